This design comes from an exercise in tuning for small area, a short achievable clock period and few clock cycles per item on the open sky130 flow, not from production work.
RTL that was checked went through simulation tests only; none was proved equivalent to the original.
Runs are listed by start time; runs that overlapped did not see each other's results, and the first one shown may already differ from the original design.
The series may have gaps, and a smaller design here may also do less where the tests do not look.
No functional check of the RTL was part of runs 2 to 4, 6, 8 and 12.
Power figures rest on the tool's default switching activity, not on a simulated workload.

### flow/config.mk
export PLATFORM = sky130hd
export DESIGN_NAME = fquot
export DESIGN_NICKNAME = fquot
export VERILOG_FILES = /design/flow/design.v
export SDC_FILE = /design/flow/constraint.sdc
export NUM_CORES = 4
export LEC_CHECK = 0
export CAP_MARGIN = 20
export CORE_MARGIN = 2
export CORE_UTILIZATION = 40
export SLEW_MARGIN = 20
### flow/constraint.sdc
create_clock -name core_clock -period 10.0 [get_ports {clk}]
set_input_delay 2.0000 -clock core_clock [delete_from_list [all_inputs] [get_ports {clk}]]
set_output_delay 2.0000 -clock core_clock [all_outputs]
set_load 0.01 [all_outputs]
### flow/design.v
module fquot (
    input  wire        clk,
    input  wire        rst,         
    input  wire        start,
    input  wire [47:0] n,
    input  wire [31:0] d,
    output reg         busy,
    output reg         done,
    output reg  [63:0] q
);
    localparam S_IDLE    = 2'd0;
    localparam S_DIV     = 2'd1;
    localparam S_ROUND   = 2'd2;
    localparam S_SPECIAL = 2'd3;
    reg [1:0]  state;
    reg [48:0] rem;             
    reg [47:0] div;             
    reg [54:0] quo;             
    reg [5:0]  cnt;
    reg signed [12:0] exp_base;  
    reg [5:0] ln;
    reg [5:0] ld;
    integer i;
    always @* begin
        ln = 6'd0;
        for (i = 0; i < 48; i = i + 1)
            if (n[i]) ln = i[5:0];
        ld = 6'd0;
        for (i = 0; i < 32; i = i + 1)
            if (d[i]) ld = i[5:0];
    end
    wire [47:0] n_norm = n << (6'd47 - ln);
    wire [47:0] d_norm = {d, 16'd0} << (6'd31 - ld);
    wire        ge      = rem >= {1'b0, div};
    wire [48:0] rem_sub = ge ? rem - {1'b0, div} : rem;
    wire        top     = quo[54];
    wire [52:0] sig     = top ? quo[54:2] : quo[53:1];
    wire        rbit    = top ? quo[1] : quo[0];
    wire        sticky  = (top & quo[0]) | (rem != 49'd0);
    wire        inc     = rbit & (sticky | sig[0]);
    wire [53:0] sig_rnd = {1'b0, sig} + {53'd0, inc};
    wire signed [12:0] exp_unb = exp_base - (top ? 13'sd0 : 13'sd1) + (sig_rnd[53] ? 13'sd1 : 13'sd0);
    wire [10:0] exp_bits = exp_unb[10:0] + 11'd1023;
    wire [51:0] frac     = sig_rnd[53] ? sig_rnd[52:1] : sig_rnd[51:0];
    always @(posedge clk) begin
        if (rst) begin
            state    <= S_IDLE;
            busy     <= 1'b0;
            done     <= 1'b0;
            q        <= 64'd0;
            rem      <= 49'd0;
            div      <= 48'd0;
            quo      <= 55'd0;
            cnt      <= 6'd0;
            exp_base <= 13'sd0;
        end else begin
            done <= 1'b0;
            case (state)
                S_IDLE: begin
                    if (start) begin
                        busy <= 1'b1;
                        if (d == 32'd0) begin
                            q     <= 64'h7FF0_0000_0000_0000;
                            state <= S_SPECIAL;
                        end else if (n == 48'd0) begin
                            q     <= 64'd0;
                            state <= S_SPECIAL;
                        end else begin
                            rem      <= {1'b0, n_norm};
                            div      <= d_norm;
                            quo      <= 55'd0;
                            cnt      <= 6'd0;
                            exp_base <= $signed({7'd0, ln}) - $signed({7'd0, ld});
                            state    <= S_DIV;
                        end
                    end
                end
                S_DIV: begin
                    quo <= {quo[53:0], ge};
                    rem <= {rem_sub[47:0], 1'b0};
                    cnt <= cnt + 6'd1;
                    if (cnt == 6'd54) state <= S_ROUND;
                end
                S_ROUND: begin
                    q     <= {1'b0, exp_bits, frac};
                    busy  <= 1'b0;
                    done  <= 1'b1;
                    state <= S_IDLE;
                end
                S_SPECIAL: begin
                    busy  <= 1'b0;
                    done  <= 1'b1;
                    state <= S_IDLE;
                end
                default: state <= S_IDLE;
            endcase
        end
    end
endmodule
### flow/run.sh
#!/bin/bash
# synth_recipe.tcl (not shown) runs the flow's synth.tcl, then flattens the netlist and writes it again
# the make line also repeats each setting of config.mk as NAME=value (left out here)
make -C /OpenROAD-flow-scripts/flow DESIGN_CONFIG=/design/flow/config.mk WORK_HOME=/design/flow/orfs CLKGATE_MAP_FILE= SYNTH_SCRIPT=/design/flow/synth_recipe.tcl finish
==> impl_results.md, run 1 <==
* Number of H-tree levels at 1
* Layout cell share with drive strength beyond 1 at roughly 7.2%
* Buffer type at the clock tree root: clkbuf_16
* Xor and xnor fraction of the mapped netlist area at roughly 3.3%
* RSZ-0062 raised after global routing: no
* Max clock buf depth at 3
* Initial core utilization at ~40%
* Nets at 2,670
* Largest net degree at the start of global routing at 75
* CP Cell Sequence: clkdlybuf4s50_1 -> or4_1 -> o211ai_1 -> a31o_2 -> nand2_2 -> buf_4 -> inv_2 -> buf_4 -> nand2_1 -> nor2_1 -> o22ai_1 -> nor4_1
* Synth top area share at 23.4%
* Synthesis-to-layout area growth at 14.2%
* Detailed Route WL at roughly 73,000 um
* Critical path's slowest cell: nor2_1
* Wire per inst at 23.1 um
* Buffers on Ports at 147
* Clk Latency, worst-skew pair at ~0.56 ns
* Die area at roughly 48,000 um2
* Syn Area/Cell at 7.35 um2
* Prevailing post-synth register cell: dfxtp_1
* Worst path most repeated cell: buf_4
* Pre-CTS setup slack at approximately 3.3 ns
* CTS tree: done
* CP Class: in2reg
* P_leak at about 7.6 nW
* R2r worst-path depth at 20
* Worst-path fanout max at between 50 and 60
* Largest area contributor in the netlist: dfxtp_1
* Setup bufs post-CTS at 0
* R2r setup slk at around 4.6 ns
* Antenna cell count at 0
* Critical Path RT at roughly 10 ns
* #FFs+latches synth at between 200 and 250
* Die height at about 220 um
* Row count at 78
* GRT Total Usage at approximately 30%
* Area contributors post-synth: dfxtp_1, mux2i_1, nor2_1
* Worst slew pin tran at approximately 0.91 ns
* Core Box Area at approximately 45,000 um2
* EDFF count, synth at 0
* Via-to-Cell Ratio at approximately 6.4
* Multi-input gate area at between 10,000 and 15,000 um2
* Compound-Gate Fraction of Synth Area at a little under a third
* GRT overflow at 0
* Final HPWL DP at between 50,000 and 60,000 um
* Post-synth cell types at roughly 100
* Main combinational cell family by area after synthesis: compound AO/OA/AOI/OAI gates
* Finish-stage setup viols at 0
* Crit end category: register
* Synthesized area at 18,500 um2
* Critical Path Source: n[9]
* Tightest Hold Check Type: reg2reg
* Seq. cell area at 4330 um2
* Worst rel slew slack at roughly two fifths
* DRC at 0
* Top post-synthesis cells by count: nor2_1, nand2_1, dfxtp_1
* DRT iter0 DRCs at ~2,100
* Delay of the slowest critical-path stage at between 0.6 and 0.7 ns
* First-pass GRT wire length at between 100,000 and 150,000 um
* Final WS setup at between 3 and 4 ns
* Hold_ws at between 0.4 and 0.5 ns
* Drt pass-1 iters at 6
* TritonCTS Sinks at roughly 220
* Vias at approximately 20,000
* F_max at around 0.16 GHz
* Fillers at 4,661
* Gpl congestion at 0.991
* CTS Buf Count at 26
* Hold Fails Final Rpt at 0
* Setup Skew at ~0.024 ns
* Critical path destination: rem[32]
* Worst Setup Start Kind: input port
* Number of global-route vias before repair at about 19,000
* Final min period at 6.30 ns
* Clock-pin transition on the worst setup and hold timing paths at 0.06 ns
* Setup TNS Final at 0 ns
* Reg-to-Reg End: q[56]
* Mapped Cells at 2,518
* Top-count cell post-synth: nor2_1
* Period utilisation layout at a little over three fifths
* Initial antenna violation count at 2
* Peak VDD IR at between 0.1 and 0.15 mV
* Multiplexer share of the synthesized area at under 10%
* Outcome: timing/DRC/antenna clean
* R2r startpoint: quo[54]
* Register area share after synthesis at 23.4%
* Post-CTS Hold Buffers at 0
* Io pins at around 150
* Die width at about 220 um
* Max-cap violations at 0
* Adder-cell share of the synthesized area at slightly above 3%
* CP Data Arrival Time at between 6 and 7 ns
* ANT nets after route at 0
* Post-CTS sizing at 0
* Simple-Gate Fraction of Synth Area at about 24%
* Syn nets at between 2,000 and 3,000
* Slew Viols, Final at 0
* Async set-reset flop share out of synthesis at 0%
* Yosys Warn Count at 1
* Pwr dens at roughly 150 nW/um2
## layout make-up
| type | count | area share (%) |
|---|---|---|
| Timing Repair Buffer | 184 | 8.28 |
| Multi-Input combinational cell | 2030 | 61.8 |
| Tap cell | 600 | 3.55 |
| Sequential cell | 216 | 20.5 |
| Clock inverter | 11 | 0.781 |
| Inverter | 84 | 1.49 |
| Clock buffer | 36 | 3.64 |
## placed cells by master, fill, tap and decap left out, types with 48 or more instances in the layout
cell / count
nand3_1: 80
a21oi_1: 187
inv_1: 75
clkdlybuf4s50_1: 146
a211oi_1: 48
nand2_1: 233
mux2i_1: 115
nor3_1: 61
a22oi_1: 94
nor2_1: 287
o21ai_0: 122
dfxtp_1: 215
## stage by stage
step / instance area, um2 / total power [mW] / util (%) / cells
floorplan: 18500 / 1.70 / - / 2518
global placement: 20200 / 2.04 / 44.4 / 3114
detailed placement: 20200 / 2.04 / 44.4 / 3114
CTS: 21100 / 3.08 / 46.5 / 3161
global route: 21100 / 3.23 / 46.5 / 3161
finish: 21100 / 3.09 / 46.5 / 3161
## registers in the layout (all words and copies together) (netlist names)
name and cells:
rem 49, div 32, quo 55, state 2
q 63, cnt 6, done 1, exp_base 7
busy 1
## critical path, delay by kind of cell
| family | cells | cell delay (ns) |
|---|---|---|
| AND/OR/NAND/NOR | 5 | 2.18 |
| buffers and inverters | 4 | 1.74 |
| AO/OA/AOI/OAI | 3 | 0.81 |
## cell families (layout without fill, tap and decap cells)
| family | count (synthesis) | count (layout) |
|---|---|---|
| simple gates | 920 | 920 |
| compound gates | 843 | 843 |
| buf+inv | 272 | 315 |
| flops | 216 | 216 |
| mux | 151 | 151 |
| xor+xnor | 70 | 70 |
| fa+ha+maj | 45 | 45 |
| other cells | 1 | 1 |
## routing by layer
layer  GRT usage [%]  vias up  routed length [um]
met5               0        -                  31
met4            10.7        6                2750
met3            6.13      164                6160
met2            46.2      902               32400
met1            40.0     9758               31600
li1                -     9501                   -
## how the worst min path moves through the flow
stage                 start       to  slack (ns)  depth (start not counted)
global placement       q[1]     q[1]        0.44                          2
CTS                   q[41]    q[41]        0.45                          2
finish                 q[9]     q[9]        0.45                          2
floorplan           div[47]  div[47]        0.44                          2
global route          q[51]    q[51]        0.47                          2
detailed placement    q[41]    q[41]        0.45                          2
## power breakdown
part / internal (mW) / switching (mW) / total (mW)
Clock: 0.638 / 0.394 / 1.03
Sequential: 0.908 / 0.0537 / 0.961
Combinational: 0.402 / 0.698 / 1.10
Testbench counts, summed over its fixed seeds: cycles 28,799, divisions 512.
==> run 2: changes to the inputs <==
==> flow/design.v (replaced) <==
module fquot (
    input  wire        clk,
    input  wire        rst,         
    input  wire        start,
    input  wire [47:0] n,
    input  wire [31:0] d,
    output reg         busy,
    output reg         done,
    output reg  [63:0] q
);
    reg        run;             
    reg        dvd;             
    reg [31:0] rem;             
    reg [31:0] dv;              
    reg [6:0]  em1;             
    reg [5:0]  cnt;             
    wire        n_ok  = rem[30];
    wire        n_z8  = (rem[30:23] == 8'd0);
    wire        n_z   = n_z8 && (rem[22:0] == 23'd0) && (q[63:47] == 17'd0);
    wire        d_ok  = dv[31];
    wire        d_z8  = (dv[31:24] == 8'd0);
    wire        d_z   = (dv == 32'd0);
    wire        norm  = dvd || (n_ok && d_ok);
    wire [32:0] x     = {rem, q[63]};
    wire [32:0] diff  = x - {1'b0, dv};
    wire        ge    = norm && !diff[32];
    wire [31:0] rnext = ge ? diff[31:0] : x[31:0];
    wire [6:0]  sn    = n_ok ? 7'd0 : (n_z8 ? 7'd8 : 7'd1);
    wire [6:0]  sd    = d_ok ? 7'd0 : (d_z8 ? 7'd8 : 7'd1);
    wire        sticky = (rem != 32'd0);
    wire        inc    = q[0] & (sticky | q[1]);
    wire [52:0] frnd   = {1'b0, q[52:1]} + {52'd0, inc};
    wire [6:0]  ez     = em1 + {6'd0, frnd[52]};
    wire [10:0] ebits  = {~ez[6], {3{ez[6]}}, ez};
    always @(posedge clk) begin
        if (rst) begin
            busy <= 1'b0;
            done <= 1'b0;
            run  <= 1'b0;
        end else begin
            done <= 1'b0;
            if (!busy) begin
                if (start) begin
                    busy <= 1'b1;
                    run  <= 1'b1;
                end
            end else if (run) begin
                if (!dvd && (d_z || n_z)) begin
                    busy <= 1'b0;
                    done <= 1'b1;
                    run  <= 1'b0;
                end else if (norm && cnt == 6'd53) begin
                    run <= 1'b0;
                end
            end else begin
                busy <= 1'b0;
                done <= 1'b1;
            end
        end
    end
    always @(posedge clk) begin
        if (!busy) begin
            if (start) begin
                rem <= {1'b0, n[47:17]};
                q   <= {n[16:0], 47'd0};
                dv  <= d;
                em1 <= 7'd15;
                cnt <= 6'd0;
                dvd <= 1'b0;
            end
        end else if (run) begin
            if (!dvd && d_z) begin
                q <= 64'h7FF0_0000_0000_0000;
            end else if (!dvd && n_z) begin
                q <= 64'd0;
            end else if (norm) begin
                dvd <= 1'b1;
                rem <= rnext;
                q   <= {q[62:0], ge};
                if (ge || cnt != 6'd0) cnt <= cnt + 6'd1;
                else em1 <= em1 - 7'd1;
            end else begin
                if (!n_ok) begin
                    if (n_z8) begin
                        rem <= {rem[23:0], q[63:56]};
                        q   <= {q[55:0], 8'd0};
                    end else begin
                        rem <= {rem[30:0], q[63]};
                        q   <= {q[62:0], 1'b0};
                    end
                end
                if (!d_ok) dv <= d_z8 ? {dv[23:0], 8'd0} : {dv[30:0], 1'b0};
                em1 <= em1 + sd - sn;
            end
        end else begin
            q <= {1'b0, ebits, frnd[51:0]};
        end
    end
endmodule
==> impl_results.md, run 2 <==
* P_int at 1.37 mW (was 1.95 mW)
* Number of H-tree levels at 4 (was 1)
* EDFF count, synth at 142 (was 0)
* DRT iter0 DRCs at 1,159 (was 2,127)
* Sw Ratio at 36.7% (was 37.0%)
* Largest registers: q x64, dv x32, rem x32 (was q x63, quo x55, rem x49)
* Setup bufs post-CTS at 0 (unchanged)
* Crit end category: register (unchanged)
* Setup Skew at 0.0218 ns (was 0.0238 ns)
* Buffers on Ports at 148 (was 147)
* Synth top area share at 37.3% (was 23.4%)
* Peak VDD IR at 0.0860 mV (was 0.112 mV)
* Most common cell after layout, fill and taps aside: clkdlybuf4s50_1 (was nor2_1)
* Setup TNS Final at 0 ns (unchanged)
* ANT nets after route at 0 (unchanged)
* Syn nets at 1,428 (was 2,646)
* Synthesis-to-layout area growth at 21.4% (was 14.2%)
* Sequential power share at 39.3% (was 31.1%)
* Post-CTS sizing at 0 (unchanged)
* CTS tree: done (unchanged)
* Mapped Cells at 1,289 (was 2,518)
* Commonest non-fill, non-tap cells in the layout: clkdlybuf4s50_1, edfxtp_1, nand2_1, a21oi_1, nor2_1 (was nor2_1, nand2_1, dfxtp_1, a21oi_1, clkdlybuf4s50_1)
* Layout cell share with drive strength beyond 1 at 5.33% (was 7.18%)
* Power share of the clock group at 29.9% (was 33.4%)
* Io pins at 149 (unchanged)
* Worst path most repeated cell: ha_1 (was buf_4)
* Die height at 173 um (was 219 um)
* Final min period at 5.12 ns (was 6.30 ns)
* DRC at 0 (unchanged)
* Post-synth cell types at 71 (was 103)
* Largest register FFs at 64 (was 63)
* GRT overflow at 0 (unchanged)
* Die width at 173 um (was 219 um)
* Layer with the highest usage: met2 (unchanged)
* Wire per inst at 21.3 um (was 23.1 um)
* Pwr Total at 2.16 mW (was 3.09 mW)
* CTS Buf Count at 17 (was 26)
* GRT Total Usage at 25.0% (was 29.5%)
* Combinational fraction of design power at 30.8% (was 35.6%)
* GR Layer Usage met1 at 37.3% (was 40.0%)
* Drt pass-1 iters at 5 (was 6)
* Min-delay src: dv[24] (was q[9])
* TritonCTS Sinks at 145 (was 216)
* Top-count cell post-synth: edfxtp_1 (was nor2_1)
* Delay of the slowest critical-path stage at 0.76 ns (was 0.69 ns)
* Tightest Hold Check Type: reg2reg (unchanged)
* Vias at 10,700 (was 20,300)
* Slew Viols, Final at 0 (unchanged)
* Finish-stage setup viols at 0 (unchanged)
* Largest delay share family, worst path: simple AND/OR/NAND/NOR gates (unchanged)
* Hold Fails Final Rpt at 0 (unchanged)
* R2r startpoint: rem[25] (was quo[54])
* Worst Setup Start Kind: register (was input port)
* Period utilisation layout at 51.2% (was 63.0%)
* Max clock buf depth at 2 (was 3)
* Post-CTS Hold Buffers at 0 (unchanged)
* CP Data Arrival Time at 5.32 ns (was 6.75 ns)
* Max-cap violations at 0 (unchanged)
* Top reg by flops: q (unchanged)
* Top post-synthesis cells by count: edfxtp_1, nand2_1, a21oi_1 (was nor2_1, nand2_1, dfxtp_1)
* First-pass GRT wire length at 59,500 um (was 112,000 um)
* Async set-reset flop share out of synthesis at 0% (unchanged)
* Crit path buf inv count at 0 (was 4)
* Number of global-route vias before repair at 10,100 (was 18,800)
* CP Cell Sequence: nor4_1 -> nand2_1 -> or4_1 -> o31a_1 -> ha_1 -> ha_1 -> nand4_1 -> or4_1 -> or3_1 -> nor3_1 -> ha_1 -> ha_1 -> nand4_1 -> xor2_1 -> o21ai_0 -> a21oi_1 -> nor2_1 (was clkdlybuf4s50_1 -> or4_1 -> o211ai_1 -> a31o_2 -> nand2_2 -> buf_4 -> inv_2 -> buf_4 -> nand2_1 -> nor2_1 -> o22ai_1 -> nor4_1)
* Clk Latency, worst-skew pair at 0.45 ns (was 0.56 ns)
* Prevailing post-synth register cell: edfxtp_1 (was dfxtp_1)
* #FFs+latches synth at 145 (was 216)
* Register area share after synthesis at 37.8% (was 23.4%)
* Pre-CTS setup slack at 4.97 ns (was 3.30 ns)
* Final HPWL DP at 27,400 um (was 54,300 um)
* CP Class: reg2reg (was in2reg)
* Outcome: timing/DRC/antenna clean (unchanged)
* Largest net degree at the start of global routing at 69 (was 75)
* Worst-path fanout max at 18 (was 52)
* Core Box Area at 27,900 um2 (was 45,500 um2)
* Worst slew pin tran at 1.01 ns (was 0.911 ns)
* Initial antenna violation count at 1 (was 2)
* Initial core utilization at 40.9% (was 40.7%)
* Multi-input gate area at 6570 um2 (was 13,100 um2)
* Synthesized area at 11,400 um2 (was 18,500 um2)
* RSZ-0062 raised after global routing: no (unchanged)
* Seq. cell area at 4330 um2 (about the same)
* Syn Area/Cell at 8.87 um2 (was 7.35 um2)
* R2r setup slk at 4.88 ns (was 4.64 ns)
* F_max at 0.195 GHz (was 0.159 GHz)
* Met3 usage at 3.41% (was 6.13%)
* Critical path's slowest cell: or4_1 (was nor2_1)
* Critical Path RT at 10.20 ns (was 10.45 ns)
* Via-to-Cell Ratio at 6.00 (was 6.43)
* Buffer type at the clock tree root: clkbuf_16 (unchanged)
* Worst rel slew slack at 31.5% (was 38.7%)
* Largest area contributor in the netlist: edfxtp_1 (was dfxtp_1)
* Met2 GRT Util at 37.8% (was 46.2%)
* Critical Path Source: rem[25] (was n[9])
* Yosys Warn Count at 1 (unchanged)
* P_leak at 4.86 nW (was 7.55 nW)
* Pwr dens at 156 nW/um2 (was 146 nW/um2)
* Clock-pin transition on the worst setup and hold timing paths at 0.08 ns (was 0.06 ns)
* Area contributors post-synth: edfxtp_1, ha_1, a21oi_1 (was dfxtp_1, mux2i_1, nor2_1)
* Die area at 29,900 um2 (was 48,000 um2)
* Detailed Route WL at 38,100 um (was 72,900 um)
* Row count at 61 (was 78)
* Gpl congestion at 0.883 (was 0.991)
* Final WS setup at 4.88 ns (was 3.70 ns)
* Nets at 1,532 (was 2,670)
* Fillers at 2,740 (was 4,661)
* NetSw at 793 uW (was 1.15 mW)
==> run 2: worst paths after layout <==
check            to  cells after the start
min          dv[25]                      2
max reg2reg   q[60]                     17
max           q[60]                     17
min reg2reg  dv[25]                      2
==> run 2: through the flow <==
stage | hold WS [ns] | cell area (um2) | cells | utilization, %
final | 0.654 | 13900 | 1785 | 49.7
after global routing | 0.691 | 13900 | 1785 | 49.7
after CTS | 0.662 | 13800 | 1781 | 49.4
after detailed placement | 0.644 | 13200 | 1749 | 47.3
after global placement | 0.624 | 13200 | 1749 | 47.3
after floorplan | 0.555 | 11400 | 1289 | -
==> run 2: kinds of logic (layout without fill, tap and decap cells) <==
group                      after synthesis  after routing  share of synthesized area [%]
and+or+nand+nor                        430            430                           18.5
AOI/OAI and AO/OA                      354            354                           19.9
buffers and inverters                  152            269                           5.14
DFF                                    145            145                           37.8
xor gates and xnor gates                95             95                           7.28
muxes                                   57             57                           5.01
adders and majority gates               56             56                           6.33
other                                    0              1                              0
==> run 2: power groups by stage <==
stage | Combinational [mW] | Sequential [mW] | Clock, mW
2_1_floorplan | 0.424 | 0.833 | 0
3_3_place_gp | 0.651 | 0.861 | 0
3_5_place_dp | 0.650 | 0.863 | 0
4_1_cts | 0.655 | 0.850 | 0.653
5_1_grt | 0.723 | 0.860 | 0.678
6_report | 0.665 | 0.850 | 0.648
==> run 2: cell type report <==
cell class	instances	share of cell area [%]
Inverter	73	1.97
Clock inverter	15	1.20
Sequential cell	145	31.2
Clock buffer	17	3.07
Multi-Input combinational cell	992	47.3
Tap cell	378	3.41
Timing Repair Buffer	164	11.8
Antenna cell	1	0.0180
==> run 2: routing by layer <==
layer  routed length [um]  vias to the layer above
met5                    0                        -
met4                  577                        0
met2                17300                      395
met1                17800                     5294
met3                 2410                       36
li1                     -                     4992
==> run 2: tightest hold or removal path: cells and delay by family (launching register included) <==
kind	cells	cell delay (ns)
flip-flops	1	0.38
AO/OA/AOI/OAI	2	0.16
==> run 3: changes to the inputs <==
--- a/flow/config.mk
+++ b/flow/config.mk
@@ -6,6 +6,8 @@
 export NUM_CORES = 4
 export LEC_CHECK = 0
+export ABC_CLOCK_PERIOD_IN_PS = 2000
 export CAP_MARGIN = 20
 export CORE_MARGIN = 2
 export CORE_UTILIZATION = 40
+export SETUP_SLACK_MARGIN = 5
 export SLEW_MARGIN = 20
==> impl_results.md, run 3 <==
* Critical Path RT at 10.20 ns (about the same)
* Die area at 29,900 um2 (unchanged)
* Worst path most repeated cell: ha_1 (unchanged)
* Detailed Route WL at 38,000 um (was 38,100 um)
* Die width at 173 um (unchanged)
* Register area share after synthesis at 37.8% (unchanged)
* Largest register FFs at 64 (unchanged)
* Async set-reset flop share out of synthesis at 0% (unchanged)
* Prevailing post-synth register cell: edfxtp_1 (unchanged)
* Largest registers: q x64, dv x32, rem x32 (unchanged)
* Setup bufs post-CTS at 0 (unchanged)
* Wire per inst at 21.3 um (about the same)
* Via-to-Cell Ratio at 5.93 (was 6.00)
* Post-CTS sizing at 0 (unchanged)
* Pwr dens at 157 nW/um2 (was 156 nW/um2)
* Mapped Cells at 1,289 (unchanged)
* Die height at 173 um (unchanged)
* Worst slew pin tran at 1.07 ns (was 1.01 ns)
* Worst rel slew slack at 28.5% (was 31.5%)
* Final WS setup at 5.39 ns (was 4.88 ns)
* R2r startpoint: rem[25] (unchanged)
* ANT nets after route at 0 (unchanged)
* Syn nets at 1,428 (unchanged)
* Post-synth cell types at 71 (unchanged)
* R2r setup slk at 5.39 ns (was 4.88 ns)
* Top reg by flops: q (unchanged)
* Number of global-route vias before repair at 10,200 (was 10,100)
* Min-delay src: dv[3] (was dv[24])
* Max clock buf depth at 2 (unchanged)
* Final HPWL DP at 27,400 um (about the same)
* Layout cell share with drive strength beyond 1 at 5.48% (was 5.33%)
* Top-count cell post-synth: edfxtp_1 (unchanged)
* Drt pass-1 iters at 6 (was 5)
* Worst Setup Start Kind: register (unchanged)
* Most common cell after layout, fill and taps aside: clkdlybuf4s50_1 (unchanged)
* RSZ-0062 raised after global routing: no (unchanged)
* Finish-stage setup viols at 0 (unchanged)
* Io pins at 149 (unchanged)
* TritonCTS Sinks at 145 (unchanged)
* Area contributors post-synth: edfxtp_1, ha_1, a21oi_1 (unchanged)
* Crit path buf inv count at 1 (was 0)
* Nets at 1,531 (was 1,532)
* Max-cap violations at 0 (unchanged)
* Top post-synthesis cells by count: edfxtp_1, nand2_1, a21oi_1 (unchanged)
* Commonest non-fill, non-tap cells in the layout: clkdlybuf4s50_1, edfxtp_1, nand2_1, a21oi_1, nor2_1 (unchanged)
* CP Class: reg2reg (unchanged)
* Largest delay share family, worst path: simple AND/OR/NAND/NOR gates (unchanged)
* CTS Buf Count at 17 (unchanged)
* Crit end category: register (unchanged)
* Worst-path fanout max at 18 (unchanged)
* GRT Total Usage at 24.8% (was 25.0%)
* Period utilisation layout at 46.1% (was 51.2%)
* Delay of the slowest critical-path stage at 0.59 ns (was 0.76 ns)
* Initial antenna violation count at 0 (was 1)
* Reg-to-Reg End: q[59] (was q[60])
* Buffers on Ports at 148 (unchanged)
* Slew Viols, Final at 0 (unchanged)
* Synthesis-to-layout area growth at 21.2% (was 21.4%)
* CTS tree: done (unchanged)
* Antenna cell count at 0 (was 1)
* DRT iter0 DRCs at 1,176 (was 1,159)
* Syn Area/Cell at 8.87 um2 (unchanged)
* Buffer type at the clock tree root: clkbuf_16 (unchanged)
* Number of H-tree levels at 4 (unchanged)
* Worst Hold Depth at 2 (unchanged)
* Clock-pin transition on the worst setup and hold timing paths at 0.08 ns (about the same)
* Outcome: timing/DRC/antenna clean (unchanged)
* Critical path's slowest cell: or4_1 (unchanged)
* DRC at 0 (unchanged)
* Yosys Warn Count at 1 (unchanged)
* Setup Skew at 0.0254 ns (was 0.0218 ns)
* Vias at 10,600 (was 10,700)
* CP Cell Sequence: nor4_1 -> nand2_1 -> buf_4 -> or4_1 -> o31a_1 -> ha_1 -> ha_1 -> nand4_1 -> or4_1 -> or3_4 -> nor3_1 -> ha_1 -> ha_1 -> nand4_1 -> xor2_1 -> o21ai_2 -> a21oi_1 -> nor2_1 (was nor4_1 -> nand2_1 -> or4_1 -> o31a_1 -> ha_1 -> ha_1 -> nand4_1 -> or4_1 -> or3_1 -> nor3_1 -> ha_1 -> ha_1 -> nand4_1 -> xor2_1 -> o21ai_0 -> a21oi_1 -> nor2_1)
* Largest area contributor in the netlist: edfxtp_1 (unchanged)
* #FFs+latches synth at 145 (unchanged)
* F_max at 0.217 GHz (was 0.195 GHz)
* Setup TNS Final at 0 ns (unchanged)
* R2r worst-path depth at 18 (was 17)
* Largest net degree at the start of global routing at 74 (was 69)
* Final min period at 4.61 ns (was 5.12 ns)
* Hold EP: dv[4] (was dv[25])
* Clk Latency, worst-skew pair at 0.45 ns (about the same)
* P_leak at 4.86 nW (about the same)
* Post-CTS Hold Buffers at 0 (unchanged)
* CP Data Arrival Time at 4.81 ns (was 5.32 ns)
* Pre-CTS setup slack at 5.08 ns (was 4.97 ns)
* Row count at 61 (unchanged)
* Peak VDD IR at 0.0881 mV (was 0.0860 mV)
* Core Box Area at 27,900 um2 (unchanged)
* Gpl congestion at 0.911 (was 0.883)
* Synth top area share at 37.3% (unchanged)
* Synthesized area at 11,400 um2 (unchanged)
* GRT overflow at 0 (unchanged)
* EDFF count, synth at 142 (unchanged)
* Tightest Hold Check Type: reg2reg (unchanged)
* First-pass GRT wire length at 59,100 um (was 59,500 um)
* Hold Fails Final Rpt at 0 (unchanged)
* Initial core utilization at 40.9% (unchanged)
run 3: cell counts after synthesis:
No cell type changed its count.
run 3: cell families (layout without fill, tap and decap cells):
logic type,Yosys count,after routing,share of synthesized area [%]
buf+inv,152,268,5.14
compound gates,354,354,19.9
simple gates,430,430,18.5
mux,57,57,5.01
xor+xnor,95,95,7.28
fa+ha+maj,56,56,6.33
flops,145,145,37.8
run 3: area by class of cell:
class	instances	area, um2
repair buffers	162	1590
well taps	378	473
flip-flops and latches	145	4330
clock inverters	15	186
fillers	2702	14100
inverters	73	278
repair inverters	1	5.00
multi-input cells	992	6570
clock buffers	17	425
run 3: worst min-delay path, stage by stage, from the launching register on:
cell	delay, ns
edfxtp_1	0.37
nand2_1	0.06
o2bb2ai_1	0.11
run 3: metal layers:
metal / part of all wire [%] / wire (um) / up-vias / global-route usage [%]
met5: 0 / 0 / - / 0
met4: 1.9 / 739 / 0 / 6.46
met3: 6.7 / 2560 / 54 / 3.78
met2: 45 / 17000 / 440 / 37.7
met1: 47 / 17700 / 5083 / 36.7
li1: - / - / 4992 / -
run 3: worst max-delay path by stage:
stage,from,endpoint,cells after the start
floorplan,start,q[0],2
detailed placement,rem[25],q[62],17
global placement,rem[25],q[62],17
finish,rem[25],q[59],18
global route,rem[25],q[60],18
CTS,rem[25],q[62],17
run 3: power by group:
group | switching (mW) | total [mW] | internal [mW]
combinational | 0.376 | 0.657 | 0.281
sequential | 0.102 | 0.853 | 0.751
clock | 0.318 | 0.658 | 0.339
total | 0.797 | 2.17 | 1.37
run 3: metrics by stage:
| stage | instance area (um2) | hold WS (ns) | std cells | total power [mW] | util (%) |
|---|---|---|---|---|---|
| after CTS | 13800 | 0.652 | 1782 | 2.17 | 49.5 |
| final | 13800 | 0.645 | 1783 | 2.17 | 49.6 |
| after global placement | 13200 | 0.632 | 1750 | 1.51 | 47.3 |
| after detailed placement | 13200 | 0.637 | 1750 | 1.51 | 47.3 |
| after global routing | 13800 | 0.675 | 1783 | 2.27 | 49.6 |
| after floorplan | 11400 | 0.555 | 1289 | 1.26 | - |
==> run 4: changes to the inputs <==
--- a/flow/design.v
+++ b/flow/design.v
@@ -11,4 +11,5 @@
     reg        run;             
     reg        dvd;             
+    reg        zn, zd;          
     reg [31:0] rem;             
     reg [31:0] dv;              
@@ -17,13 +18,17 @@
     wire        n_ok  = rem[30];
     wire        n_z8  = (rem[30:23] == 8'd0);
-    wire        n_z   = n_z8 && (rem[22:0] == 23'd0) && (q[63:47] == 17'd0);
     wire        d_ok  = dv[31];
     wire        d_z8  = (dv[31:24] == 8'd0);
-    wire        d_z   = (dv == 32'd0);
-    wire        norm  = dvd || (n_ok && d_ok);
-    wire [32:0] x     = {rem, q[63]};
-    wire [32:0] diff  = x - {1'b0, dv};
-    wire        ge    = norm && !diff[32];
-    wire [31:0] rnext = ge ? diff[31:0] : x[31:0];
+    wire        go    = dvd || (n_ok && d_ok);
+    wire        spec  = zn || zd;
+    wire        last1 = (cnt == 6'd53);             
+    wire [32:0] x1    = {rem, q[63]};
+    wire [32:0] df1   = x1 - {1'b0, dv};
+    wire        ge1   = go && !df1[32];
+    wire [31:0] r1    = ge1 ? df1[31:0] : x1[31:0];
+    wire [32:0] x2    = {r1, q[62]};
+    wire [32:0] df2   = x2 - {1'b0, dv};
+    wire        ge2   = !df2[32];
+    wire [31:0] r2    = ge2 ? df2[31:0] : x2[31:0];
     wire [6:0]  sn    = n_ok ? 7'd0 : (n_z8 ? 7'd8 : 7'd1);
     wire [6:0]  sd    = d_ok ? 7'd0 : (d_z8 ? 7'd8 : 7'd1);
@@ -46,9 +51,9 @@
                 end
             end else if (run) begin
-                if (!dvd && (d_z || n_z)) begin
+                if (spec) begin
                     busy <= 1'b0;
                     done <= 1'b1;
                     run  <= 1'b0;
-                end else if (norm && cnt == 6'd53) begin
+                end else if (dvd && (last1 || cnt == 6'd52)) begin
                     run <= 1'b0;
                 end
@@ -61,23 +66,31 @@
     always @(posedge clk) begin
         if (!busy) begin
-            if (start) begin
-                rem <= {1'b0, n[47:17]};
-                q   <= {n[16:0], 47'd0};
-                dv  <= d;
-                em1 <= 7'd15;
-                cnt <= 6'd0;
-                dvd <= 1'b0;
-            end
+            rem <= {1'b0, n[47:17]};
+            dv  <= d;
+            zn  <= (n == 48'd0);
+            zd  <= (d == 32'd0);
+            em1 <= 7'd15;
+            cnt <= 6'd0;
+            dvd <= 1'b0;
+            if (start)
+                q <= {n[16:0], 47'd0};
         end else if (run) begin
-            if (!dvd && d_z) begin
-                q <= 64'h7FF0_0000_0000_0000;
-            end else if (!dvd && n_z) begin
-                q <= 64'd0;
-            end else if (norm) begin
+            if (spec) begin
+                q <= {1'b0, {11{zd}}, 52'd0};
+            end else if (go) begin
                 dvd <= 1'b1;
-                rem <= rnext;
-                q   <= {q[62:0], ge};
-                if (ge || cnt != 6'd0) cnt <= cnt + 6'd1;
-                else em1 <= em1 - 7'd1;
+                if (last1) begin
+                    rem <= r1;
+                    q   <= {q[62:0], ge1};
+                    cnt <= cnt + 6'd1;
+                end else begin
+                    rem <= r2;
+                    q   <= {q[61:0], ge1, ge2};
+                    if (ge1 || cnt != 6'd0) cnt <= cnt + 6'd2;
+                    else begin
+                        cnt <= 6'd1;
+                        em1 <= em1 - 7'd1;
+                    end
+                end
             end else begin
                 if (!n_ok) begin
@@ -86,5 +99,5 @@
                         q   <= {q[55:0], 8'd0};
                     end else begin
-                        rem <= {rem[30:0], q[63]};
+                        rem <= r1;
                         q   <= {q[62:0], 1'b0};
                     end
--- a/flow/config.mk
+++ b/flow/config.mk
@@ -6,8 +6,6 @@
 export NUM_CORES = 4
 export LEC_CHECK = 0
-export ABC_CLOCK_PERIOD_IN_PS = 2000
 export CAP_MARGIN = 20
 export CORE_MARGIN = 2
 export CORE_UTILIZATION = 40
-export SETUP_SLACK_MARGIN = 5
 export SLEW_MARGIN = 20
==> impl_results.md, run 4 <==
* P_leak at 5.93 nW (was 4.86 nW)
* Sequential power share at 28.6% (was 39.4%)
* Pwr dens at 191 nW/um2 (was 157 nW/um2)
* CTS Buf Count at 17 (unchanged)
* Io pins at 149 (unchanged)
* Finish-stage setup viols at 0 (unchanged)
* F_max at 0.125 GHz (was 0.217 GHz)
* Hold Fails Final Rpt at 0 (unchanged)
* Peak VDD IR at 0.163 mV (was 0.0881 mV)
* Clk Latency, worst-skew pair at 0.45 ns (about the same)
* P_int at 1.75 mW (was 1.37 mW)
* Crit end category: register (unchanged)
* RSZ-0062 raised after global routing: no (unchanged)
* Largest registers: q x64, dv x32, rem x32 (unchanged)
* Pre-CTS setup slack at 2.15 ns (was 5.08 ns)
* Worst-path fanout max at 17 (was 18)
* Setup TNS Final at 0 ns (unchanged)
* Post-synth cell types at 79 (was 71)
* Synth top area share at 28.4% (was 37.3%)
* Gpl congestion at 0.957 (was 0.911)
* CTS tree: done (unchanged)
* Syn nets at 1,834 (was 1,428)
* Detailed Route WL at 49,400 um (was 38,000 um)
* Synthesized area at 13,700 um2 (was 11,400 um2)
* Met3 usage at 4.66% (was 3.78%)
* Layout cell share with drive strength beyond 1 at 4.75% (was 5.48%)
* Number of H-tree levels at 4 (unchanged)
* Vias at 13,700 (was 10,600)
* EDFF count, synth at 129 (was 142)
* Slew Viols, Final at 0 (unchanged)
* Top reg by flops: q (unchanged)
* Initial core utilization at 40.6% (was 40.9%)
* Die height at 189 um (was 173 um)
* Row count at 67 (was 61)
* Die area at 35,600 um2 (was 29,900 um2)
* Post-CTS sizing at 0 (unchanged)
* Drt pass-1 iters at 6 (unchanged)
* Most common cell after layout, fill and taps aside: nor2_1 (was clkdlybuf4s50_1)
* GRT Total Usage at 27.5% (was 24.8%)
* Power share of the clock group at 23.3% (was 30.3%)
* DRT iter0 DRCs at 1,551 (was 1,176)
* DRC at 0 (unchanged)
* Async set-reset flop share out of synthesis at 0% (unchanged)
* Period utilisation layout at 79.9% (was 46.1%)
* GRT overflow at 0 (unchanged)
* Core Box Area at 33,600 um2 (was 27,900 um2)
* Clock-pin transition on the worst setup and hold timing paths at 0.07 ns (was 0.08 ns)
* Final HPWL DP at 37,200 um (was 27,400 um)
* Final min period at 7.99 ns (was 4.61 ns)
* ANT nets after route at 0 (unchanged)
* Via-to-Cell Ratio at 6.25 (was 5.93)
* Largest net degree at the start of global routing at 65 (was 74)
* GR Layer Usage met1 at 39.2% (was 36.7%)
* NetSw at 1.31 mW (was 797 uW)
* Buffer type at the clock tree root: clkbuf_16 (unchanged)
* Yosys Warn Count at 1 (unchanged)
* Wire per inst at 22.5 um (was 21.3 um)
* Combinational fraction of design power at 48.1% (was 30.3%)
* First-pass GRT wire length at 76,700 um (was 59,100 um)
* Commonest non-fill, non-tap cells in the layout: nor2_1, clkdlybuf4s50_1, edfxtp_1, a21oi_1, nand2_1 (was clkdlybuf4s50_1, edfxtp_1, nand2_1, a21oi_1, nor2_1)
* Worst Setup Start Kind: register (unchanged)
* Worst rel slew slack at 31.5% (was 28.5%)
* Number of global-route vias before repair at 13,000 (was 10,200)
* Sw Ratio at 42.9% (was 36.7%)
* Tightest Hold Check Type: reg2reg (unchanged)
* Layer with the highest usage: met2 (unchanged)
* Prevailing post-synth register cell: edfxtp_1 (unchanged)
* Outcome: timing/DRC/antenna clean (unchanged)
* Synthesis-to-layout area growth at 17.7% (was 21.2%)
* Top post-synthesis cells by count: nor2_1, edfxtp_1, a21oi_1, nand2_1, clkbuf_1 (was edfxtp_1, nand2_1, a21oi_1)
* #FFs+latches synth at 147 (was 145)
* Area contributors post-synth: edfxtp_1, ha_1, nor2_1 (was edfxtp_1, ha_1, a21oi_1)
* CP Data Arrival Time at 8.19 ns (was 4.81 ns)
* Critical Path RT at 10.20 ns (about the same)
* CP Class: reg2reg (unchanged)
* Max-cap violations at 0 (unchanged)
* Buffers on Ports at 148 (unchanged)
* Final WS setup at 2.01 ns (was 5.39 ns)
* Initial antenna violation count at 0 (unchanged)
* Nets at 1,907 (was 1,531)
* Mapped Cells at 1,662 (was 1,289)
* Post-layout util at 47.8% (was 49.6%)
* Hold_ws at 0.531 ns (was 0.645 ns)
* Met2 GRT Util at 42.2% (was 37.7%)
* Top-count cell post-synth: nor2_1 (was edfxtp_1)
* Largest area contributor in the netlist: edfxtp_1 (unchanged)
* Largest register FFs at 64 (unchanged)
* Syn Area/Cell at 8.22 um2 (was 8.87 um2)
* Setup bufs post-CTS at 0 (unchanged)
* TritonCTS Sinks at 147 (was 145)
* Max clock buf depth at 2 (unchanged)
* Post-CTS Hold Buffers at 0 (unchanged)
* Worst slew pin tran at 1.02 ns (was 1.07 ns)
* Register area share after synthesis at 31.0% (was 37.8%)
* Antenna cell count at 0 (unchanged)
* Setup Skew at 0.0199 ns (was 0.0254 ns)
* Die width at 189 um (was 173 um)
==> run 4: worst paths after layout <==
path         startpoint      end  slack [ns]  depth (start not counted)
min reg2reg         dvd      dvd        0.53                          2
max               q[63]  rem[26]        2.01                         26
max reg2reg       q[63]  rem[26]        2.01                         26
min                 dvd      dvd        0.53                          2
==> run 4: area by class of cell <==
class / instances / area, um2
inverter: 84 / 315
tap: 448 / 561
fill: 3235 / 17500
multi-input combinational: 1319 / 8700
clock buffer: 17 / 425
timing repair buffer: 166 / 1620
clock inverter: 15 / 215
sequential: 147 / 4240
==> run 4: power by group through the flow <==
stage	logic [mW]	clock network, mW	registers (mW)
6_report	1.47	0.715	0.876
5_1_grt	1.61	0.745	0.885
4_1_cts	1.45	0.723	0.873
3_5_place_dp	1.44	0	0.886
3_3_place_gp	1.44	0	0.885
2_1_floorplan	1.05	0	0.842
==> run 4: metrics by stage <==
stage,area [um2],std cells,power (mW)
2_1_floorplan,13700,1662,1.89
6_report,16100,2196,3.06
5_1_grt,16100,2196,3.24
3_5_place_dp,15400,2164,2.32
4_1_cts,16100,2196,3.04
3_3_place_gp,15400,2164,2.32
==> run 4: cell families after synthesis <==
group           Yosys count  share of synthesized area (%)
buf+inv                 196                           5.64
compound gates          521                           26.1
flops                   147                           31.0
xor+xnor                110                           7.05
mux                      20                           1.56
fa+ha+maj                89                           8.37
simple gates            579                           20.3
==> run 4: critical path, cell delays in order (launching register included) <==
cell and delay [ns]:
edfxtp_1 0.44, inv_1 0.08, ha_1 0.16, inv_1 0.05
fa_1 0.43, a211oi_2 0.24, o21ai_2 0.13, o21ai_2 0.31
a2111o_1 0.28, a311oi_2 0.14, or3_1 0.48, nand2_1 0.74
mux2i_1 0.31, inv_1 0.12, ha_1 0.34, a21o_1 0.20
or3_1 0.30, o21a_1 0.23, a311o_1 0.41, a41oi_1 0.26
nand3b_1 0.19, a21oi_1 0.13, a21oi_1 0.26, or2_1 0.60
buf_4 0.34, mux2_4 0.32, a31o_1 0.21
==> run 4: metal layers <==
layer	wire length, um	part of all wire (%)	vias up
met5	0	0	-
met4	1530	3.1	0
met3	3850	7.8	97
met2	21600	44	634
met1	22300	45	6546
li1	-	-	6446
==> run 5: changes to the inputs <==
==> flow/design.v (replaced) <==
module fquot (
    input  wire        clk,
    input  wire        rst,         
    input  wire        start,
    input  wire [47:0] n,
    input  wire [31:0] d,
    output reg         busy,
    output reg         done,
    output reg  [63:0] q
);
    reg        run;             
    reg        dvd;             
    reg        fst;             
    reg        zn, zd;          
    reg [31:0] rem;             
    reg [31:0] dv;              
    reg [33:0] d3;              
    reg [6:0]  em1;             
    reg [4:0]  cnt;             
    wire        n_ok  = rem[31] || rem[30];
    wire        n_z8  = (rem[30:23] == 8'd0);
    wire        n_z2  = (rem[30:29] == 2'd0);
    wire        d_ok  = dv[31];
    wire        d_z8  = (dv[31:24] == 8'd0);
    wire        d_z2  = (dv[31:30] == 2'd0);
    wire        spec  = zn || zd;
    wire [33:0] x     = {rem, q[63:62]};
    wire [34:0] s1    = {1'b0, x} - {3'd0, dv};
    wire [34:0] s2    = {1'b0, x} - {2'd0, dv, 1'b0};
    wire [34:0] s3    = {1'b0, x} - {1'b0, d3};
    wire        c1    = !s1[34];
    wire        c2    = !s2[34];
    wire        c3    = !s3[34];
    wire        go    = dvd || (n_ok && d_ok && !fst);
    wire        fix   = !dvd && !c2;                
    wire        last  = (cnt == 5'd26);
    wire        qh    = c2;
    wire        ql    = c3 || (c1 && !c2);
    wire [31:0] rd    = c3 ? s3[31:0] : c2 ? s2[31:0] : c1 ? s1[31:0] : x[31:0];
    wire [1:0]  dsh   = d_ok ? 2'd0 : d_z8 ? 2'd3 : d_z2 ? 2'd2 : 2'd1;
    wire [6:0]  sn    = (go && fix) ? 7'd1 : go ? 7'd0 :
                        n_ok ? 7'd0 : n_z8 ? 7'd8 : n_z2 ? 7'd2 : 7'd1;
    wire [6:0]  sd    = dsh == 2'd3 ? 7'd8 : {5'd0, dsh};
    wire [31:0] dvn   = dsh == 2'd3 ? {dv[23:0], 8'd0} :
                        dsh == 2'd2 ? {dv[29:0], 2'd0} :
                        dsh == 2'd1 ? {dv[30:0], 1'b0} : dv;
    wire [33:0] d3r   = {2'd0, dv} + {1'b0, dv, 1'b0};
    wire [33:0] d3n   = dsh == 2'd3 ? {d3r[25:0], 8'd0} :
                        dsh == 2'd2 ? {d3r[31:0], 2'd0} :
                        dsh == 2'd1 ? {d3r[32:0], 1'b0} : d3r;
    wire [51:0] ones;           
    genvar gi;
    generate
        for (gi = 0; gi < 52; gi = gi + 1) begin : g_inc
            assign ones[gi] = &q[gi:0];
        end
    endgenerate
    wire [51:0] frnd   = q[52:1] ^ ones;
    wire [10:0] ebits  = {~em1[6], {3{em1[6]}}, em1};
    always @(posedge clk) begin
        if (rst) begin
            busy <= 1'b0;
            done <= 1'b0;
            run  <= 1'b0;
        end else begin
            done <= 1'b0;
            if (!busy) begin
                if (start) begin
                    busy <= 1'b1;
                    run  <= 1'b1;
                end
            end else if (run) begin
                if (spec) begin
                    busy <= 1'b0;
                    done <= 1'b1;
                    run  <= 1'b0;
                end else if (dvd && last) begin
                    run <= 1'b0;
                end
            end else begin
                busy <= 1'b0;
                done <= 1'b1;
            end
        end
    end
    always @(posedge clk) begin
        d3 <= d3n;
        if (!busy) begin
            rem <= {1'b0, n[47:17]};
            dv  <= d;
            zn  <= (n == 48'd0);
            zd  <= (d == 32'd0);
            em1 <= 7'd15;
            cnt <= 5'd0;
            dvd <= 1'b0;
            fst <= 1'b1;
            if (start)
                q <= {n[16:0], 47'd0};
        end else if (run) begin
            fst <= 1'b0;
            if (spec) begin
                q <= {1'b0, {11{zd}}, 52'd0};
            end else if (go && !fix) begin
                dvd <= 1'b1;
                rem <= rd;
                q   <= {q[61:0], qh, ql};
                cnt <= cnt + 5'd1;
            end else begin
                if (go || !n_ok) begin
                    if (go || (!n_z8 && !n_z2)) begin
                        rem <= x[32:1];
                        q   <= {q[62:0], 1'b0};
                    end else if (n_z8) begin
                        rem <= {rem[23:0], q[63:56]};
                        q   <= {q[55:0], 8'd0};
                    end else begin
                        rem <= x[31:0];
                        q   <= {q[61:0], 2'd0};
                    end
                end
                dv  <= dvn;
                em1 <= em1 + sd - sn;
            end
        end else begin
            q <= {1'b0, ebits, frnd};
        end
    end
endmodule
==> flow/flow/run.sh (new file) <==
#!/bin/bash
set -euo pipefail
bash standard.sh SETUP_SLACK_MARGIN=6.5 finish > make_finish.log 2>&1
==> flow/standard.sh (new file) <==
#!/bin/bash
# synth_recipe.tcl (not shown) runs the flow's synth.tcl, then flattens the netlist and writes it again
# the make line also repeats each setting of config.mk as NAME=value (left out here)
make -C /OpenROAD-flow-scripts/flow DESIGN_CONFIG=/design/flow/config.mk WORK_HOME=/design/flow/orfs CLKGATE_MAP_FILE= SYNTH_SCRIPT=/design/flow/synth_recipe.tcl "${@:-finish}"
--- a/flow/config.mk
+++ b/flow/config.mk
@@ -6,4 +6,5 @@
 export NUM_CORES = 4
 export LEC_CHECK = 0
+export ABC_CLOCK_PERIOD_IN_PS = 2000
 export CAP_MARGIN = 20
 export CORE_MARGIN = 2
removed: flow/run.sh
==> impl_results.md, run 5 <==
* Syn Area/Cell at 7.67 um2 (was 8.22 um2)
* GRT Total Usage at 31.1% (was 27.5%)
* Peak VDD IR at 0.143 mV (was 0.163 mV)
* Post-route cell area at 25,500 um2 (was 16,100 um2)
* Register area share after synthesis at 24.7% (was 31.0%)
* Vias at 22,200 (was 13,700)
* P_int at 2.75 mW (was 1.75 mW)
* Number of global-route vias before repair at 20,600 (was 13,000)
* Async set-reset flop share out of synthesis at 0% (unchanged)
* CP Class: reg2reg (unchanged)
* Hold EP: em1[5] (was dvd)
* Initial core utilization at 40.6% (about the same)
* Worst slew pin tran at 1.16 ns (was 1.02 ns)
* Io pins at 149 (unchanged)
* Via-to-Cell Ratio at 6.31 (was 6.25)
* Gpl congestion at 0.920 (was 0.957)
* Top post-synthesis cells by count: a21oi_1, nand2_1, nor2_1 (was nor2_1, edfxtp_1, a21oi_1, nand2_1, clkbuf_1)
* Final HPWL DP at 56,100 um (was 37,200 um)
* Worst Hold Depth at 2 (unchanged)
* Nets at 3,081 (was 1,907)
* Row count at 81 (was 67)
* CP Data Arrival Time at 4.76 ns (was 8.19 ns)
* Syn nets at 2,832 (was 1,834)
* Largest register FFs at 64 (unchanged)
* Buffer type at the clock tree root: clkbuf_16 (unchanged)
* Top reg by flops: q (unchanged)
* EDFF count, synth at 129 (unchanged)
* Final min period at 4.30 ns (was 7.99 ns)
* Largest registers: q x64, d3 x34 (was q x64, dv x32, rem x32)
* Die area at 51,500 um2 (was 35,600 um2)
* NetSw at 2.61 mW (was 1.31 mW)
* Initial antenna violation count at 1 (was 0)
* Post-synth cell types at 89 (was 79)
* DRC at 0 (unchanged)
* Max-cap violations at 0 (unchanged)
* Buffers on Ports at 148 (unchanged)
* Sw Ratio at 48.7% (was 42.9%)
* Critical Path RT at 10.46 ns (was 10.20 ns)
* Setup Skew at 0.0250 ns (was 0.0199 ns)
* Fillers at 4,597 (was 3,235)
* Min-delay src: em1[5] (was dvd)
* Synthesis-to-layout area growth at 28.1% (was 17.7%)
* Area contributors post-synth: edfxtp_1, ha_1, a21oi_1 (was edfxtp_1, ha_1, nor2_1)
* Crit end category: register (unchanged)
* Top-count cell post-synth: a21oi_1 (was nor2_1)
* Clk Latency, worst-skew pair at 0.53 ns (was 0.45 ns)
* Wire per inst at 23.9 um (was 22.5 um)
* Largest net degree at the start of global routing at 91 (was 65)
* Worst Setup Start Kind: register (unchanged)
* Setup TNS Final at 0 ns (unchanged)
* #FFs+latches synth at 181 (was 147)
* P_leak at 10.3 nW (was 5.93 nW)
* CTS tree: done (unchanged)
* Prevailing post-synth register cell: edfxtp_1 (unchanged)
* Finish-stage setup viols at 0 (unchanged)
* Tightest Hold Check Type: reg2reg (unchanged)
* Drt pass-1 iters at 6 (unchanged)
* Die height at 227 um (was 189 um)
* TritonCTS Sinks at 181 (was 147)
* Seq. cell area at 4920 um2 (was 4240 um2)
* DRT iter0 DRCs at 2,109 (was 1,551)
* Multi-input gate area at 14,800 um2 (was 8700 um2)
* RSZ-0062 raised after global routing: yes (was no)
* Synthesized area at 19,900 um2 (was 13,700 um2)
* R2r startpoint: rem[3] (was q[63])
* Most common cell after layout, fill and taps aside: nor2_1 (unchanged)
* Sequential power share at 20.0% (was 28.6%)
* Core Box Area at 49,000 um2 (was 33,600 um2)
* CTS Buf Count at 17 (unchanged)
* ANT nets after route at 0 (unchanged)
* GRT overflow at 0 (unchanged)
* Yosys Warn Count at 1 (unchanged)
* Combinational fraction of design power at 66.6% (was 48.1%)
* Number of H-tree levels at 4 (unchanged)
* Period utilisation layout at 43.0% (was 79.9%)
* Synth top area share at 19.5% (was 28.4%)
* First-pass GRT wire length at 122,000 um (was 76,700 um)
* Mapped Cells at 2,589 (was 1,662)
* Power share of the clock group at 13.4% (was 23.3%)
* R2r setup slk at 5.70 ns (was 2.01 ns)
* Placed Area at 21,700 um2 (was 15,400 um2)
* Reg-to-Reg End: em1[6] (was rem[26])
* Commonest non-fill, non-tap cells in the layout: nor2_1, a21oi_1, nand2_1, buf_4, o21ai_0 (was nor2_1, clkdlybuf4s50_1, edfxtp_1, a21oi_1, nand2_1)
* Worst rel slew slack at 20.8% (was 31.5%)
* Detailed Route WL at 83,900 um (was 49,400 um)
* Worst-path fanout max at 4 (was 17)
* Layout cell share with drive strength beyond 1 at 17.9% (was 4.75%)
* Outcome: timing/DRC/antenna clean (unchanged)
* R2r worst-path depth at 21 (was 26)
* Largest area contributor in the netlist: edfxtp_1 (unchanged)
* Slew Viols, Final at 0 (unchanged)
* Clock-pin transition on the worst setup and hold timing paths at 0.09 ns (was 0.07 ns)
* Max clock buf depth at 2 (unchanged)
* Pwr dens at 211 nW/um2 (was 191 nW/um2)
* F_max at 0.232 GHz (was 0.125 GHz)
* Hold Fails Final Rpt at 0 (unchanged)
* Die width at 227 um (was 189 um)
run 5: cell count changes in the layout (fill, tap and decap cells not counted), sizes merged, moves of 30 or more:
cell     previous run  this run
o32ai              40         2
dfxtp              18        52
o21ai              83       177
buf                18       237
inv                89       159
o22ai              64        16
a21oi             113       274
o221ai              7        57
ha                 85       153
o211ai              8        86
nor2              189       258
o2bb2ai            30         0
a211oi              9        41
nand2             110       258
run 5: cell type report:
type                            count  area share (%)
Inverter                          154            2.33
Timing Repair Buffer              388            14.5
Multi-Input combinational cell   2096            58.3
Antenna cell                        1         0.00983
Clock inverter                     15           0.619
Clock buffer                       17            1.67
Tap cell                          664            3.26
Sequential cell                   181            19.3
run 5: worst max-delay path by stage:
stage                  from  depth (start not counted)  slack [ns]  endpoint
global placement      dv[1]                         12        4.93     dv[1]
detailed placement    dv[1]                         12        4.80     dv[2]
CTS                  rem[0]                         21        5.77    em1[6]
floorplan             dv[1]                         24        5.50    em1[6]
global route        rem[25]                         20        5.50    em1[6]
finish               rem[3]                         21        5.70    em1[6]
run 5: metrics by stage:
stage	instances	setup WS (ns)	hold WS (ns)	utilization, %	power (mW)
detailed placement	3263	4.80	0.493	44.3	3.90
CTS	3452	5.77	0.510	49.6	4.99
finish	3516	5.70	0.512	52.0	5.36
global placement	3263	4.93	0.494	44.3	3.87
global route	3516	5.50	0.552	52.0	5.64
floorplan	2589	5.50	0.432	-	3.10
run 5: timing repair:
item,4_1_cts,5_1_grt
setup buffers,153,58
hold buffers,0,0
setup endpoints to repair,218,156
pin swaps,55,103
cloned,4,5
resized for setup,175,157
run 5: power groups by stage:
stage / logic (mW) / clock network [mW] / registers (mW)
finish: 3.57 / 0.717 / 1.07
global route: 3.81 / 0.747 / 1.08
CTS: 3.20 / 0.728 / 1.07
detailed placement: 2.75 / 0 / 1.15
global placement: 2.72 / 0 / 1.15
floorplan: 2.03 / 0 / 1.07
run 5: metal layers:
layer | track usage [%] | routed length (um) | vias to the layer above
li1 | - | - | 10100
met1 | 39.5 | 33700 | 10700
met2 | 51.1 | 38900 | 1120
met3 | 5.36 | 7050 | 237
met4 | 14.5 | 4270 | 0
met5 | 0 | 0 | -
run 5: cells by family after synthesis:
family          after synthesis  synth area share (%)
compound gates              930                  30.5
xor+xnor                    148                  6.52
fa+ha+maj                   160                  10.3
simple gates                827                  19.5
mux                          28                  1.43
flops                       181                  24.7
buf+inv                     315                  6.95
run 5: worst max-delay path, stage by stage, from the launching register on:
cell       delay (ns)
edfxtp_1         0.48
ha_4             0.34
o21ai_1          0.13
nor4_4           0.36
o31ai_4          0.18
a21oi_4          0.20
nand4bb_4        0.17
and2_4           0.18
a21oi_4          0.06
a22oi_2          0.16
nor2_1           0.07
ha_1             0.30
inv_2            0.04
ha_4             0.16
fa_2             0.37
a21oi_2          0.12
o21bai_1         0.08
a21o_1           0.17
a21oi_2          0.17
xnor2_1          0.09
or3_1            0.31
a21oi_1          0.12
Testbench counts for the RTL of run 5, summed over its fixed seeds: cycles 17,137, divisions 512.
==> run 6: changes to the inputs <==
==> flow/design.v (replaced) <==
module fquot (
    input  wire        clk,
    input  wire        rst,         
    input  wire        start,
    input  wire [47:0] n,
    input  wire [31:0] d,
    output reg         busy,
    output reg         done,
    output reg  [63:0] q
);
    reg        run;             
    reg        dvd;             
    reg        zn, zd;          
    reg [31:0] rem;             
    reg [31:0] dv;              
    reg [6:0]  em1;             
    reg [5:0]  cnt;             
    wire        n_ok  = rem[30];
    wire        n_z8  = (rem[30:23] == 8'd0);
    wire        n_z2  = (rem[30:29] == 2'd0);
    wire        d_ok  = dv[31];
    wire        d_z8  = (dv[31:24] == 8'd0);
    wire        d_z2  = (dv[31:30] == 2'd0);
    wire        go    = dvd || (n_ok && d_ok);
    wire        spec  = zn || zd;
    wire        last1 = (cnt == 6'd53);             
    wire [32:0] x1    = {rem, q[63]};
    wire [32:0] df1   = x1 - {1'b0, dv};
    wire        ge1   = go && !df1[32];
    wire [31:0] r1    = ge1 ? df1[31:0] : x1[31:0];
    wire [32:0] x2    = {r1, q[62]};
    wire [32:0] df2   = x2 - {1'b0, dv};
    wire        ge2   = go && !df2[32];
    wire [31:0] r2    = ge2 ? df2[31:0] : x2[31:0];
    wire [6:0]  sn    = n_ok ? 7'd0 : n_z8 ? 7'd8 : n_z2 ? 7'd2 : 7'd1;
    wire [6:0]  sd    = d_ok ? 7'd0 : d_z8 ? 7'd8 : d_z2 ? 7'd2 : 7'd1;
    wire        sticky = (rem != 32'd0);
    wire        inc    = q[0] & (sticky | q[1]);
    wire [52:0] frnd   = {1'b0, q[52:1]} + {52'd0, inc};
    wire [6:0]  ez     = em1 + {6'd0, frnd[52]};
    wire [10:0] ebits  = {~ez[6], {3{ez[6]}}, ez};
    always @(posedge clk) begin
        if (rst) begin
            busy <= 1'b0;
            done <= 1'b0;
            run  <= 1'b0;
        end else begin
            done <= 1'b0;
            if (!busy) begin
                if (start) begin
                    busy <= 1'b1;
                    run  <= 1'b1;
                end
            end else if (run) begin
                if (spec) begin
                    busy <= 1'b0;
                    done <= 1'b1;
                    run  <= 1'b0;
                end else if (dvd && (last1 || cnt == 6'd52)) begin
                    run <= 1'b0;
                end
            end else begin
                busy <= 1'b0;
                done <= 1'b1;
            end
        end
    end
    always @(posedge clk) begin
        if (!busy) begin
            rem <= {1'b0, n[47:17]};
            dv  <= d;
            zn  <= (n == 48'd0);
            zd  <= (d == 32'd0);
            em1 <= 7'd15;
            cnt <= 6'd0;
            dvd <= 1'b0;
            if (start)
                q <= {n[16:0], 47'd0};
        end else if (run) begin
            if (spec) begin
                q <= {1'b0, {11{zd}}, 52'd0};
            end else if (go) begin
                dvd <= 1'b1;
                if (last1) begin
                    rem <= r1;
                    q   <= {q[62:0], ge1};
                    cnt <= cnt + 6'd1;
                end else begin
                    rem <= r2;
                    q   <= {q[61:0], ge1, ge2};
                    if (ge1 || cnt != 6'd0) cnt <= cnt + 6'd2;
                    else begin
                        cnt <= 6'd1;
                        em1 <= em1 - 7'd1;
                    end
                end
            end else begin
                if (!n_ok) begin
                    if (n_z8) begin
                        rem <= {rem[23:0], q[63:56]};
                        q   <= {q[55:0], 8'd0};
                    end else if (n_z2) begin
                        rem <= r2;
                        q   <= {q[61:0], 2'd0};
                    end else begin
                        rem <= r1;
                        q   <= {q[62:0], 1'b0};
                    end
                end
                if (!d_ok) dv <= d_z8 ? {dv[23:0], 8'd0} : d_z2 ? {dv[29:0], 2'd0} : {dv[30:0], 1'b0};
                em1 <= em1 + sd - sn;
            end
        end else begin
            q <= {1'b0, ebits, frnd[51:0]};
        end
    end
endmodule
==> flow/run.sh (new file) <==
#!/bin/bash
# synth_recipe.tcl (not shown) runs the flow's synth.tcl, then flattens the netlist and writes it again
# the make line also repeats each setting of config.mk as NAME=value (left out here)
make -C /OpenROAD-flow-scripts/flow DESIGN_CONFIG=/design/flow/config.mk WORK_HOME=/design/flow/orfs CLKGATE_MAP_FILE= SYNTH_SCRIPT=/design/flow/synth_recipe.tcl finish
--- a/flow/config.mk
+++ b/flow/config.mk
@@ -6,7 +6,7 @@
 export NUM_CORES = 4
 export LEC_CHECK = 0
-export ABC_CLOCK_PERIOD_IN_PS = 2000
 export CAP_MARGIN = 20
 export CORE_MARGIN = 2
 export CORE_UTILIZATION = 40
+export SETUP_SLACK_MARGIN = 5
 export SLEW_MARGIN = 20
removed: flow/flow/run.sh
removed: flow/standard.sh
==> impl_results.md, run 6 <==
* Outcome: timing/DRC/antenna clean (unchanged)
* Hold_ws at 0.525 ns (was 0.512 ns)
* Mapped Cells at 1,968 (was 2,589)
* TritonCTS Sinks at 147 (was 181)
* Initial core utilization at 40.7% (was 40.6%)
* Yosys Warn Count at 1 (unchanged)
* Io pins at 149 (unchanged)
* Finished Layout Cells at 2,639 (was 3,516)
* Critical Path RT at 10.27 ns (was 10.46 ns)
* Synthesized area at 15,400 um2 (was 19,900 um2)
* Max-cap violations at 0 (unchanged)
* Initial antenna violation count at 1 (unchanged)
* Worst Hold Depth at 2 (unchanged)
* Worst rel slew slack at 28.1% (was 20.8%)
* Final WS setup at 4.14 ns (was 5.70 ns)
* Synth top area share at 25.2% (was 19.5%)
* Clk Latency, worst-skew pair at 0.45 ns (was 0.53 ns)
* R2r setup slk at 4.14 ns (was 5.70 ns)
* Layout cell share with drive strength beyond 1 at 16.1% (was 17.9%)
* Critical path's slowest cell: edfxtp_1 (unchanged)
* Top post-synthesis cells by count: nand2_1, a21oi_1, nor2_1 (was a21oi_1, nand2_1, nor2_1)
* R2r startpoint: rem[27] (was rem[3])
* Die width at 200 um (was 227 um)
* ANT nets after route at 0 (unchanged)
* Core Box Area at 37,800 um2 (was 49,000 um2)
* Reg-to-Reg End: rem[8] (was em1[6])
* CTS tree: done (unchanged)
* Hold EP: cnt[0] (was em1[5])
* Async set-reset flop share out of synthesis at 0% (unchanged)
* Largest register FFs at 64 (unchanged)
* Via-to-Cell Ratio at 6.44 (was 6.31)
* Pwr Total at 3.90 mW (was 5.36 mW)
* CP Data Arrival Time at 6.13 ns (was 4.76 ns)
* Worst path most repeated cell: o21ai_4
* Setup TNS Final at 0 ns (unchanged)
* Slew Viols, Final at 0 (unchanged)
* First-pass GRT wire length at 95,300 um (was 122,000 um)
* Top reg by flops: q (unchanged)
* Peak VDD IR at 0.139 mV (was 0.143 mV)
* Pwr dens at 197 nW/um2 (was 211 nW/um2)
* CP Class: reg2reg (unchanged)
* Crit end category: register (unchanged)
* Final min period at 5.86 ns (was 4.30 ns)
* Largest net degree at the start of global routing at 85 (was 91)
* Most common cell after layout, fill and taps aside: nand2_1 (was nor2_1)
* Worst slew pin tran at 1.08 ns (was 1.16 ns)
* Post-synth cell types at 78 (was 89)
* CTS Buf Count at 17 (unchanged)
* Period utilisation layout at 58.6% (was 43.0%)
* Antenna cell count at 0 (was 1)
* Syn Area/Cell at 7.82 um2 (was 7.67 um2)
* Max clock buf depth at 2 (unchanged)
* Detailed Route WL at 64,000 um (was 83,900 um)
* Synthesis-to-layout area growth at 28.6% (was 28.1%)
* Die area at 40,000 um2 (was 51,500 um2)
* #FFs+latches synth at 147 (was 181)
* Number of H-tree levels at 4 (unchanged)
* R2r worst-path depth at 21 (unchanged)
* Commonest non-fill, non-tap cells in the layout: nand2_1, a21oi_1, nor2_1, clkdlybuf4s50_1, edfxtp_1 (was nor2_1, a21oi_1, nand2_1, buf_4, o21ai_0)
* Register area share after synthesis at 27.5% (was 24.7%)
* Tightest Hold Check Type: reg2reg (unchanged)
* Wire per inst at 24.2 um (was 23.9 um)
* GRT Total Usage at 31.5% (was 31.1%)
* Setup Skew at 0.0125 ns (was 0.0250 ns)
* Area contributors post-synth: edfxtp_1, ha_1, nand2_1 (was edfxtp_1, ha_1, a21oi_1)
* Syn nets at 2,138 (was 2,832)
* Gpl congestion at 0.986 (was 0.920)
* Largest registers: q x64, dv x32, rem x32 (was q x64, d3 x34)
* Number of global-route vias before repair at 15,600 (was 20,600)
* Placed Cells incl. Taps at 2,498 (was 3,263)
* Prevailing post-synth register cell: edfxtp_1 (unchanged)
* Nets at 2,285 (was 3,081)
* Die height at 200 um (was 227 um)
* Buffer type at the clock tree root: clkbuf_16 (unchanged)
* Hold Fails Final Rpt at 0 (unchanged)
* CP Cell Sequence: ha_4 -> and3_4 -> a221o_1 -> a21o_1 -> a2111o_1 -> o21ai_4 -> nand3_4 -> buf_12 -> nand2_1 -> o21ai_1 -> ha_1 -> and4_1 -> nand2_2 -> or3_1 -> a211o_1 -> a211oi_4 -> o21ai_4 -> and2_4 -> mux2_4 -> or4_4 -> o311ai_1 (was ha_4 -> o21ai_1 -> nor4_4 -> o31ai_4 -> a21oi_4 -> nand4bb_4 -> and2_4 -> a21oi_4 -> a22oi_2 -> nor2_1 -> ha_1 -> inv_2 -> ha_4 -> fa_2 -> a21oi_2 -> o21bai_1 -> a21o_1 -> a21oi_2 -> xnor2_1 -> or3_1 -> a21oi_1)
* Worst Setup Start Kind: register (unchanged)
* Top-count cell post-synth: nand2_1 (was a21oi_1)
* Vias at 17,000 (was 22,200)
* DRC at 0 (unchanged)
* F_max at 0.171 GHz (was 0.232 GHz)
* Post-CTS Hold Buffers at 0 (unchanged)
* Buffers on Ports at 148 (unchanged)
* Row count at 71 (was 81)
* Pre-CTS setup slack at 2.87 ns (was 4.80 ns)
* Worst-path fanout max at 8 (was 4)
* DRT iter0 DRCs at 2,255 (was 2,109)
* Clock-pin transition on the worst setup and hold timing paths at 0.07 ns (was 0.09 ns)
* EDFF count, synth at 129 (unchanged)
* Min-delay src: cnt[0] (was em1[5])
* Largest area contributor in the netlist: edfxtp_1 (unchanged)
* Finish-stage setup viols at 0 (unchanged)
* P_leak at 7.14 nW (was 10.3 nW)
* RSZ-0062 raised after global routing: yes (unchanged)
* GRT overflow at 0 (unchanged)
* Drt pass-1 iters at 6 (unchanged)
* Delay of the slowest critical-path stage at 0.51 ns (was 0.48 ns)
* Final HPWL DP at 43,700 um (was 56,100 um)
run 6: logic make-up after synthesis:
family	synth area share (%)
adder cells (fa/ha/maj)	7.32
multiplexers	6.78
AND/OR/NAND/NOR	19.2
XOR/XNOR	6.32
buffers and inverters	6.03
flip-flops	27.5
AO/OA/AOI/OAI	26.8
run 6: cell type report:
cell class / count / area [um2]
fillers: 3569 / 18000
multi-input cells: 1592 / 11400
flip-flops and latches: 147 / 4240
repair buffers: 275 / 2660
well taps: 511 / 639
clock buffers: 20 / 437
inverters: 82 / 320
clock inverters: 12 / 133
run 6: timing repair:
| item | CTS | global route |
|---|---|---|
| endpoints found under the setup margin | 33 | 33 |
| resized for setup | 163 | 60 |
| cloned | 9 | 0 |
| pin swaps | 55 | 40 |
| setup buffers | 62 | 38 |
run 6: worst max path at each step:
stage	from	to	slack, ns	depth (start not counted)
after floorplan	dv[29]	rem[8]	4.08	26
after global placement	dv[30]	rem[17]	3.03	22
after detailed placement	dv[30]	rem[27]	2.87	22
after CTS	dv[30]	rem[10]	4.18	23
after global routing	dv[28]	rem[24]	4.03	22
final	rem[27]	rem[8]	4.14	21
run 6: power breakdown:
| group | leakage (nW) | internal (mW) | switching [mW] | total [mW] |
|---|---|---|---|---|
| clock network | 0.282 | 0.369 | 0.300 | 0.669 |
| logic | 5.38 | 1.04 | 1.28 | 2.31 |
| registers | 1.47 | 0.764 | 0.155 | 0.918 |
| total | 7.14 | 2.17 | 1.73 | 3.90 |
run 6: layer usage:
metal | share of wire, % | global-route usage (%) | up-vias
met5 | 0.020 | 0 | -
met4 | 3.9 | 13.2 | 2
met3 | 11 | 5.65 | 152
met2 | 44 | 48.5 | 1124
met1 | 42 | 43.4 | 8106
li1 | - | - | 7619
run 6: through the flow:
step	util (%)	area, um2
6_report	52.4	19800
5_1_grt	52.4	19800
4_1_cts	50.9	19200
3_5_place_dp	45.5	17200
3_3_place_gp	45.5	17200
2_1_floorplan	-	15500
run 6: critical path: cells and delay by family, from the launching register on:
family / cells / cell delay (ns)
buffers and inverters: 1 / 0.24
DFF: 1 / 0.51
muxes: 1 / 0.35
adders and majority gates: 2 / 0.68
AOI/OAI and AO/OA: 9 / 2.21
and+or+nand+nor: 8 / 1.69
==> run 7: changes to the inputs <==
==> flow/design.v: back to that of run 5 <==
--- a/flow/config.mk
+++ b/flow/config.mk
@@ -6,4 +6,5 @@
 export NUM_CORES = 4
 export LEC_CHECK = 0
+export ABC_CLOCK_PERIOD_IN_PS = 2000
 export CAP_MARGIN = 20
 export CORE_MARGIN = 2
==> impl_results.md, run 7 <==
* Row count at 81 (was 71)
* Main combinational cell family by area after synthesis: compound AO/OA/AOI/OAI gates (unchanged)
* Largest area contributor in the netlist: edfxtp_1 (unchanged)
* TritonCTS Sinks at 181 (was 147)
* Prevailing post-synth register cell: edfxtp_1 (unchanged)
* Worst rel slew slack at 32.3% (was 28.1%)
* Largest registers: q x64, d3 x34 (was q x64, dv x32, rem x32)
* Register area share after synthesis at 24.7% (was 27.5%)
* Multiplexer share of the synthesized area at 1.43% (was 6.78%)
* Layout cell share with drive strength beyond 1 at 6.12% (was 16.1%)
* Nets at 2,894 (was 2,285)
* Yosys Warn Count at 1 (unchanged)
* Worst Setup Start Kind: register (unchanged)
* Fillers at 4,908 (was 3,569)
* Clk Latency, worst-skew pair at 0.51 ns (was 0.45 ns)
* Worst-path fanout max at 7 (was 8)
* Synth top area share at 19.5% (was 25.2%)
* Worst slew pin tran at 1.01 ns (was 1.08 ns)
* DRT iter0 DRCs at 2,254 (was 2,255)
* Compound-Gate Fraction of Synth Area at 30.5% (was 26.8%)
* Drt pass-1 iters at 5 (was 6)
* Syn nets at 2,832 (was 2,138)
* P_int at 2.46 mW (was 2.17 mW)
* ANT nets after route at 0 (unchanged)
* Syn Area/Cell at 7.67 um2 (was 7.82 um2)
* Peak VDD IR at 0.142 mV (was 0.139 mV)
* Multi-input gate area at 13,800 um2 (was 11,400 um2)
* Mapped Cells at 2,589 (was 1,968)
* Post-layout util at 46.2% (was 52.4%)
* Seq. cell area at 4920 um2 (was 4240 um2)
* Largest register FFs at 64 (unchanged)
* Final min period at 4.77 ns (was 5.86 ns)
* NetSw at 2.27 mW (was 1.73 mW)
* Die width at 227 um (was 200 um)
* Io pins at 149 (unchanged)
* Setup Skew at 0.0198 ns (was 0.0125 ns)
* Pwr Total at 4.73 mW (was 3.90 mW)
* Pwr dens at 209 nW/um2 (was 197 nW/um2)
* Xor and xnor fraction of the mapped netlist area at 6.52% (was 6.32%)
* Crit end category: register (unchanged)
* Number of global-route vias before repair at 19,500 (was 15,600)
* #FFs+latches synth at 181 (was 147)
* Hold Fails Final Rpt at 0 (unchanged)
* Synthesized area at 19,900 um2 (was 15,400 um2)
* Top-count cell post-synth: a21oi_1 (was nand2_1)
* Max clock buf depth at 2 (unchanged)
* Top post-synthesis cells by count: a21oi_1, nand2_1, nor2_1 (was nand2_1, a21oi_1, nor2_1)
* CTS Buf Count at 17 (unchanged)
* DRC at 0 (unchanged)
* Initial core utilization at 40.6% (was 40.7%)
* Top reg by flops: q (unchanged)
* Via-to-Cell Ratio at 6.26 (was 6.44)
* CTS tree: done (unchanged)
* Die area at 51,500 um2 (was 40,000 um2)
* Most common cell after layout, fill and taps aside: a21oi_1 (was nand2_1)
* Period utilisation layout at 47.7% (was 58.6%)
* Critical Path RT at 10.43 ns (was 10.27 ns)
* Number of H-tree levels at 4 (unchanged)
* Vias at 20,800 (was 17,000)
* Clock-pin transition on the worst setup and hold timing paths at 0.09 ns (was 0.07 ns)
* Setup TNS Final at 0 ns (unchanged)
* Antenna cell count at 0 (unchanged)
* CP Data Arrival Time at 5.20 ns (was 6.13 ns)
* Gpl congestion at 0.939 (was 0.986)
* RSZ-0062 raised after global routing: no (was yes)
* GRT Total Usage at 29.3% (was 31.5%)
* Largest net degree at the start of global routing at 100 (was 85)
* Simple-Gate Fraction of Synth Area at 19.5% (was 19.2%)
* Power share of the clock group at 15.9% (was 17.1%)
* First-pass GRT wire length at 116,000 um (was 95,300 um)
* Tightest Hold Check Type: reg2reg (unchanged)
* F_max at 0.210 GHz (was 0.171 GHz)
* Async set-reset flop share out of synthesis at 0% (unchanged)
* Synthesis-to-layout area growth at 13.8% (was 28.6%)
* Buffer type at the clock tree root: clkbuf_16 (unchanged)
* Sw Ratio at 48.1% (was 44.4%)
* GRT overflow at 0 (unchanged)
* Slew Viols, Final at 0 (unchanged)
* Post-CTS Hold Buffers at 0 (unchanged)
* Initial antenna violation count at 2 (was 1)
* Outcome: timing/DRC/antenna clean (unchanged)
* P_leak at 8.97 nW (was 7.14 nW)
* Wire per inst at 23.0 um (was 24.2 um)
* CP Class: reg2reg (unchanged)
* Die height at 227 um (was 200 um)
* Finish-stage setup viols at 0 (unchanged)
* Sequential power share at 24.0% (was 23.5%)
* Max-cap violations at 0 (unchanged)
* EDFF count, synth at 129 (unchanged)
* Adder-cell share of the synthesized area at 10.3% (was 7.32%)
* Detailed Route WL at 76,400 um (was 64,000 um)
* Post-synth cell types at 89 (was 78)
* Commonest non-fill, non-tap cells in the layout: a21oi_1, nor2_1, nand2_1, o21ai_0, clkdlybuf4s50_1 (was nand2_1, a21oi_1, nor2_1, clkdlybuf4s50_1, edfxtp_1)
* Core Box Area at 49,000 um2 (was 37,800 um2)
* Buffers on Ports at 148 (unchanged)
* Combinational fraction of design power at 60.0% (was 59.3%)
* Area contributors post-synth: edfxtp_1, ha_1, a21oi_1 (was edfxtp_1, ha_1, nand2_1)
* Final HPWL DP at 56,200 um (was 43,700 um)
## run 7: changes by cell type after synthesis, sizes merged, moves of 39 or more
cell / previous run / this run
nor2: 162 / 258
a21oi: 189 / 274
ha: 82 / 153
inv: 82 / 152
mux2i: 91 / 25
o211ai: 24 / 86
o21ai: 127 / 176
o22ai: 65 / 16
o221ai: 18 / 57
## run 7: stage by stage
step | std cells | hold slack, ns | setup WS (ns) | area (um2)
after floorplan | 2589 | 0.432 | 5.05 | 19900
after global placement | 3262 | 0.481 | 4.73 | 21600
after detailed placement | 3263 | 0.468 | 4.65 | 21700
after CTS | 3296 | 0.487 | 5.02 | 22300
after global routing | 3328 | 0.501 | 4.98 | 22600
final | 3328 | 0.496 | 5.23 | 22600
## run 7: power by group through the flow
stage	Combinational, mW	Sequential [mW]	Clock (mW)
2_1_floorplan	2.01	1.07	0
3_3_place_gp	2.70	1.15	0
3_5_place_dp	2.72	1.15	0
4_1_cts	2.74	1.13	0.761
5_1_grt	3.10	1.15	0.785
6_report	2.84	1.14	0.753
## run 7: timing repair
action | 4_1_cts | 5_1_grt
setup buffers | 1 | 32
pin swaps | 1 | 0
endpoints found under the setup margin | 19 | 1
gates resized for setup | 6 | 19
## run 7: critical path, stage by stage, from the launching register on
cell,delay (ns)
edfxtp_1,0.51
ha_1,0.44
a21o_1,0.24
a21o_1,0.18
a211o_1,0.33
nor2_1,0.22
nand4bb_4,0.16
and2_2,0.26
a21oi_4,0.13
a22oi_1,0.09
nor2_1,0.15
ha_1,0.14
inv_1,0.04
ha_1,0.21
fa_1,0.47
a21oi_1,0.17
o21bai_1,0.10
a21o_1,0.20
a21oi_2,0.15
xnor2_1,0.09
or3_1,0.31
a21oi_1,0.14
## run 7: logic make-up after synthesis
group                    count (synthesis)
adder cells (fa/ha/maj)                160
XOR/XNOR                               148
multiplexers                            28
buffers and inverters                  315
AND/OR/NAND/NOR                        827
flip-flops                             181
AO/OA/AOI/OAI                          930
## run 7: final timing paths
check	cells past startpoint	slack (ns)	startpoint	end
hold reg to reg	1	0.50	fst	fst
setup reg to reg	21	5.23	rem[17]	em1[6]
hold / removal	1	0.50	fst	fst
setup / recovery	21	5.23	rem[17]	em1[6]
## run 7: area by class of cell
| cell class | instances | area share, % |
|---|---|---|
| clock inverters | 14 | 0.763 |
| repair buffers | 204 | 8.51 |
| flip-flops and latches | 181 | 21.7 |
| clock buffers | 18 | 1.90 |
| multi-input cells | 2093 | 60.8 |
| inverters | 154 | 2.57 |
| well taps | 664 | 3.67 |
## run 7: layer usage
layer  GRT usage (%)  vias to the layer above  part of all wire (%)
li1                -                     9713                     -
met4            11.2                        4                   3.6
met2            48.1                     1025                    46
met1            38.6                     9929                    42
met5               0                        -                 0.041
met3            4.41                      166                   8.1
Testbench counts for the RTL of run 7, summed over its fixed seeds: cycles 17,137, divisions 512.
==> run 8: changes to the inputs <==
--- a/flow/design.v
+++ b/flow/design.v
@@ -16,11 +16,23 @@
     reg [31:0] dv;              
     reg [33:0] d3;              
-    reg [6:0]  em1;             
+    reg [5:0]  en;              
+    reg [4:0]  ed;              
     reg [4:0]  cnt;             
+    reg [2:0] bn;
+    reg [1:0] bd;
+    integer i;
+    always @* begin
+        bn = 3'd5;
+        for (i = 0; i < 6; i = i + 1)
+            if (n[8*i +: 8] != 8'd0) bn = 3'd5 - i[2:0];
+        bd = 2'd3;
+        for (i = 0; i < 4; i = i + 1)
+            if (d[8*i +: 8] != 8'd0) bd = 2'd3 - i[1:0];
+    end
+    wire [47:0] n_b = n << {bn, 3'd0};
+    wire [31:0] d_b = d << {bd, 3'd0};
     wire        n_ok  = rem[31] || rem[30];
-    wire        n_z8  = (rem[30:23] == 8'd0);
     wire        n_z2  = (rem[30:29] == 2'd0);
     wire        d_ok  = dv[31];
-    wire        d_z8  = (dv[31:24] == 8'd0);
     wire        d_z2  = (dv[31:30] == 2'd0);
     wire        spec  = zn || zd;
@@ -38,23 +50,12 @@
     wire        ql    = c3 || (c1 && !c2);
     wire [31:0] rd    = c3 ? s3[31:0] : c2 ? s2[31:0] : c1 ? s1[31:0] : x[31:0];
-    wire [1:0]  dsh   = d_ok ? 2'd0 : d_z8 ? 2'd3 : d_z2 ? 2'd2 : 2'd1;
-    wire [6:0]  sn    = (go && fix) ? 7'd1 : go ? 7'd0 :
-                        n_ok ? 7'd0 : n_z8 ? 7'd8 : n_z2 ? 7'd2 : 7'd1;
-    wire [6:0]  sd    = dsh == 2'd3 ? 7'd8 : {5'd0, dsh};
-    wire [31:0] dvn   = dsh == 2'd3 ? {dv[23:0], 8'd0} :
-                        dsh == 2'd2 ? {dv[29:0], 2'd0} :
+    wire [1:0]  dsh   = d_ok ? 2'd0 : d_z2 ? 2'd2 : 2'd1;
+    wire [31:0] dvn   = dsh == 2'd2 ? {dv[29:0], 2'd0} :
                         dsh == 2'd1 ? {dv[30:0], 1'b0} : dv;
     wire [33:0] d3r   = {2'd0, dv} + {1'b0, dv, 1'b0};
-    wire [33:0] d3n   = dsh == 2'd3 ? {d3r[25:0], 8'd0} :
-                        dsh == 2'd2 ? {d3r[31:0], 2'd0} :
+    wire [33:0] d3n   = dsh == 2'd2 ? {d3r[31:0], 2'd0} :
                         dsh == 2'd1 ? {d3r[32:0], 1'b0} : d3r;
-    wire [51:0] ones;           
-    genvar gi;
-    generate
-        for (gi = 0; gi < 52; gi = gi + 1) begin : g_inc
-            assign ones[gi] = &q[gi:0];
-        end
-    endgenerate
-    wire [51:0] frnd   = q[52:1] ^ ones;
+    wire [51:0] frnd   = q[52:1] + {51'd0, q[0]};
+    wire [6:0]  em1    = 7'd15 + {2'd0, ed} - {1'b0, en};
     wire [10:0] ebits  = {~em1[6], {3{em1[6]}}, em1};
     always @(posedge clk) begin
@@ -87,14 +88,15 @@
         d3 <= d3n;
         if (!busy) begin
-            rem <= {1'b0, n[47:17]};
-            dv  <= d;
+            rem <= {1'b0, n_b[47:17]};
+            dv  <= d_b;
             zn  <= (n == 48'd0);
             zd  <= (d == 32'd0);
-            em1 <= 7'd15;
+            en  <= {bn, 3'd0};
+            ed  <= {bd, 3'd0};
             cnt <= 5'd0;
             dvd <= 1'b0;
             fst <= 1'b1;
             if (start)
-                q <= {n[16:0], 47'd0};
+                q <= {n_b[16:0], 47'd0};
         end else if (run) begin
             fst <= 1'b0;
@@ -108,17 +110,16 @@
             end else begin
                 if (go || !n_ok) begin
-                    if (go || (!n_z8 && !n_z2)) begin
+                    if (go || !n_z2) begin
                         rem <= x[32:1];
                         q   <= {q[62:0], 1'b0};
-                    end else if (n_z8) begin
-                        rem <= {rem[23:0], q[63:56]};
-                        q   <= {q[55:0], 8'd0};
+                        en <= en + 6'd1;
                     end else begin
                         rem <= x[31:0];
                         q   <= {q[61:0], 2'd0};
+                        en <= en + 6'd2;
                     end
                 end
-                dv  <= dvn;
-                em1 <= em1 + sd - sn;
+                dv <= dvn;
+                ed[2:0] <= ed[2:0] + {1'b0, dsh};
             end
         end else begin
--- a/flow/config.mk
+++ b/flow/config.mk
@@ -6,8 +6,7 @@
 export NUM_CORES = 4
 export LEC_CHECK = 0
-export ABC_CLOCK_PERIOD_IN_PS = 2000
 export CAP_MARGIN = 20
 export CORE_MARGIN = 2
-export CORE_UTILIZATION = 40
+export CORE_UTILIZATION = 55
 export SETUP_SLACK_MARGIN = 5
 export SLEW_MARGIN = 20
==> impl_results.md, run 8 <==
* Core Box Area at 33,700 um2 (was 49,000 um2)
* ANT nets after route at 0 (unchanged)
* Largest net degree at the start of global routing at 68 (was 100)
* Outcome: timing/DRC/antenna clean (unchanged)
* F_max at 0.204 GHz (was 0.210 GHz)
* Register area share after synthesis at 26.6% (was 24.7%)
* Reg-to-Reg End: rem[21] (was em1[6])
* Period utilisation layout at 49.1% (was 47.7%)
* Antenna cell count at 0 (unchanged)
* Delay of the slowest critical-path stage at 0.69 ns (was 0.51 ns)
* Wire length on met2 at 28,500 um (was 35,500 um)
* Worst Setup Start Kind: input port (was register)
* P_leak at 8.55 nW (was 8.97 nW)
* Die height at 190 um (was 227 um)
* Critical path's slowest cell: a2111oi_0 (was edfxtp_1)
* Buffers on Ports at 148 (unchanged)
* Synth top area share at 21.2% (was 19.5%)
* Synthesized area at 18,900 um2 (was 19,900 um2)
* Max-cap violations at 0 (unchanged)
* Metal-1 WL at 27,500 um (was 31,900 um)
* CTS tree: done (unchanged)
* Number of H-tree levels at 4 (unchanged)
* Tightest Hold Check Type: reg2reg (unchanged)
* Via-to-Cell Ratio at 6.53 (was 6.26)
* Initial core utilization at 56.2% (was 40.6%)
* Commonest non-fill, non-tap cells in the layout: nand2_1, a21oi_1, nor2_1, ha_1, clkdlybuf4s50_1 (was a21oi_1, nor2_1, nand2_1, o21ai_0, clkdlybuf4s50_1)
* Vias at 18,800 (was 20,800)
* Fillers at 2,953 (was 4,908)
* Final HPWL DP at 49,100 um (was 56,200 um)
* Initial antenna violation count at 0 (was 2)
* DRC at 0 (unchanged)
* Syn nets at 2,565 (was 2,832)
* R2r worst-path depth at 12 (was 21)
* Crit end category: register (unchanged)
* Critical Path RT at 10.21 ns (was 10.43 ns)
* Slew Viols, Final at 0 (unchanged)
* Worst rel slew slack at 27.7% (was 32.3%)
* Yosys Warn Count at 1 (unchanged)
* Peak VDD IR at 0.152 mV (was 0.142 mV)
* CTS Buf Count at 17 (unchanged)
* Async set-reset flop share out of synthesis at 0% (unchanged)
* TritonCTS Sinks at 185 (was 181)
* R2r startpoint: q[63] (was rem[17])
* Final WS setup at 5.09 ns (was 5.23 ns)
* First-pass GRT wire length at 98,900 um (was 116,000 um)
* GRT Total Usage at 34.9% (was 29.3%)
* Drt pass-1 iters at 5 (unchanged)
* Post-CTS Hold Buffers at 0 (unchanged)
* Post-synth cell types at 76 (was 89)
* Clk Latency, worst-skew pair at 0.46 ns (was 0.51 ns)
* Min-delay src: fst (unchanged)
* Top reg by flops: q (unchanged)
* Syn Area/Cell at 8.14 um2 (was 7.67 um2)
* DRT iter0 DRCs at 1,849 (was 2,254)
* Worst slew pin tran at 1.08 ns (was 1.01 ns)
* Io pins at 149 (unchanged)
* Clock-pin transition on the worst setup and hold timing paths at 0.07 ns (was 0.09 ns)
* Largest register FFs at 64 (unchanged)
* Detailed Route WL at 63,400 um (was 76,400 um)
* Most common cell after layout, fill and taps aside: nand2_1 (was a21oi_1)
* Nets at 2,648 (was 2,894)
* Max clock buf depth at 2 (unchanged)
* Buffer type at the clock tree root: clkbuf_16 (unchanged)
* Number of global-route vias before repair at 17,400 (was 19,500)
* Top-count cell post-synth: nand2_1 (was a21oi_1)
* Synthesis-to-layout area growth at 13.0% (was 13.8%)
* Setup Skew at 0.0126 ns (was 0.0198 ns)
* Prevailing post-synth register cell: edfxtp_1 (unchanged)
* Worst Hold Depth at 2 (was 1)
* Row count at 67 (was 81)
* Hold Fails Final Rpt at 0 (unchanged)
* Seq. cell area at 5050 um2 (was 4920 um2)
* GRT overflow at 0 (unchanged)
* RSZ-0062 raised after global routing: no (unchanged)
* Pre-CTS setup slack at 4.07 ns (was 4.65 ns)
* EDFF count, synth at 134 (was 129)
* Largest registers: q x64, d3 x34 (unchanged)
* Multi-input gate area at 13,100 um2 (was 13,800 um2)
* CP Class: in2reg (was reg2reg)
* Largest area contributor in the netlist: edfxtp_1 (unchanged)
* Pwr dens at 195 nW/um2 (was 209 nW/um2)
* R2r setup slk at 5.29 ns (was 5.23 ns)
* CP Cell Sequence: clkdlybuf4s50_1 -> or4_1 -> nor2_1 -> a21oi_2 -> o21ai_4 -> buf_4 -> mux2i_1 -> nor2_1 -> a2111oi_0 -> o22ai_1 -> a21o_1 (was ha_1 -> a21o_1 -> a21o_1 -> a211o_1 -> nor2_1 -> nand4bb_4 -> and2_2 -> a21oi_4 -> a22oi_1 -> nor2_1 -> ha_1 -> inv_1 -> ha_1 -> fa_1 -> a21oi_1 -> o21bai_1 -> a21o_1 -> a21oi_2 -> xnor2_1 -> or3_1 -> a21oi_1)
* Wire per inst at 22.1 um (was 23.0 um)
* Gpl congestion at 1.04 (was 0.939)
* Met3 WL at 5100 um (was 6210 um)
* Worst path most repeated cell: nor2_1
* Mapped Cells at 2,326 (was 2,589)
* Final min period at 4.91 ns (was 4.77 ns)
* Setup TNS Final at 0 ns (unchanged)
* Die area at 35,900 um2 (was 51,500 um2)
* Top post-synthesis cells by count: nand2_1, a21oi_1, nor2_1 (was a21oi_1, nand2_1, nor2_1)
* #FFs+latches synth at 185 (was 181)
* CP Data Arrival Time at 5.12 ns (was 5.20 ns)
* Hold EP: fst (unchanged)
* Die width at 190 um (was 227 um)
* Finish-stage setup viols at 0 (unchanged)
* Area contributors post-synth: edfxtp_1, ha_1, mux2i_1 (was edfxtp_1, ha_1, a21oi_1)
* Layout cell share with drive strength beyond 1 at 4.54% (was 6.12%)
* Top routing layer in use: met4 (was met5)
* Worst-path fanout max at 4 (was 7)
-- run 8: worst max path at each step --
stage	from	endpoint	slack (ns)	depth (start not counted)
after detailed placement	n[21]	rem[28]	4.07	10
after global placement	n[16]	rem[28]	4.19	10
after CTS	n[21]	rem[28]	5.06	12
final	n[19]	rem[23]	5.09	11
after floorplan	dv[31]	q[0]	5.32	4
after global routing	d[28]	dv[25]	4.99	9
-- run 8: per-stage QoR --
stage          cells  hold slack [ns]  cell area, um2  utilization (%)  total power, mW
6_report        2870            0.470           21400             63.5             4.17
5_1_grt         2870            0.515           21400             63.5             4.44
4_1_cts         2870            0.474           21400             63.5             4.11
3_5_place_dp    2832            0.459           20700             61.6             3.42
3_3_place_gp    2832            0.459           20700             61.6             3.40
2_1_floorplan   2326            0.445           18900                -             2.77
-- run 8: layer usage --
metal | vias to the layer above | track usage [%]
met3 | 128 | 4.48
li1 | 8845 | -
met4 | 0 | 14.6
met2 | 851 | 55.5
met5 | - | 0
met1 | 8928 | 48.0
-- run 8: worst max-delay path: cells and delay by family --
kind	cells	cell delay, ns
buffers and inverters	2	0.67
AO/OA/AOI/OAI	5	1.44
multiplexers	1	0.23
AND/OR/NAND/NOR	3	0.79
-- run 8: cells by family (layout without fill, tap and decap cells) --
| group | after synthesis | after routing | share of synthesized area, % |
|---|---|---|---|
| simple gates | 682 | 682 | 16.6 |
| xor+xnor | 166 | 166 | 7.68 |
| mux | 147 | 147 | 7.80 |
| buf+inv | 222 | 317 | 4.64 |
| flops | 185 | 185 | 26.6 |
| fa+ha+maj | 156 | 156 | 10.5 |
| compound gates | 768 | 769 | 26.2 |
-- run 8: where the power goes --
group | internal [mW] | total [mW] | switching (mW)
Clock | 0.356 | 0.688 | 0.332
Sequential | 0.976 | 1.15 | 0.178
Combinational | 0.936 | 2.33 | 1.39
-- run 8: timing repair --
item                                    4_1_cts  5_1_grt
endpoints found under the setup margin       16       18
setup buffers                                 5        0
pin swaps                                     1        0
gates resized for setup                       5        7
cloned                                        1        0
-- run 8: cell type report --
type                       instances  area share (%)
tap                              448            2.62
timing repair buffer             174            7.83
sequential                       185            23.6
inverter                         111            1.95
multi-input combinational       1920            61.3
clock buffer                      20            2.24
clock inverter                    12           0.479
==> run 9: changes to the inputs <==
==> flow/design.v (replaced) <==
module fquot (
    input  wire        clk,
    input  wire        rst,         
    input  wire        start,
    input  wire [47:0] n,
    input  wire [31:0] d,
    output reg         busy,
    output reg         done,
    output reg  [63:0] q
);
    reg        dvd;             
    reg        zn, zd;          
    reg [31:0] rem;             
    reg [31:0] dv;              
    reg [5:0]  en;              
    reg [4:0]  ed;              
    reg [4:0]  cnt;             
    reg [2:0] bn;
    reg [1:0] bd;
    integer i;
    always @* begin
        bn = 3'd5;
        for (i = 0; i < 6; i = i + 1)
            if (n[8*i +: 8] != 8'd0) bn = 3'd5 - i[2:0];
        bd = 2'd3;
        for (i = 0; i < 4; i = i + 1)
            if (d[8*i +: 8] != 8'd0) bd = 2'd3 - i[1:0];
    end
    wire [47:0] n_b = n << {bn, 3'd0};
    wire [31:0] d_b = d << {bd, 3'd0};
    wire        n_ok  = rem[31] || rem[30];
    wire        n_z2  = (rem[30:29] == 2'd0);
    wire        d_ok  = dv[31];
    wire        d_z2  = (dv[31:30] == 2'd0);
    wire        spec  = zn || zd;
    wire [33:0] x     = {rem, q[63:62]};
    wire [34:0] a3    = {1'b0, x};
    wire [34:0] b3    = ~{3'd0, dv};
    wire [34:0] e3    = ~{2'd0, dv, 1'b0};
    wire [34:0] ss3   = a3 ^ b3 ^ e3;
    wire [34:0] cc3   = (a3 & b3) | (a3 & e3) | (b3 & e3);
    wire [34:0] s1    = {1'b0, x} - {3'd0, dv};
    wire [34:0] s2    = {1'b0, x} - {2'd0, dv, 1'b0};
    wire [34:0] s3    = ss3 + {cc3[33:0], 1'b0} + 35'd2;
    wire        c1    = !s1[34];
    wire        c2    = !s2[34];
    wire        c3    = !s3[34];
    wire        go    = dvd || (n_ok && d_ok);
    wire        fix   = !dvd && !c2;                
    wire        last  = (cnt == 5'd26);
    wire        qh    = c2;
    wire        ql    = c3 || (c1 && !c2);
    wire [31:0] rd    = c3 ? s3[31:0] : c2 ? s2[31:0] : c1 ? s1[31:0] : x[31:0];
    wire [1:0]  dsh   = d_ok ? 2'd0 : d_z2 ? 2'd2 : 2'd1;
    wire [31:0] dvn   = dsh == 2'd2 ? {dv[29:0], 2'd0} :
                        dsh == 2'd1 ? {dv[30:0], 1'b0} : dv;
    wire [51:0] frac   = {q[50:0], qh};
    wire [51:0] frnd   = frac + {51'd0, ql};
    wire [6:0]  em1    = 7'd15 + {2'd0, ed} - {1'b0, en};
    wire [10:0] ebits  = {~em1[6], {3{em1[6]}}, em1};
    always @(posedge clk) begin
        if (rst) begin
            busy <= 1'b0;
            done <= 1'b0;
        end else begin
            done <= 1'b0;
            if (!busy) begin
                if (start)
                    busy <= 1'b1;
            end else if (spec || (go && !fix && last)) begin
                busy <= 1'b0;
                done <= 1'b1;
            end
        end
    end
    always @(posedge clk) begin
        if (!busy) begin
            rem <= {1'b0, n_b[47:17]};
            dv  <= d_b;
            zn  <= (n == 48'd0);
            zd  <= (d == 32'd0);
            en  <= {bn, 3'd0};
            ed  <= {bd, 3'd0};
            cnt <= 5'd0;
            dvd <= 1'b0;
            if (start)
                q <= {n_b[16:0], 47'd0};
        end else if (spec) begin
            q <= {1'b0, {11{zd}}, 52'd0};
        end else if (go && !fix) begin
            dvd <= 1'b1;
            rem <= rd;
            cnt <= cnt + 5'd1;
            if (last)
                q <= {1'b0, ebits, frnd};
            else
                q <= {q[61:0], qh, ql};
        end else begin
            if (go || !n_ok) begin
                if (go || !n_z2) begin
                    rem <= x[32:1];
                    q   <= {q[62:0], 1'b0};
                    en  <= en + 6'd1;
                end else begin
                    rem <= x[31:0];
                    q   <= {q[61:0], 2'd0};
                    en  <= en + 6'd2;
                end
            end
            dv <= dvn;
            ed <= ed + {3'd0, dsh};
        end
    end
endmodule
==> impl_results.md, run 9 <==
* Setup Skew at 0.0201 ns (was 0.0126 ns)
* Io pins at 149 (unchanged)
* Most common cell after layout, fill and taps aside: nand2_1 (unchanged)
* #FFs+latches synth at 149 (was 185)
* Drt pass-1 iters at 6 (was 5)
* Final WS setup at 5.04 ns (was 5.09 ns)
* Top reg by flops: q (unchanged)
* Number of H-tree levels at 4 (unchanged)
* Fillers at 2,723 (was 2,953)
* EDFF count, synth at 134 (unchanged)
* Syn Area/Cell at 7.95 um2 (was 8.14 um2)
* Delay of the slowest critical-path stage at 0.73 ns (was 0.69 ns)
* Metal-1 WL at 27,300 um (was 27,500 um)
* CTS Buf Count at 17 (unchanged)
* Wire length on met2 at 30,700 um (was 28,500 um)
* Pre-CTS setup slack at 4.18 ns (was 4.07 ns)
* Setup TNS Final at 0 ns (unchanged)
* Core Box Area at 31,500 um2 (was 33,700 um2)
* Worst rel slew slack at 25.5% (was 27.7%)
* Yosys Warn Count at 1 (unchanged)
* Worst-path fanout max at 29 (was 4)
* Synth top area share at 23.0% (was 21.2%)
* GRT overflow at 0 (unchanged)
* Syn nets at 2,469 (was 2,565)
* Largest area contributor in the netlist: edfxtp_1 (unchanged)
* Period utilisation layout at 49.6% (was 49.1%)
* Final HPWL DP at 49,900 um (was 49,100 um)
* Top-count cell post-synth: nand2_1 (unchanged)
* Final min period at 4.96 ns (was 4.91 ns)
* Critical path's slowest cell: nand2_1 (was a2111oi_0)
* P_leak at 8.06 nW (was 8.55 nW)
* Prevailing post-synth register cell: edfxtp_1 (unchanged)
* Clock-pin transition on the worst setup and hold timing paths at 0.08 ns (was 0.07 ns)
* Pwr dens at 258 nW/um2 (was 195 nW/um2)
* Worst slew pin tran at 1.12 ns (was 1.08 ns)
* Worst Setup Start Kind: register (was input port)
* F_max at 0.202 GHz (was 0.204 GHz)
* Synthesis-to-layout area growth at 16.8% (was 13.0%)
* ANT nets after route at 0 (unchanged)
* Slew Viols, Final at 0 (unchanged)
* Largest registers: q x64, dv x32, rem x32 (was q x64, d3 x34)
* Row count at 65 (was 67)
* DRC at 0 (unchanged)
* Antenna cell count at 0 (unchanged)
* Initial antenna violation count at 0 (unchanged)
* Max-cap violations at 0 (unchanged)
* Largest net degree at the start of global routing at 65 (was 68)
* Initial core utilization at 55.6% (was 56.2%)
* Number of global-route vias before repair at 17,600 (was 17,400)
* Pwr Total at 5.28 mW (was 4.17 mW)
* Top post-synthesis cells by count: nand2_1, a21oi_1, o21ai_0 (was nand2_1, a21oi_1, nor2_1)
* Post-synth cell types at 80 (was 76)
* Synthesized area at 17,500 um2 (was 18,900 um2)
* CP Data Arrival Time at 5.15 ns (was 5.12 ns)
* Largest register FFs at 64 (unchanged)
* Crit end category: register (unchanged)
* Max clock buf depth at 2 (unchanged)
* Clk Latency, worst-skew pair at 0.48 ns (was 0.46 ns)
* CP Cell Sequence: buf_4 -> buf_4 -> inv_1 -> ha_1 -> o21a_1 -> o31a_1 -> o211ai_1 -> nand3_2 -> nand4bb_1 -> a31o_2 -> buf_4 -> nand2_1 -> a21oi_1 -> a221oi_1 -> o221ai_1 (was clkdlybuf4s50_1 -> or4_1 -> nor2_1 -> a21oi_2 -> o21ai_4 -> buf_4 -> mux2i_1 -> nor2_1 -> a2111oi_0 -> o22ai_1 -> a21o_1)
* Gpl congestion at 0.983 (was 1.04)
* Buffers on Ports at 148 (unchanged)
* Finish-stage setup viols at 0 (unchanged)
* Worst path most repeated cell: buf_4 (was nor2_1)
* TritonCTS Sinks at 149 (was 185)
* Met3 WL at 6370 um (was 5100 um)
* First-pass GRT wire length at 103,000 um (was 98,900 um)
* Wire per inst at 25.0 um (was 22.1 um)
* RSZ-0062 raised after global routing: yes (was no)
* Min-delay src: ed[0] (was fst)
* Hold Fails Final Rpt at 0 (unchanged)
* Post-CTS Hold Buffers at 0 (unchanged)
* Mapped Cells at 2,202 (was 2,326)
* Critical Path RT at 10.19 ns (was 10.21 ns)
* Die height at 182 um (was 190 um)
* Area contributors post-synth: edfxtp_1, ha_1, a21oi_1 (was edfxtp_1, ha_1, mux2i_1)
* DRT iter0 DRCs at 2,260 (was 1,849)
* Detailed Route WL at 68,200 um (was 63,400 um)
* CTS tree: done (unchanged)
* Async set-reset flop share out of synthesis at 0% (unchanged)
* CP Class: reg2reg (was in2reg)
* Register area share after synthesis at 24.7% (was 26.6%)
* Outcome: timing/DRC/antenna clean (unchanged)
* Nets at 2,577 (was 2,648)
* Tightest Hold Check Type: reg2reg (unchanged)
* Post-route cell area at 20,400 um2 (was 21,400 um2)
* Peak VDD IR at 0.176 mV (was 0.152 mV)
* Placed Area at 19,200 um2 (was 20,700 um2)
* Layout cell share with drive strength beyond 1 at 7.49% (was 4.54%)
* Die width at 182 um (was 190 um)
* Critical Path Source: dv[2] (was n[19])
* Buffer type at the clock tree root: clkbuf_16 (unchanged)
* Via-to-Cell Ratio at 6.83 (was 6.53)
* GRT Total Usage at 40.4% (was 34.9%)
* Commonest non-fill, non-tap cells in the layout: nand2_1, a21oi_1, o21ai_0, nor2_1, inv_1 (was nand2_1, a21oi_1, nor2_1, ha_1, clkdlybuf4s50_1)
* Top routing layer in use: met4 (unchanged)
* R2r startpoint: dv[2] (was q[63])
* Die area at 33,300 um2 (was 35,900 um2)
* Vias at 18,600 (was 18,800)
-- run 9: cell types whose count changed after synthesis, sizes merged, moves of 19 or more --
cell and delta:
mux2i -74, xor2 -46, inv +44, o21ai +42, o22ai -38, dfxtp -36, fa +30, xnor2 -21
a211oi +19
-- run 9: layer usage --
metal | global-route usage (%) | vias to the layer above
met5 | 0 | -
met1 | 52.6 | 8839
met4 | 21.7 | 0
li1 | - | 8409
met2 | 64.0 | 1141
met3 | 7.30 | 220
-- run 9: stage by stage --
step / instances / hold WS, ns / utilization, %
2_1_floorplan: 2202 / 0.457 / -
3_3_place_gp: 2655 / 0.484 / 61.1
3_5_place_dp: 2656 / 0.502 / 61.1
4_1_cts: 2701 / 0.525 / 63.8
5_1_grt: 2725 / 0.544 / 65.0
6_report: 2725 / 0.520 / 65.0
-- run 9: critical path, delay by kind of cell (launching register included) --
| family | cells | cell delay [ns] |
|---|---|---|
| AO/OA/AOI/OAI | 7 | 1.83 |
| buffers and inverters | 4 | 0.60 |
| AND/OR/NAND/NOR | 3 | 1.41 |
| flip-flops | 1 | 0.49 |
| adder cells (fa/ha/maj) | 1 | 0.33 |
-- run 9: cell type report --
class / instances / area, um2 / area share [%]
multi-input combinational: 1776 / 12400 / 60.7
timing repair buffer: 211 / 1990 / 9.73
inverter: 155 / 582 / 2.85
clock buffer: 17 / 425 / 2.08
clock inverter: 15 / 211 / 1.03
tap: 402 / 503 / 2.46
sequential: 149 / 4330 / 21.2
-- run 9: power by group --
group / internal [mW] / leakage, nW / switching (mW) / total, mW
clock network: 0.405 / 0.309 / 0.327 / 0.733
logic: 1.40 / 6.22 / 2.14 / 3.53
registers: 0.810 / 1.53 / 0.202 / 1.01
-- run 9: what timing repair did --
action                                  4_1_cts  5_1_grt
gates cloned                                  0        0
pin swaps                                     9       16
resized for setup                            27       38
endpoints found under the setup margin       46       53
setup buffers                                13       23
-- run 9: worst paths after layout --
check                 end  slack (ns)  cells after the start
setup / recovery  rem[22]        5.04                     15
hold / removal      ed[0]        0.52                      2
setup reg to reg  rem[22]        5.04                     15
hold reg to reg     ed[0]        0.52                      2
-- run 9: logic make-up after synthesis --
group	share of synthesized area, %
AOI/OAI and AO/OA	28.7
DFF	24.7
xor gates and xnor gates	4.95
and+or+nand+nor	16.8
buffers and inverters	6.18
muxes	3.95
adders and majority gates	14.7
Testbench counts for the RTL of run 9, summed over its fixed seeds: cycles 15,736, divisions 512.
==> run 10: changes to the inputs <==
--- a/flow/design.v
+++ b/flow/design.v
@@ -55,6 +55,5 @@
     wire [31:0] dvn   = dsh == 2'd2 ? {dv[29:0], 2'd0} :
                         dsh == 2'd1 ? {dv[30:0], 1'b0} : dv;
-    wire [51:0] frac   = {q[50:0], qh};
-    wire [51:0] frnd   = frac + {51'd0, ql};
+    wire [63:0] half   = dvd ? 64'd0 : {20'd0, dv[31:1], 13'd0};
     wire [6:0]  em1    = 7'd15 + {2'd0, ed} - {1'b0, en};
     wire [10:0] ebits  = {~em1[6], {3{em1[6]}}, em1};
@@ -93,7 +92,7 @@
             cnt <= cnt + 5'd1;
             if (last)
-                q <= {1'b0, ebits, frnd};
+                q <= {1'b0, ebits, q[50:0], qh};
             else
-                q <= {q[61:0], qh, ql};
+                q <= {q[61:0], qh, ql} | half;
         end else begin
             if (go || !n_ok) begin
==> impl_results.md, run 10 <==
* Row count at 63 (was 65)
* Worst-path fanout max at 14 (was 29)
* DRT iter0 DRCs at 2,173 (was 2,260)
* GRT overflow at 0 (unchanged)
* Clock-pin transition on the worst setup and hold timing paths at 0.07 ns (was 0.08 ns)
* GRT Total Usage at 38.6% (was 40.4%)
* Peak VDD IR at 0.142 mV (was 0.176 mV)
* First-pass GRT wire length at 92,000 um (was 103,000 um)
* EDFF count, synth at 134 (unchanged)
* Largest area contributor in the netlist: edfxtp_1 (unchanged)
* Top reg by flops: q (unchanged)
* Worst Setup Start Kind: input port (was register)
* Post-synth cell types at 81 (was 80)
* Max clock buf depth at 2 (unchanged)
* Largest register FFs at 64 (unchanged)
* Drt pass-1 iters at 6 (unchanged)
* Buffer type at the clock tree root: clkbuf_16 (unchanged)
* Synthesized area at 16,300 um2 (was 17,500 um2)
* F_max at 0.204 GHz (was 0.202 GHz)
* Number of global-route vias before repair at 15,600 (was 17,600)
* Worst rel slew slack at 40.3% (was 25.5%)
* Largest net degree at the start of global routing at 65 (unchanged)
* Syn Area/Cell at 8.08 um2 (was 7.95 um2)
* #FFs+latches synth at 149 (unchanged)
* Synthesis-to-layout area growth at 15.5% (was 16.8%)
* CP Class: in2reg (was reg2reg)
* Top-count cell post-synth: a21oi_1 (was nand2_1)
* Setup Skew at 0.0207 ns (was 0.0201 ns)
* Io pins at 149 (unchanged)
* Final HPWL DP at 47,300 um (was 49,900 um)
* Die width at 176 um (was 182 um)
* Period utilisation layout at 49.0% (was 49.6%)
* Tightest Hold Check Type: reg2reg (unchanged)
* Most common cell after layout, fill and taps aside: a21oi_1 (was nand2_1)
* Top post-synthesis cells by count: a21oi_1, nand2_1, nor2_1 (was nand2_1, a21oi_1, o21ai_0)
* Final min period at 4.90 ns (was 4.96 ns)
* Gpl congestion at 1.03 (was 0.983)
* Core Box Area at 29,400 um2 (was 31,500 um2)
* Clk Latency, worst-skew pair at 0.45 ns (was 0.48 ns)
* Commonest non-fill, non-tap cells in the layout: a21oi_1, nand2_1, nor2_1, o21ai_0, inv_1 (was nand2_1, a21oi_1, o21ai_0, nor2_1, inv_1)
* Mapped Cells at 2,021 (was 2,202)
* P_leak at 7.69 nW (was 8.06 nW)
* Initial core utilization at 55.5% (was 55.6%)
* CTS Buf Count at 17 (unchanged)
* Critical path's slowest cell: a211oi_1 (was nand2_1)
* Detailed Route WL at 60,500 um (was 68,200 um)
* Synth top area share at 24.6% (was 23.0%)
* Vias at 16,800 (was 18,600)
* Setup TNS Final at 0 ns (unchanged)
* Max-cap violations at 0 (unchanged)
* Initial antenna violation count at 1 (was 0)
* Pwr Total at 5.21 mW (was 5.28 mW)
* CP Cell Sequence: clkdlybuf4s50_1 -> nor4_1 -> nand2_1 -> a21oi_2 -> buf_4 -> mux2i_1 -> o21bai_1 -> a211oi_1 -> a31oi_1 (was buf_4 -> buf_4 -> inv_1 -> ha_1 -> o21a_1 -> o31a_1 -> o211ai_1 -> nand3_2 -> nand4bb_1 -> a31o_2 -> buf_4 -> nand2_1 -> a21oi_1 -> a221oi_1 -> o221ai_1)
* Hold Fails Final Rpt at 0 (unchanged)
* Delay of the slowest critical-path stage at 0.52 ns (was 0.73 ns)
* Critical Path RT at 10.15 ns (was 10.19 ns)
* Async set-reset flop share out of synthesis at 0% (unchanged)
* Wire per inst at 23.9 um (was 25.0 um)
* TritonCTS Sinks at 149 (unchanged)
* Finish-stage setup viols at 0 (unchanged)
* Nets at 2,392 (was 2,577)
* Area contributors post-synth: edfxtp_1, ha_1, a21oi_1 (unchanged)
* Slew Viols, Final at 0 (unchanged)
* Number of H-tree levels at 4 (unchanged)
* Largest registers: q x64, dv x32, rem x32 (unchanged)
* Pwr dens at 276 nW/um2 (was 258 nW/um2)
* Crit end category: register (unchanged)
* Via-to-Cell Ratio at 6.63 (was 6.83)
* Outcome: timing/DRC/antenna clean (unchanged)
* Buffers on Ports at 148 (unchanged)
* DRC at 0 (unchanged)
* ANT nets after route at 0 (unchanged)
* Yosys Warn Count at 1 (unchanged)
* Antenna cell count at 0 (unchanged)
* Syn nets at 2,287 (was 2,469)
* Worst slew pin tran at 0.889 ns (was 1.12 ns)
* Register area share after synthesis at 26.5% (was 24.7%)
* Die area at 31,100 um2 (was 33,300 um2)
* Prevailing post-synth register cell: edfxtp_1 (unchanged)
* CTS tree: done (unchanged)
* CP Data Arrival Time at 5.04 ns (was 5.15 ns)
* RSZ-0062 raised after global routing: yes (unchanged)
* Die height at 176 um (was 182 um)
* Layout cell share with drive strength beyond 1 at 5.38% (was 7.49%)
==> run 10: cell type report <==
cell class,instances,area (um2)
multi-input cells,1622,11200
fillers,2583,10500
flip-flops and latches,149,4330
repair buffers,182,1740
inverters,154,578
well taps,390,488
clock buffers,18,450
clock inverters,14,130
==> run 10: stage by stage <==
step,cells,cell area [um2],setup slack [ns],hold WS (ns),utilization [%]
6_report,2529,18900,5.10,0.498,64.2
5_1_grt,2529,18900,4.96,0.536,64.2
4_1_cts,2524,18800,5.06,0.499,63.9
3_5_place_dp,2488,18100,4.03,0.489,61.7
3_3_place_gp,2488,18100,4.18,0.486,61.6
2_1_floorplan,2021,16300,5.62,0.457,-
==> run 10: cell families (layout without fill, tap and decap cells) <==
family / after synthesis / count (layout) / share of synthesized area, %
DFF: 149 / 149 / 26.5
and+or+nand+nor: 568 / 568 / 15.6
adders and majority gates: 183 / 183 / 15.7
muxes: 62 / 62 / 3.80
AOI/OAI and AO/OA: 722 / 722 / 27.8
buffers and inverters: 250 / 368 / 6.05
xor gates and xnor gates: 87 / 87 / 4.67
==> run 10: critical path, delay by kind of cell <==
kind                   cells  cell delay (ns)
AO/OA/AOI/OAI              4             1.13
buffers and inverters      2             0.78
AND/OR/NAND/NOR            2             0.75
multiplexers               1             0.36
==> run 10: report_power, final <==
group / total (mW) / switching, mW / leakage, nW / internal, mW
clock network: 0.655 / 0.309 / 0.293 / 0.345
registers: 0.996 / 0.186 / 1.53 / 0.810
logic: 3.56 / 2.22 / 5.86 / 1.35
==> run 10: final timing paths <==
kind / startpoint / endpoint / slack (ns) / depth (start not counted)
worst min-delay path: ed[0] / ed[0] / 0.50 / 2
worst max-delay path: d[25] / dv[28] / 5.10 / 9
worst min register to register: ed[0] / ed[0] / 0.50 / 2
worst max register to register: q[63] / rem[10] / 5.12 / 15
==> run 10: repair_timing <==
item | CTS | global route
pin swaps | 0 | 0
hold buffers | 0 | 0
endpoints found under the setup margin | 30 | 24
resized for setup | 12 | 8
setup buffers | 4 | 5
hold endpoints to repair | 0 | 0
==> run 10: per-layer routing <==
| metal | vias to the layer above | global-route usage [%] | share of wire [%] |
|---|---|---|---|
| met3 | 152 | 6.12 | 11 |
| met2 | 1036 | 57.1 | 42 |
| li1 | 7666 | - | - |
| met5 | - | 0 | 0.022 |
| met4 | 2 | 17.4 | 4.9 |
| met1 | 7899 | 55.7 | 42 |
Testbench counts for the RTL of run 10, summed over its fixed seeds: cycles 15,736, divisions 512.
==> run 11: changes to the inputs <==
--- a/flow/config.mk
+++ b/flow/config.mk
@@ -8,5 +8,5 @@
 export CAP_MARGIN = 20
 export CORE_MARGIN = 2
-export CORE_UTILIZATION = 55
+export CORE_UTILIZATION = 40
 export SETUP_SLACK_MARGIN = 5
 export SLEW_MARGIN = 20
==> impl_results.md, run 11 <==
* Outcome: timing/DRC/antenna clean (unchanged)
* Die area at 42,500 um2 (was 31,100 um2)
* GRT overflow at 0 (unchanged)
* Vias at 16,600 (was 16,800)
* Io pins at 149 (unchanged)
* Combinational fraction of design power at 68.4% (was 68.3%)
* NetSw at 2.73 mW (was 2.71 mW)
* DRT iter0 DRCs at 1,695 (was 2,173)
* Top reg by flops: q (unchanged)
* Die height at 206 um (was 176 um)
* Sequential power share at 19.2% (was 19.1%)
* Crit end category: register (unchanged)
* GRT Total Usage at 30.5% (was 38.6%)
* Layout cell share with drive strength beyond 1 at 5.24% (was 5.38%)
* Row count at 74 (was 63)
* Worst rel slew slack at 38.1% (was 40.3%)
* P_leak at 7.65 nW (was 7.69 nW)
* Syn nets at 2,287 (unchanged)
* TritonCTS Sinks at 149 (unchanged)
* Syn Area/Cell at 8.08 um2 (unchanged)
* Core Box Area at 40,600 um2 (was 29,400 um2)
* Largest register FFs at 64 (unchanged)
* Buffer type at the clock tree root: clkbuf_16 (unchanged)
* CTS Buf Count at 17 (unchanged)
* Register area share after synthesis at 26.5% (unchanged)
* EDFF count, synth at 134 (unchanged)
* Top post-synthesis cells by count: a21oi_1, nand2_1, nor2_1 (unchanged)
* Via-to-Cell Ratio at 6.23 (was 6.63)
* Critical Path RT at 10.19 ns (was 10.15 ns)
* Power share of the clock group at 12.4% (was 12.6%)
* Die width at 206 um (was 176 um)
* Buffers on Ports at 148 (unchanged)
* Min-delay src: ed[0] (unchanged)
* Hold Fails Final Rpt at 0 (unchanged)
* Peak VDD IR at 0.154 mV (was 0.142 mV)
* Yosys Warn Count at 1 (unchanged)
* Prevailing post-synth register cell: edfxtp_1 (unchanged)
* DRC at 0 (unchanged)
* Max clock buf depth at 2 (unchanged)
* Synthesized area at 16,300 um2 (unchanged)
* R2r setup slk at 5.10 ns (was 5.12 ns)
* Largest area contributor in the netlist: edfxtp_1 (unchanged)
* Number of H-tree levels at 4 (unchanged)
* Slew Viols, Final at 0 (unchanged)
* Mapped Cells at 2,021 (unchanged)
* Final HPWL DP at 51,200 um (was 47,300 um)
* Clk Latency, worst-skew pair at 0.46 ns (was 0.45 ns)
* Top-count cell post-synth: a21oi_1 (unchanged)
* RSZ-0062 raised after global routing: yes (unchanged)
* Setup Skew at 0.0159 ns (was 0.0207 ns)
* Async set-reset flop share out of synthesis at 0% (unchanged)
* Wire per inst at 24.4 um (was 23.9 um)
* Pwr Total at 5.22 mW (was 5.21 mW)
* Largest net degree at the start of global routing at 79 (was 65)
* CP Class: reg2reg (was in2reg)
* Worst Setup Start Kind: register (was input port)
* Pwr dens at 275 nW/um2 (was 276 nW/um2)
* Final min period at 4.90 ns (about the same)
* Largest registers: q x64, dv x32, rem x32 (unchanged)
* Period utilisation layout at 49.0% (about the same)
* #FFs+latches synth at 149 (unchanged)
* First-pass GRT wire length at 96,800 um (was 92,000 um)
* Most common cell after layout, fill and taps aside: a21oi_1 (unchanged)
* Sw Ratio at 52.3% (was 52.0%)
* Worst Hold Depth at 2 (unchanged)
* Reg-to-Reg End: rem[24] (was rem[10])
* Max-cap violations at 0 (unchanged)
* Worst-path fanout max at 26 (was 14)
* Area contributors post-synth: edfxtp_1, ha_1, a21oi_1 (unchanged)
* Post-synth cell types at 81 (unchanged)
* Detailed Route WL at 65,200 um (was 60,500 um)
* CTS tree: done (unchanged)
* ANT nets after route at 0 (unchanged)
* Hold EP: ed[0] (unchanged)
* F_max at 0.204 GHz (about the same)
* Commonest non-fill, non-tap cells in the layout: a21oi_1, nand2_1, nor2_1, o21ai_0, inv_1 (unchanged)
* Initial core utilization at 40.3% (was 55.5%)
* P_int at 2.49 mW (was 2.50 mW)
* Finish-stage setup viols at 0 (unchanged)
* Worst slew pin tran at 0.926 ns (was 0.889 ns)
* Post-CTS Hold Buffers at 0 (unchanged)
* Initial antenna violation count at 1 (unchanged)
* Nets at 2,389 (was 2,392)
* Gpl congestion at 0.972 (was 1.03)
* Synth top area share at 24.6% (unchanged)
* Number of global-route vias before repair at 15,700 (was 15,600)
* CP Data Arrival Time at 5.09 ns (was 5.04 ns)
* Setup TNS Final at 0 ns (unchanged)
* Tightest Hold Check Type: reg2reg (unchanged)
* R2r worst-path depth at 15 (unchanged)
* Clock-pin transition on the worst setup and hold timing paths at 0.08 ns (was 0.07 ns)
* R2r startpoint: dv[1] (was q[63])
* Synthesis-to-layout area growth at 16.4% (was 15.5%)
* Drt pass-1 iters at 5 (was 6)
-- run 11: what timing repair did --
item                       in CTS  in global routing
gates resized for setup        11                 13
setup endpoints to repair      32                 48
setup buffers                   7                  3
-- run 11: kinds of logic (layout without fill, tap and decap cells) --
logic type,Yosys count,after routing,share of synthesized area (%)
AND/OR/NAND/NOR,568,568,15.6
AO/OA/AOI/OAI,722,722,27.8
buffers and inverters,250,365,6.05
XOR/XNOR,87,87,4.67
flip-flops,149,149,26.5
adder cells (fa/ha/maj),183,183,15.7
multiplexers,62,62,3.80
other,0,1,0
-- run 11: worst max-delay path by stage --
stage,start,to,slack [ns],depth (start not counted)
floorplan,dv[1],rem[26],5.62,16
global placement,n[45],rem[20],3.77,10
detailed placement,n[45],rem[20],3.80,10
CTS,dv[2],rem[25],5.05,16
global route,n[45],rem[22],4.95,10
finish,dv[1],rem[24],5.10,15
-- run 11: metal layers --
layer / up-vias / global-route usage, % / share of wire (%)
li1: 7670 / - / -
met1: 8079 / 42.2 / 43
met5: - / 0 / 0.020
met2: 753 / 47.3 / 45
met3: 135 / 4.87 / 7.7
met4: 2 / 12.9 / 4.3
-- run 11: final cells by class --
class / instances / area (um2)
sequential: 149 / 4330
antenna: 1 / 2.50
tap: 532 / 666
clock inverter: 12 / 120
inverter: 154 / 578
multi-input combinational: 1622 / 11100
clock buffer: 20 / 437
timing repair buffer: 179 / 1740
fill: 4024 / 21500
-- run 11: worst max-delay path: stages (launching register included) --
cell and delay (ns):
edfxtp_1 0.48, fa_1 0.57, inv_1 0.04, ha_1 0.28, ha_1 0.24, fa_2 0.39, a211oi_2 0.23, o21ai_1 0.15
o221a_2 0.30, o21ai_2 0.23, a21boi_1 0.17, a311o_1 0.41, xor2_2 0.16, buf_8 0.19, a211oi_1 0.59, o21ai_0 0.19
-- run 11: metrics by stage --
stage                     worst slack (ns)  utilization, %  hold WS (ns)  instances  area, um2
final                                 5.10            46.9         0.516       2669      19000
after global routing                  4.95            46.9         0.571       2668      19000
after CTS                             5.05            46.7         0.517       2665      18900
after detailed placement              3.80            45.1         0.507       2626      18300
after global placement                3.77            45.1         0.507       2626      18300
after floorplan                       5.62               -         0.457       2021      16300
-- run 11: power groups by stage --
stage / Sequential, mW / Clock (mW) / Combinational [mW]
2_1_floorplan: 0.935 / 0 / 2.36
3_3_place_gp: 1.01 / 0 / 3.42
3_5_place_dp: 1.01 / 0 / 3.44
4_1_cts: 0.995 / 0.652 / 3.49
5_1_grt: 1.01 / 0.676 / 3.87
6_report: 1.00 / 0.647 / 3.57
==> run 12: changes to the inputs <==
--- a/flow/design.v
+++ b/flow/design.v
@@ -10,4 +10,5 @@
 );
     reg        dvd;             
+    reg        fx;              
     reg        zn, zd;          
     reg [31:0] rem;             
@@ -29,5 +30,5 @@
     wire [47:0] n_b = n << {bn, 3'd0};
     wire [31:0] d_b = d << {bd, 3'd0};
-    wire        n_ok  = rem[31] || rem[30];
+    wire        n_ok  = rem[30];
     wire        n_z2  = (rem[30:29] == 2'd0);
     wire        d_ok  = dv[31];
@@ -55,6 +56,7 @@
     wire [31:0] dvn   = dsh == 2'd2 ? {dv[29:0], 2'd0} :
                         dsh == 2'd1 ? {dv[30:0], 1'b0} : dv;
-    wire [63:0] half   = dvd ? 64'd0 : {20'd0, dv[31:1], 13'd0};
-    wire [6:0]  em1    = 7'd15 + {2'd0, ed} - {1'b0, en};
+    wire [63:0] half   = (cnt != 5'd1) ? 64'd0 :
+                         fx ? {19'd0, dv[31:1], 14'd0} : {18'd0, dv[31:1], 15'd0};
+    wire [6:0]  em1    = 7'd15 + {2'd0, ed} - {1'b0, en} - {6'd0, fx};
     wire [10:0] ebits  = {~em1[6], {3{em1[6]}}, em1};
     always @(posedge clk) begin
@@ -67,5 +69,5 @@
                 if (start)
                     busy <= 1'b1;
-            end else if (spec || (go && !fix && last)) begin
+            end else if (spec || (go && last)) begin
                 busy <= 1'b0;
                 done <= 1'b1;
@@ -83,19 +85,24 @@
             cnt <= 5'd0;
             dvd <= 1'b0;
+            fx  <= 1'b0;
             if (start)
                 q <= {n_b[16:0], 47'd0};
         end else if (spec) begin
             q <= {1'b0, {11{zd}}, 52'd0};
-        end else if (go && !fix) begin
+        end else if (go) begin
             dvd <= 1'b1;
+            if (!dvd)
+                fx <= fix;
             rem <= rd;
             cnt <= cnt + 5'd1;
-            if (last)
+            if (!last)
+                q <= {q[61:0], qh, ql} | half;
+            else if (fx)
+                q <= {1'b0, ebits, q[49:0], qh, ql};
+            else
                 q <= {1'b0, ebits, q[50:0], qh};
-            else
-                q <= {q[61:0], qh, ql} | half;
         end else begin
-            if (go || !n_ok) begin
-                if (go || !n_z2) begin
+            if (!n_ok) begin
+                if (!n_z2) begin
                     rem <= x[32:1];
                     q   <= {q[62:0], 1'b0};
==> impl_results.md, run 12 <==
* Outcome: timing/DRC/antenna clean (unchanged)
* Min-delay src: ed[0] (unchanged)
* EDFF count, synth at 134 (unchanged)
* Antenna cell count at 0 (was 1)
* Number of H-tree levels at 4 (unchanged)
* Nets at 2,420 (was 2,389)
* Max clock buf depth at 2 (unchanged)
* Peak VDD IR at 0.155 mV (was 0.154 mV)
* Vias at 16,500 (was 16,600)
* Final min period at 4.92 ns (was 4.90 ns)
* CTS Buf Count at 17 (unchanged)
* Setup Skew at 0.0177 ns (was 0.0159 ns)
* Crit end category: register (unchanged)
* CP Data Arrival Time at 5.13 ns (was 5.09 ns)
* Drt pass-1 iters at 8 (was 5)
* Largest net degree at the start of global routing at 71 (was 79)
* Period utilisation layout at 49.2% (was 49.0%)
* GRT Total Usage at 28.3% (was 30.5%)
* Combinational fraction of design power at 69.2% (was 68.4%)
* Register area share after synthesis at 26.0% (was 26.5%)
* Sequential power share at 18.8% (was 19.2%)
* Synthesized area at 16,700 um2 (was 16,300 um2)
* Commonest non-fill, non-tap cells in the layout: nand2_1, a21oi_1, inv_1, ha_1, clkdlybuf4s50_1 (was a21oi_1, nand2_1, nor2_1, o21ai_0, inv_1)
* Buffers on Ports at 148 (unchanged)
* Largest area contributor in the netlist: edfxtp_1 (unchanged)
* Number of global-route vias before repair at 15,600 (was 15,700)
* Layout cell share with drive strength beyond 1 at 5.97% (was 5.24%)
* Worst slew pin tran at 1.02 ns (was 0.926 ns)
* Worst-path fanout max at 9 (was 26)
* Power share of the clock group at 12.0% (was 12.4%)
* Row count at 74 (unchanged)
* GRT overflow at 0 (unchanged)
* R2r startpoint: rem[0] (was dv[1])
* TritonCTS Sinks at 150 (was 149)
* Setup TNS Final at 0 ns (unchanged)
* Io pins at 149 (unchanged)
* Area contributors post-synth: edfxtp_1, ha_1, mux2i_1 (was edfxtp_1, ha_1, a21oi_1)
* CP Class: in2reg (was reg2reg)
* CTS tree: done (unchanged)
* DRC at 0 (unchanged)
* Wire per inst at 23.2 um (was 24.4 um)
* Gpl congestion at 0.914 (was 0.972)
* Top reg by flops: q (unchanged)
* Hold EP: ed[0] (unchanged)
* Final HPWL DP at 48,700 um (was 51,200 um)
* Initial core utilization at 40.8% (was 40.3%)
* Mapped Cells at 2,031 (was 2,021)
* Initial antenna violation count at 0 (was 1)
* Slew Viols, Final at 0 (unchanged)
* Critical Path RT at 10.21 ns (was 10.19 ns)
* Reg-to-Reg End: rem[2] (was rem[24])
* Synthesis-to-layout area growth at 17.0% (was 16.4%)
* P_leak at 7.90 nW (was 7.65 nW)
* Buffer type at the clock tree root: clkbuf_16 (unchanged)
* R2r setup slk at 5.10 ns (about the same)
* P_int at 2.64 mW (was 2.49 mW)
* Most common cell after layout, fill and taps aside: nand2_1 (was a21oi_1)
* #FFs+latches synth at 150 (was 149)
* Pwr Total at 5.59 mW (was 5.22 mW)
* First-pass GRT wire length at 94,600 um (was 96,800 um)
* Hold Fails Final Rpt at 0 (unchanged)
* Async set-reset flop share out of synthesis at 0% (unchanged)
* Sw Ratio at 52.9% (was 52.3%)
* Synth top area share at 24.1% (was 24.6%)
* Die width at 208 um (was 206 um)
* Pwr dens at 286 nW/um2 (was 275 nW/um2)
* Tightest Hold Check Type: reg2reg (unchanged)
* RSZ-0062 raised after global routing: yes (unchanged)
* Finish-stage setup viols at 0 (unchanged)
* DRT iter0 DRCs at 1,758 (was 1,695)
* ANT nets after route at 0 (unchanged)
* Top post-synthesis cells by count: nand2_1, a21oi_1, inv_1 (was a21oi_1, nand2_1, nor2_1)
* Post-synth cell types at 76 (was 81)
* Via-to-Cell Ratio at 6.13 (was 6.23)
* Worst Setup Start Kind: input port (was register)
* Worst Hold Depth at 2 (unchanged)
* Largest registers: q x64, dv x32, rem x32 (unchanged)
* Die area at 43,400 um2 (was 42,500 um2)
* Clk Latency, worst-skew pair at 0.47 ns (was 0.46 ns)
* Max-cap violations at 0 (unchanged)
* Clock-pin transition on the worst setup and hold timing paths at 0.08 ns (about the same)
* Yosys Warn Count at 1 (unchanged)
* Syn nets at 2,303 (was 2,287)
* Die height at 208 um (was 206 um)
* Detailed Route WL at 62,600 um (was 65,200 um)
* F_max at 0.203 GHz (was 0.204 GHz)
* NetSw at 2.96 mW (was 2.73 mW)
* Top-count cell post-synth: nand2_1 (was a21oi_1)
* R2r worst-path depth at 18 (was 15)
* Core Box Area at 41,000 um2 (was 40,600 um2)
* Prevailing post-synth register cell: edfxtp_1 (unchanged)
* Worst rel slew slack at 31.8% (was 38.1%)
* Syn Area/Cell at 8.23 um2 (was 8.08 um2)
* Largest register FFs at 64 (unchanged)
-- run 12: cell types whose count changed after synthesis, moves of 7 or more --
| cell | previous run | this run |
|---|---|---|
| nor3_1 | 24 | 63 |
| o221ai_1 | 31 | 17 |
| o22ai_1 | 20 | 30 |
| a211o_1 | 11 | 3 |
| mux2i_1 | 62 | 120 |
| xor2_1 | 33 | 41 |
| a21o_1 | 34 | 41 |
| a21oi_1 | 229 | 212 |
| o21ai_0 | 173 | 122 |
| nand2_1 | 220 | 236 |
| a221oi_1 | 10 | 24 |
| nor2_1 | 183 | 147 |
-- run 12: worst max-delay path: stages --
cell	delay, ns
clkdlybuf4s50_1	0.50
or4_1	0.65
nor2_4	0.28
nand3_4	0.20
nand2b_4	0.28
buf_4	0.17
mux2i_1	0.20
a21oi_1	0.14
a221oi_1	0.40
o221a_2	0.26
o21ai_1	0.05
-- run 12: worst max path at each step --
stage	startpoint	to	slack [ns]	cells after the start
after floorplan	start	q[0]	5.54	2
after global placement	n[41]	rem[3]	3.97	10
after detailed placement	n[41]	rem[3]	3.92	10
after CTS	n[24]	rem[3]	5.05	11
after global routing	rem[0]	rem[21]	4.96	17
final	n[41]	rem[22]	5.08	11
-- run 12: final cells by class --
class                           count  area (um2)
Clock buffer                       17         425
Clock inverter                     15         174
Fill cell                        3994       21400
Inverter                          157         589
Multi-Input combinational cell   1635       11600
Sequential cell                   150        4350
Tap cell                          532         666
Timing Repair Buffer              187        1780
-- run 12: logic make-up (layout without fill, tap and decap cells) --
logic type      count (synthesis)  after routing  share of synthesized area (%)
xor+xnor                       92             92                           4.98
simple gates                  586            588                           15.7
mux                           122            122                           7.32
buf+inv                       249            376                           5.78
compound gates                643            644                           24.4
fa+ha+maj                     189            189                           15.8
flops                         150            150                           26.0
-- run 12: metal layers --
| metal | vias up | share of wire [%] | wire length, um | global-route usage [%] |
|---|---|---|---|---|
| met5 | - | 0 | 0 | 0 |
| met4 | 0 | 3.1 | 1940 | 9.25 |
| met3 | 102 | 7.2 | 4480 | 4.17 |
| met2 | 776 | 44 | 27300 | 42.9 |
| met1 | 7929 | 46 | 28800 | 41.0 |
| li1 | 7711 | - | - | - |
-- run 12: power groups by stage --
stage	Combinational, mW	Clock (mW)	Sequential (mW)
4_1_cts	3.73	0.676	1.04
5_1_grt	4.18	0.697	1.06
6_report	3.87	0.671	1.05
2_1_floorplan	2.51	0	0.968
3_5_place_dp	3.63	0	1.06
3_3_place_gp	3.60	0	1.06
-- run 12: repair_timing --
item	4_1_cts	5_1_grt
endpoints found under the setup margin	34	17
setup buffers	11	8
gates cloned	2	1
pin swaps	1	1
hold buffers	0	0
gates resized for setup	10	9
hold endpoints to repair	0	0
-- run 12: stage by stage --
step           instance area [um2]  utilization [%]  hold slack (ns)  setup WS, ns  std cells
4_1_cts                      19500             47.4            0.492          5.05       2684
2_1_floorplan                16700                -            0.458          5.54       2031
3_5_place_dp                 18700             45.6            0.482          3.92       2639
6_report                     19600             47.7            0.495          5.08       2693
5_1_grt                      19600             47.7            0.515          4.96       2693
3_3_place_gp                 18700             45.5            0.465          3.97       2638
==> run 13: changes to the inputs <==
--- a/flow/design.v
+++ b/flow/design.v
@@ -10,5 +10,4 @@
 );
     reg        dvd;             
-    reg        fx;              
     reg        zn, zd;          
     reg [31:0] rem;             
@@ -30,5 +29,5 @@
     wire [47:0] n_b = n << {bn, 3'd0};
     wire [31:0] d_b = d << {bd, 3'd0};
-    wire        n_ok  = rem[30];
+    wire        n_ok  = rem[31] || rem[30];
     wire        n_z2  = (rem[30:29] == 2'd0);
     wire        d_ok  = dv[31];
@@ -56,7 +55,6 @@
     wire [31:0] dvn   = dsh == 2'd2 ? {dv[29:0], 2'd0} :
                         dsh == 2'd1 ? {dv[30:0], 1'b0} : dv;
-    wire [63:0] half   = (cnt != 5'd1) ? 64'd0 :
-                         fx ? {19'd0, dv[31:1], 14'd0} : {18'd0, dv[31:1], 15'd0};
-    wire [6:0]  em1    = 7'd15 + {2'd0, ed} - {1'b0, en} - {6'd0, fx};
+    wire [63:0] half   = dvd ? 64'd0 : {20'd0, dv[31:1], 13'd0};
+    wire [6:0]  em1    = 7'd15 + {2'd0, ed} - {1'b0, en};
     wire [10:0] ebits  = {~em1[6], {3{em1[6]}}, em1};
     always @(posedge clk) begin
@@ -69,5 +67,5 @@
                 if (start)
                     busy <= 1'b1;
-            end else if (spec || (go && last)) begin
+            end else if (spec || (go && !fix && last)) begin
                 busy <= 1'b0;
                 done <= 1'b1;
@@ -85,24 +83,19 @@
             cnt <= 5'd0;
             dvd <= 1'b0;
-            fx  <= 1'b0;
             if (start)
                 q <= {n_b[16:0], 47'd0};
         end else if (spec) begin
             q <= {1'b0, {11{zd}}, 52'd0};
-        end else if (go) begin
+        end else if (go && !fix) begin
             dvd <= 1'b1;
-            if (!dvd)
-                fx <= fix;
             rem <= rd;
             cnt <= cnt + 5'd1;
-            if (!last)
+            if (last)
+                q <= {1'b0, ebits, q[50:0], qh};
+            else
                 q <= {q[61:0], qh, ql} | half;
-            else if (fx)
-                q <= {1'b0, ebits, q[49:0], qh, ql};
-            else
-                q <= {1'b0, ebits, q[50:0], qh};
         end else begin
-            if (!n_ok) begin
-                if (!n_z2) begin
+            if (go || !n_ok) begin
+                if (go || !n_z2) begin
                     rem <= x[32:1];
                     q   <= {q[62:0], 1'b0};
==> flow/flow/run.sh (new file) <==
#!/bin/bash
# The standard layout (standard.sh, unchanged synthesis and steps), with
# the port buffers made from sky130_fd_sc_hd__buf_1 instead of the delay
# cell buffer_ports picks by default.  make's full output goes to make.log.
set -euo pipefail
bash standard.sh "BUFFER_PORTS_ARGS=-buffer_cell sky130_fd_sc_hd__buf_1" finish > make.log 2>&1
==> flow/standard.sh (new file) <==
#!/bin/bash
# synth_recipe.tcl (not shown) runs the flow's synth.tcl, then flattens the netlist and writes it again
# the make line also repeats each setting of config.mk as NAME=value (left out here)
make -C /OpenROAD-flow-scripts/flow DESIGN_CONFIG=/design/flow/config.mk WORK_HOME=/design/flow/orfs CLKGATE_MAP_FILE= SYNTH_SCRIPT=/design/flow/synth_recipe.tcl "${@:-finish}"
removed: flow/run.sh
==> impl_results.md, run 13 <==
* Adder-cell share of the synthesized area at 15.7% (was 15.8%)
* Reg-to-Reg End: rem[0] (was rem[2])
* Area contributors post-synth: edfxtp_1, ha_1, a21oi_1 (was edfxtp_1, ha_1, mux2i_1)
* Number of global-route vias before repair at 15,500 (was 15,600)
* NetSw at 2.73 mW (was 2.96 mW)
* Largest area contributor in the netlist: edfxtp_1 (unchanged)
* Wire per inst at 24.4 um (was 23.2 um)
* Number of H-tree levels at 4 (unchanged)
* Compound-Gate Fraction of Synth Area at 27.8% (was 24.4%)
* Simple-Gate Fraction of Synth Area at 15.6% (was 15.7%)
* DRC at 0 (unchanged)
* DRT iter0 DRCs at 1,871 (was 1,758)
* Sw Ratio at 53.0% (was 52.9%)
* Crit path buf inv count at 3 (was 2)
* Die area at 42,500 um2 (was 43,400 um2)
* Post-layout util at 44.4% (was 47.7%)
* Top routing layer in use: met5 (was met4)
* Pwr dens at 286 nW/um2 (about the same)
* P_int at 2.42 mW (was 2.64 mW)
* Worst Hold Depth at 2 (unchanged)
* GRT overflow at 0 (unchanged)
* Largest delay share family, worst path: compound AO/OA/AOI/OAI gates (was simple AND/OR/NAND/NOR gates)
* Worst-path fanout max at 25 (was 9)
* Tightest Hold Check Type: reg2reg (unchanged)
* Critical Path RT at 10.29 ns (was 10.21 ns)
* Top-count cell post-synth: a21oi_1 (was nand2_1)
* Vias at 16,600 (was 16,500)
* CP Data Arrival Time at 5.15 ns (was 5.13 ns)
* Die height at 206 um (was 208 um)
* F_max at 0.206 GHz (was 0.203 GHz)
* Core Box Area at 40,600 um2 (was 41,000 um2)
* Post-CTS Hold Buffers at 0 (unchanged)
* Xor and xnor fraction of the mapped netlist area at 4.67% (was 4.98%)
* Worst slew pin tran at 1.05 ns (was 1.02 ns)
* Hold EP: ed[0] (unchanged)
* Yosys Warn Count at 1 (unchanged)
* Synthesized area at 16,300 um2 (was 16,700 um2)
* Crit end category: register (unchanged)
* CTS Buf Count at 17 (unchanged)
* RSZ-0062 raised after global routing: no (was yes)
* #FFs+latches synth at 149 (was 150)
* P_leak at 7.23 nW (was 7.90 nW)
* Mapped Cells at 2,021 (was 2,031)
* Prevailing post-synth register cell: edfxtp_1 (unchanged)
* Peak VDD IR at 0.132 mV (was 0.155 mV)
* Via-to-Cell Ratio at 6.23 (was 6.13)
* Max clock buf depth at 2 (unchanged)
* Outcome: timing/DRC/antenna clean (unchanged)
* Initial core utilization at 40.3% (was 40.8%)
* Die width at 206 um (was 208 um)
* Setup Skew at 0.0103 ns (was 0.0177 ns)
* Synthesis-to-layout area growth at 10.3% (was 17.0%)
* Syn nets at 2,287 (was 2,303)
* Met3 WL at 5150 um (was 4480 um)
* R2r setup slk at 5.14 ns (was 5.10 ns)
* Commonest non-fill, non-tap cells in the layout: a21oi_1, nand2_1, nor2_1, o21ai_0, inv_1 (was nand2_1, a21oi_1, inv_1, ha_1, clkdlybuf4s50_1)
* Finish-stage setup viols at 0 (unchanged)
* Largest registers: q x64, dv x32, rem x32 (unchanged)
* Fillers at 4,121 (was 3,994)
* CTS tree: done (unchanged)
* EDFF count, synth at 134 (unchanged)
* Final min period at 4.86 ns (was 4.92 ns)
* Sequential power share at 19.5% (was 18.8%)
* Min-delay src: ed[0] (unchanged)
* Main combinational cell family by area after synthesis: compound AO/OA/AOI/OAI gates (unchanged)
* Largest register FFs at 64 (unchanged)
* Row count at 74 (unchanged)
* TritonCTS Sinks at 149 (was 150)
* ANT nets after route at 0 (unchanged)
* Syn Area/Cell at 8.08 um2 (was 8.23 um2)
* Max-cap violations at 0 (unchanged)
* Clock-pin transition on the worst setup and hold timing paths at 0.07 ns (was 0.08 ns)
* R2r worst-path depth at 17 (was 18)
* Register area share after synthesis at 26.5% (was 26.0%)
* Delay of the slowest critical-path stage at 0.50 ns (was 0.65 ns)
* Async set-reset flop share out of synthesis at 0% (unchanged)
* Top post-synthesis cells by count: a21oi_1, nand2_1, nor2_1 (was nand2_1, a21oi_1, inv_1)
* Hold Fails Final Rpt at 0 (unchanged)
* CP Class: reg2reg (was in2reg)
* GRT Total Usage at 30.7% (was 28.3%)
* Critical path's slowest cell: fa_1 (was or4_1)
* Buffer type at the clock tree root: clkbuf_16 (unchanged)
* Io pins at 149 (unchanged)
* CP Cell Sequence: inv_1 -> fa_1 -> inv_1 -> ha_1 -> ha_1 -> fa_2 -> a211oi_2 -> o21ai_1 -> o221a_2 -> o21ai_4 -> a21boi_1 -> a311o_1 -> xor2_2 -> buf_6 -> nor2_1 -> o22ai_1 -> a221oi_1 (was clkdlybuf4s50_1 -> or4_1 -> nor2_4 -> nand3_4 -> nand2b_4 -> buf_4 -> mux2i_1 -> a21oi_1 -> a221oi_1 -> o221a_2 -> o21ai_1)
* Crit path depth at 17 (was 11)
* Setup TNS Final at 0 ns (unchanged)
* R2r startpoint: rem[0] (unchanged)
* Most common cell after layout, fill and taps aside: a21oi_1 (was nand2_1)
* First-pass GRT wire length at 97,400 um (was 94,600 um)
* Power share of the clock group at 12.5% (was 12.0%)
* Antenna cell count at 0 (unchanged)
* Largest net degree at the start of global routing at 78 (was 71)
* Period utilisation layout at 48.6% (was 49.2%)
* Nets at 2,385 (was 2,420)
* Metal-1 WL at 28,400 um (was 28,800 um)
* Slew Viols, Final at 0 (unchanged)
* Post-synth cell types at 81 (was 76)
* Detailed Route WL at 65,100 um (was 62,600 um)
* Combinational fraction of design power at 68.0% (was 69.2%)
* Wire length on met2 at 29,000 um (was 27,300 um)
* Clk Latency, worst-skew pair at 0.48 ns (was 0.47 ns)
* Synth top area share at 24.6% (was 24.1%)
* Final HPWL DP at 50,900 um (was 48,700 um)
* Gpl congestion at 1.03 (was 0.914)
* Layout cell share with drive strength beyond 1 at 4.97% (was 5.97%)
* Buffers on Ports at 148 (unchanged)
* Drt pass-1 iters at 6 (was 8)
* Worst rel slew slack at 29.3% (was 31.8%)
* Initial antenna violation count at 3 (was 0)
* Worst Setup Start Kind: register (was input port)
* Top reg by flops: q (unchanged)
* Multiplexer share of the synthesized area at 3.80% (was 7.32%)
-- run 13: final cells by class --
cell class / instances / area (um2) / area share, %
Inverter: 154 / 578 / 3.21
Multi-Input combinational cell: 1622 / 11100 / 61.8
Tap cell: 532 / 666 / 3.70
Sequential cell: 149 / 4330 / 24.0
Clock buffer: 18 / 429 / 2.38
Timing Repair Buffer: 175 / 762 / 4.23
Clock inverter: 14 / 126 / 0.702
-- run 13: through the flow --
step | hold slack [ns] | instance area (um2) | instances | setup slack (ns) | power, mW
finish | 0.519 | 18000 | 2664 | 5.14 | 5.15
global route | 0.544 | 18000 | 2664 | 5.01 | 5.51
CTS | 0.520 | 18000 | 2663 | 5.02 | 5.06
detailed placement | 0.511 | 17400 | 2629 | 4.28 | 4.39
global placement | 0.496 | 17400 | 2629 | 4.30 | 4.37
floorplan | 0.457 | 16300 | 2021 | 5.62 | 3.30
-- run 13: what timing repair did --
action                                  4_1_cts  5_1_grt
resized for setup                             7        9
pin swaps                                     0        1
gates cloned                                  0        0
setup buffers                                 2        1
endpoints found under the setup margin       26       55
-- run 13: power groups by stage --
| stage | clock network, mW | registers [mW] | logic (mW) |
|---|---|---|---|
| 2_1_floorplan | 0 | 0.935 | 2.36 |
| 3_3_place_gp | 0 | 1.01 | 3.37 |
| 3_5_place_dp | 0 | 1.01 | 3.38 |
| 4_1_cts | 0.651 | 0.994 | 3.42 |
| 5_1_grt | 0.672 | 1.01 | 3.82 |
| 6_report | 0.645 | 1.00 | 3.50 |
-- run 13: worst max path at each step --
stage | from | to | slack (ns)
4_1_cts | rem[0] | rem[24] | 5.02
5_1_grt | n[45] | rem[18] | 5.01
2_1_floorplan | dv[1] | rem[26] | 5.62
3_5_place_dp | n[45] | rem[20] | 4.28
3_3_place_gp | n[45] | rem[20] | 4.30
6_report | rem[0] | rem[0] | 5.14
-- run 13: cells by family (layout without fill, tap and decap cells) --
kind of cell | Yosys count | after routing
multiplexers | 62 | 62
buffers and inverters | 250 | 361
XOR/XNOR | 87 | 87
adder cells (fa/ha/maj) | 183 | 183
AO/OA/AOI/OAI | 722 | 722
flip-flops | 149 | 149
AND/OR/NAND/NOR | 568 | 568
-- run 13: worst register-to-register path, stage by stage (launching register included) --
cell	delay, ns
edfxtp_1	0.41
inv_1	0.12
fa_1	0.50
inv_1	0.05
ha_1	0.29
ha_1	0.25
fa_2	0.39
a211oi_2	0.26
o21ai_1	0.15
o221a_2	0.30
o21ai_4	0.21
a21boi_1	0.12
a311o_1	0.41
xor2_2	0.16
buf_6	0.19
nor2_1	0.41
o22ai_1	0.16
a221oi_1	0.30
-- run 13: layer usage --
layer	up-vias	global-route usage, %
li1	7657	-
met1	7979	42.6
met2	807	47.2
met3	142	5.16
met4	4	12.8
met5	-	0
Testbench counts for the RTL of run 13, summed over its fixed seeds: cycles 15,736, divisions 512.
==> run 14: changes to the inputs <==
==> flow/flow/run.sh (replaced) <==
#!/bin/bash
# The standard layout (standard.sh, unchanged synthesis and steps), with
# the port buffers made from sky130_fd_sc_hd__buf_1 instead of the delay
# cell buffer_ports picks by default, and timing repair aiming for 6.2 ns of
# setup slack.  make's full output goes to make.log.
set -euo pipefail
bash standard.sh "BUFFER_PORTS_ARGS=-buffer_cell sky130_fd_sc_hd__buf_1" SETUP_SLACK_MARGIN=6.2 finish > make.log 2>&1
==> impl_results.md, run 14 <==
* Outcome: timing/DRC/antenna clean (unchanged)
* Initial antenna violation count at 0 (was 3)
* Worst rel slew slack at 28.1% (was 29.3%)
* Largest net degree at the start of global routing at 81 (was 78)
* Slew Viols, Final at 0 (unchanged)
* Async set-reset flop share out of synthesis at 0% (unchanged)
* CP Cell Sequence: inv_1 -> fa_1 -> inv_1 -> ha_1 -> ha_1 -> a21o_1 -> a21o_1 -> a21oi_1 -> o211ai_1 -> a311o_1 -> xor2_4 -> buf_12 -> and2_4 -> buf_4 -> a221o_1 (was inv_1 -> fa_1 -> inv_1 -> ha_1 -> ha_1 -> fa_2 -> a211oi_2 -> o21ai_1 -> o221a_2 -> o21ai_4 -> a21boi_1 -> a311o_1 -> xor2_2 -> buf_6 -> nor2_1 -> o22ai_1 -> a221oi_1)
* Hold Fails Final Rpt at 0 (unchanged)
* Sw Ratio at 50.6% (was 53.0%)
* Critical Path RT at 10.22 ns (was 10.29 ns)
* Top reg by flops: q (unchanged)
* CP Class: reg2reg (unchanged)
* Worst slew pin tran at 1.08 ns (was 1.05 ns)
* Crit end category: register (unchanged)
* EDFF count, synth at 134 (unchanged)
* Final WS setup at 5.74 ns (was 5.14 ns)
* Buffer type at the clock tree root: clkbuf_16 (unchanged)
* Pre-CTS setup slack at 4.51 ns (was 4.28 ns)
* Vias at 17,300 (was 16,600)
* DRC at 0 (unchanged)
* Post-synth cell types at 81 (unchanged)
* Tightest Hold Check Type: reg2reg (unchanged)
* Number of H-tree levels at 4 (unchanged)
* Nets at 2,526 (was 2,385)
* Critical path's slowest cell: edfxtp_1 (was fa_1)
* Register area share after synthesis at 26.5% (unchanged)
* Gpl congestion at 1.01 (was 1.03)
* Buffers on Ports at 148 (unchanged)
* Core Box Area at 40,600 um2 (unchanged)
* Prevailing post-synth register cell: edfxtp_1 (unchanged)
* Die height at 206 um (unchanged)
* Power share of the clock group at 10.8% (was 12.5%)
* Mapped Cells at 2,021 (unchanged)
* F_max at 0.235 GHz (was 0.206 GHz)
* Synth top area share at 24.6% (unchanged)
* Antenna cell count at 0 (unchanged)
* Period utilisation layout at 42.6% (was 48.6%)
* P_leak at 8.09 nW (was 7.23 nW)
* Layout cell share with drive strength beyond 1 at 17.2% (was 4.97%)
* Initial core utilization at 40.3% (unchanged)
* Finish-stage setup viols at 0 (unchanged)
* NetSw at 3.05 mW (was 2.73 mW)
* Max clock buf depth at 2 (unchanged)
* Fillers at 3,950 (was 4,121)
* Clk Latency, worst-skew pair at 0.46 ns (was 0.48 ns)
* Synthesis-to-layout area growth at 24.6% (was 10.3%)
* Number of global-route vias before repair at 16,100 (was 15,500)
* Max-cap violations at 0 (unchanged)
* Wire per inst at 24.1 um (was 24.4 um)
* CP Data Arrival Time at 4.48 ns (was 5.15 ns)
* Largest area contributor in the netlist: edfxtp_1 (unchanged)
* Top-count cell post-synth: a21oi_1 (unchanged)
* Area contributors post-synth: edfxtp_1, ha_1, a21oi_1 (unchanged)
* Combinational fraction of design power at 73.2% (was 68.0%)
* Setup Skew at 0.0127 ns (was 0.0103 ns)
* GRT Total Usage at 30.9% (was 30.7%)
* Setup TNS Final at 0 ns (unchanged)
* Synthesized area at 16,300 um2 (unchanged)
* Top post-synthesis cells by count: a21oi_1, nand2_1, nor2_1 (unchanged)
* TritonCTS Sinks at 149 (unchanged)
* Final HPWL DP at 50,200 um (was 50,900 um)
* Drt pass-1 iters at 5 (was 6)
* CTS Buf Count at 17 (unchanged)
* Delay of the slowest critical-path stage at 0.55 ns (was 0.50 ns)
* Multi-input gate area at 12,200 um2 (was 11,100 um2)
* CTS tree: done (unchanged)
* Yosys Warn Count at 1 (unchanged)
* Peak VDD IR at 0.155 mV (was 0.132 mV)
* First-pass GRT wire length at 98,600 um (was 97,400 um)
* Pwr dens at 296 nW/um2 (was 286 nW/um2)
* #FFs+latches synth at 149 (unchanged)
* Worst Setup Start Kind: register (unchanged)
* Largest register FFs at 64 (unchanged)
* Most common cell after layout, fill and taps aside: nand2_1 (was a21oi_1)
* Sequential power share at 16.0% (was 19.5%)
* Row count at 74 (unchanged)
* Syn Area/Cell at 8.08 um2 (unchanged)
* Largest registers: q x64, dv x32, rem x32 (unchanged)
* Seq. cell area at 4330 um2 (about the same)
* Die width at 206 um (unchanged)
* Detailed Route WL at 67,700 um (was 65,100 um)
* Final min period at 4.26 ns (was 4.86 ns)
* Commonest non-fill, non-tap cells in the layout: nand2_1, a21oi_1, nor2_1, buf_1, inv_1 (was a21oi_1, nand2_1, nor2_1, o21ai_0, inv_1)
* Clock-pin transition on the worst setup and hold timing paths at 0.07 ns (about the same)
* RSZ-0062 raised after global routing: yes (was no)
* ANT nets after route at 0 (unchanged)
* Io pins at 149 (unchanged)
* P_int at 2.98 mW (was 2.42 mW)
* DRT iter0 DRCs at 1,961 (was 1,871)
* Syn nets at 2,287 (unchanged)
* GRT overflow at 0 (unchanged)
* Worst-path fanout max at 6 (was 25)
* Via-to-Cell Ratio at 6.18 (was 6.23)
* Die area at 42,500 um2 (unchanged)
## run 14: layer usage
metal / vias to the layer above / wire [um] / track usage [%]
met5: - / 0 / 0
met4: 0 / 2570 / 11.1
met3: 135 / 5530 / 5.09
met2: 797 / 30600 / 48.8
met1: 8461 / 29000 / 42.5
li1: 7932 / - / -
## run 14: cell families after synthesis
family / after synthesis / synth area share, %
mux: 62 / 3.80
compound gates: 722 / 27.8
fa+ha+maj: 183 / 15.7
flops: 149 / 26.5
simple gates: 568 / 15.6
buf+inv: 250 / 6.05
xor+xnor: 87 / 4.67
## run 14: worst max-delay path: cells and delay by family, from the launching register on
family | cells | cell delay [ns]
flops | 1 | 0.55
buf+inv | 4 | 0.53
simple gates | 1 | 0.20
fa+ha+maj | 3 | 1.09
compound gates | 6 | 1.44
xor+xnor | 1 | 0.19
## run 14: area by class of cell
type                       instances  area share [%]
multi-input combinational       1628            60.1
clock buffer                      23            2.52
sequential                       149            21.3
inverter                         154            2.93
tap                              532            3.27
timing repair buffer             310            9.61
clock inverter                     9           0.314
## run 14: repair_timing
action	4_1_cts	5_1_grt
pin swaps	40	48
endpoints found under the setup margin	122	113
hold buffers	0	0
setup buffers	68	69
gates resized for setup	110	142
cloned	6	2
## run 14: through the flow
step / instance area, um2 / hold WS, ns / total power, mW / utilization [%] / cells
finish: 20300 / 0.477 / 6.03 / 50.2 / 2805
detailed placement: 17500 / 0.478 / 4.34 / 43.1 / 2628
global route: 20300 / 0.524 / 6.36 / 50.2 / 2805
floorplan: 16500 / 0.457 / 3.33 / - / 2021
global placement: 17500 / 0.455 / 4.32 / 43.1 / 2628
CTS: 19200 / 0.493 / 5.46 / 47.4 / 2734
## run 14: power groups by stage
stage / combinational [mW] / sequential, mW / clock, mW
after floorplan: 2.40 / 0.934 / 0
after global placement: 3.32 / 0.998 / 0
after detailed placement: 3.34 / 1.00 / 0
after CTS: 3.83 / 0.973 / 0.657
after global routing: 4.71 / 0.972 / 0.674
final: 4.41 / 0.964 / 0.648
## run 14: final timing paths
kind / from / endpoint / depth (start not counted) / slack, ns
worst min-delay path: dvd / dvd / 2 / 0.48
worst max-delay path: rem[24] / rem[21] / 15 / 5.74
worst min register to register: dvd / dvd / 2 / 0.48
worst max register to register: rem[24] / rem[21] / 15 / 5.74
==> run 15: changes to the inputs <==
==> flow/flow/run.sh (replaced) <==
#!/bin/bash
# The standard layout (standard.sh, unchanged synthesis and steps), with
# the port buffers made from sky130_fd_sc_hd__buf_1 instead of the delay
# cell buffer_ports picks by default, and timing repair aiming for 5.8 ns of
# setup slack.  make's full output goes to make.log.
set -euo pipefail
bash standard.sh "BUFFER_PORTS_ARGS=-buffer_cell sky130_fd_sc_hd__buf_1" SETUP_SLACK_MARGIN=5.8 finish > make.log 2>&1
==> impl_results.md, run 15 <==
* Outcome: timing/DRC/antenna clean (unchanged)
* Prevailing post-synth register cell: edfxtp_1 (unchanged)
* Via-to-Cell Ratio at 6.20 (was 6.18)
* R2r startpoint: rem[0] (was rem[24])
* Hold Fails Final Rpt at 0 (unchanged)
* Number of global-route vias before repair at 15,900 (was 16,100)
* Post-route cell area at 19,800 um2 (was 20,300 um2)
* Critical Path Source: rem[0] (was rem[24])
* Nets at 2,480 (was 2,526)
* Io pins at 149 (unchanged)
* RSZ-0062 raised after global routing: yes (unchanged)
* Period utilisation layout at 43.1% (was 42.6%)
* Setup Skew at 0.0185 ns (was 0.0127 ns)
* Crit path depth at 17 (was 15)
* Clk Latency, worst-skew pair at 0.47 ns (was 0.46 ns)
* Critical path's slowest cell: fa_1 (was edfxtp_1)
* CP Data Arrival Time at 4.50 ns (was 4.48 ns)
* Delay of the slowest critical-path stage at 0.55 ns (about the same)
* Die width at 206 um (unchanged)
* Largest registers: q x64, dv x32, rem x32 (unchanged)
* Synthesis-to-layout area growth at 21.2% (was 24.6%)
* Fillers at 3,990 (was 3,950)
* Max-cap violations at 0 (unchanged)
* Die height at 206 um (unchanged)
* Critical Path RT at 10.20 ns (was 10.22 ns)
* Hold_ws at 0.532 ns (was 0.477 ns)
* Post-synth cell types at 81 (unchanged)
* Detailed Route WL at 65,900 um (was 67,700 um)
* Synthesized area at 16,300 um2 (unchanged)
* #FFs+latches synth at 149 (unchanged)
* Pwr dens at 296 nW/um2 (about the same)
* Mapped Cells at 2,021 (unchanged)
* CTS Buf Count at 17 (unchanged)
* CP Class: reg2reg (unchanged)
* Finished Layout Cells at 2,759 (was 2,805)
* CP Cell Sequence: inv_2 -> fa_1 -> inv_2 -> ha_4 -> ha_4 -> fa_2 -> a211oi_2 -> o21ai_2 -> o221a_4 -> o21ai_4 -> a21boi_2 -> a311o_1 -> xor2_4 -> buf_8 -> and2_4 -> a211oi_2 -> o21ai_0 (was inv_1 -> fa_1 -> inv_1 -> ha_1 -> ha_1 -> a21o_1 -> a21o_1 -> a21oi_1 -> o211ai_1 -> a311o_1 -> xor2_4 -> buf_12 -> and2_4 -> buf_4 -> a221o_1)
* Die area at 42,500 um2 (unchanged)
* Gpl congestion at 0.957 (was 1.01)
* Area contributors post-synth: edfxtp_1, ha_1, a21oi_1 (unchanged)
* Placed Area at 17,400 um2 (was 17,500 um2)
* Synth top area share at 24.6% (unchanged)
* Post-CTS Hold Buffers at 0 (unchanged)
* CTS tree: done (unchanged)
* First-pass GRT wire length at 97,200 um (was 98,600 um)
* Drt pass-1 iters at 6 (was 5)
* Initial antenna violation count at 0 (unchanged)
* Largest area contributor in the netlist: edfxtp_1 (unchanged)
* Clock-pin transition on the worst setup and hold timing paths at 0.07 ns (about the same)
* Commonest non-fill, non-tap cells in the layout: a21oi_1, nand2_1, nor2_1, o21ai_0, buf_1 (was nand2_1, a21oi_1, nor2_1, buf_1, inv_1)
* Row count at 74 (unchanged)
* Max clock buf depth at 2 (unchanged)
* Setup TNS Final at 0 ns (unchanged)
* Worst Setup Start Kind: register (unchanged)
* Syn Area/Cell at 8.08 um2 (unchanged)
* Buffer type at the clock tree root: clkbuf_16 (unchanged)
* Largest net degree at the start of global routing at 60 (was 81)
* R2r setup slk at 5.69 ns (was 5.74 ns)
* Register area share after synthesis at 26.5% (unchanged)
* Worst-path fanout max at 7 (was 6)
* ANT nets after route at 0 (unchanged)
* Largest register FFs at 64 (unchanged)
* Crit path buf inv count at 3 (was 4)
* Largest delay share family, worst path: compound AO/OA/AOI/OAI gates (unchanged)
* Finish-stage setup viols at 0 (unchanged)
* Worst rel slew slack at 32.2% (was 28.1%)
* Slew Viols, Final at 0 (unchanged)
* EDFF count, synth at 134 (unchanged)
* Number of H-tree levels at 4 (unchanged)
* DRT iter0 DRCs at 1,646 (was 1,961)
* Async set-reset flop share out of synthesis at 0% (unchanged)
* Layout cell share with drive strength beyond 1 at 14.2% (was 17.2%)
* Worst slew pin tran at 1.01 ns (was 1.08 ns)
* Syn nets at 2,287 (unchanged)
* Peak VDD IR at 0.152 mV (was 0.155 mV)
* Core Box Area at 40,600 um2 (unchanged)
* Placed Cells incl. Taps at 2,628 (unchanged)
* Top reg by flops: q (unchanged)
* Top-count cell post-synth: a21oi_1 (unchanged)
* Crit end category: register (unchanged)
* Yosys Warn Count at 1 (unchanged)
* Top post-synthesis cells by count: a21oi_1, nand2_1, nor2_1 (unchanged)
* Buffers on Ports at 148 (unchanged)
* F_max at 0.232 GHz (was 0.235 GHz)
* GRT overflow at 0 (unchanged)
* GRT Total Usage at 30.4% (was 30.9%)
* Initial core utilization at 40.3% (unchanged)
* Wire per inst at 23.9 um (was 24.1 um)
* Final HPWL DP at 49,700 um (was 50,200 um)
* Reg-to-Reg End: rem[9] (was rem[21])
* R2r worst-path depth at 17 (was 15)
* Vias at 17,100 (was 17,300)
* DRC at 0 (unchanged)
* Tightest Hold Check Type: reg2reg (unchanged)
* Final min period at 4.31 ns (was 4.26 ns)
* TritonCTS Sinks at 149 (unchanged)
* Most common cell after layout, fill and taps aside: a21oi_1 (was nand2_1)
* Post-layout util at 48.8% (was 50.2%)
* Critical path destination: rem[9] (was rem[21])
* P_leak at 7.87 nW (was 8.09 nW)
-- run 15: cell counts after synthesis --
Identical to the previous run, type by type.
-- run 15: per-stage QoR --
| step | power (mW) | setup slack, ns |
|---|---|---|
| 6_report | 5.87 | 5.69 |
| 5_1_grt | 6.21 | 5.61 |
| 4_1_cts | 5.43 | 5.70 |
| 3_5_place_dp | 4.33 | 4.40 |
| 3_3_place_gp | 4.30 | 4.52 |
| 2_1_floorplan | 3.31 | 5.81 |
-- run 15: where the power goes --
part | switching, mW | internal (mW)
clock network | 0.304 | 0.394
logic | 2.51 | 1.69
registers | 0.167 | 0.810
-- run 15: logic make-up after synthesis --
group | synth area share [%]
flops | 26.5
mux | 3.80
compound gates | 27.8
buf+inv | 6.05
xor+xnor | 4.67
fa+ha+maj | 15.7
simple gates | 15.6
-- run 15: final cells by class --
cell class	instances	area [um2]	share of cell area [%]
Tap cell	532	666	3.36
Clock buffer	17	425	2.15
Antenna cell	1	2.50	0.0126
Timing Repair Buffer	267	1600	8.08
Inverter	154	578	2.92
Sequential cell	149	4330	21.9
Clock inverter	14	176	0.891
Multi-Input combinational cell	1625	12000	60.7
-- run 15: how the worst min path moves through the flow --
| stage | cells past startpoint | slack, ns | from | end |
|---|---|---|---|---|
| finish | 2 | 0.53 | ed[0] | ed[0] |
| global placement | 2 | 0.50 | ed[0] | ed[0] |
| global route | 2 | 0.56 | ed[0] | ed[0] |
| detailed placement | 2 | 0.53 | ed[0] | ed[0] |
| floorplan | 2 | 0.46 | ed[0] | ed[0] |
| CTS | 2 | 0.54 | ed[0] | ed[0] |
-- run 15: tightest hold or removal path: stages, from the launching register on --
cell and delay [ns]:
dfxtp_1 0.36, nand2_1 0.07, a21oi_1 0.06
-- run 15: layer usage --
layer	up-vias	share of wire [%]	track usage, %
met5	-	0	0
met4	0	3.6	11.2
met3	116	8.8	5.20
met2	883	45	47.4
met1	8259	43	42.1
li1	7845	-	-
-- run 15: repair_timing --
item                                    CTS  global route
endpoints found under the setup margin   89            96
setup buffers                            44            51
pin swaps                                21            39
resized for setup                       104           100
cloned                                    3             1
==> run 16: changes to the inputs <==
==> flow/flow/run.sh (replaced) <==
#!/bin/bash
# The standard layout (standard.sh, unchanged synthesis and steps), with
# the port buffers made from sky130_fd_sc_hd__buf_1 instead of the delay
# cell buffer_ports picks by default, and timing repair aiming for 5.6 ns of
# setup slack.  make's full output goes to make.log.
set -euo pipefail
bash standard.sh "BUFFER_PORTS_ARGS=-buffer_cell sky130_fd_sc_hd__buf_1" SETUP_SLACK_MARGIN=5.6 finish > make.log 2>&1
==> impl_results.md, run 16 <==
* CTS tree: done (unchanged)
* Worst Setup Start Kind: register (unchanged)
* CTS Buf Count at 17 (unchanged)
* Final HPWL DP at 50,900 um (was 49,700 um)
* Compound-Gate Fraction of Synth Area at 27.8% (unchanged)
* Final WS setup at 5.58 ns (was 5.69 ns)
* Largest net degree at the start of global routing at 78 (was 60)
* Min-delay src: ed[0] (unchanged)
* Max clock buf depth at 2 (unchanged)
* Gpl congestion at 1.03 (was 0.957)
* Row count at 74 (unchanged)
* Hold Fails Final Rpt at 0 (unchanged)
* Prevailing post-synth register cell: edfxtp_1 (unchanged)
* Critical path's slowest cell: edfxtp_1 (was fa_1)
* Mapped Cells at 2,021 (unchanged)
* P_leak at 7.68 nW (was 7.87 nW)
* Period utilisation layout at 44.2% (was 43.1%)
* Die height at 206 um (unchanged)
* Outcome: timing/DRC/antenna clean (unchanged)
* TritonCTS Sinks at 149 (unchanged)
* Pwr Total at 5.70 mW (was 5.87 mW)
* Synth top area share at 24.6% (unchanged)
* Largest delay share family, worst path: compound AO/OA/AOI/OAI gates (unchanged)
* Number of global-route vias before repair at 15,900 (about the same)
* F_max at 0.226 GHz (was 0.232 GHz)
* Worst slew pin tran at 0.945 ns (was 1.01 ns)
* Largest area contributor in the netlist: edfxtp_1 (unchanged)
* Worst path most repeated cell: ha_4
* Commonest non-fill, non-tap cells in the layout: a21oi_1, nand2_1, nor2_1, o21ai_0, inv_1 (was a21oi_1, nand2_1, nor2_1, o21ai_0, buf_1)
* Crit path buf inv count at 3 (unchanged)
* Multiplexer share of the synthesized area at 3.80% (unchanged)
* Detailed Route WL at 68,000 um (was 65,900 um)
* Vias at 17,100 (about the same)
* Core Box Area at 40,600 um2 (unchanged)
* Final min period at 4.42 ns (was 4.31 ns)
* Initial core utilization at 40.3% (unchanged)
* EDFF count, synth at 134 (unchanged)
* CP Cell Sequence: buf_6 -> fa_1 -> inv_2 -> ha_4 -> ha_4 -> a21oi_4 -> o21bai_1 -> or3b_4 -> o21ai_4 -> a21boi_2 -> a311o_1 -> xor2_4 -> clkbuf_16 -> and2_4 -> a221oi_1 -> nand2_1 (was inv_2 -> fa_1 -> inv_2 -> ha_4 -> ha_4 -> fa_2 -> a211oi_2 -> o21ai_2 -> o221a_4 -> o21ai_4 -> a21boi_2 -> a311o_1 -> xor2_4 -> buf_8 -> and2_4 -> a211oi_2 -> o21ai_0)
* Finish-stage setup viols at 0 (unchanged)
* Most common cell after layout, fill and taps aside: a21oi_1 (unchanged)
* Syn Area/Cell at 8.08 um2 (unchanged)
* R2r startpoint: dv[10] (was rem[0])
* Layout cell share with drive strength beyond 1 at 10.7% (was 14.2%)
* Setup TNS Final at 0 ns (unchanged)
* Top post-synthesis cells by count: a21oi_1, nand2_1, nor2_1 (unchanged)
* Area contributors post-synth: edfxtp_1, ha_1, a21oi_1 (unchanged)
* Adder-cell share of the synthesized area at 15.7% (unchanged)
* Simple-Gate Fraction of Synth Area at 15.6% (unchanged)
* First-pass GRT wire length at 99,900 um (was 97,200 um)
* Die width at 206 um (unchanged)
* Nets at 2,460 (was 2,480)
* Pwr dens at 298 nW/um2 (was 296 nW/um2)
* Pre-CTS setup slack at 4.28 ns (was 4.40 ns)
* Setup Skew at 0.0124 ns (was 0.0185 ns)
* Clk Latency, worst-skew pair at 0.48 ns (was 0.47 ns)
* Post-synth cell types at 81 (unchanged)
* DRC at 0 (unchanged)
* Critical Path Source: dv[10] (was rem[0])
* Critical Path RT at 10.23 ns (was 10.20 ns)
* Max-cap violations at 0 (unchanged)
* Power share of the clock group at 11.4% (was 11.9%)
* Yosys Warn Count at 1 (unchanged)
* NetSw at 2.95 mW (was 2.98 mW)
* RSZ-0062 raised after global routing: yes (unchanged)
* Combinational fraction of design power at 71.6% (was 71.4%)
* Buffers on Ports at 148 (unchanged)
* Sequential power share at 17.0% (was 16.7%)
* Largest registers: q x64, dv x32, rem x32 (unchanged)
* Antenna cell count at 0 (was 1)
* P_int at 2.75 mW (was 2.89 mW)
* Main combinational cell family by area after synthesis: compound AO/OA/AOI/OAI gates (unchanged)
* Xor and xnor fraction of the mapped netlist area at 4.67% (unchanged)
* DRT iter0 DRCs at 1,974 (was 1,646)
* Drt pass-1 iters at 6 (unchanged)
* Peak VDD IR at 0.140 mV (was 0.152 mV)
* Slew Viols, Final at 0 (unchanged)
* Syn nets at 2,287 (unchanged)
* Delay of the slowest critical-path stage at 0.52 ns (was 0.55 ns)
* ANT nets after route at 0 (unchanged)
* Number of H-tree levels at 4 (unchanged)
* Buffer type at the clock tree root: clkbuf_16 (unchanged)
* Initial antenna violation count at 3 (was 0)
* Register area share after synthesis at 26.5% (unchanged)
* Synthesized area at 16,300 um2 (unchanged)
* Top-count cell post-synth: a21oi_1 (unchanged)
* GRT overflow at 0 (unchanged)
* Io pins at 149 (unchanged)
* Synthesis-to-layout area growth at 17.3% (was 21.2%)
* Wire per inst at 24.8 um (was 23.9 um)
* Tightest Hold Check Type: reg2reg (unchanged)
* Clock-pin transition on the worst setup and hold timing paths at 0.07 ns (about the same)
* CP Data Arrival Time at 4.65 ns (was 4.50 ns)
* CP Class: reg2reg (unchanged)
* Worst rel slew slack at 37.0% (was 32.2%)
* Crit end category: register (unchanged)
* GRT Total Usage at 31.5% (was 30.4%)
* Largest register FFs at 64 (unchanged)
* Worst-path fanout max at 7 (unchanged)
* Sw Ratio at 51.8% (was 50.7%)
* #FFs+latches synth at 149 (unchanged)
* Async set-reset flop share out of synthesis at 0% (unchanged)
* Via-to-Cell Ratio at 6.24 (was 6.20)
* Die area at 42,500 um2 (unchanged)
* Top reg by flops: q (unchanged)
[run 16: cell counts after synthesis]
No cell type changed its count.
[run 16: layer usage]
layer | vias up | part of all wire [%] | global-route usage [%]
met1 | 8216 | 43 | 43.4
met2 | 883 | 44 | 48.7
li1 | 7803 | - | -
met3 | 172 | 8.2 | 5.49
met4 | 4 | 4.5 | 13.0
met5 | - | 0.038 | 0
[run 16: worst reg2reg max path, stage by stage (launching register included)]
cell	delay, ns
edfxtp_1	0.52
buf_6	0.18
fa_1	0.49
inv_2	0.05
ha_4	0.24
ha_4	0.27
a21oi_4	0.16
o21bai_1	0.11
or3b_4	0.42
o21ai_4	0.23
a21boi_2	0.10
a311o_1	0.35
xor2_4	0.21
clkbuf_16	0.19
and2_4	0.22
a221oi_1	0.33
nand2_1	0.10
[run 16: power by group through the flow]
stage               combinational, mW  clock [mW]  sequential [mW]
finish                           4.08       0.648            0.972
detailed placement               3.38           0             1.01
global route                     4.40       0.673            0.981
global placement                 3.37           0             1.01
CTS                              3.79       0.651            0.967
floorplan                        2.36           0            0.935
[run 16: repair_timing]
item | CTS | global route
resized for setup | 61 | 56
setup buffers | 42 | 31
setup endpoints to repair | 93 | 80
cloned | 3 | 2
hold buffers | 0 | 0
pin swaps | 18 | 15
[run 16: final timing paths]
kind                  to  slack [ns]  depth (start not counted)
setup / recovery  rem[2]        5.58                         16
hold / removal     ed[0]        0.51                          2
setup reg to reg  rem[2]        5.58                         16
hold reg to reg    ed[0]        0.51                          2
[run 16: stage by stage]
| stage | cells | utilization, % | hold WS [ns] | cell area (um2) |
|---|---|---|---|---|
| 3_3_place_gp | 2629 | 42.8 | 0.496 | 17400 |
| 6_report | 2739 | 47.2 | 0.512 | 19200 |
| 4_1_cts | 2706 | 46.0 | 0.520 | 18700 |
| 3_5_place_dp | 2629 | 42.8 | 0.511 | 17400 |
| 2_1_floorplan | 2021 | - | 0.457 | 16300 |
| 5_1_grt | 2739 | 47.2 | 0.544 | 19200 |
[run 16: kinds of logic after synthesis]
| kind of cell | after synthesis |
|---|---|
| flops | 149 |
| xor+xnor | 87 |
| mux | 62 |
| fa+ha+maj | 183 |
| compound gates | 722 |
| simple gates | 568 |
| buf+inv | 250 |
[run 16: layout make-up]
type                    count  area (um2)
fillers                  4028       21400
flip-flops and latches    149        4330
repair buffers            248        1420
multi-input cells        1624       11600
well taps                 532         666
inverters                 154         578
clock inverters            14         126
clock buffers              18         429
==> run 17: changes to the inputs <==
--- a/flow/config.mk
+++ b/flow/config.mk
@@ -6,7 +6,7 @@
 export NUM_CORES = 4
 export LEC_CHECK = 0
-export CAP_MARGIN = 20
+export CAP_MARGIN = 10
 export CORE_MARGIN = 2
 export CORE_UTILIZATION = 40
 export SETUP_SLACK_MARGIN = 5
-export SLEW_MARGIN = 20
+export SLEW_MARGIN = 10
==> impl_results.md, run 17 <==
* Largest area contributor in the netlist: edfxtp_1 (unchanged)
* Synthesis-to-layout area growth at 17.3% (unchanged)
* TritonCTS Sinks at 149 (unchanged)
* Io pins at 149 (unchanged)
* Post-route cell area at 19,200 um2 (unchanged)
* Layout cell share with drive strength beyond 1 at 10.7% (unchanged)
* Async set-reset flop share out of synthesis at 0% (unchanged)
* CP Class: reg2reg (unchanged)
* EDFF count, synth at 134 (unchanged)
* Setup TNS Final at 0 ns (unchanged)
* Area contributors post-synth: edfxtp_1, ha_1, a21oi_1 (unchanged)
* Largest register FFs at 64 (unchanged)
* Period utilisation layout at 44.2% (unchanged)
* Number of H-tree levels at 4 (unchanged)
* CTS tree: done (unchanged)
* Pwr dens at 298 nW/um2 (unchanged)
* Final min period at 4.42 ns (unchanged)
* CP Data Arrival Time at 4.65 ns (about the same)
* Top-count cell post-synth: a21oi_1 (unchanged)
* Clock-pin transition on the worst setup and hold timing paths at 0.07 ns (about the same)
* Crit end category: register (unchanged)
* Core Box Area at 40,600 um2 (unchanged)
* CTS Buf Count at 17 (unchanged)
* RSZ-0062 raised after global routing: yes (unchanged)
* Hold Fails Final Rpt at 0 (unchanged)
* Outcome: timing/DRC/antenna clean (unchanged)
* Row count at 74 (unchanged)
* Max clock buf depth at 2 (unchanged)
* Syn nets at 2,287 (unchanged)
* Critical Path RT at 10.23 ns (about the same)
* Delay of the slowest critical-path stage at 0.52 ns (about the same)
* Vias at 17,100 (unchanged)
* Number of global-route vias before repair at 15,900 (unchanged)
* Buffer type at the clock tree root: clkbuf_16 (unchanged)
* First-pass GRT wire length at 99,900 um (unchanged)
* Critical path's slowest cell: edfxtp_1 (unchanged)
* Worst rel slew slack at 37.0% (unchanged)
* GRT overflow at 0 (unchanged)
* Die width at 206 um (unchanged)
* Commonest non-fill, non-tap cells in the layout: a21oi_1, nand2_1, nor2_1, o21ai_0, inv_1 (unchanged)
* DRC at 0 (unchanged)
* Worst slew pin tran at 0.945 ns (unchanged)
* Hold_ws at 0.512 ns (unchanged)
* Finish-stage setup viols at 0 (unchanged)
* CP Cell Sequence: buf_6 -> fa_1 -> inv_2 -> ha_4 -> ha_4 -> a21oi_4 -> o21bai_1 -> or3b_4 -> o21ai_4 -> a21boi_2 -> a311o_1 -> xor2_4 -> clkbuf_16 -> and2_4 -> a221oi_1 -> nand2_1 (unchanged)
* Slew Viols, Final at 0 (unchanged)
* Detailed Route WL at 68,000 um (unchanged)
* Initial core utilization at 40.3% (unchanged)
* Post-CTS Hold Buffers at 0 (unchanged)
* Synth top area share at 24.6% (unchanged)
* Gpl congestion at 1.03 (unchanged)
* Register area share after synthesis at 26.5% (unchanged)
* Max-cap violations at 0 (unchanged)
* Placed Area at 17,400 um2 (unchanged)
* Wire per inst at 24.8 um (unchanged)
* Initial antenna violation count at 3 (unchanged)
* Yosys Warn Count at 1 (unchanged)
* Worst-path fanout max at 7 (unchanged)
* F_max at 0.226 GHz (unchanged)
* Clk Latency, worst-skew pair at 0.48 ns (about the same)
* Post-synth cell types at 81 (unchanged)
* Worst path most repeated cell: ha_4 (unchanged)
* GRT Total Usage at 31.5% (unchanged)
* Nets at 2,460 (unchanged)
* Synthesized area at 16,300 um2 (unchanged)
* Buffers on Ports at 148 (unchanged)
* Peak VDD IR at 0.140 mV (unchanged)
* Final HPWL DP at 50,900 um (unchanged)
* ANT nets after route at 0 (unchanged)
* Mapped Cells at 2,021 (unchanged)
* Largest registers: q x64, dv x32, rem x32 (unchanged)
* Antenna cell count at 0 (unchanged)
* Worst Setup Start Kind: register (unchanged)
* Top post-synthesis cells by count: a21oi_1, nand2_1, nor2_1 (unchanged)
* Syn Area/Cell at 8.08 um2 (unchanged)
* Crit path buf inv count at 3 (unchanged)
* Setup Skew at 0.0124 ns (unchanged)
* DRT iter0 DRCs at 1,974 (unchanged)
* P_leak at 7.68 nW (unchanged)
* #FFs+latches synth at 149 (unchanged)
* Most common cell after layout, fill and taps aside: a21oi_1 (unchanged)
* Tightest Hold Check Type: reg2reg (unchanged)
* Top reg by flops: q (unchanged)
* Die height at 206 um (unchanged)
* Via-to-Cell Ratio at 6.24 (unchanged)
* Drt pass-1 iters at 6 (unchanged)
* Largest net degree at the start of global routing at 78 (unchanged)
* Largest delay share family, worst path: compound AO/OA/AOI/OAI gates (unchanged)
* Die area at 42,500 um2 (unchanged)
* Prevailing post-synth register cell: edfxtp_1 (unchanged)
## run 17: cell counts after synthesis
Identical to the previous run, type by type.
## run 17: layout make-up
type,count,area [um2]
Fill cell,4028,21400
Timing Repair Buffer,248,1420
Multi-Input combinational cell,1624,11600
Tap cell,532,666
Sequential cell,149,4330
Clock buffer,18,429
Clock inverter,14,126
Inverter,154,578
## run 17: per-layer routing
metal	wire length (um)	vias up	GRT usage (%)
met5	26	-	0
met4	3040	4	13.0
met3	5570	172	5.49
met2	30100	883	48.7
met1	29300	8216	43.4
li1	-	7803	-
## run 17: path summary, 6_finish.rpt
path	start	cells after the start	slack (ns)	endpoint
setup / recovery	dv[10]	16	5.58	rem[2]
hold / removal	ed[0]	2	0.51	ed[0]
setup reg to reg	dv[10]	16	5.58	rem[2]
hold reg to reg	ed[0]	2	0.51	ed[0]
## run 17: what timing repair did
| item | CTS | global route |
|---|---|---|
| setup buffers | 42 | 31 |
| cloned | 3 | 2 |
| pin swaps | 18 | 15 |
| endpoints found under the setup margin | 93 | 80 |
| gates resized for setup | 61 | 56 |
## run 17: power by group
part	total, mW	internal [mW]	switching (mW)
Sequential	0.972	0.810	0.161
Combinational	4.08	1.59	2.49
Clock	0.648	0.344	0.304
Total	5.70	2.75	2.95
## run 17: worst reg2reg max path: cells and delay by family (launching register included)
| family | cells | cell delay [ns] |
|---|---|---|
| compound gates | 6 | 1.28 |
| fa+ha+maj | 3 | 1.00 |
| simple gates | 3 | 0.74 |
| flops | 1 | 0.52 |
| buf+inv | 3 | 0.42 |
| xor+xnor | 1 | 0.21 |
## run 17: cells by family after synthesis
kind of cell / share of synthesized area [%]
XOR/XNOR: 4.67
adder cells (fa/ha/maj): 15.7
flip-flops: 26.5
AO/OA/AOI/OAI: 27.8
multiplexers: 3.80
AND/OR/NAND/NOR: 15.6
buffers and inverters: 6.05
## run 17: metrics by stage
stage	power, mW	cells	setup WS [ns]	util, %
final	5.70	2739	5.58	47.2
after global routing	6.05	2739	5.49	47.2
after CTS	5.40	2706	5.60	46.0
after detailed placement	4.39	2629	4.28	42.8
after global placement	4.37	2629	4.30	42.8
after floorplan	3.30	2021	5.62	-

-- separate check: timing with driven ports --
The flow's constraints put no driver on any port. The routed layouts listed below were extracted and timed again, unchanged, in two steps. Step 1 (the two cells are an assumption about what drives the block):
set clk [get_ports {clk}]
set_driving_cell -lib_cell sky130_fd_sc_hd__clkbuf_16 $clk
set_driving_cell -lib_cell sky130_fd_sc_hd__buf_2 [delete_from_list [all_inputs] $clk]
Step 2 also shifts input and output timing later by t, the mid clock arrival at the registers, as if the neighbouring blocks saw the same clock. Three values: ideal, step 1, step 2; two values: the first two.
run | t, ns | setup slack, ns | clock arrival spread, ns | worst register clock-pin slew, ns
run 1 | 0.607 | 3.696 / 3.733 / 3.126 | 0.027 / 0.027 | 0.07 / 0.07
run 2 | 0.485 | 4.876 / 4.876 / 4.876 | 0.022 / 0.022 | 0.08 / 0.08
run 3 | 0.483 | 5.389 / 5.389 / 5.389 | 0.025 / 0.025 | 0.09 / 0.09
run 4 | 0.496 | 2.011 / 2.011 / 2.011 | 0.020 / 0.019 | 0.08 / 0.08
run 5 | 0.572 | 5.698 / 5.698 / 5.698 | 0.025 / 0.025 | 0.09 / 0.09
run 6 | 0.493 | 4.142 / 4.142 / 4.142 | 0.015 / 0.014 | 0.07 / 0.07
run 7 | 0.560 | 5.233 / 5.233 / 5.233 | 0.020 / 0.020 | 0.09 / 0.09
run 8 | 0.508 | 5.091 / 5.120 / 4.612 | 0.013 / 0.012 | 0.08 / 0.08
run 9 | 0.522 | 5.039 / 5.039 / 4.570 | 0.020 / 0.020 | 0.08 / 0.08
run 10 | 0.488 | 5.104 / 5.117 / 4.647 | 0.021 / 0.021 | 0.08 / 0.08
run 11 | 0.512 | 5.105 / 5.105 / 4.637 | 0.016 / 0.016 | 0.08 / 0.08
run 12 | 0.510 | 5.075 / 5.100 / 4.595 | 0.018 / 0.018 | 0.08 / 0.08
run 13 | 0.524 | 5.139 / 5.139 / 4.670 | 0.010 / 0.010 | 0.07 / 0.07
run 14 | 0.516 | 5.739 / 5.739 / 5.387 | 0.012 / 0.013 | 0.07 / 0.07
run 15 | 0.510 | 5.694 / 5.694 / 5.255 | 0.019 / 0.018 | 0.08 / 0.08
run 16 | 0.531 | 5.576 / 5.576 / 5.210 | 0.012 / 0.012 | 0.07 / 0.07
run 17 | 0.531 | 5.576 / 5.576 / 5.210 | 0.012 / 0.012 | 0.07 / 0.07
After both steps setup and hold are still met in every run listed. The setup slack of run 1, which loses most, moves by +0.037 ns with the drivers and by -0.570 ns with both steps.
